Source: an optimization exercise on an open RTL-to-GDS flow (aim: small area, a short achievable clock period and few clock cycles). Production flows keep margins and buffers that such runs may drop.
RTL that was checked went through simulation tests only; none was proved equivalent to the original.
Order is by start time. A run may have started before the one above it ended, and the first run may already hold edits.
Some runs may be left out. An edit can pass the tests and still lose a function that they never use.
No functional check of the RTL was part of runs 5 to 8 and 12.

[config.mk]
export PLATFORM = sky130hd
export DESIGN_NAME = rq_core
export DESIGN_NICKNAME = rq_core
export VERILOG_FILES = /design/flow/design.v
export SDC_FILE = /design/flow/constraint.sdc
export NUM_CORES = 4
export LEC_CHECK = 0
export CAP_MARGIN = 20
export CORE_MARGIN = 2
export CORE_UTILIZATION = 40
export SLEW_MARGIN = 20
[constraint.sdc]
create_clock -name core_clock -period 12.0 [get_ports {clk}]
set_input_delay 2.4000 -clock core_clock [delete_from_list [all_inputs] [get_ports {clk}]]
set_output_delay 2.4000 -clock core_clock [all_outputs]
set_load 0.01 [all_outputs]
[design.v]
module rq_qnt (
    input  wire [31:0] w,
    output reg  [15:0] q
);
    wire        s = w[31];
    wire [7:0]  e = w[30:23];
    wire [22:0] f = w[22:0];
    wire [23:0] m  = {1'b1, f};
    wire [38:0] p  = {m, 15'd0} - {15'd0, m};
    wire signed [40:0] a = s ? -$signed({2'b00, p}) : $signed({2'b00, p});
    wire [7:0]  sh8 = 8'd150 - e;
    wire signed [40:0] half    = $signed(41'd1) <<< (sh8 - 8'd1);
    wire signed [40:0] rounded = (a + half) >>> sh8;
    always @(*) begin
        if (e == 8'd255 && f != 23'd0)
            q = 16'h0000;                        
        else if (e >= 8'd128)
            q = s ? 16'h8000 : 16'h7fff;         
        else if (e <= 8'd110)
            q = 16'h0000;                        
        else if (rounded > 41'sd32767)
            q = 16'h7fff;
        else if (rounded < -41'sd32768)
            q = 16'h8000;
        else
            q = rounded[15:0];
    end
endmodule
module rq_core (
    input  wire        clk,
    input  wire        rst,         
    input  wire        cmd_valid,
    output wire        cmd_ready,
    input  wire [31:0] cmd_data,
    output reg         out_valid,
    output reg  [15:0] out_data
);
    localparam [1:0] ST_UNCONF = 2'd0, ST_READY = 2'd1, ST_ERROR = 2'd2;
    localparam [2:0] C_CFG_TARGET = 3'd1, C_CFG_RATES = 3'd2,
                     C_PROTOCOL   = 3'd3, C_ILLEGAL   = 3'd4;
    localparam [3:0] P_HDR   = 4'd0,    
                     P_CFG   = 4'd1,    
                     P_PRATE = 4'd2,    
                     P_MUL   = 4'd3,    
                     P_DIV   = 4'd4,    
                     P_EMIT0 = 4'd5,    
                     P_EMIT1 = 4'd6,    
                     P_SAMP  = 4'd7,    
                     P_DROP  = 4'd8;    
    reg [1:0]  state;
    reg [2:0]  cause;
    reg [31:0] trate;
    reg [3:0]  phase;
    reg [23:0] nin;           
    reg [31:0] nrate;         
    reg [24:0] remain;        
    reg        is_err;        
    reg [56:0] divq;          
    reg [33:0] divr;          
    reg [5:0]  divn;          
    reg [23:0] nout;          
    reg [23:0] iout;          
    reg [33:0] dacc;          
    reg        s_valid;
    reg [31:0] s_data;
    wire       hs   = cmd_valid & cmd_ready;
    wire [7:0] op   = cmd_data[31:24];
    wire [23:0] len = cmd_data[23:0];
    assign cmd_ready = (phase == P_HDR) || (phase == P_CFG) || (phase == P_PRATE) ||
                       (phase == P_SAMP) || (phase == P_DROP);
    wire [15:0] q;
    rq_qnt u_qnt (.w(s_data), .q(q));
    wire [33:0] div_shift = {divr[32:0], divq[56]};
    wire [33:0] div_den   = {1'b0, nrate, 1'b0};
    wire        div_ge    = div_shift >= div_den;
    wire [33:0] two_t = {1'b0, trate, 1'b0};
    wire [33:0] two_n = {1'b0, nrate, 1'b0};
    wire        pick  = (dacc < two_t) && (iout < nout);
    always @(posedge clk) begin
        if (rst) begin
            state     <= ST_UNCONF;
            cause     <= 3'd0;
            phase     <= P_HDR;
            out_valid <= 1'b0;
            s_valid   <= 1'b0;
        end else begin
            out_valid <= 1'b0;
            s_valid   <= 1'b0;
            if (s_valid) begin
                out_valid <= 1'b1;
                out_data  <= q;
            end
            case (phase)
            P_HDR: if (hs) begin
                if (state == ST_ERROR) begin
                    if (cmd_data == 32'h0300_0000) begin
                        state <= ST_UNCONF;
                        cause <= 3'd0;
                    end else if (cmd_data == 32'h0100_0000) begin
                        remain <= 25'd1;
                        phase  <= P_DROP;
                    end else if (op == 8'h02) begin
                        remain <= {1'b0, len} + 25'd1;
                        phase  <= P_DROP;
                    end
                end else if (cmd_data == 32'h0300_0000) begin
                    state <= ST_UNCONF;
                    cause <= 3'd0;
                end else if (cmd_data == 32'h0100_0000) begin
                    phase <= P_CFG;
                end else if (op == 8'h02) begin
                    nin   <= len;
                    phase <= P_PRATE;
                end else begin
                    state  <= ST_ERROR;
                    cause  <= C_ILLEGAL;
                    is_err <= 1'b1;
                    remain <= 25'd0;
                    phase  <= P_EMIT0;
                end
            end
            P_CFG: if (hs) begin
                if (state == ST_READY) begin
                    state  <= ST_ERROR;
                    cause  <= C_PROTOCOL;
                    is_err <= 1'b1;
                    remain <= 25'd0;
                    phase  <= P_EMIT0;
                end else if ($signed(cmd_data) <= 0) begin
                    state  <= ST_ERROR;
                    cause  <= C_CFG_TARGET;
                    is_err <= 1'b1;
                    remain <= 25'd0;
                    phase  <= P_EMIT0;
                end else begin
                    trate <= cmd_data;
                    state <= ST_READY;
                    phase <= P_HDR;
                end
            end
            P_PRATE: if (hs) begin
                if (state == ST_UNCONF) begin
                    state  <= ST_ERROR;
                    cause  <= C_PROTOCOL;
                    is_err <= 1'b1;
                    remain <= {1'b0, nin};
                    phase  <= P_EMIT0;
                end else if ($signed(cmd_data) < $signed(trate)) begin
                    state  <= ST_ERROR;
                    cause  <= C_CFG_RATES;
                    is_err <= 1'b1;
                    remain <= {1'b0, nin};
                    phase  <= P_EMIT0;
                end else begin
                    nrate  <= cmd_data;
                    is_err <= 1'b0;
                    remain <= {1'b0, nin};
                    phase  <= P_MUL;
                end
            end
            P_MUL: begin
                divq  <= {nin, 1'b0} * {25'd0, trate} + {25'd0, nrate};
                divr  <= 34'd0;
                divn  <= 6'd57;
                phase <= P_DIV;
            end
            P_DIV: begin
                if (div_ge) divr <= div_shift - div_den;
                else        divr <= div_shift;
                divq <= {divq[55:0], div_ge};
                divn <= divn - 6'd1;
                if (divn == 6'd1) phase <= P_EMIT0;
            end
            P_EMIT0: begin
                out_valid <= 1'b1;
                out_data  <= is_err ? 16'he000 : {8'h10, divq[23:16]};
                phase     <= P_EMIT1;
            end
            P_EMIT1: begin
                out_valid <= 1'b1;
                out_data  <= is_err ? {13'd0, cause} : divq[15:0];
                nout      <= divq[23:0];
                iout      <= 24'd0;
                dacc      <= {2'b00, trate};
                if (remain == 25'd0) phase <= P_HDR;
                else if (is_err)     phase <= P_DROP;
                else                 phase <= P_SAMP;
            end
            P_SAMP: if (hs) begin
                if (pick) begin
                    s_valid <= 1'b1;
                    s_data  <= cmd_data;
                    iout    <= iout + 24'd1;
                    dacc    <= dacc + two_n - two_t;
                end else begin
                    dacc    <= dacc - two_t;
                end
                remain <= remain - 25'd1;
                if (remain == 25'd1) phase <= P_HDR;
            end
            P_DROP: if (hs) begin
                remain <= remain - 25'd1;
                if (remain == 25'd1) phase <= P_HDR;
            end
            default: phase <= P_HDR;
            endcase
        end
    end
endmodule
[run.sh]
#!/bin/bash
# synth_recipe.tcl (not shown) runs the flow's synth.tcl, then flattens the netlist and writes it again
# the make line also repeats each setting of config.mk as NAME=value (left out here)
make -C /OpenROAD-flow-scripts/flow DESIGN_CONFIG=/design/flow/config.mk WORK_HOME=/design/flow/orfs CLKGATE_MAP_FILE= SYNTH_SCRIPT=/design/flow/synth_recipe.tcl finish
==> flow_metrics.tcl, run 1 <==
set metrics [dict create \
    finalMaxSlewViolations 0 \
    core_area_mm2 0.1392 \
    synth_top_cell_by_area "fa_1" \
    ys_seq_area_share_pct 18.56 \
    fin_crit_sh_pct 84.00 \
    synth_area_leaders "fa_1, edfxtp_1, ha_1, inv_1, nand2_1" \
    layout-drive-gt1-share_pct 4.465 \
    rsz0062_at_grt "false" \
    cts_resized 0 \
    drt-initial-drc-count 4434 \
    cp_slowest_cell "edfxtp_1" \
    grt_pass1_vias 46870 \
    required_ns 12.33 \
    grt_remaining_overflow 0 \
    crit_type "flop to flop" \
    ys_top_cells_by_count "inv_1, nand2_1, fa_1" \
    die_area_mm2 0.1431 \
    avgViaCountPerCell 5.693 \
    cts_hold_buf 0 \
    fin_crit_ns 10.08 \
    min_path_type "flop to flop" \
    ios 53 \
    clk_latency_ns 0.66 \
    root_buffer "clkbuf_16" \
    row_count 137 \
    synth_cell_types 106 \
    drcViolationCount 0 \
    worst_pin_slew_ns 1.152 \
    final_nets 7549 \
    vias 47280 \
    outcome "finished clean" \
    max_stage_delay_ns 1.11 \
    ant_nets 0 \
    synth_comb_area_leader "adder cells" \
    start_kind "flop" \
    synthMuxAreaShare_pct 0.9312 \
    ys_warn_count 2 \
    fin_tns_setup_ns 0 \
    grt_max_degree 78 \
    synthArstFlopShare_pct 0 \
    setup_viol 0 \
    arrival_ns 10.41 \
    yosysMostFrequentCell "inv_1" \
    synthXorXnorAreaFrac_pct 5.306 \
    routed_wl_mm 186.8 \
    synth_ff_type "edfxtp_1" \
    syn_area_per_cell_um2 8.662 \
    grt_antenna_before_repair 6 \
    synthCells 6468 \
    crit_path_end_kind "flop" \
    cts_buffers 43 \
    critical_path.most_common_cell "fa_1" \
    tritoncts "built" \
    port_buffers 52 \
    clk_pin_slew_worst_paths_ns 0.07 \
    synth_top_area_share_pct 24.83 \
    area_delta_synth_final_pct 7.698 \
    clk_path_buf_depth 3 \
    cts_setup_buffers 0 \
    grt_pass1_wl_mm 285.0 \
    synth_adder_area_share_pct 34.35 \
    max_cap_violations 0 \
    synth-edff-count 339 \
    synth_compound_area_share_pct 14.08 \
    yosys.area_share.simple_pct 18.38 \
    critPathMaxFanout 27 \
    skew_ns 0.05442 \
    first_pass_iters 6 \
    timing.fmax_ghz 0.09920 \
    cts.sink_count 350 \
    relSlewSlack_pct 23.23 \
    fp.dieH_um 378.3 \
    cts_max_level 2 \
    grt_usage_pct 26.05 \
    postSynthNetCount 7624 \
    gp_congestion 0.9566 \
    netlist_area_mm2 0.05603 \
    timing.final.hold_violations 0 \
    wire_per_inst_um 22.49 \
    dieWidth_um 378.3 \
    start_util_pct 40.25 \
    ys_ff_latch 350 \
    hpwl_mm 141.8 \
]
-- flip-flops by register name, summed over array words and instances, names as in the netlist, 6 cells and up --
register and count:
trate 32, nin 24, divq 57, nrate 32, out_data 16, dacc 33, divn 6, iout 24
nout 24, divr 33, remain 25, s_data 32
-- routing by layer --
metal	track usage, %	wire [µm]	vias up
met1	34.25	76470	23520
met2	43.08	88640	1944
met5	0	40	-
met4	11.02	8667	6
li1	-	-	21400
met3	3.420	13000	415
-- layout make-up --
cell class | count | area [µm²]
Fill cell | 13850 | 78850
Timing Repair Buffer | 182 | 1496
Tap cell | 1876 | 2347
Multi-Input combinational cell | 4874 | 41070
Sequential cell | 350 | 10400
Inverter | 942 | 3536
Clock buffer | 52 | 1110
Clock inverter | 28 | 376.6
Antenna cell | 1 | 2.502
-- cell families after synthesis --
logic type / Yosys count
fa+ha+maj: 1121
buf+inv: 1244
mux: 50
flops: 350
simple gates: 2189
xor+xnor: 337
compound gates: 1177
-- worst max-delay path: cells and delay by family (launching register included) --
| family | cells | cell delay, ns |
|---|---|---|
| adder cells (fa/ha/maj) | 9 | 3.79 |
| AO/OA/AOI/OAI | 13 | 3.20 |
| AND/OR/NAND/NOR | 7 | 1.28 |
| flip-flops | 1 | 1.11 |
| XOR/XNOR | 2 | 0.23 |
| buffers and inverters | 3 | 0.15 |
-- through the flow --
step	cells	util, %	cell area [µm²]	hold slack, ns	worst slack [ns]
2_1_floorplan	6468	-	56030	0.4268	1.954
3_3_place_gp	8224	42.28	58850	0.4426	2.143
3_5_place_dp	8224	42.28	58850	0.4526	2.041
4_1_cts	8304	43.35	60340	0.4611	1.955
5_1_grt	8304	43.35	60340	0.4800	1.133
6_report	8305	43.35	60340	0.4585	1.920
-- placed cells by master, fill, tap and decap left out, drive strengths merged, types with 54 or more instances in the layout --
cell    netlist  routed
edfxtp      339     339
ha          426     426
o21ai       247     247
nand3       124     124
nand2       894     894
a21o        117     117
inv         941     945
buf          26     130
fa          695     695
o211ai       54      54
and2        266     266
xor2        114     114
a211oi       61      61
xnor2       222     222
nor3        118     118
nor2        427     427
a21oi       292     292
-- worst paths after layout --
kind                  from  endpoint  slack, ns  cells after the start
hold reg to reg   cause[1]  cause[1]       0.46                      2
setup reg to reg  trate[6]  divq[46]       1.92                     34
hold / removal    cause[1]  cause[1]       0.46                      2
setup / recovery  trate[6]  divq[46]       1.92                     34
Testbench counts, summed over its fixed seeds: cycles 89,529.
Power of run 1 is not shown: the default activity estimate is doubtful for this run.
==> inputs of run 2 (changes only) <==
==> design.v (replaced) <==
module rq_qnt (
    input  wire [31:0] w,
    output wire [15:0] q
);
    wire        s = w[31];
    wire [7:0]  e = w[30:23];
    wire [22:0] f = w[22:0];
    wire [23:0] m  = {1'b1, f};
    wire [38:0] p  = {m, 15'd0} - {15'd0, m};
    wire [16:0] pt = p[38:22];
    wire [4:0]  a  = {~e[4], ~e[3:0]};
    wire [16:0] t  = pt >> a;
    wire exact = (e == 8'd127 && f[21:0] == 22'd0) || (e == 8'd126 && f == 23'd0);
    wire        inc = t[0] & (~s | ~exact);
    wire [15:0] h   = t[16:1];
    wire [16:0] r   = {s, h ^ {16{s}}} + {16'd0, inc ^ s};
    wire        ovf = r[16] ^ r[15];
    wire nan  = (e == 8'd255) && (f != 23'd0);
    wire big  = e[7];                        
    wire tiny = ~e[7] & ~(e[6:4] == 3'b111) & ~(e[6:0] == 7'h6f);   
    assign q = (nan | tiny) ? 16'h0000 :
               (big | ovf)  ? {s, {15{~s}}} : r[15:0];
endmodule
module rq_core (
    input  wire        clk,
    input  wire        rst,         
    input  wire        cmd_valid,
    output wire        cmd_ready,
    input  wire [31:0] cmd_data,
    output reg         out_valid,
    output reg  [15:0] out_data
);
    localparam [1:0] ST_UNCONF = 2'd0, ST_READY = 2'd1, ST_ERROR = 2'd2;
    localparam [2:0] C_CFG_TARGET = 3'd1, C_CFG_RATES = 3'd2,
                     C_PROTOCOL   = 3'd3, C_ILLEGAL   = 3'd4;
    localparam [3:0] P_HDR   = 4'd0,    
                     P_CFG   = 4'd1,    
                     P_PRATE = 4'd2,    
                     P_DIV   = 4'd3,    
                     P_CHK   = 4'd4,    
                     P_EMIT0 = 4'd5,    
                     P_EMIT1 = 4'd6,    
                     P_SAMP  = 4'd7,    
                     P_DROP  = 4'd8;    
    reg [1:0]  state;
    reg [2:0]  cause;
    reg [30:0] trate;         
    reg [3:0]  phase;
    reg        is_err;        
    reg        first;         
    reg [31:0] nrate;         
    reg [23:0] remain;        
    reg [23:0] qr;            
    reg [4:0]  cnt;           
    reg [32:0] acc;           
    reg        s_valid;
    reg [31:0] s_data;
    wire       rdy_e1 = (phase == P_EMIT1) && !is_err && (remain != 24'd0);
    assign cmd_ready = (phase == P_HDR) || (phase == P_CFG) || (phase == P_PRATE) ||
                       (phase == P_SAMP) || (phase == P_DROP) || rdy_e1;
    wire       hs   = cmd_valid & cmd_ready;
    wire [7:0] op   = cmd_data[31:24];
    wire [23:0] len = cmd_data[23:0];
    wire [15:0] q;
    rq_qnt u_qnt (.w(s_data), .q(q));
    wire [33:0] sub_r  = {1'b0, acc} - {3'b0, nrate[30:0]};      
    wire        ge     = ~sub_r[33];
    wire        qnz    = (qr != 24'd0);
    wire        pick   = acc[32] & qnz;
    wire        addr   = pick | first;
    wire [32:0] step   = acc - {1'b0, trate, 1'b0} + (addr ? {nrate[31:0], 1'b0} : 33'd0);
    always @(posedge clk) begin
        s_data <= cmd_data;
        if (rst) begin
            state     <= ST_UNCONF;
            cause     <= 3'd0;
            phase     <= P_HDR;
            out_valid <= 1'b0;
            s_valid   <= 1'b0;
            first     <= 1'b0;
        end else begin
            out_valid <= 1'b0;
            s_valid   <= 1'b0;
            if (s_valid) begin
                out_valid <= 1'b1;
                out_data  <= q;
            end
            case (phase)
            P_HDR: if (hs) begin
                remain <= len;
                if (len[23:10] == 14'd0) begin
                    qr  <= {len[9:0], 14'd0};
                    cnt <= 5'd10;
                end else begin
                    qr  <= len;
                    cnt <= 5'd24;
                end
                if (cmd_data == 32'h0300_0000) begin
                    state <= ST_UNCONF;
                    cause <= 3'd0;
                end else if (cmd_data == 32'h0100_0000) begin
                    phase <= P_CFG;
                end else if (op == 8'h02) begin
                    phase <= P_PRATE;
                end else if (state != ST_ERROR) begin
                    state  <= ST_ERROR;
                    cause  <= C_ILLEGAL;
                    is_err <= 1'b1;
                    remain <= 24'd0;
                    phase  <= P_EMIT0;
                end
            end
            P_CFG: if (hs) begin
                phase <= P_HDR;
                if (state == ST_ERROR) begin
                end else if (state == ST_READY) begin
                    state  <= ST_ERROR;
                    cause  <= C_PROTOCOL;
                    is_err <= 1'b1;
                    remain <= 24'd0;
                    phase  <= P_EMIT0;
                end else if (cmd_data[31] || cmd_data == 32'd0) begin
                    state  <= ST_ERROR;
                    cause  <= C_CFG_TARGET;
                    is_err <= 1'b1;
                    remain <= 24'd0;
                    phase  <= P_EMIT0;
                end else begin
                    trate <= cmd_data[30:0];
                    state <= ST_READY;
                end
            end
            P_PRATE: if (hs) begin
                nrate <= cmd_data;
                acc   <= 33'd0;
                if (state == ST_ERROR) begin
                    phase <= (remain == 24'd0) ? P_HDR : P_DROP;
                end else if (state == ST_UNCONF) begin
                    state  <= ST_ERROR;
                    cause  <= C_PROTOCOL;
                    is_err <= 1'b1;
                    phase  <= P_EMIT0;
                end else begin
                    is_err <= 1'b0;
                    first  <= 1'b1;
                    phase  <= P_DIV;
                end
            end
            P_DIV: begin
                first <= 1'b0;
                if (first && (nrate[31] || step[32])) begin
                    state  <= ST_ERROR;
                    cause  <= C_CFG_RATES;
                    is_err <= 1'b1;
                    phase  <= P_EMIT0;
                end else if (ge && !first) begin
                    acc <= sub_r[32:0];
                    qr  <= qr + 24'd1;
                end else if (cnt != 5'd0) begin
                    acc <= {acc[31:0], 1'b0} + (qr[23] ? {2'b0, trate} : 33'd0);
                    qr  <= {qr[22:0], 1'b0};
                    cnt <= cnt - 5'd1;
                end else begin
                    acc   <= {acc[31:0], 1'b0};
                    phase <= P_CHK;
                end
            end
            P_CHK: begin
                if (ge) qr <= qr + 24'd1;
                acc   <= {2'b0, trate};
                phase <= P_EMIT0;
            end
            P_EMIT0: begin
                out_valid <= 1'b1;
                out_data  <= is_err ? 16'he000 : {8'h10, qr[23:16]};
                acc       <= step;                
                phase     <= P_EMIT1;
            end
            P_EMIT1: begin
                out_valid <= 1'b1;
                out_data  <= is_err ? {13'd0, cause} : qr[15:0];
                if (remain == 24'd0) phase <= P_HDR;
                else if (is_err)     phase <= P_DROP;
                else                 phase <= P_SAMP;
                if (hs) begin
                    s_valid <= pick;
                    acc     <= step;
                    qr      <= qr - {23'd0, pick};
                    remain  <= remain - 24'd1;
                    if (remain == 24'd1) phase <= P_HDR;
                end
            end
            P_SAMP: if (hs) begin
                s_valid <= pick;
                acc     <= step;
                qr      <= qr - {23'd0, pick};
                remain  <= remain - 24'd1;
                if (remain == 24'd1) phase <= P_HDR;
            end
            P_DROP: if (hs) begin
                remain <= remain - 24'd1;
                if (remain == 24'd1) phase <= P_HDR;
            end
            default: phase <= P_HDR;
            endcase
        end
    end
endmodule
==> run 2 against run 1 <==
Against the previous run: still clean on timing, DRC and antenna; synthesized cell count shrank 64%; core utilization increased by 1.5 points; area after synthesis down 65%; die area fell by 65%; non-clock buffer count is 86 lower; via count decreased by 61%; clock-buffer cell count shrank 20; register-to-register slack improved by 2.4 ns; maximum frequency grew 31%; critical path type unchanged; critical endpoint is now acc[24]; highest routed layer is now met4.
==> flow_metrics.tcl, run 2 <==
set metrics [dict create \
    ys_warn_count 1 \
    cts_resized 0 \
    critical_path.most_common_cell "o21ai_0" \
    ios 53 \
    fp.dieH_um 224.6 \
    cts_setup_buffers 0 \
    yosysMostFrequentCell "nand2_1" \
    cts_buffers 26 \
    synth_ff_type "edfxtp_1" \
    fin_tns_setup_ns 0 \
    postSynthNetCount 2533 \
    worst_pin_slew_ns 1.099 \
    synth_compound_area_share_pct 25.67 \
    vias 18620 \
    dieWidth_um 224.6 \
    ys_ff_latch 210 \
    largest_register "acc" \
    synth_comb_area_leader "compound AO/OA/AOI/OAI gates" \
    ff2ff_path_depth 23 \
    start_kind "flop" \
    rsz0062_at_grt "false" \
    grt_max_degree 52 \
    cp_slowest_cell "a2111oi_0" \
    core_area_mm2 0.04785 \
    routed_wl_mm 67.38 \
    synthCells 2355 \
    ys_seq_area_share_pct 30.13 \
    port_buffers 52 \
    relSlewSlack_pct 26.53 \
    min_path_type "flop to flop" \
    start_util_pct 40.69 \
    max_cap_violations 0 \
    cts_max_level 1 \
    timing.fmax_ghz 0.1304 \
    die_area_mm2 0.05045 \
    required_ns 12.20 \
    grt_pass1_wl_mm 103.9 \
    drcViolationCount 0 \
    stdcell_count 2987 \
    netlist_area_mm2 0.01947 \
    cts.sink_count 210 \
    tritoncts "built" \
    final_nets 2528 \
    layout_commonest_cell "nand2_1" \
    cts_hold_buf 0 \
    wire_per_inst_um 22.56 \
    skew_ns 0.02251 \
    synth_adder_area_share_pct 10.55 \
    reg.largest.list "acc (33), nrate (32), s_data (32)" \
    hold_depth 2 \
    avgViaCountPerCell 6.235 \
    drt-initial-drc-count 2193 \
    outcome "finished clean" \
    crit_type "flop to flop" \
    yosys.area_share.simple_pct 19.67 \
    critPathMaxFanout 33 \
    clk_pin_slew_worst_paths_ns 0.07 \
    crit_chain "nor4_1 > nand3_1 > o21ai_0 > nand2b_1 > buf_4 > nand2_1 > fa_1 > inv_1 > ha_1 > nor2b_1 > o21ai_0 > a21boi_1 > o21a_1 > o21ai_1 > a31oi_1 > a2111oi_0 > o21ai_0 > a21o_1 > a311oi_1 > nor2_1 > a311oi_1 > nor2b_4 > buf_4" \
    final_cell_mix "nand2_1, inv_1, nor2_1" \
    synth_top_area_share_pct 25.60 \
    arrival_ns 7.87 \
    clk_path_buf_depth 3 \
    synth-edff-count 166 \
    hpwl_mm 47.60 \
    synth_top_cell_by_area "edfxtp_1" \
    timing.final.hold_violations 0 \
    synth_cell_types 99 \
    crit_path_end_kind "flop" \
    syn_area_per_cell_um2 8.267 \
    row_count 80 \
    area_delta_synth_final_pct 10.14 \
    numPlacedInstances 2937 \
    setup_viol 0 \
    first_pass_iters 9 \
    grt_pass1_vias 17540 \
    grt_antenna_before_repair 2 \
    finalMaxSlewViolations 0 \
    fin_crit_ns 7.668 \
    root_buffer "clkbuf_16" \
    synth_area_leaders "edfxtp_1, ha_1, nand2_1, a21oi_1, dfxtp_1" \
    synthXorXnorAreaFrac_pct 6.645 \
    largest_reg_flops 33 \
    synthArstFlopShare_pct 0 \
    grt_remaining_overflow 0 \
    gp_congestion 0.9464 \
    fin_crit_sh_pct 63.90 \
    clk_latency_ns 0.57 \
    max_stage_delay_ns 0.87 \
    ant_nets 0 \
    grt_usage_pct 26.29 \
    layout-drive-gt1-share_pct 6.329 \
    ys_top_cells_by_count "nand2_1, inv_1, nor2_1" \
    synthMuxAreaShare_pct 0.9576 \
]
-- run 2: cell types whose count changed in the layout (fill, tap and decap cells not counted), sizes merged, moves of 66 or more --
cell and delta:
nor2 -241, a21o -66, ha -317, a21oi -114
buf -86, and2 -218, edfxtp -173, fa -661
nand2 -653, o21ai -107, inv -757, xnor2 -127
-- run 2: cell families (layout without fill, tap and decap cells) --
family | Yosys count | in the layout
AND/OR/NAND/NOR | 785 | 785
AO/OA/AOI/OAI | 733 | 733
buffers and inverters | 319 | 334
flip-flops | 210 | 210
XOR/XNOR | 146 | 146
adder cells (fa/ha/maj) | 144 | 144
multiplexers | 18 | 18
other | 0 | 2
-- run 2: path summary, 6_finish.rpt --
path                    to      from  slack (ns)
hold / removal    cause[1]  cause[1]        0.51
setup reg to reg   acc[24]     qr[3]        4.33
hold reg to reg   cause[1]  cause[1]        0.51
setup / recovery   acc[24]     qr[3]        4.33
-- run 2: stage by stage --
step	utilization [%]	hold slack [ns]	setup WS, ns	instance area (µm²)
6_report	44.82	0.5052	4.332	21440
5_1_grt	44.81	0.5418	3.817	21440
4_1_cts	44.81	0.4994	4.485	21440
3_5_place_dp	43.11	0.4889	4.498	20630
3_3_place_gp	43.10	0.4809	4.811	20620
2_1_floorplan	-	0.4268	5.071	19470
-- run 2: layer usage --
metal | vias to the layer above | GRT usage, % | wire [µm]
li1 | 8655 | - | -
met1 | 8955 | 37.43 | 29740
met2 | 893 | 40.51 | 29430
met3 | 121 | 3.932 | 5828
met4 | 0 | 9.442 | 2381
met5 | - | 0 | 0
-- run 2: layout make-up --
type                    count  area [µm²]
diodes                      2       5.005
clock buffers              32       683.2
clock inverters            16       126.4
fillers                  4753       26400
inverters                 190       713.2
multi-input cells        1826       12430
flip-flops and latches    210        5866
well taps                 615       769.5
repair buffers             96       850.8
-- run 2: critical path: cells and delay by family (launching register included) --
family	cells	cell delay, ns
flip-flops	1	0.59
AO/OA/AOI/OAI	11	3.54
AND/OR/NAND/NOR	7	1.56
buffers and inverters	3	0.86
adder cells (fa/ha/maj)	2	0.69
Testbench counts for the RTL of run 2, summed over its fixed seeds: cycles 77,638.
Power of run 2 is not shown: the default activity estimate is doubtful for this run.
==> inputs of run 3 (changes only) <==
==> design.v (replaced) <==
module rq_qnt_pre (
    input  wire [31:0] w,
    output wire [25:0] k         
);
    wire        s = w[31];
    wire [7:0]  e = w[30:23];
    wire [22:0] f = w[22:0];
    wire brw   = (f[6:0] < f[21:15]) ||
                 ((f[6:0] == f[21:15]) && (f[14:0] != 15'd0));
    wire exact = (e == 8'd127 && f[21:0] == 22'd0) || (e == 8'd126 && f == 23'd0);
    wire nan   = (e == 8'd255) && (f != 23'd0);
    wire big   = e[7];                       
    wire tiny  = ~e[7] & ~(e[6:4] == 3'b111) & ~(e[6:0] == 7'h6f);   
    wire [1:0] cls = (nan | tiny) ? 2'b01 : big ? 2'b10 : 2'b00;
    wire [4:0] a   = {~e[4], ~e[3:0]};
    assign k = {s, cls, exact, brw, a, f[22:7]};
endmodule
module rq_qnt (
    input  wire [25:0] k,
    output wire [15:0] q
);
    function [15:0] pfx_and16;
        input [15:0] x;
        integer l, j;
        begin
            pfx_and16 = x;
            for (l = 0; l < 4; l = l + 1)
                for (j = 0; j < 16; j = j + 1)
                    if (j[l]) pfx_and16[j] = pfx_and16[j] & pfx_and16[((j >> l) << l) - 1];
        end
    endfunction
    function [17:0] pfx_and18;
        input [17:0] x;
        integer l, j;
        begin
            pfx_and18 = x;
            for (l = 0; l < 5; l = l + 1)
                for (j = 0; j < 18; j = j + 1)
                    if (j[l]) pfx_and18[j] = pfx_and18[j] & pfx_and18[((j >> l) << l) - 1];
        end
    endfunction
    wire        s     = k[25];
    wire [1:0]  cls   = k[24:23];
    wire        exact = k[22];
    wire        brw   = k[21];
    wire [4:0]  a     = k[20:16];
    wire [15:0] fh    = k[15:0];        
    wire [2:0]  dl  = {1'b0, fh[1:0]} - {1'b0, 1'b1, 1'b0} - {2'b0, fh[15]} - {2'b0, brw};
    wire        bo  = ~(({1'b0, fh[1:0]}) >= (3'd2 + {2'b0, fh[15]} + {2'b0, brw}));
    wire [14:0] xh  = {1'b1, fh[15:2]};
    wire [15:0] bz = pfx_and16({~xh, bo});
    wire [16:0] pt  = {xh ^ bz[14:0], dl[1:0]};
    wire [16:0] t   = pt >> a;
    wire        inc = t[0] & (~s | ~exact);
    wire [16:0] x   = {s, t[16:1] ^ {16{s}}};
    wire [17:0] c   = pfx_and18({x, inc ^ s});
    wire [16:0] r   = x ^ c[16:0];
    wire        ovf = r[16] ^ r[15];
    assign q = cls[0]           ? 16'h0000 :
               (cls[1] | ovf)   ? {s, {15{~s}}} : r[15:0];
endmodule
module rq_core (
    input  wire        clk,
    input  wire        rst,         
    input  wire        cmd_valid,
    output wire        cmd_ready,
    input  wire [31:0] cmd_data,
    output reg         out_valid,
    output reg  [15:0] out_data
);
    localparam [1:0] ST_UNCONF = 2'd0, ST_READY = 2'd1, ST_ERROR = 2'd2;
    localparam [2:0] C_CFG_TARGET = 3'd1, C_CFG_RATES = 3'd2,
                     C_PROTOCOL   = 3'd3, C_ILLEGAL   = 3'd4;
    localparam integer P_HDR   = 0,    
                       P_CFG   = 1,    
                       P_PRATE = 2,    
                       P_DIV   = 3,    
                       P_CHK   = 4,    
                       P_EMIT0 = 5,    
                       P_EMIT1 = 6,    
                       P_SAMP  = 7,    
                       P_DROP  = 8;    
    function [32:0] bk_add;
        input [32:0] a, b;
        input        ci;
        reg   [32:0] g, p;
        integer i, j;
        begin
            g = a & b;
            p = a ^ b;
            g[0] = g[0] | (p[0] & ci);
            for (i = 1; i <= 6; i = i + 1)
                for (j = 2**i - 1; j < 33; j = j + 2**i) begin
                    g[j] = g[j] | (p[j] & g[j - 2**(i-1)]);
                    p[j] = p[j] & p[j - 2**(i-1)];
                end
            for (i = 6; i > 0; i = i - 1)
                for (j = 2**i + 2**(i-1) - 1; j < 33; j = j + 2**i) begin
                    g[j] = g[j] | (p[j] & g[j - 2**(i-1)]);
                    p[j] = p[j] & p[j - 2**(i-1)];
                end
            bk_add = (a ^ b) ^ {g[31:0], ci};
        end
    endfunction
    reg [1:0]  state;
    reg [2:0]  cause;
    reg [30:0] trate;         
    reg [8:0]  ph;            
    reg        rdy;           
    reg        is_err;        
    reg        first;         
    reg [31:0] rreg;          
    reg [23:0] remain;        
    reg [23:0] qr;            
    reg        qz;            
    reg [4:0]  cnt;           
    reg [32:0] acc;           
    reg        s_valid;
    reg [25:0] s_data;
    assign cmd_ready = rdy;
    wire       hs   = cmd_valid & rdy;
    wire [7:0] op   = cmd_data[31:24];
    wire [23:0] len = cmd_data[23:0];
    wire [25:0] kq;
    wire [15:0] q;
    rq_qnt_pre u_pre (.w(cmd_data), .k(kq));
    rq_qnt     u_qnt (.k(s_data), .q(q));
    wire        samp  = ph[P_SAMP] | ph[P_EMIT1];
    wire        cnt_z = (cnt == 5'd0);
    wire        bit_n = qr[23];
    wire [32:0] a_op  = samp ? {rreg, 1'b0} : {rreg[31], rreg};
    wire        cina  = ~first;
    wire [32:0] sum_a = bk_add(acc, ~a_op, cina);
    wire        a_neg = sum_a[32];
    wire        x_zero = ph[P_PRATE] | ph[P_CHK] | first;
    wire        x_dbl  = ph[P_DIV] & ~first;
    wire [32:0] x_b    = x_zero ? 33'd0 : x_dbl ? {acc[31:0], 1'b0} : acc;
    wire        z_sub  = ph[P_EMIT0] | samp;
    wire        z_t    = ph[P_PRATE] | ph[P_CHK] | (ph[P_DIV] & bit_n & ~cnt_z);
    wire [32:0] z_b    = z_sub ? ~{1'b0, trate, 1'b0} : z_t ? {2'b0, trate} : 33'd0;
    wire [32:0] sum_b  = bk_add(x_b, z_b, z_sub);
    wire        pick = acc[32] & ~qz;
    wire        rbad = rreg[31] | ~a_neg;    
    wire        ge   = ~a_neg;               
    wire        len_small = (len[23:10] == 14'd0);
    wire        hdr_ill = ~(cmd_data == 32'h0300_0000) & ~(cmd_data == 32'h0100_0000) &
                          ~(op == 8'h02) & (state != ST_ERROR);
    wire        cfg_err = (state == ST_UNCONF) & (cmd_data[31] | (cmd_data == 32'd0));
    wire        samp_hs = (ph[P_SAMP] | ph[P_EMIT1]) & hs;
    wire        acc_a   = (ph[P_DIV] & ~first & ge) | (samp_hs & pick);
    wire        acc_en  = acc_a | (ph[P_PRATE] & hs) | ph[P_DIV] | ph[P_CHK] | ph[P_EMIT0] | samp_hs;
    wire        qr_ld     = ph[P_HDR] & hs;
    wire        qr_inc_en = (ph[P_DIV] & ~first & ge) | (ph[P_CHK] & ge);
    wire        qr_shl    = ph[P_DIV] & (first | ~ge) & ~cnt_z;
    wire        qr_dec_en = samp_hs & pick;
    wire [23:0] qr_inc = qr + 24'd1;
    wire [23:0] qr_dec = qr - 24'd1;
    wire        qr_one = (qr == 24'd1);
    wire [23:0] rm_dec = remain - 24'd1;
    wire        rm_one = (remain == 24'd1);
    wire        rm_z   = (remain == 24'd0);
    reg [8:0]  nph;
    always @* begin
        nph = ph;
        if (hs & (ph[P_SAMP] | ph[P_DROP] | ph[P_EMIT1]) & rm_one) begin
            nph = 9'd0; nph[P_HDR] = 1'b1;
        end else if (ph[P_EMIT1]) begin
            nph = 9'd0;
            if (rm_z)        nph[P_HDR]  = 1'b1;
            else if (is_err) nph[P_DROP] = 1'b1;
            else             nph[P_SAMP] = 1'b1;
        end else if (ph[P_HDR] & hs) begin
            nph = 9'd0;
            if (cmd_data == 32'h0300_0000)      nph[P_HDR]   = 1'b1;
            else if (cmd_data == 32'h0100_0000) nph[P_CFG]   = 1'b1;
            else if (op == 8'h02)               nph[P_PRATE] = 1'b1;
            else if (state != ST_ERROR)         nph[P_EMIT0] = 1'b1;
            else                                nph[P_HDR]   = 1'b1;
        end else if (ph[P_CFG] & hs) begin
            nph = 9'd0;
            if (state == ST_ERROR)                              nph[P_HDR]   = 1'b1;
            else if (state == ST_READY)                         nph[P_EMIT0] = 1'b1;
            else if (cmd_data[31] || cmd_data == 32'd0)         nph[P_EMIT0] = 1'b1;
            else                                                nph[P_HDR]   = 1'b1;
        end else if (ph[P_PRATE] & hs) begin
            nph = 9'd0;
            if (state == ST_ERROR)       nph[rm_z ? P_HDR : P_DROP] = 1'b1;
            else if (state == ST_UNCONF) nph[P_EMIT0] = 1'b1;
            else                         nph[P_DIV]   = 1'b1;
        end else if (ph[P_DIV]) begin
            if (first ? rbad : (!ge && cnt_z)) begin
                nph = 9'd0;
                nph[first ? P_EMIT0 : P_CHK] = 1'b1;
            end
        end else if (ph[P_CHK]) begin
            nph = 9'd0; nph[P_EMIT0] = 1'b1;
        end else if (ph[P_EMIT0]) begin
            nph = 9'd0; nph[P_EMIT1] = 1'b1;
        end
    end
    always @(posedge clk) begin
        s_data   <= kq;
        out_data <= ph[P_EMIT0] ? (is_err ? 16'he000 : {8'h10, qr[23:16]}) :
                    ph[P_EMIT1] ? (is_err ? {13'd0, cause} : qr[15:0]) : q;
        if (rst) begin
            state     <= ST_UNCONF;
            cause     <= 3'd0;
            ph        <= 9'd1;
            rdy       <= 1'b1;
            out_valid <= 1'b0;
            s_valid   <= 1'b0;
            first     <= 1'b0;
        end else begin
            ph        <= nph;
            rdy       <= nph[P_HDR] | nph[P_CFG] | nph[P_PRATE] | nph[P_SAMP] | nph[P_DROP] |
                         (nph[P_EMIT1] & ~is_err & ~rm_z);
            out_valid <= s_valid | ph[P_EMIT0] | ph[P_EMIT1];
            if (acc_en) acc <= acc_a ? sum_a : sum_b;
            if (qr_ld | qr_inc_en | qr_shl | qr_dec_en)
                qr <= qr_ld ? (len_small ? {len[9:0], 14'd0} : len) :
                      qr_inc_en ? qr_inc : qr_shl ? {qr[22:0], 1'b0} : qr_dec;
            if (qr_ld) cnt <= len_small ? 5'd10 : 5'd24;
            else if (qr_shl) cnt <= cnt - 5'd1;
            if (ph[P_PRATE] & hs) rreg <= cmd_data;
            else if (ph[P_EMIT0]) rreg <= sum_a[31:0];      
            if (ph[P_HDR] & hs) remain <= hdr_ill ? 24'd0 : len;
            else if ((ph[P_SAMP] | ph[P_EMIT1] | ph[P_DROP]) & hs) remain <= rm_dec;
            if (ph[P_EMIT0]) qz <= (qr == 24'd0);
            else if (qr_dec_en) qz <= qr_one;
            s_valid <= samp_hs & pick;
            if (ph[P_PRATE] & hs) first <= (state == ST_READY);
            else if (ph[P_DIV]) first <= 1'b0;
            if (ph[P_HDR] & hs) begin
                if (cmd_data == 32'h0300_0000) begin
                    state <= ST_UNCONF;
                    cause <= 3'd0;
                end else if (hdr_ill) begin
                    state  <= ST_ERROR;
                    cause  <= C_ILLEGAL;
                    is_err <= 1'b1;
                end
            end
            if (ph[P_CFG] & hs & (state != ST_ERROR)) begin
                if (state == ST_READY) begin
                    state  <= ST_ERROR;
                    cause  <= C_PROTOCOL;
                    is_err <= 1'b1;
                end else if (cfg_err) begin
                    state  <= ST_ERROR;
                    cause  <= C_CFG_TARGET;
                    is_err <= 1'b1;
                end else begin
                    trate <= cmd_data[30:0];
                    state <= ST_READY;
                end
            end
            if (ph[P_PRATE] & hs) begin
                if (state == ST_UNCONF) begin
                    state  <= ST_ERROR;
                    cause  <= C_PROTOCOL;
                    is_err <= 1'b1;
                end else if (state == ST_READY) begin
                    is_err <= 1'b0;
                end
            end
            if (ph[P_DIV] & first & rbad) begin
                state  <= ST_ERROR;
                cause  <= C_CFG_RATES;
                is_err <= 1'b1;
            end
        end
    end
endmodule
==> run 3 against run 2 <==
Against the previous run: critical path depth shrank 7; clock-buffer cell count increased by 1; flip-flop and latch count is 1 higher; via count down 23%; sequential share of layout area rose by 4.4 points; critical path type unchanged.
==> flow_metrics.tcl, run 3 <==
set metrics [dict create \
    outcome "finished clean" \
    r2r-end "qr[20]" \
    cts_resized 0 \
    hpwl_mm 37.06 \
    ios 53 \
    netlist_area_mm2 0.01636 \
    synthCells 1853 \
    syn_area_per_cell_um2 8.831 \
    ys_seq_area_share_pct 35.05 \
    hold_path_end "out_valid" \
    synth_top_cell_by_area "edfxtp_1" \
    routed_wl_mm 51.39 \
    largest_register "acc" \
    setup_viol 0 \
    final_nets 2005 \
    start_kind "flop" \
    drcViolationCount 0 \
    cts.sink_count 211 \
    vias 14310 \
    drt-initial-drc-count 1875 \
    final_cell_mix "nand2_1, nor2_1, edfxtp_1" \
    required_ns 12.21 \
    ys_top_cells_by_count "nand2_1, nor2_1, edfxtp_1" \
    crit_type "flop to flop" \
    grt_antenna_before_repair 3 \
    timing.critical_path.buf_inv 4 \
    grt_remaining_overflow 0 \
    synth-edff-count 151 \
    layout-drive-gt1-share_pct 6.813 \
    reg.largest.list "acc (33), rreg (32), trate (31)" \
    fin_crit_sh_pct 52.86 \
    ant_nets 0 \
    start_util_pct 40.26 \
    dieWidth_um 206.3 \
    arrival_ns 6.55 \
    max_cap_violations 0 \
    cp.depth 16 \
    timing.final.hold_violations 0 \
    cts_buffers 25 \
    ff2ff_path_depth 16 \
    port_buffers 52 \
    critPathMaxFanout 31 \
    setup_ws_ns 5.657 \
    fin_crit_ns 6.343 \
    hold_depth 2 \
    rsz0062_at_grt "false" \
    r2r_slack_ns 5.66 \
    timing.fmax_ghz 0.1577 \
    cts_setup_buffers 0 \
    cp_slowest_cell "dfxtp_1" \
    synth_cell_types 94 \
    clk_path_buf_depth 3 \
    row_count 74 \
    final_area_mm2 0.01809 \
    max_stage_delay_ns 0.71 \
    die_area_mm2 0.04255 \
    critical_path.most_common_cell "buf_4" \
    tritoncts "built" \
    cts_max_level 1 \
    first_pass_iters 8 \
    grt_max_degree 46 \
    root_buffer "clkbuf_16" \
    layout_commonest_cell "nand2_1" \
    core_area_mm2 0.04065 \
    ys_warn_count 2 \
    grt_pass1_wl_mm 80.74 \
    grt_pass1_vias 13930 \
    gp_congestion 0.9103 \
    cp_top_family "simple AND/OR/NAND/NOR gates" \
    hold_ws_ns 0.4722 \
    fin_tns_setup_ns 0 \
    crit_path_end_kind "flop" \
    synth_ff_type "edfxtp_1" \
    finalMaxSlewViolations 0 \
    postSynthNetCount 2012 \
    min_path_type "flop to flop" \
    synth_area_leaders "edfxtp_1, dfxtp_1, ha_1, nand2_1, nor2_1" \
    reg2reg_from "ph[6]" \
    skew_ns 0.01572 \
    grt_usage_pct 24.43 \
    largest_reg_flops 33 \
    crit_chain "or2_2 > buf_4 > mux2i_1 > ha_1 > nand4_1 > or3_1 > or3_1 > o32ai_1 > or4_1 > and3_1 > mux2i_2 > buf_4 > nor2_1 > buf_4 > a31oi_2 > buf_4" \
    wire_per_inst_um 21.44 \
    ys_ff_latch 211 \
    clk_pin_slew_worst_paths_ns 0.06 \
    clk_latency_ns 0.55 \
    relSlewSlack_pct 32.86 \
    worst_pin_slew_ns 1.004 \
    area_delta_synth_final_pct 10.57 \
    yosysMostFrequentCell "nand2_1" \
    cts_hold_buf 0 \
    synth_top_area_share_pct 27.71 \
    min_from "s_valid" \
    avgViaCountPerCell 5.968 \
    fp.dieH_um 206.3 \
    synthArstFlopShare_pct 0 \
    place_area_mm2 0.01737 \
    place_ws_ns 5.690 \
]
## run 3: cell type report
| cell class | instances | area (µm²) |
|---|---|---|
| inverter | 74 | 277.8 |
| tap | 532 | 665.6 |
| timing repair buffer | 82 | 745.7 |
| fill | 3934 | 22550 |
| clock inverter | 12 | 53.80 |
| sequential | 211 | 5737 |
| multi-input combinational | 1452 | 9946 |
| clock buffer | 33 | 665.6 |
| antenna | 1 | 2.502 |
## run 3: tightest hold or removal path, delay by kind of cell (launching register included)
family | cells | cell delay [ns]
and+or+nand+nor | 2 | 0.12
DFF | 1 | 0.31
## run 3: routing by layer
| layer | GRT usage, % | routed length, µm |
|---|---|---|
| met1 | 35.55 | 23680 |
| met2 | 38.34 | 22990 |
| met3 | 2.980 | 3590 |
| met4 | 6.327 | 1134 |
| met5 | 0 | 0 |
## run 3: stage by stage
step	utilization, %	std cells
floorplan	-	1853
CTS	44.51	2396
detailed placement	42.74	2351
global route	44.51	2396
global placement	42.74	2351
finish	44.51	2397
## run 3: worst max-delay path by stage
stage	start	endpoint	slack [ns]
final	ph[6]	qr[20]	5.66
after global routing	ph[6]	qr[2]	5.30
after CTS	ph[6]	qr[9]	5.66
after detailed placement	ph[6]	qr[9]	5.69
after global placement	cmd_data[10]	rdy	5.69
after floorplan	ph[6]	qr[0]	5.73
## run 3: cell families after synthesis
logic type      count (synthesis)  share of synthesized area [%]
compound gates                492                          19.75
xor+xnor                      117                          6.262
fa+ha+maj                     125                          11.10
buf+inv                       190                          4.526
flops                         211                          35.05
mux                            62                          4.113
simple gates                  656                          19.20
Testbench counts for the RTL of run 3, summed over its fixed seeds: cycles 77,638.
Power of run 3 is not shown: the default activity estimate is doubtful for this run.
==> inputs of run 4 (changes only) <==
--- a/config.mk
+++ b/config.mk
@@ -10,2 +10,3 @@
 export CORE_UTILIZATION = 40
+export SETUP_SLACK_MARGIN = 5
 export SLEW_MARGIN = 20
==> run 4 against run 3 <==
Against the previous run: still clean on timing, DRC and antenna; setup slack is the same; hold slack is the same; via count is the same; maximum frequency is the same; clock-buffer cell count is the same; synthesized cell count is the same; first-iteration DRC count is the same; critical endpoint unchanged.
==> flow_metrics.tcl, run 4 <==
set metrics [dict create \
    outcome "finished clean" \
    tritoncts "built" \
    ff2ff_path_depth 16 \
    avgViaCountPerCell 5.968 \
    clk_path_buf_depth 3 \
    ys_top_cells_by_count "nand2_1, nor2_1, edfxtp_1" \
    cp_slowest_cell "dfxtp_1" \
    yosysMostFrequentCell "nand2_1" \
    timing.final.hold_violations 0 \
    fp.dieH_um 206.3 \
    skew_ns 0.01572 \
    gr-usage-met3_pct 2.980 \
    ff_latch_area_mm2 0.005737 \
    grt_antenna_before_repair 3 \
    start_util_pct 40.26 \
    drt-initial-drc-count 1875 \
    cts.sink_count 211 \
    rsz0062_at_grt "false" \
    syn_area_per_cell_um2 8.831 \
    grt_busiest_layer "met2" \
    die_area_mm2 0.04255 \
    dieWidth_um 206.3 \
    synth_top_cell_by_area "edfxtp_1" \
    timing.critical_path.buf_inv 4 \
    row_count 74 \
    largest_register "acc" \
    ys_seq_area_share_pct 35.05 \
    grt_max_degree 46 \
    wire_per_inst_um 21.44 \
    cts_setup_buffers 0 \
    synthArstFlopShare_pct 0 \
    final_cell_mix "nand2_1, nor2_1, edfxtp_1" \
    fill_cells 3934 \
    grt_pass1_vias 13930 \
    fin_crit_sh_pct 52.86 \
    ant_nets 0 \
    finalMaxSlewViolations 0 \
    reg.largest.list "acc (33), rreg (32), trate (31)" \
    grt_usage_pct 24.43 \
    clk_pin_slew_worst_paths_ns 0.06 \
    synth_ff_type "edfxtp_1" \
    crit_path_end_kind "flop" \
    crit_start "ph[6]" \
    worst_pin_slew_ns 1.004 \
    r2r_slack_ns 5.66 \
    grt_pass1_wl_mm 80.74 \
    largest_reg_flops 33 \
    synth_area_leaders "edfxtp_1, dfxtp_1, ha_1, nand2_1, nor2_1" \
    vias 14310 \
    synth_cell_types 94 \
    reg2reg_from "ph[6]" \
    routed_wl_mm 51.39 \
    cts_resized 0 \
    timing.fmax_ghz 0.1577 \
    area_delta_synth_final_pct 10.57 \
    setup_viol 0 \
    postSynthNetCount 2012 \
    hpwl_mm 37.06 \
    fin_tns_setup_ns 0 \
    layout_commonest_cell "nand2_1" \
    cts_buffers 25 \
    cts_max_level 1 \
    max_cap_violations 0 \
    grt_remaining_overflow 0 \
    multi_input_area_mm2 0.009946 \
    final_nets 2005 \
    root_buffer "clkbuf_16" \
    max_stage_delay_ns 0.71 \
    crit_type "flop to flop" \
    relSlewSlack_pct 32.86 \
    met1_usage_pct 35.55 \
    crit_end "qr[20]" \
    port_buffers 52 \
    gp_congestion 0.9103 \
    cp_top_family "simple AND/OR/NAND/NOR gates" \
    critical_path.most_common_cell "buf_4" \
    grt_use_met2_pct 38.34 \
    drcViolationCount 0 \
    cts_hold_buf 0 \
    first_pass_iters 8 \
    critPathMaxFanout 31 \
    synthCells 1853 \
    start_kind "flop" \
    ios 53 \
    synth-edff-count 151 \
    cp.depth 16 \
    netlist_area_mm2 0.01636 \
    ys_ff_latch 211 \
    layout-drive-gt1-share_pct 6.813 \
    min_path_type "flop to flop" \
    required_ns 12.21 \
    ys_warn_count 2 \
    arrival_ns 6.55 \
    r2r-end "qr[20]" \
    fin_crit_ns 6.343 \
    synth_top_area_share_pct 27.71 \
    core_area_mm2 0.04065 \
    crit_chain "or2_2 > buf_4 > mux2i_1 > ha_1 > nand4_1 > or3_1 > or3_1 > o32ai_1 > or4_1 > and3_1 > mux2i_2 > buf_4 > nor2_1 > buf_4 > a31oi_2 > buf_4" \
    clk_latency_ns 0.55 \
]
-- run 4: cell type report --
cell class	count	share of cell area, %
multi-input cells	1452	54.97
well taps	532	3.679
clock buffers	33	3.679
clock inverters	12	0.2974
diodes	1	0.01383
repair buffers	82	4.121
inverters	74	1.535
flip-flops and latches	211	31.71
-- run 4: per-layer routing --
layer	share of wire [%]	vias up
met3	7.0	67
met2	45	504
met5	0	-
li1	-	6802
met4	2.2	0
met1	46	6933
-- run 4: worst min-delay path by stage --
stage | start | to | slack (ns) | cells after the start
after floorplan | s_valid | out_valid | 0.42 | 2
after global placement | s_valid | out_valid | 0.47 | 2
after detailed placement | s_valid | out_valid | 0.46 | 2
after CTS | s_valid | out_valid | 0.48 | 2
after global routing | s_valid | out_valid | 0.54 | 2
final | s_valid | out_valid | 0.47 | 2
-- run 4: logic make-up after synthesis --
logic type,after synthesis,share of synthesized area (%)
buf+inv,190,4.526
mux,62,4.113
flops,211,35.05
simple gates,656,19.20
fa+ha+maj,125,11.10
xor+xnor,117,6.262
compound gates,492,19.75
-- run 4: metrics by stage --
step / instances / instance area [µm²] / util, % / worst slack, ns / hold slack, ns
floorplan: 1853 / 16360 / - / 5.730 / 0.4154
global placement: 2351 / 17370 / 42.74 / 5.690 / 0.4705
detailed placement: 2351 / 17370 / 42.74 / 5.690 / 0.4609
CTS: 2396 / 18090 / 44.51 / 5.658 / 0.4819
global route: 2396 / 18090 / 44.51 / 5.298 / 0.5416
finish: 2397 / 18090 / 44.51 / 5.657 / 0.4722
-- run 4: tightest hold or removal path: cells and delay by family, from the launching register on --
family / cells / cell delay (ns)
flip-flops: 1 / 0.31
AND/OR/NAND/NOR: 2 / 0.12
Power of run 4 is not shown: the default activity estimate is doubtful for this run.
==> inputs of run 5 (changes only) <==
--- a/design.v
+++ b/design.v
@@ -2,3 +2,3 @@
     input  wire [31:0] w,
-    output wire [25:0] k         
+    output wire [24:0] k         
 );
@@ -7,4 +7,3 @@
     wire [22:0] f = w[22:0];
-    wire brw   = (f[6:0] < f[21:15]) ||
-                 ((f[6:0] == f[21:15]) && (f[14:0] != 15'd0));
+    wire brw   = {f[6:0], 1'b0} < {f[21:15], f[14:0] != 15'd0};
     wire exact = (e == 8'd127 && f[21:0] == 22'd0) || (e == 8'd126 && f == 23'd0);
@@ -13,49 +12,22 @@
     wire tiny  = ~e[7] & ~(e[6:4] == 3'b111) & ~(e[6:0] == 7'h6f);   
-    wire [1:0] cls = (nan | tiny) ? 2'b01 : big ? 2'b10 : 2'b00;
-    wire [4:0] a   = {~e[4], ~e[3:0]};
-    assign k = {s, cls, exact, brw, a, f[22:7]};
+    wire [1:0]  cls = (nan | tiny) ? 2'b01 : big ? 2'b10 : 2'b00;
+    wire [2:0]  d   = 3'd2 + {2'b0, f[22]} + {2'b0, brw} + {2'b0, s & exact};
+    wire [16:0] y   = {1'b1, f[22:7]} - {14'd0, d};
+    wire [4:0]  a   = {~e[4], ~e[3:0]};      
+    assign k = {s, cls, a, y};
 endmodule
 module rq_qnt (
-    input  wire [25:0] k,
+    input  wire [24:0] k,
     output wire [15:0] q
 );
-    function [15:0] pfx_and16;
-        input [15:0] x;
-        integer l, j;
-        begin
-            pfx_and16 = x;
-            for (l = 0; l < 4; l = l + 1)
-                for (j = 0; j < 16; j = j + 1)
-                    if (j[l]) pfx_and16[j] = pfx_and16[j] & pfx_and16[((j >> l) << l) - 1];
-        end
-    endfunction
-    function [17:0] pfx_and18;
-        input [17:0] x;
-        integer l, j;
-        begin
-            pfx_and18 = x;
-            for (l = 0; l < 5; l = l + 1)
-                for (j = 0; j < 18; j = j + 1)
-                    if (j[l]) pfx_and18[j] = pfx_and18[j] & pfx_and18[((j >> l) << l) - 1];
-        end
-    endfunction
-    wire        s     = k[25];
-    wire [1:0]  cls   = k[24:23];
-    wire        exact = k[22];
-    wire        brw   = k[21];
-    wire [4:0]  a     = k[20:16];
-    wire [15:0] fh    = k[15:0];        
-    wire [2:0]  dl  = {1'b0, fh[1:0]} - {1'b0, 1'b1, 1'b0} - {2'b0, fh[15]} - {2'b0, brw};
-    wire        bo  = ~(({1'b0, fh[1:0]}) >= (3'd2 + {2'b0, fh[15]} + {2'b0, brw}));
-    wire [14:0] xh  = {1'b1, fh[15:2]};
-    wire [15:0] bz = pfx_and16({~xh, bo});
-    wire [16:0] pt  = {xh ^ bz[14:0], dl[1:0]};
-    wire [16:0] t   = pt >> a;
-    wire        inc = t[0] & (~s | ~exact);
-    wire [16:0] x   = {s, t[16:1] ^ {16{s}}};
-    wire [17:0] c   = pfx_and18({x, inc ^ s});
-    wire [16:0] r   = x ^ c[16:0];
-    wire        ovf = r[16] ^ r[15];
-    assign q = cls[0]           ? 16'h0000 :
-               (cls[1] | ovf)   ? {s, {15{~s}}} : r[15:0];
+    wire        s     = k[24];
+    wire [1:0]  cls   = k[23:22];
+    wire [4:0]  a     = k[21:17];
+    wire [16:0] y     = k[16:0];
+    wire [17:0] xs  = {s, y ^ {17{s}}};
+    wire [17:0] t   = $signed(xs) >>> a;
+    wire [17:0] u   = t + 18'd1;
+    wire        ovf = u[17] ^ u[16];
+    assign q = cls[0]         ? 16'h0000 :
+               (cls[1] | ovf) ? {s, {15{~s}}} : u[16:1];
 endmodule
@@ -82,24 +54,2 @@
                        P_DROP  = 8;    
-    function [32:0] bk_add;
-        input [32:0] a, b;
-        input        ci;
-        reg   [32:0] g, p;
-        integer i, j;
-        begin
-            g = a & b;
-            p = a ^ b;
-            g[0] = g[0] | (p[0] & ci);
-            for (i = 1; i <= 6; i = i + 1)
-                for (j = 2**i - 1; j < 33; j = j + 2**i) begin
-                    g[j] = g[j] | (p[j] & g[j - 2**(i-1)]);
-                    p[j] = p[j] & p[j - 2**(i-1)];
-                end
-            for (i = 6; i > 0; i = i - 1)
-                for (j = 2**i + 2**(i-1) - 1; j < 33; j = j + 2**i) begin
-                    g[j] = g[j] | (p[j] & g[j - 2**(i-1)]);
-                    p[j] = p[j] & p[j - 2**(i-1)];
-                end
-            bk_add = (a ^ b) ^ {g[31:0], ci};
-        end
-    endfunction
     reg [1:0]  state;
@@ -111,3 +61,3 @@
     reg        first;         
-    reg [31:0] rreg;          
+    reg [32:0] rreg;          
     reg [23:0] remain;        
@@ -118,3 +68,3 @@
     reg        s_valid;
-    reg [25:0] s_data;
+    reg [24:0] s_data;
     assign cmd_ready = rdy;
@@ -123,3 +73,3 @@
     wire [23:0] len = cmd_data[23:0];
-    wire [25:0] kq;
+    wire [24:0] kq;
     wire [15:0] q;
@@ -130,5 +80,4 @@
     wire        bit_n = qr[23];
-    wire [32:0] a_op  = samp ? {rreg, 1'b0} : {rreg[31], rreg};
     wire        cina  = ~first;
-    wire [32:0] sum_a = bk_add(acc, ~a_op, cina);
+    wire [32:0] sum_a = acc + ~rreg + {32'd0, cina};
     wire        a_neg = sum_a[32];
@@ -140,3 +89,3 @@
     wire [32:0] z_b    = z_sub ? ~{1'b0, trate, 1'b0} : z_t ? {2'b0, trate} : 33'd0;
-    wire [32:0] sum_b  = bk_add(x_b, z_b, z_sub);
+    wire [32:0] sum_b  = x_b + z_b + {32'd0, z_sub};
     wire        pick = acc[32] & ~qz;
@@ -144,3 +93,3 @@
     wire        ge   = ~a_neg;               
-    wire        len_small = (len[23:10] == 14'd0);
+    wire        len_small = (len[23:9] == 15'd0);
     wire        hdr_ill = ~(cmd_data == 32'h0300_0000) & ~(cmd_data == 32'h0100_0000) &
@@ -219,8 +168,8 @@
             if (qr_ld | qr_inc_en | qr_shl | qr_dec_en)
-                qr <= qr_ld ? (len_small ? {len[9:0], 14'd0} : len) :
+                qr <= qr_ld ? (len_small ? {len[8:0], 15'd0} : len) :
                       qr_inc_en ? qr_inc : qr_shl ? {qr[22:0], 1'b0} : qr_dec;
-            if (qr_ld) cnt <= len_small ? 5'd10 : 5'd24;
+            if (qr_ld) cnt <= len_small ? 5'd9 : 5'd24;
             else if (qr_shl) cnt <= cnt - 5'd1;
-            if (ph[P_PRATE] & hs) rreg <= cmd_data;
-            else if (ph[P_EMIT0]) rreg <= sum_a[31:0];      
+            if (ph[P_PRATE] & hs) rreg <= {cmd_data[31], cmd_data};
+            else if (ph[P_EMIT0]) rreg <= {sum_a[31:0], 1'b0};    
             if (ph[P_HDR] & hs) remain <= hdr_ill ? 24'd0 : len;
==> flow/run.sh (new file) <==
#!/bin/bash
# Standard layout, with timing repair aimed below the clock period:
# repair_timing works to a setup slack of SETUP_SLACK_MARGIN ns.
set -euo pipefail
export SETUP_SLACK_MARGIN=8
bash standard.sh > standard_flow.log 2>&1
==> standard.sh (new file) <==
#!/bin/bash
# synth_recipe.tcl (not shown) runs the flow's synth.tcl, then flattens the netlist and writes it again
# the make line also repeats each setting of config.mk as NAME=value (left out here)
make -C /OpenROAD-flow-scripts/flow DESIGN_CONFIG=/design/flow/config.mk WORK_HOME=/design/flow/orfs CLKGATE_MAP_FILE= SYNTH_SCRIPT=/design/flow/synth_recipe.tcl "${@:-finish}"
--- a/config.mk
+++ b/config.mk
@@ -10,3 +10,2 @@
 export CORE_UTILIZATION = 40
-export SETUP_SLACK_MARGIN = 5
 export SLEW_MARGIN = 20
removed: run.sh
==> run 5 against run 4 <==
Against the previous run: still clean on timing, DRC and antenna; via count up 22%; final cell count up 14%; setup slack better by 1.7 ns; flip-flop and latch count unchanged; routed wire length up 29%; area after synthesis up 5.5%; largest cell class unchanged.
==> flow_metrics.tcl, run 5 <==
set metrics [dict create \
    outcome "finished clean" \
    row_count 76 \
    wire_per_inst_um 24.18 \
    synthArstFlopShare_pct 0 \
    cts_buffers 26 \
    hpwl_mm 42.38 \
    reg.largest.list "acc (33), rreg (33), trate (31)" \
    skew_ns 0.02627 \
    drt-initial-drc-count 1663 \
    postSynthNetCount 2160 \
    final_area_mm2 0.02293 \
    n_antenna_cell 0 \
    required_ns 12.47 \
    fp.dieH_um 211.7 \
    fill_cells 3785 \
    ys_top_cells_by_count "nand2_1, nor2_1, edfxtp_1" \
    start_kind "primary input" \
    gp_congestion 0.9475 \
    ys_ff_latch 211 \
    core_area_mm2 0.04279 \
    drcViolationCount 0 \
    fin_crit_ns 4.692 \
    routed_wl_mm 66.35 \
    fin_crit_sh_pct 39.10 \
    die_area_mm2 0.04483 \
    grt_remaining_overflow 0 \
    cts_max_level 1 \
    vias 17390 \
    clk_latency_ns 0.59 \
    place_area_mm2 0.01820 \
    first_pass_iters 6 \
    syn_area_per_cell_um2 8.477 \
    clk_path_buf_depth 3 \
    arrival_ns 5.16 \
    crit_type "primary input to flop" \
    max_cap_violations 0 \
    timing.fmax_ghz 0.2131 \
    grt_pass1_vias 16540 \
    worst_pin_slew_ns 1.056 \
    setup_viol 0 \
    final_cell_mix "nand2_1, nor2_1, edfxtp_1" \
    synth-edff-count 152 \
    finalMaxSlewViolations 0 \
    cts.sink_count 211 \
    synth_ff_type "edfxtp_1" \
    fin_tns_setup_ns 0 \
    clk_pin_slew_worst_paths_ns 0.06 \
    root_buffer "clkbuf_16" \
    grt_max_degree 69 \
    grt_usage_pct 28.11 \
    synth_top_cell_by_area "edfxtp_1" \
    ys_seq_area_share_pct 33.29 \
    avgViaCountPerCell 6.337 \
    yosysMostFrequentCell "nand2_1" \
    final_nets 2302 \
    place_ws_ns 5.788 \
    synth_cell_types 106 \
    crit_path_end_kind "flop" \
    synthCells 2036 \
    ios 53 \
    ys_warn_count 1 \
    layout-drive-gt1-share_pct 27.16 \
    setup_ws_ns 7.308 \
    grt_antenna_before_repair 0 \
    dieWidth_um 211.7 \
    netlist_area_mm2 0.01726 \
    start_util_pct 40.33 \
    tritoncts "built" \
    area_delta_synth_final_pct 32.88 \
    synth_area_leaders "edfxtp_1, dfxtp_1, ha_1, nand2_1, xnor2_1" \
    port_buffers 52 \
    timing.final.hold_violations 0 \
    critPathMaxFanout 6 \
    min_path_type "flop to flop" \
    rsz0062_at_grt "true" \
    ant_nets 0 \
    relSlewSlack_pct 29.08 \
    cts_hold_buf 0 \
    synth_top_area_share_pct 26.45 \
    grt_pass1_wl_mm 97.33 \
    layout_commonest_cell "nand2_1" \
]
## run 5: cell types whose count changed in the layout (fill, tap and decap cells not counted), sizes merged, moves of 14 or more
cell / delta
a211oi: -14
a21o: +14
a21oi: +19
buf: +163
clkdlybuf4s50: -33
fa: -29
inv: +29
mux2: -14
nand2: +44
o211ai: +18
o21ai: +30
o22ai: +34
xnor2: +29
xor2: -22
## run 5: stage by stage
step                std cells  hold slack [ns]  utilization, %
floorplan                2036           0.4154               -
global placement         2531           0.4686           42.53
detailed placement       2531           0.4702           42.54
CTS                      2692           0.4884           50.15
global route             2744           0.5449           53.60
finish                   2744           0.4836           53.60
## run 5: path summary, 6_finish.rpt
check	start	to	slack, ns	depth (start not counted)
worst max-delay path	cmd_data[0]	s_data[16]	7.31	17
worst max register to register	cnt[2]	acc[30]	7.64	19
worst min register to register	s_valid	out_valid	0.48	2
worst min-delay path	s_valid	out_valid	0.48	2
## run 5: cell families after synthesis
family / Yosys count / share of synthesized area [%]
and+or+nand+nor: 716 / 20.17
AOI/OAI and AO/OA: 606 / 23.42
buffers and inverters: 229 / 5.626
DFF: 211 / 33.29
xor gates and xnor gates: 124 / 6.293
adders and majority gates: 90 / 6.728
muxes: 60 / 4.473
## run 5: worst max-delay path, stage by stage
cell      delay [ns]
buf_12          0.12
ha_4            0.23
a31o_4          0.21
a21o_1          0.17
a21oi_2         0.11
nor2b_1         0.05
o21ai_1         0.13
nand2b_1        0.07
a21o_1          0.16
a21oi_2         0.15
fa_2            0.21
inv_2           0.04
ha_4            0.15
buf_6           0.11
a211oi_4        0.34
nand3_2         0.13
or3_1           0.35
## run 5: repair_timing
action                                  in CTS  in global routing
pin swaps                                  148                135
endpoints found under the setup margin     216                229
gates cloned                                16                  8
setup buffers                               97                 44
resized for setup                          437                226
## run 5: area by class of cell
| type | count | area, µm² | share of cell area, % |
|---|---|---|---|
| inverter | 103 | 402.9 | 1.757 |
| multi-input combinational | 1603 | 12500 | 54.49 |
| clock buffer | 27 | 664.4 | 2.897 |
| sequential | 211 | 5751 | 25.07 |
| tap | 546 | 683.2 | 2.979 |
| timing repair buffer | 232 | 2613 | 11.39 |
| timing repair inverter | 1 | 5.005 | 0.02182 |
| clock inverter | 21 | 319.1 | 1.391 |
## run 5: layer usage
layer | vias up | global-route usage, % | wire, µm
li1 | 7860 | - | -
met1 | 8442 | 37.60 | 27210
met2 | 889 | 44.99 | 30350
met3 | 197 | 3.976 | 5421
met4 | 0 | 12.97 | 3368
met5 | - | 0 | 0
Power of run 5 is not shown: the default activity estimate is doubtful for this run.
==> inputs of run 6 (changes only) <==
--- a/flow/run.sh
+++ b/flow/run.sh
@@ -4,3 +4,3 @@
 set -euo pipefail
-export SETUP_SLACK_MARGIN=8
+export SETUP_SLACK_MARGIN=6
 bash standard.sh > standard_flow.log 2>&1
==> run 6 against run 5 <==
Against the previous run: synthesized cell count stayed put; still clean on timing, DRC and antenna; register-to-register slack worse by 1.2 ns; critical path type unchanged; first-iteration DRC count is 0.54% higher; clock skew is 0.0082 ns higher; setup slack worse by 1.1 ns; core utilization is 8.8 points lower; global-route usage is 2.8 points lower; die area stayed put.
==> flow_metrics.tcl, run 6 <==
set metrics [dict create \
    place_ws_ns 5.494 \
    gp_congestion 0.9356 \
    setup_viol 0 \
    core_area_mm2 0.04279 \
    synthArstFlopShare_pct 0 \
    critPathMaxFanout 6 \
    routed_wl_mm 57.35 \
    max_stage_delay_ns 0.69 \
    skew_ns 0.03449 \
    grt_antenna_before_repair 1 \
    die_area_mm2 0.04483 \
    first_pass_iters 5 \
    fin_tns_setup_ns 0 \
    required_ns 12.49 \
    stdcell_count 2583 \
    clk_latency_ns 0.59 \
    cts_buffers 26 \
    netlist_area_mm2 0.01726 \
    tritoncts "built" \
    numPlacedInstances 2535 \
    min_path_type "flop to flop" \
    root_buffer "clkbuf_16" \
    ys_top_cells_by_count "nand2_1, nor2_1, edfxtp_1" \
    fill_cells 4152 \
    setup_ws_ns 6.256 \
    clk_path_buf_depth 3 \
    cts_setup_buffers 0 \
    arrival_ns 6.23 \
    crit_path_end_kind "flop" \
    hold_ws_ns 0.4999 \
    grt_usage_pct 25.31 \
    yosysMostFrequentCell "nand2_1" \
    grt_pass1_wl_mm 87.69 \
    fin_crit_ns 5.744 \
    clk_pin_slew_worst_paths_ns 0.07 \
    finalMaxSlewViolations 0 \
    synth_top_cell_by_area "edfxtp_1" \
    row_count 76 \
    drt-initial-drc-count 1672 \
    crit_chain "clkdlybuf4s50_1 > nor2_1 > and4_1 > a31o_2 > a21o_1 > a21oi_1 > nor2b_1 > o21ai_0 > nand2b_1 > a21o_1 > a21oi_1 > fa_1 > inv_1 > ha_1 > fa_1 > nor2_1 > nand2_1 > nor4_2 > xnor2_1" \
    final_nets 2141 \
    grt_max_degree 74 \
    synth_ff_type "edfxtp_1" \
    timing.final.hold_violations 0 \
    max_cap_violations 0 \
    synth_area_leaders "edfxtp_1, dfxtp_1, ha_1, nand2_1, xnor2_1" \
    synthCells 2036 \
    ant_nets 0 \
    avgViaCountPerCell 6.140 \
    ys_seq_area_share_pct 33.29 \
    timing.critical_path.buf_inv 2 \
    grt_remaining_overflow 0 \
    worst_pin_slew_ns 0.8913 \
    ys_warn_count 1 \
    cp_slowest_cell "clkdlybuf4s50_1" \
    relSlewSlack_pct 40.36 \
    dieWidth_um 211.7 \
    wire_per_inst_um 22.20 \
    fp.dieH_um 211.7 \
    synth_top_area_share_pct 26.45 \
    hpwl_mm 41.86 \
    rsz0062_at_grt "false" \
    start_kind "primary input" \
    cp_top_family "simple AND/OR/NAND/NOR gates" \
    area_delta_synth_final_pct 11.06 \
    layout_commonest_cell "nand2_1" \
    reg.largest.list "acc (33), rreg (33), trate (31)" \
    n_antenna_cell 0 \
    timing.fmax_ghz 0.1741 \
    fin_crit_sh_pct 47.87 \
    outcome "finished clean" \
    grt_pass1_vias 14840 \
    ios 53 \
    syn_area_per_cell_um2 8.477 \
    vias 15860 \
    cts.sink_count 211 \
    drcViolationCount 0 \
    start_util_pct 40.33 \
    final_cell_mix "nand2_1, nor2_1, edfxtp_1" \
    synth-edff-count 152 \
    port_buffers 52 \
    crit_type "primary input to flop" \
    cts_max_level 1 \
    synth_cell_types 106 \
    postSynthNetCount 2160 \
    ys_ff_latch 211 \
    layout-drive-gt1-share_pct 7.904 \
]
[run 6: changes by cell type in the layout (fill, tap and decap cells not counted), moves of 17 or more]
cell / previous run / this run
o21ai_2: 19 / 0
o22ai_1: 42 / 64
o21ai_1: 34 / 4
nor2_1: 159 / 177
a21oi_2: 23 / 2
o22ai_2: 19 / 0
nand2_1: 213 / 237
o21ai_0: 95 / 151
buf_6: 57 / 0
a21oi_1: 92 / 123
buf_12: 22 / 0
clkdlybuf4s50_1: 19 / 45
nor2_4: 17 / 0
buf_4: 96 / 27
[run 6: path summary, 6_finish.rpt]
check	start	to	slack, ns	depth (start not counted)
setup / recovery	cmd_data[8]	s_data[13]	6.26	19
hold / removal	s_valid	out_valid	0.50	2
setup reg to reg	ph[5]	acc[32]	6.47	18
hold reg to reg	s_valid	out_valid	0.50	2
[run 6: cell families after synthesis]
family	count (synthesis)	synth area share, %
AO/OA/AOI/OAI	606	23.42
XOR/XNOR	124	6.293
adder cells (fa/ha/maj)	90	6.728
buffers and inverters	229	5.626
flip-flops	211	33.29
multiplexers	60	4.473
AND/OR/NAND/NOR	716	20.17
[run 6: metal layers]
metal / routed length (µm) / up-vias / track usage, %
met5: 0 / - / 0
li1: - / 7509 / -
met4: 2220 / 0 / 9.131
met2: 25770 / 657 / 40.09
met3: 4233 / 120 / 3.575
met1: 25120 / 7573 / 35.20
[run 6: tightest hold or removal path, delay by kind of cell (launching register included)]
| kind | cells | cell delay (ns) |
|---|---|---|
| and+or+nand+nor | 2 | 0.17 |
| DFF | 1 | 0.30 |
[run 6: metrics by stage]
step                utilization [%]  area, µm²
floorplan                         -      17260
global placement              42.39      18140
detailed placement            42.39      18140
CTS                           44.70      19130
global route                  44.79      19170
finish                        44.79      19170
[run 6: final cells by class]
cell class,instances,area (µm²),area share [%]
clock buffers,39,887.1,4.628
clock inverters,9,100.1,0.5222
well taps,546,683.2,3.564
multi-input cells,1596,10620,55.43
repair buffers,79,740.7,3.864
inverters,103,386.6,2.017
flip-flops and latches,211,5746,29.98
[run 6: timing repair]
item	CTS	global route
hold buffers	0	0
endpoints found under the setup margin	0	8
resized for setup	0	11
Power of run 6 is not shown: the default activity estimate is doubtful for this run.
==> inputs of run 7 (changes only) <==
--- a/design.v
+++ b/design.v
@@ -13,4 +13,6 @@
     wire [1:0]  cls = (nan | tiny) ? 2'b01 : big ? 2'b10 : 2'b00;
-    wire [2:0]  d   = 3'd2 + {2'b0, f[22]} + {2'b0, brw} + {2'b0, s & exact};
-    wire [16:0] y   = {1'b1, f[22:7]} - {14'd0, d};
+    wire        xb  = brw | (s & exact);
+    wire [16:0] y0  = {1'b1, f[22:7]} - {15'd1, f[22]};
+    wire [16:0] y1  = {1'b1, f[22:7]} - {14'd0, f[22], ~f[22], ~f[22]};
+    wire [16:0] y   = xb ? y1 : y0;
     wire [4:0]  a   = {~e[4], ~e[3:0]};      
@@ -66,2 +68,3 @@
     reg [4:0]  cnt;           
+    reg        cz;            
     reg [32:0] acc;           
@@ -78,6 +81,7 @@
     wire        samp  = ph[P_SAMP] | ph[P_EMIT1];
-    wire        cnt_z = (cnt == 5'd0);
+    wire        cnt_z = cz;
     wire        bit_n = qr[23];
     wire        cina  = ~first;
-    wire [32:0] sum_a = acc + ~rreg + {32'd0, cina};
+    wire [33:0] sa2   = {acc, 1'b1} + {~rreg, cina};
+    wire [32:0] sum_a = sa2[33:1];
     wire        a_neg = sum_a[32];
@@ -89,3 +93,4 @@
     wire [32:0] z_b    = z_sub ? ~{1'b0, trate, 1'b0} : z_t ? {2'b0, trate} : 33'd0;
-    wire [32:0] sum_b  = x_b + z_b + {32'd0, z_sub};
+    wire [33:0] sb2    = {x_b, 1'b1} + {z_b, z_sub};
+    wire [32:0] sum_b  = sb2[33:1];
     wire        pick = acc[32] & ~qz;
@@ -170,4 +175,9 @@
                       qr_inc_en ? qr_inc : qr_shl ? {qr[22:0], 1'b0} : qr_dec;
-            if (qr_ld) cnt <= len_small ? 5'd9 : 5'd24;
-            else if (qr_shl) cnt <= cnt - 5'd1;
+            if (qr_ld) begin
+                cnt <= len_small ? 5'd9 : 5'd24;
+                cz  <= 1'b0;
+            end else if (qr_shl) begin
+                cnt <= cnt - 5'd1;
+                cz  <= (cnt == 5'd1);
+            end
             if (ph[P_PRATE] & hs) rreg <= {cmd_data[31], cmd_data};
--- a/flow/run.sh
+++ b/flow/run.sh
@@ -4,3 +4,3 @@
 set -euo pipefail
-export SETUP_SLACK_MARGIN=6
+export SETUP_SLACK_MARGIN=8
 bash standard.sh > standard_flow.log 2>&1
==> run 7 against run 6 <==
Against the previous run: setup slack improved by 0.90 ns; synthesized cell count decreased by 4.8%; core utilization increased by 6.9 points; flip-flop and latch count increased by 1; non-clock buffer count increased by 121; via count increased by 0.48%; maximum frequency increased by 19%; clock-buffer cell count decreased by 6; global-route usage about the same; still clean; final cell count increased by 0.85%.
==> flow_metrics.tcl, run 7 <==
set metrics [dict create \
    synth_top_cell_by_area "edfxtp_1" \
    fin_crit_ns 4.847 \
    critical_path.most_common_cell "a21o_1" \
    port_buffers 52 \
    ys_seq_area_share_pct 34.81 \
    gp_congestion 0.9002 \
    wire_per_inst_um 22.64 \
    clk_latency_ns 0.58 \
    cts.sink_count 212 \
    cts_max_level 1 \
    grt_pass1_vias 14980 \
    grt_remaining_overflow 0 \
    final_cell_mix "nand2_1, nor2_1, edfxtp_1" \
    first_pass_iters 5 \
    synth_top_area_share_pct 27.69 \
    timing.final.hold_violations 0 \
    synthArstFlopShare_pct 0 \
    clk_pin_slew_worst_paths_ns 0.06 \
    crit_start "cmd_data[10]" \
    fin_crit_sh_pct 40.39 \
    clk_path_buf_depth 3 \
    ios 53 \
    required_ns 12.46 \
    cts_buffers 27 \
    relSlewSlack_pct 37.77 \
    grt_antenna_before_repair 0 \
    max_stage_delay_ns 0.37 \
    ant_nets 0 \
    fp.dieH_um 207.7 \
    grt_max_degree 71 \
    layout-drive-gt1-share_pct 23.20 \
    timing.fmax_ghz 0.2063 \
    synthCells 1938 \
    final_nets 2174 \
    critPathMaxFanout 4 \
    avgViaCountPerCell 6.117 \
    cp_slowest_cell "fa_2" \
    skew_ns 0.02508 \
    min_from "s_valid" \
    dieWidth_um 207.7 \
    n_antenna_cell 0 \
    vias 15940 \
    cts_hold_buf 0 \
    max_cap_violations 0 \
    hpwl_mm 39.32 \
    arrival_ns 5.30 \
    start_kind "primary input" \
    root_buffer "clkbuf_16" \
    r2r_slack_ns 7.70 \
    min_path_type "flop to flop" \
    start_util_pct 40.54 \
    fill_cells 3798 \
    grt_pass1_wl_mm 86.99 \
    reg2reg_from "ph[3]" \
    crit_path_end_kind "flop" \
    tritoncts "built" \
    setup_viol 0 \
    drt-initial-drc-count 1761 \
    crit_chain "buf_12 > nor4_4 > nand4_1 > o21bai_1 > a21o_1 > a21o_1 > a21o_1 > a21o_1 > a21oi_2 > nor2b_1 > o21ai_1 > ha_2 > ha_4 > inv_2 > fa_2 > nand2_2 > and3_4 > and3_4 > xnor2_2" \
    drcViolationCount 0 \
    reg.largest.list "acc (33), rreg (33), trate (31)" \
    grt_usage_pct 25.27 \
    postSynthNetCount 2060 \
    crit_type "primary input to flop" \
    worst_pin_slew_ns 0.9335 \
    synth_cell_types 88 \
    fin_tns_setup_ns 0 \
    yosysMostFrequentCell "nand2_1" \
    synth-edff-count 153 \
    die_area_mm2 0.04312 \
    ys_warn_count 1 \
    rsz0062_at_grt "true" \
    ys_top_cells_by_count "nand2_1, nor2_1, edfxtp_1" \
    synth_area_leaders "edfxtp_1, dfxtp_1, ha_1, xnor2_1, nand2_1" \
    finalMaxSlewViolations 0 \
    layout_commonest_cell "nand2_1" \
    core_area_mm2 0.04092 \
    area_delta_synth_final_pct 27.43 \
    ys_ff_latch 212 \
    syn_area_per_cell_um2 8.561 \
    netlist_area_mm2 0.01659 \
    outcome "finished clean" \
    synth_ff_type "edfxtp_1" \
    routed_wl_mm 58.99 \
    row_count 74 \
]
-- run 7: final cells by class --
| type | count | area, µm² | share of cell area [%] |
|---|---|---|---|
| clock buffer | 33 | 729.5 | 3.450 |
| tap | 532 | 665.6 | 3.148 |
| clock inverter | 17 | 132.6 | 0.6273 |
| inverter | 89 | 354.1 | 1.675 |
| sequential | 212 | 5796 | 27.41 |
| multi-input combinational | 1522 | 11300 | 53.47 |
| timing repair buffer | 200 | 2160 | 10.21 |
-- run 7: final timing paths --
path              depth (start not counted)         end
setup reg to reg                         21     acc[25]
hold / removal                            2   out_valid
hold reg to reg                           2   out_valid
setup / recovery                         19  s_data[14]
-- run 7: stage by stage --
stage	setup slack [ns]	cells	hold slack, ns	area (µm²)	utilization (%)
2_1_floorplan	6.849	1938	0.4154	16990	-
3_3_place_gp	5.902	2425	0.4588	17720	43.29
3_5_place_dp	5.838	2425	0.4597	17720	43.31
4_1_cts	7.274	2545	0.4813	19790	48.35
5_1_grt	7.033	2605	0.5281	21140	51.66
6_report	7.153	2605	0.4766	21140	51.66
-- run 7: repair_timing --
action,CTS,global route
setup buffers,62,52
pin swaps,51,87
endpoints found under the setup margin,243,166
gates resized for setup,290,176
cloned,8,8
-- run 7: cell families after synthesis --
kind of cell             synth area share, %
AND/OR/NAND/NOR                        19.79
buffers and inverters                  4.992
multiplexers                           4.985
AO/OA/AOI/OAI                          21.74
XOR/XNOR                               6.968
adder cells (fa/ha/maj)                6.712
flip-flops                             34.81
-- run 7: metal layers --
layer / up-vias / GRT usage [%] / share of wire [%]
met5: - / 0 / 0
met4: 0 / 10.17 / 3.8
met3: 118 / 3.192 / 6.6
met2: 624 / 40.92 / 47
met1: 7779 / 34.29 / 43
li1: 7414 / - / -
-- run 7: worst max-delay path: cells and delay by family --
family          cells  cell delay [ns]
compound gates      7             0.78
buf+inv             2             0.15
simple gates        6             1.08
xor+xnor            1             0.06
fa+ha+maj           3             0.83
Power of run 7 is not shown: the default activity estimate is doubtful for this run.
==> inputs of run 8 (changes only) <==
==> flow/run.sh (replaced) <==
#!/bin/bash
# Standard layout without the full/half-adder cell mapping in synthesis,
# and with timing repair aimed below the clock period (setup slack target
# SETUP_SLACK_MARGIN ns).
set -euo pipefail
export SETUP_SLACK_MARGIN=8
export ADDER_MAP_FILE=
bash standard.sh > standard_flow.log 2>&1
==> run 8 against run 7 <==
Against the previous run: still clean; sequential share of layout area up 1.2 points; synthesized cell count down 5.0%; hold slack better by 0.027 ns; die area down 3.9%; clock skew down 0.015 ns; clock-buffer cell count unchanged; global-route usage up 0.42 points; setup slack worse by 0.23 ns; final cell count down 3.6%; first-iteration DRC count down 4.0%.
==> flow_metrics.tcl, run 8 <==
set metrics [dict create \
    outcome "finished clean" \
    dieWidth_um 203.6 \
    worst_pin_slew_ns 0.9612 \
    hold_path_end "cause[0]" \
    core_area_mm2 0.03955 \
    vias 15130 \
    tritoncts "built" \
    hpwl_mm 36.48 \
    synth_cell_types 104 \
    start_kind "primary input" \
    ys_seq_area_share_pct 36.25 \
    routed_wl_mm 55.41 \
    root_buffer "clkbuf_16" \
    fin_crit_sh_pct 42.30 \
    cts_max_level 1 \
    timing.fmax_ghz 0.1970 \
    crit_chain "buf_12 > or4_4 > or3_4 > or3_4 > or2_4 > nor4_4 > nor2_4 > maj3_2 > a2111o_1 > buf_12 > nor3_4 > xor2_1" \
    hold_ws_ns 0.5034 \
    ys_top_cells_by_count "nor2_1, nand2_1, edfxtp_1" \
    grt_antenna_before_repair 0 \
    reg2reg_from "ph[5]" \
    cts.sink_count 212 \
    grt_usage_pct 25.69 \
    ys_warn_count 1 \
    layout_commonest_cell "nand2_1" \
    setup_ws_ns 6.924 \
    final_cell_mix "nand2_1, nor2_1, edfxtp_1" \
    fin_crit_ns 5.076 \
    fp.dieH_um 203.6 \
    skew_ns 0.01054 \
    synthArstFlopShare_pct 0 \
    required_ns 12.48 \
    port_buffers 52 \
    first_pass_iters 7 \
    postSynthNetCount 1877 \
    ff2ff_path_depth 14 \
    crit_path_end_kind "flop" \
    clk_latency_ns 0.55 \
    reg.largest.list "acc (33), rreg (33), trate (31)" \
    fill_cells 3592 \
    min_from "cause[0]" \
    layout-drive-gt1-share_pct 23.41 \
    r2r-end "acc[32]" \
    synthCells 1842 \
    grt_pass1_vias 14260 \
    yosysMostFrequentCell "nor2_1" \
    place_ws_ns 5.573 \
    max_stage_delay_ns 0.52 \
    setup_viol 0 \
    grt_pass1_wl_mm 82.82 \
    cp_slowest_cell "or4_4" \
    arrival_ns 5.56 \
    hold_depth 2 \
    wire_per_inst_um 22.07 \
    synth_top_cell_by_area "edfxtp_1" \
    netlist_area_mm2 0.01593 \
    n_antenna_cell 0 \
    final_nets 2001 \
    fin_tns_setup_ns 0 \
    r2r_slack_ns 7.86 \
    crit_type "primary input to flop" \
    synth_area_leaders "edfxtp_1, dfxtp_1, xnor2_1, nor2_1, nand2_1" \
    min_path_type "flop to flop" \
    grt_remaining_overflow 0 \
    relSlewSlack_pct 35.46 \
    clk_path_buf_depth 3 \
    multi_input_area_mm2 0.01053 \
    synth_top_area_share_pct 28.84 \
    utilization_pct 51.32 \
    row_count 73 \
    ys_ff_latch 212 \
    die_area_mm2 0.04144 \
    timing.final.hold_violations 0 \
    clk_pin_slew_worst_paths_ns 0.06 \
    synth_ff_type "edfxtp_1" \
    drt-initial-drc-count 1691 \
    max_cap_violations 0 \
    ant_nets 0 \
    drcViolationCount 0 \
    grt_max_degree 63 \
    ff_latch_area_mm2 0.005802 \
    rsz0062_at_grt "true" \
    gp_congestion 0.9135 \
    syn_area_per_cell_um2 8.649 \
    cts_buffers 26 \
    synth-edff-count 153 \
    finalMaxSlewViolations 0 \
    area_delta_synth_final_pct 27.39 \
    start_util_pct 40.28 \
    critPathMaxFanout 7 \
    avgViaCountPerCell 6.025 \
    ios 53 \
]
run 8: what timing repair did:
action                     4_1_cts  5_1_grt
hold buffers                     0        0
pin swaps                       64       75
setup buffers                   75       49
setup endpoints to repair      289      216
gates cloned                    11        2
resized for setup              200      185
run 8: area by class of cell:
class | count | share of cell area, %
clock inverters | 15 | 0.9925
well taps | 525 | 3.237
clock buffers | 33 | 3.699
inverters | 61 | 1.134
flip-flops and latches | 212 | 28.59
multi-input cells | 1456 | 51.88
repair buffers | 209 | 10.47
run 8: how the worst max path moves through the flow:
stage	from	to	slack, ns	cells past startpoint
final	cmd_data[17]	s_data[14]	6.92	12
after global routing	cmd_data[17]	s_data[7]	6.84	12
after CTS	cmd_data[17]	s_data[14]	7.01	12
after global placement	cmd_data[16]	s_data[14]	5.60	11
after detailed placement	cmd_data[16]	s_data[14]	5.57	11
after floorplan	cmd_data[16]	s_data[14]	6.44	11
run 8: kinds of logic after synthesis:
logic type | count (synthesis) | synth area share (%)
buf+inv | 177 | 4.626
flops | 212 | 36.25
xor+xnor | 174 | 9.652
compound gates | 503 | 20.79
simple gates | 655 | 20.23
fa+ha+maj | 39 | 2.482
mux | 82 | 5.969
run 8: critical path, delay by kind of cell:
family / cells / cell delay [ns]
AOI/OAI and AO/OA: 1 / 0.42
xor gates and xnor gates: 1 / 0.15
buffers and inverters: 2 / 0.27
adders and majority gates: 1 / 0.35
and+or+nand+nor: 7 / 1.97
run 8: per-stage QoR:
stage / instance area (µm²) / instances
finish: 20300 / 2511
global route: 20300 / 2511
CTS: 19300 / 2460
detailed placement: 16920 / 2326
global placement: 16920 / 2326
floorplan: 16140 / 1842
run 8: per-layer routing:
layer	global-route usage, %	up-vias	share of wire (%)
li1	-	7037	-
met1	34.65	7350	42
met2	42.43	607	47
met3	3.260	135	7.2
met4	8.942	0	3.5
met5	0	-	0
Power of run 8 is not shown: the default activity estimate is doubtful for this run.
==> inputs of run 9 (changes only) <==
--- a/design.v
+++ b/design.v
@@ -62,2 +62,3 @@
     reg        is_err;        
+    reg        pflag;         
     reg        first;         
@@ -70,4 +71,5 @@
     reg [32:0] acc;           
-    reg        s_valid;
-    reg [24:0] s_data;
+    reg        s1v, s2v;
+    reg [31:0] s1;
+    reg [24:0] s2;
     assign cmd_ready = rdy;
@@ -78,6 +80,5 @@
     wire [15:0] q;
-    rq_qnt_pre u_pre (.w(cmd_data), .k(kq));
-    rq_qnt     u_qnt (.k(s_data), .q(q));
+    rq_qnt_pre u_pre (.w(s1), .k(kq));
+    rq_qnt     u_qnt (.k(s2), .q(q));
     wire        samp  = ph[P_SAMP] | ph[P_EMIT1];
-    wire        cnt_z = cz;
     wire        bit_n = qr[23];
@@ -91,3 +92,3 @@
     wire        z_sub  = ph[P_EMIT0] | samp;
-    wire        z_t    = ph[P_PRATE] | ph[P_CHK] | (ph[P_DIV] & bit_n & ~cnt_z);
+    wire        z_t    = ph[P_PRATE] | ph[P_CHK] | (ph[P_DIV] & bit_n & ~cz);
     wire [32:0] z_b    = z_sub ? ~{1'b0, trate, 1'b0} : z_t ? {2'b0, trate} : 33'd0;
@@ -98,12 +99,15 @@
     wire        ge   = ~a_neg;               
+    wire        h_stop  = (cmd_data == 32'h0300_0000);
+    wire        h_cfg   = (cmd_data == 32'h0100_0000);
+    wire        h_proc  = (op == 8'h02);
     wire        len_small = (len[23:9] == 15'd0);
-    wire        hdr_ill = ~(cmd_data == 32'h0300_0000) & ~(cmd_data == 32'h0100_0000) &
-                          ~(op == 8'h02) & (state != ST_ERROR);
-    wire        cfg_err = (state == ST_UNCONF) & (cmd_data[31] | (cmd_data == 32'd0));
-    wire        samp_hs = (ph[P_SAMP] | ph[P_EMIT1]) & hs;
+    wire        hdr_ill = ~h_stop & ~h_cfg & ~h_proc & (state != ST_ERROR);
+    wire        t_bad   = cmd_data[31] | (cmd_data == 32'd0);
+    wire        samp_hs = samp & hs;
+    wire        e0_go   = ph[P_EMIT0] & ~s1v & ~s2v;    
     wire        acc_a   = (ph[P_DIV] & ~first & ge) | (samp_hs & pick);
-    wire        acc_en  = acc_a | (ph[P_PRATE] & hs) | ph[P_DIV] | ph[P_CHK] | ph[P_EMIT0] | samp_hs;
-    wire        qr_ld     = ph[P_HDR] & hs;
+    wire        acc_en  = acc_a | ph[P_PRATE] | ph[P_DIV] | ph[P_CHK] | e0_go | samp_hs;
+    wire        qr_ld     = ph[P_HDR];
     wire        qr_inc_en = (ph[P_DIV] & ~first & ge) | (ph[P_CHK] & ge);
-    wire        qr_shl    = ph[P_DIV] & (first | ~ge) & ~cnt_z;
+    wire        qr_shl    = ph[P_DIV] & (first | ~ge) & ~cz;
     wire        qr_dec_en = samp_hs & pick;
@@ -122,18 +126,16 @@
             nph = 9'd0;
-            if (rm_z)        nph[P_HDR]  = 1'b1;
-            else if (is_err) nph[P_DROP] = 1'b1;
-            else             nph[P_SAMP] = 1'b1;
+            if (rm_z | (is_err & ~pflag)) nph[P_HDR]  = 1'b1;
+            else if (is_err)              nph[P_DROP] = 1'b1;
+            else                          nph[P_SAMP] = 1'b1;
         end else if (ph[P_HDR] & hs) begin
             nph = 9'd0;
-            if (cmd_data == 32'h0300_0000)      nph[P_HDR]   = 1'b1;
-            else if (cmd_data == 32'h0100_0000) nph[P_CFG]   = 1'b1;
-            else if (op == 8'h02)               nph[P_PRATE] = 1'b1;
-            else if (state != ST_ERROR)         nph[P_EMIT0] = 1'b1;
-            else                                nph[P_HDR]   = 1'b1;
+            if (h_cfg)        nph[P_CFG]   = 1'b1;
+            else if (h_proc)  nph[P_PRATE] = 1'b1;
+            else if (hdr_ill) nph[P_EMIT0] = 1'b1;
+            else              nph[P_HDR]   = 1'b1;
         end else if (ph[P_CFG] & hs) begin
             nph = 9'd0;
-            if (state == ST_ERROR)                              nph[P_HDR]   = 1'b1;
-            else if (state == ST_READY)                         nph[P_EMIT0] = 1'b1;
-            else if (cmd_data[31] || cmd_data == 32'd0)         nph[P_EMIT0] = 1'b1;
-            else                                                nph[P_HDR]   = 1'b1;
+            if (state == ST_ERROR)                   nph[P_HDR]   = 1'b1;
+            else if (state == ST_READY || t_bad)     nph[P_EMIT0] = 1'b1;
+            else                                     nph[P_HDR]   = 1'b1;
         end else if (ph[P_PRATE] & hs) begin
@@ -144,3 +146,3 @@
         end else if (ph[P_DIV]) begin
-            if (first ? rbad : (!ge && cnt_z)) begin
+            if (first ? rbad : (!ge && cz)) begin
                 nph = 9'd0;
@@ -150,3 +152,3 @@
             nph = 9'd0; nph[P_EMIT0] = 1'b1;
-        end else if (ph[P_EMIT0]) begin
+        end else if (e0_go) begin
             nph = 9'd0; nph[P_EMIT1] = 1'b1;
@@ -155,5 +157,26 @@
     always @(posedge clk) begin
-        s_data   <= kq;
+        s1 <= cmd_data;
+        s2 <= kq;
         out_data <= ph[P_EMIT0] ? (is_err ? 16'he000 : {8'h10, qr[23:16]}) :
                     ph[P_EMIT1] ? (is_err ? {13'd0, cause} : qr[15:0]) : q;
+        if (ph[P_CFG]) trate <= cmd_data[30:0];
+        if (ph[P_HDR]) remain <= len;
+        else if ((samp | ph[P_DROP]) & hs) remain <= rm_dec;
+        if (acc_en) acc <= acc_a ? sum_a : sum_b;
+        if (qr_ld | qr_inc_en | qr_shl | qr_dec_en)
+            qr <= qr_ld ? (len_small ? {len[8:0], 15'd0} : len) :
+                  qr_inc_en ? qr_inc : qr_shl ? {qr[22:0], 1'b0} : qr_dec;
+        if (qr_ld) begin
+            cnt <= len_small ? 5'd9 : 5'd24;
+            cz  <= 1'b0;
+        end else if (qr_shl) begin
+            cnt <= cnt - 5'd1;
+            cz  <= (cnt == 5'd1);
+        end
+        if (ph[P_PRATE]) rreg <= {cmd_data[31], cmd_data};
+        else if (e0_go)  rreg <= {sum_a[31:0], 1'b0};        
+        if (e0_go) qz <= (qr == 24'd0);
+        else if (qr_dec_en) qz <= qr_one;
+        if (ph[P_HDR]) pflag <= 1'b0;
+        else if (ph[P_PRATE]) pflag <= 1'b1;
         if (rst) begin
@@ -164,3 +187,4 @@
             out_valid <= 1'b0;
-            s_valid   <= 1'b0;
+            s1v       <= 1'b0;
+            s2v       <= 1'b0;
             first     <= 1'b0;
@@ -170,21 +194,5 @@
                          (nph[P_EMIT1] & ~is_err & ~rm_z);
-            out_valid <= s_valid | ph[P_EMIT0] | ph[P_EMIT1];
-            if (acc_en) acc <= acc_a ? sum_a : sum_b;
-            if (qr_ld | qr_inc_en | qr_shl | qr_dec_en)
-                qr <= qr_ld ? (len_small ? {len[8:0], 15'd0} : len) :
-                      qr_inc_en ? qr_inc : qr_shl ? {qr[22:0], 1'b0} : qr_dec;
-            if (qr_ld) begin
-                cnt <= len_small ? 5'd9 : 5'd24;
-                cz  <= 1'b0;
-            end else if (qr_shl) begin
-                cnt <= cnt - 5'd1;
-                cz  <= (cnt == 5'd1);
-            end
-            if (ph[P_PRATE] & hs) rreg <= {cmd_data[31], cmd_data};
-            else if (ph[P_EMIT0]) rreg <= {sum_a[31:0], 1'b0};    
-            if (ph[P_HDR] & hs) remain <= hdr_ill ? 24'd0 : len;
-            else if ((ph[P_SAMP] | ph[P_EMIT1] | ph[P_DROP]) & hs) remain <= rm_dec;
-            if (ph[P_EMIT0]) qz <= (qr == 24'd0);
-            else if (qr_dec_en) qz <= qr_one;
-            s_valid <= samp_hs & pick;
+            s1v       <= samp_hs & pick;
+            s2v       <= s1v;
+            out_valid <= s2v | e0_go | ph[P_EMIT1];
             if (ph[P_PRATE] & hs) first <= (state == ST_READY);
@@ -192,3 +200,3 @@
             if (ph[P_HDR] & hs) begin
-                if (cmd_data == 32'h0300_0000) begin
+                if (h_stop) begin
                     state <= ST_UNCONF;
@@ -206,3 +214,3 @@
                     is_err <= 1'b1;
-                end else if (cfg_err) begin
+                end else if (t_bad) begin
                     state  <= ST_ERROR;
@@ -211,3 +219,2 @@
                 end else begin
-                    trate <= cmd_data[30:0];
                     state <= ST_READY;
==> flow/run.sh (replaced) <==
#!/bin/bash
# Standard layout, with timing repair aimed below the clock period:
# repair_timing works to a setup slack of SETUP_SLACK_MARGIN ns.
set -euo pipefail
export SETUP_SLACK_MARGIN=8
bash standard.sh > standard_flow.log 2>&1
==> run 9 against run 8 <==
Against the previous run: clock skew rose by 0.0042 ns; clock-buffer cell count grew 13; register-to-register slack improved by 0.22 ns; routed wire length grew 3.5%; flip-flop and latch count up 34; design area grew 2.4%; die area increased by 9.2%; still clean on timing, DRC and antenna; final cell count is 5.4% higher.
==> flow_metrics.tcl, run 9 <==
set metrics [dict create \
    postSynthNetCount 2104 \
    stdcell_count 2647 \
    routed_wl_mm 57.34 \
    hpwl_mm 39.70 \
    grt_remaining_overflow 0 \
    start_util_pct 40.46 \
    root_buffer "clkbuf_16" \
    grt_pass1_vias 14800 \
    first_pass_iters 7 \
    row_count 76 \
    reg2reg_from "acc[1]" \
    syn_area_per_cell_um2 8.792 \
    grt_antenna_before_repair 0 \
    cts_hold_buf 0 \
    ys_top_cells_by_count "nand2_1, nor2_1, o21ai_0" \
    critPathMaxFanout 3 \
    hold_depth 0 \
    start_kind "primary input" \
    ff2ff_path_depth 14 \
    core_area_mm2 0.04308 \
    timing.fmax_ghz 0.2474 \
    arrival_ns 4.49 \
    fin_crit_sh_pct 33.69 \
    avgViaCountPerCell 5.994 \
    grt_max_degree 73 \
    port_buffers 52 \
    required_ns 12.45 \
    cts_buffers 30 \
    die_area_mm2 0.04525 \
    ys_warn_count 1 \
    min_from "s1[31]" \
    n_antenna_cell 0 \
    clk_pin_slew_worst_paths_ns 0.06 \
    utilization_pct 48.23 \
    min_path_type "flop to flop" \
    crit_path_end_kind "flop" \
    worst_pin_slew_ns 1.078 \
    drt-initial-drc-count 1648 \
    netlist_area_mm2 0.01743 \
    dieWidth_um 212.7 \
    wire_per_inst_um 21.66 \
    hold_path_end "s2[24]" \
    vias 15870 \
    ant_nets 0 \
    grt_pass1_wl_mm 86.26 \
    skew_ns 0.01476 \
    ios 53 \
    cts_max_level 1 \
    layout_commonest_cell "nand2_1" \
    synthArstFlopShare_pct 0 \
    timing.final.hold_violations 0 \
    gp_congestion 0.9342 \
    reg.largest.list "acc (33), rreg (33), s1 (32)" \
    rsz0062_at_grt "true" \
    fp.dieH_um 212.7 \
    area_delta_synth_final_pct 19.22 \
    yosysMostFrequentCell "nand2_1" \
    relSlewSlack_pct 28.13 \
    outcome "finished clean" \
    final_nets 2160 \
    finalMaxSlewViolations 0 \
    ys_seq_area_share_pct 36.99 \
    cts.sink_count 246 \
    synth_cell_types 94 \
    clk_latency_ns 0.59 \
    fin_tns_setup_ns 0 \
    final_area_mm2 0.02078 \
    clk_path_buf_depth 3 \
    layout-drive-gt1-share_pct 16.54 \
    r2r_slack_ns 8.08 \
    synth_area_leaders "edfxtp_1, dfxtp_1, ha_1, nand2_1, o21ai_0" \
    ys_ff_latch 246 \
    synth_top_area_share_pct 26.19 \
    final_cell_mix "nand2_1, nor2_1, edfxtp_1" \
    synth_ff_type "edfxtp_1" \
    tritoncts "built" \
    fin_crit_ns 4.042 \
    synth_top_cell_by_area "edfxtp_1" \
    place_area_mm2 0.01841 \
    setup_viol 0 \
    r2r-end "qr[20]" \
    numPlacedInstances 2530 \
    grt_usage_pct 24.45 \
    synthCells 1982 \
    crit_type "primary input to flop" \
    max_cap_violations 0 \
    drcViolationCount 0 \
    synth-edff-count 152 \
]
==> run 9: final cells by class <==
type | count | area [µm²]
Fill cell | 4063 | 22300
Multi-Input combinational cell | 1534 | 10840
Sequential cell | 246 | 6475
Timing Repair Buffer | 136 | 1331
Clock buffer | 46 | 949.7
Tap cell | 585 | 732.0
Inverter | 90 | 344.1
Clock inverter | 10 | 105.1
==> run 9: metrics by stage <==
stage	setup slack (ns)	hold WS [ns]
after floorplan	7.672	0.3308
after CTS	7.973	0.3549
final	7.958	0.3550
after detailed placement	6.316	0.3413
after global routing	7.885	0.3654
after global placement	6.342	0.3446
==> run 9: kinds of logic (layout without fill, tap and decap cells) <==
group | count (synthesis) | in the layout | synth area share [%]
multiplexers | 63 | 63 | 4.825
adder cells (fa/ha/maj) | 87 | 87 | 6.333
flip-flops | 246 | 246 | 36.99
AND/OR/NAND/NOR | 683 | 683 | 18.83
AO/OA/AOI/OAI | 562 | 562 | 21.15
XOR/XNOR | 139 | 139 | 6.986
buffers and inverters | 202 | 282 | 4.889
==> run 9: what timing repair did <==
item | 4_1_cts | 5_1_grt
setup buffers | 23 | 31
gates resized for setup | 156 | 163
cloned | 3 | 4
pin swaps | 24 | 53
endpoints found under the setup margin | 112 | 109
==> run 9: worst max path at each step <==
stage                       end  cells past startpoint  slack, ns    startpoint
after floorplan           qr[0]                      7       7.67     cmd_valid
after global placement      rdy                     10       6.34  cmd_data[10]
after detailed placement    rdy                     10       6.32  cmd_data[10]
after CTS                   rdy                     10       7.97  cmd_data[30]
after global routing        rdy                     10       7.88  cmd_data[30]
final                       rdy                     10       7.96  cmd_data[30]
==> run 9: layer usage <==
layer	up-vias	track usage (%)	wire (µm)
li1	7432	-	-
met1	7706	35.19	25840
met2	642	39.15	26000
met3	86	2.883	4171
met4	0	5.932	1325
met5	-	0	0
==> run 9: critical path, stage by stage <==
cell and delay (ns):
buf_8 0.10, or4_4 0.53, nor3_4 0.24, and4_4 0.32, and3_4 0.19, o21ai_2 0.07
o21ai_2 0.10, o221ai_1 0.16, a22o_1 0.23, nand4b_1 0.16
Testbench counts for the RTL of run 9, summed over its fixed seeds: cycles 77,367.
Power of run 9 is not shown: the default activity estimate is doubtful for this run.
==> inputs of run 10 (changes only) <==
--- a/flow/run.sh
+++ b/flow/run.sh
@@ -4,3 +4,3 @@
 set -euo pipefail
-export SETUP_SLACK_MARGIN=8
+export SETUP_SLACK_MARGIN=8.6
 bash standard.sh > standard_flow.log 2>&1
--- a/config.mk
+++ b/config.mk
@@ -9,3 +9,4 @@
 export CORE_MARGIN = 2
-export CORE_UTILIZATION = 40
+export CORE_UTILIZATION = 50
+export CTS_BUF_LIST = sky130_fd_sc_hd__clkbuf_4 sky130_fd_sc_hd__clkbuf_8
 export SLEW_MARGIN = 20
==> run 10 against run 9 <==
Against the previous run: still clean; clock-buffer cell count increased by 23; first-iteration DRC count increased by 12%; area after synthesis unchanged; non-clock buffer count increased by 145; clock skew increased by 0.037 ns; critical path depth increased by 2; design area is 14% higher.
==> flow_metrics.tcl, run 10 <==
set metrics [dict create \
    grt_antenna_before_repair 1 \
    grt_pass1_wl_mm 98.14 \
    layout-drive-gt1-share_pct 33.11 \
    reg2reg_from "ph[3]" \
    root_buffer "clkbuf_8" \
    setup_viol 0 \
    reg.largest.list "acc (33), rreg (33), s1 (32)" \
    timing.fmax_ghz 0.2417 \
    crit_type "primary input to flop" \
    cp_top_family "simple AND/OR/NAND/NOR gates" \
    hold_path_end "s2[20]" \
    max_stage_delay_ns 0.53 \
    port_buffers 52 \
    worst_pin_slew_ns 0.9244 \
    grt_usage_pct 35.62 \
    drcViolationCount 0 \
    tritoncts "built" \
    grt_max_degree 58 \
    finalMaxSlewViolations 0 \
    fin_tns_setup_ns 0 \
    grt_pass1_vias 16380 \
    postSynthNetCount 2104 \
    synth_top_area_share_pct 26.19 \
    cts_buffers 44 \
    final_nets 2320 \
    ys_warn_count 1 \
    fill_cells 2669 \
    ant_nets 0 \
    outcome "finished clean" \
    syn_area_per_cell_um2 8.792 \
    dieWidth_um 190.7 \
    relSlewSlack_pct 38.25 \
    timing.final.hold_violations 0 \
    ff2ff_path_depth 22 \
    drt-initial-drc-count 1842 \
    multi_input_area_mm2 0.01213 \
    synth-edff-count 152 \
    layout_commonest_cell "nand2_1" \
    synth_top_cell_by_area "edfxtp_1" \
    synthCells 1982 \
    hold_depth 1 \
    gp_congestion 0.9086 \
    avgViaCountPerCell 6.489 \
    grt_remaining_overflow 0 \
    skew_ns 0.05187 \
    start_kind "primary input" \
    ios 53 \
    min_path_type "flop to flop" \
    netlist_area_mm2 0.01743 \
    synthArstFlopShare_pct 0 \
    routed_wl_mm 67.11 \
    timing.critical_path.buf_inv 2 \
    synth_area_leaders "edfxtp_1, dfxtp_1, ha_1, nand2_1, o21ai_0" \
    fin_crit_ns 4.137 \
    r2r_slack_ns 8.05 \
    area_delta_synth_final_pct 35.97 \
    row_count 68 \
    first_pass_iters 6 \
    clk_pin_slew_worst_paths_ns 0.06 \
    synth_ff_type "edfxtp_1" \
    clk_latency_ns 0.64 \
    vias 17440 \
    min_from "s1[26]" \
    ys_ff_latch 246 \
    fp.dieH_um 190.7 \
    ys_seq_area_share_pct 36.99 \
    yosysMostFrequentCell "nand2_1" \
    core_area_mm2 0.03446 \
    final_cell_mix "nand2_1, edfxtp_1, nor2_1" \
    synth_cell_types 94 \
    rsz0062_at_grt "true" \
    max_cap_violations 0 \
    crit_path_end_kind "flop" \
    cts_hold_buf 0 \
    cp_slowest_cell "or4_4" \
    wire_per_inst_um 24.98 \
    ys_top_cells_by_count "nand2_1, nor2_1, o21ai_0" \
    clk_path_buf_depth 3 \
    crit_chain "buf_8 > or4_4 > nor3_4 > and4_4 > and3_4 > o21ai_4 > o21ai_2 > buf_4 > or2_4 > a311oi_2 > a21oi_1 > o31a_1" \
    n_antenna_cell 0 \
    r2r-end "acc[29]" \
    start_util_pct 50.57 \
    fin_crit_sh_pct 34.47 \
    ff_latch_area_mm2 0.006523 \
    arrival_ns 4.68 \
    critPathMaxFanout 3 \
    required_ns 12.54 \
    cts_max_level 2 \
    hpwl_mm 40.83 \
    cts.sink_count 246 \
    die_area_mm2 0.03636 \
]
[run 10: area by class of cell]
type | count | share of cell area (%)
repair buffers | 281 | 13.16
flip-flops and latches | 246 | 27.53
clock inverters | 11 | 0.5967
clock buffers | 69 | 3.612
multi-input cells | 1535 | 51.18
well taps | 455 | 2.403
inverters | 90 | 1.526
[run 10: repair_timing]
item                       in CTS  in global routing
hold endpoints to repair        0                  0
pin swaps                     149                115
gates resized for setup       542                198
setup endpoints to repair     187                154
cloned                         25                  2
setup buffers                 139                 45
[run 10: stage by stage]
step           cell area [µm²]  utilization, %  instances  hold WS [ns]  setup WS [ns]
2_1_floorplan            17750               -       1982        0.3308          7.672
3_3_place_gp             18380           53.33       2396        0.3661          6.212
3_5_place_dp             18380           53.33       2396        0.3613          6.216
4_1_cts                  22520           65.35       2640        0.3852          7.949
5_1_grt                  23700           68.77       2687        0.4048          7.871
6_report                 23700           68.77       2687        0.3797          7.863
[run 10: kinds of logic (layout without fill, tap and decap cells)]
family,Yosys count,after routing,synth area share (%)
AO/OA/AOI/OAI,562,562,21.15
XOR/XNOR,139,139,6.986
adder cells (fa/ha/maj),87,87,6.333
buffers and inverters,202,451,4.889
flip-flops,246,246,36.99
multiplexers,63,63,4.825
AND/OR/NAND/NOR,683,684,18.83
[run 10: worst max-delay path by stage]
stage               endpoint         start  depth (start not counted)
floorplan              qr[0]     cmd_valid                          7
finish                 ph[5]  cmd_data[31]                         12
global route           ph[5]  cmd_data[31]                         12
detailed placement       rdy  cmd_data[11]                         10
global placement         rdy  cmd_data[11]                         10
CTS                      rdy  cmd_data[31]                         10
[run 10: per-layer routing]
metal  track usage (%)  part of all wire [%]
met3             6.754                    10
met2             54.48                    44
met4             14.70                   5.0
met1             49.47                    41
met5                 0                     0
[run 10: worst register-to-register path, cell delays in order (launching register included)]
cell and delay (ns):
dfxtp_4 0.35, buf_12 0.13, clkinv_8 0.05, nor2_4 0.03, a211oi_4 0.26, nor2b_4 0.09, buf_12 0.15, buf_12 0.13
nand2_1 0.05, o21ai_1 0.06, ha_1 0.37, buf_6 0.12, nand4_1 0.14, buf_4 0.19, nor4_4 0.34, a2111oi_4 0.13
o21a_2 0.28, buf_6 0.13, o21ai_4 0.14, nand3_2 0.14, nand2_2 0.09, xor2_1 0.07, mux2_2 0.26
Power of run 10 is not shown: the default activity estimate is doubtful for this run.
==> inputs of run 11 (changes only) <==
--- a/flow/run.sh
+++ b/flow/run.sh
@@ -4,3 +4,3 @@
 set -euo pipefail
-export SETUP_SLACK_MARGIN=8.6
+export SETUP_SLACK_MARGIN=8
 bash standard.sh > standard_flow.log 2>&1
==> run 11 against run 10 <==
Against the previous run: first-iteration DRC count down 14%; hold slack worse by 0.015 ns; area after synthesis unchanged; design area down 13%; via count down 8.0%; die area unchanged.
==> flow_metrics.tcl, run 11 <==
set metrics [dict create \
    fp.dieH_um 190.7 \
    port_buffers 52 \
    avgViaCountPerCell 6.289 \
    min_path_type "flop to flop" \
    top_layer "met4" \
    ios 53 \
    synth_top_cell_by_area "edfxtp_1" \
    relSlewSlack_pct 28.78 \
    tritoncts "built" \
    grt_usage_pct 31.32 \
    place_ws_ns 6.383 \
    cts_max_level 2 \
    ff_latch_area_mm2 0.006481 \
    ys_seq_area_share_pct 36.99 \
    row_count 68 \
    reg2reg_from "ph[4]" \
    gp_congestion 0.9554 \
    crit_type "primary input to flop" \
    cts_buffers 45 \
    ant_nets 0 \
    layout_commonest_cell "nand2_1" \
    synth_cell_types 94 \
    drcViolationCount 0 \
    dieWidth_um 190.7 \
    required_ns 12.48 \
    setup_viol 0 \
    final_cell_mix "nand2_1, nor2_1, edfxtp_1" \
    synth-edff-count 152 \
    numPlacedInstances 2399 \
    layout-drive-gt1-share_pct 16.81 \
    ys_ff_latch 246 \
    final_nets 2182 \
    start_kind "primary input" \
    r2r-end "acc[25]" \
    area_delta_synth_final_pct 17.71 \
    timing.final.hold_violations 0 \
    synth_top_area_share_pct 26.19 \
    root_buffer "clkbuf_8" \
    synth_ff_type "edfxtp_1" \
    skew_ns 0.03278 \
    ys_top_cells_by_count "nand2_1, nor2_1, o21ai_0" \
    fin_crit_sh_pct 33.44 \
    worst_pin_slew_ns 1.068 \
    clk_pin_slew_worst_paths_ns 0.06 \
    critPathMaxFanout 3 \
    first_pass_iters 5 \
    routed_wl_mm 58.63 \
    grt_pass1_wl_mm 87.85 \
    postSynthNetCount 2104 \
    drt-initial-drc-count 1578 \
    core_area_mm2 0.03446 \
    critical_path.most_common_cell "o21ai_4" \
    fin_crit_ns 4.012 \
    cts.sink_count 246 \
    grt_remaining_overflow 0 \
    synthArstFlopShare_pct 0 \
    fill_cells 3116 \
    timing.fmax_ghz 0.2492 \
    ys_warn_count 1 \
    start_util_pct 50.57 \
    die_area_mm2 0.03636 \
    wire_per_inst_um 22.99 \
    r2r_slack_ns 8.10 \
    max_stage_delay_ns 0.54 \
    vias 16040 \
    grt_pass1_vias 14880 \
    ff2ff_path_depth 15 \
    finalMaxSlewViolations 0 \
    fin_tns_setup_ns 0 \
    synthCells 1982 \
    hpwl_mm 40.51 \
    crit_path_end_kind "flop" \
    synth_area_leaders "edfxtp_1, dfxtp_1, ha_1, nand2_1, o21ai_0" \
    grt_antenna_before_repair 1 \
    grt_max_degree 63 \
    clk_latency_ns 0.64 \
    multi_input_area_mm2 0.01077 \
    rsz0062_at_grt "true" \
    netlist_area_mm2 0.01743 \
    reg.largest.list "acc (33), rreg (33), s1 (32)" \
    cts_hold_buf 0 \
    route.met2.wl_mm 25.27 \
    crit_start "cmd_data[28]" \
    max_cap_violations 0 \
    cp_slowest_cell "or4_4" \
    crit_end "rdy" \
    m1WireLength_mm 26.40 \
    crit_chain "buf_8 > or4_4 > nor3_4 > and4_4 > and3_4 > o21ai_4 > o21ai_4 > o221ai_2 > a22o_1 > nand4b_1" \
    arrival_ns 4.50 \
    clk_path_buf_depth 3 \
    hold_depth 0 \
    syn_area_per_cell_um2 8.792 \
    setup_ws_ns 7.988 \
    wl_met3_mm 4.888 \
    yosysMostFrequentCell "nand2_1" \
    stdcell_count 2550 \
    outcome "finished clean" \
]
## run 11: cell count changes in the layout (fill, tap and decap cells not counted), sizes merged, moves of 3 or more
cell / change
bufbuf: -8
clkinv: +7
buf: -157
dlymetal6s2s: +3
clkdlybuf4s15: -3
dlygate4sd2: +3
bufinv: -3
clkdlybuf4s50: +18
## run 11: cell type report
cell class / count / share of cell area, %
sequential: 246 / 31.60
multi-input combinational: 1535 / 52.49
clock inverter: 15 / 0.4453
clock buffer: 66 / 4.001
timing repair buffer: 142 / 6.996
antenna: 1 / 0.01220
tap: 455 / 2.775
inverter: 90 / 1.677
## run 11: timing repair
item / CTS / global route
gates cloned: 3 / 6
pin swaps: 28 / 55
setup buffers: 17 / 43
gates resized for setup: 148 / 121
endpoints found under the setup margin: 105 / 86
## run 11: logic make-up after synthesis
group	after synthesis	synth area share [%]
simple gates	683	18.83
compound gates	562	21.15
flops	246	36.99
buf+inv	202	4.889
xor+xnor	139	6.986
fa+ha+maj	87	6.333
mux	63	4.825
## run 11: layer usage
layer	GRT usage, %	vias to the layer above
met5	0	-
met4	11.45	0
met3	4.987	117
met2	46.85	700
met1	45.53	7731
li1	-	7490
## run 11: how the worst min path moves through the flow
| stage | start | endpoint |
|---|---|---|
| 2_1_floorplan | s1[31] | s2[24] |
| 3_3_place_gp | s1[31] | s2[24] |
| 3_5_place_dp | s1[31] | s2[24] |
| 4_1_cts | s1[31] | s2[24] |
| 5_1_grt | s1[31] | s2[24] |
| 6_report | s1[31] | s2[24] |
## run 11: stage by stage
stage	area (µm²)	hold slack (ns)	utilization [%]
finish	20510	0.3647	59.53
global placement	18240	0.3545	52.93
floorplan	17500	0.3308	-
global route	20510	0.3647	59.52
CTS	19690	0.3629	57.13
detailed placement	18240	0.3529	52.93
## run 11: worst max-delay path, delay by kind of cell
family | cells | cell delay, ns
buffers and inverters | 1 | 0.10
and+or+nand+nor | 5 | 1.47
AOI/OAI and AO/OA | 4 | 0.52
Power of run 11 is not shown: the default activity estimate is doubtful for this run.
==> inputs of run 12 (changes only) <==
--- a/design.v
+++ b/design.v
@@ -71,2 +71,3 @@
     reg [32:0] acc;           
+    reg        x_zero, x_dbl, z_sub, zt_ph, samp;
     reg        s1v, s2v;
@@ -82,3 +83,2 @@
     rq_qnt     u_qnt (.k(s2), .q(q));
-    wire        samp  = ph[P_SAMP] | ph[P_EMIT1];
     wire        bit_n = qr[23];
@@ -88,7 +88,4 @@
     wire        a_neg = sum_a[32];
-    wire        x_zero = ph[P_PRATE] | ph[P_CHK] | first;
-    wire        x_dbl  = ph[P_DIV] & ~first;
     wire [32:0] x_b    = x_zero ? 33'd0 : x_dbl ? {acc[31:0], 1'b0} : acc;
-    wire        z_sub  = ph[P_EMIT0] | samp;
-    wire        z_t    = ph[P_PRATE] | ph[P_CHK] | (ph[P_DIV] & bit_n & ~cz);
+    wire        z_t    = zt_ph | (ph[P_DIV] & bit_n & ~cz);
     wire [32:0] z_b    = z_sub ? ~{1'b0, trate, 1'b0} : z_t ? {2'b0, trate} : 33'd0;
@@ -99,8 +96,3 @@
     wire        ge   = ~a_neg;               
-    wire        h_stop  = (cmd_data == 32'h0300_0000);
-    wire        h_cfg   = (cmd_data == 32'h0100_0000);
-    wire        h_proc  = (op == 8'h02);
     wire        len_small = (len[23:9] == 15'd0);
-    wire        hdr_ill = ~h_stop & ~h_cfg & ~h_proc & (state != ST_ERROR);
-    wire        t_bad   = cmd_data[31] | (cmd_data == 32'd0);
     wire        samp_hs = samp & hs;
@@ -119,39 +111,12 @@
     wire        rm_z   = (remain == 24'd0);
-    reg [8:0]  nph;
-    always @* begin
-        nph = ph;
-        if (hs & (ph[P_SAMP] | ph[P_DROP] | ph[P_EMIT1]) & rm_one) begin
-            nph = 9'd0; nph[P_HDR] = 1'b1;
-        end else if (ph[P_EMIT1]) begin
-            nph = 9'd0;
-            if (rm_z | (is_err & ~pflag)) nph[P_HDR]  = 1'b1;
-            else if (is_err)              nph[P_DROP] = 1'b1;
-            else                          nph[P_SAMP] = 1'b1;
-        end else if (ph[P_HDR] & hs) begin
-            nph = 9'd0;
-            if (h_cfg)        nph[P_CFG]   = 1'b1;
-            else if (h_proc)  nph[P_PRATE] = 1'b1;
-            else if (hdr_ill) nph[P_EMIT0] = 1'b1;
-            else              nph[P_HDR]   = 1'b1;
-        end else if (ph[P_CFG] & hs) begin
-            nph = 9'd0;
-            if (state == ST_ERROR)                   nph[P_HDR]   = 1'b1;
-            else if (state == ST_READY || t_bad)     nph[P_EMIT0] = 1'b1;
-            else                                     nph[P_HDR]   = 1'b1;
-        end else if (ph[P_PRATE] & hs) begin
-            nph = 9'd0;
-            if (state == ST_ERROR)       nph[rm_z ? P_HDR : P_DROP] = 1'b1;
-            else if (state == ST_UNCONF) nph[P_EMIT0] = 1'b1;
-            else                         nph[P_DIV]   = 1'b1;
-        end else if (ph[P_DIV]) begin
-            if (first ? rbad : (!ge && cz)) begin
-                nph = 9'd0;
-                nph[first ? P_EMIT0 : P_CHK] = 1'b1;
-            end
-        end else if (ph[P_CHK]) begin
-            nph = 9'd0; nph[P_EMIT0] = 1'b1;
-        end else if (e0_go) begin
-            nph = 9'd0; nph[P_EMIT1] = 1'b1;
-        end
-    end
+    wire [8:0] nph;
+    wire       rdy_n, is_err_n, first_n;
+    wire [1:0] state_n;
+    wire [2:0] cause_n;
+    rq_ctl u_ctl (
+        .cmd_data(cmd_data), .hs(hs), .ph(ph), .state(state), .cause(cause),
+        .is_err(is_err), .pflag(pflag), .first(first), .rbad(rbad), .ge(ge),
+        .cz(cz), .rm_one(rm_one), .rm_z(rm_z), .e0_go(e0_go),
+        .nph(nph), .rdy_n(rdy_n), .state_n(state_n), .cause_n(cause_n),
+        .is_err_n(is_err_n), .first_n(first_n));
     always @(posedge clk) begin
@@ -190,6 +155,14 @@
             first     <= 1'b0;
+            x_zero    <= 1'b0;
+            x_dbl     <= 1'b0;
+            z_sub     <= 1'b0;
+            zt_ph     <= 1'b0;
+            samp      <= 1'b0;
         end else begin
             ph        <= nph;
-            rdy       <= nph[P_HDR] | nph[P_CFG] | nph[P_PRATE] | nph[P_SAMP] | nph[P_DROP] |
-                         (nph[P_EMIT1] & ~is_err & ~rm_z);
+            rdy       <= rdy_n;
+            state     <= state_n;
+            cause     <= cause_n;
+            is_err    <= is_err_n;
+            first     <= first_n;
             s1v       <= samp_hs & pick;
@@ -197,41 +170,7 @@
             out_valid <= s2v | e0_go | ph[P_EMIT1];
-            if (ph[P_PRATE] & hs) first <= (state == ST_READY);
-            else if (ph[P_DIV]) first <= 1'b0;
-            if (ph[P_HDR] & hs) begin
-                if (h_stop) begin
-                    state <= ST_UNCONF;
-                    cause <= 3'd0;
-                end else if (hdr_ill) begin
-                    state  <= ST_ERROR;
-                    cause  <= C_ILLEGAL;
-                    is_err <= 1'b1;
-                end
-            end
-            if (ph[P_CFG] & hs & (state != ST_ERROR)) begin
-                if (state == ST_READY) begin
-                    state  <= ST_ERROR;
-                    cause  <= C_PROTOCOL;
-                    is_err <= 1'b1;
-                end else if (t_bad) begin
-                    state  <= ST_ERROR;
-                    cause  <= C_CFG_TARGET;
-                    is_err <= 1'b1;
-                end else begin
-                    state <= ST_READY;
-                end
-            end
-            if (ph[P_PRATE] & hs) begin
-                if (state == ST_UNCONF) begin
-                    state  <= ST_ERROR;
-                    cause  <= C_PROTOCOL;
-                    is_err <= 1'b1;
-                end else if (state == ST_READY) begin
-                    is_err <= 1'b0;
-                end
-            end
-            if (ph[P_DIV] & first & rbad) begin
-                state  <= ST_ERROR;
-                cause  <= C_CFG_RATES;
-                is_err <= 1'b1;
-            end
+            x_zero    <= nph[P_PRATE] | nph[P_CHK] | first_n;
+            x_dbl     <= nph[P_DIV] & ~first_n;
+            z_sub     <= nph[P_EMIT0] | nph[P_SAMP] | nph[P_EMIT1];
+            zt_ph     <= nph[P_PRATE] | nph[P_CHK];
+            samp      <= nph[P_SAMP] | nph[P_EMIT1];
         end
@@ -239 +178,122 @@
 endmodule
+module rq_ctl (
+    input  wire [31:0] cmd_data,
+    input  wire        hs,
+    input  wire [8:0]  ph,
+    input  wire [1:0]  state,
+    input  wire [2:0]  cause,
+    input  wire        is_err,
+    input  wire        pflag,
+    input  wire        first,
+    input  wire        rbad,
+    input  wire        ge,
+    input  wire        cz,
+    input  wire        rm_one,
+    input  wire        rm_z,
+    input  wire        e0_go,
+    output reg  [8:0]  nph,
+    output wire        rdy_n,
+    output reg  [1:0]  state_n,
+    output reg  [2:0]  cause_n,
+    output reg         is_err_n,
+    output reg         first_n
+);
+    localparam [1:0] ST_UNCONF = 2'd0, ST_READY = 2'd1, ST_ERROR = 2'd2;
+    localparam [2:0] C_CFG_TARGET = 3'd1, C_CFG_RATES = 3'd2,
+                     C_PROTOCOL   = 3'd3, C_ILLEGAL   = 3'd4;
+    localparam integer P_HDR = 0, P_CFG = 1, P_PRATE = 2, P_DIV = 3, P_CHK = 4,
+                       P_EMIT0 = 5, P_EMIT1 = 6, P_SAMP = 7, P_DROP = 8;
+    wire [7:0] op     = cmd_data[31:24];
+    wire       z24    = (cmd_data[23:0] == 24'd0);
+    wire       op_lo  = (op[7:2] == 6'd0);
+    wire       h_proc = op_lo & (op[1:0] == 2'd2);
+    wire       h_cfg  = op_lo & (op[1:0] == 2'd1) & z24;
+    wire       h_stop = op_lo & (op[1:0] == 2'd3) & z24;
+    wire       h_ill  = ~h_proc & ~h_cfg & ~h_stop;
+    wire       t_bad  = cmd_data[31] | (z24 & (op == 8'd0));
+    wire       st_err = (state == ST_ERROR);
+    wire       st_rdy = (state == ST_READY);
+    wire       st_unc = (state == ST_UNCONF);
+    always @* begin
+        nph = ph;
+        if (hs & (ph[P_SAMP] | ph[P_DROP] | ph[P_EMIT1]) & rm_one) begin
+            nph = 9'd0; nph[P_HDR] = 1'b1;
+        end else if (ph[P_EMIT1]) begin
+            nph = 9'd0;
+            if (rm_z | (is_err & ~pflag)) nph[P_HDR]  = 1'b1;
+            else if (is_err)              nph[P_DROP] = 1'b1;
+            else                          nph[P_SAMP] = 1'b1;
+        end else if (ph[P_HDR] & hs) begin
+            nph = 9'd0;
+            if (h_cfg)                 nph[P_CFG]   = 1'b1;
+            else if (h_proc)           nph[P_PRATE] = 1'b1;
+            else if (h_ill & ~st_err)  nph[P_EMIT0] = 1'b1;
+            else                       nph[P_HDR]   = 1'b1;
+        end else if (ph[P_CFG] & hs) begin
+            nph = 9'd0;
+            if (~st_err & (st_rdy | t_bad)) nph[P_EMIT0] = 1'b1;
+            else                            nph[P_HDR]   = 1'b1;
+        end else if (ph[P_PRATE] & hs) begin
+            nph = 9'd0;
+            if (st_err)      nph[rm_z ? P_HDR : P_DROP] = 1'b1;
+            else if (st_unc) nph[P_EMIT0] = 1'b1;
+            else             nph[P_DIV]   = 1'b1;
+        end else if (ph[P_DIV]) begin
+            if (first ? rbad : (!ge && cz)) begin
+                nph = 9'd0;
+                nph[first ? P_EMIT0 : P_CHK] = 1'b1;
+            end
+        end else if (ph[P_CHK]) begin
+            nph = 9'd0; nph[P_EMIT0] = 1'b1;
+        end else if (e0_go) begin
+            nph = 9'd0; nph[P_EMIT1] = 1'b1;
+        end
+    end
+    assign rdy_n = nph[P_HDR] | nph[P_CFG] | nph[P_PRATE] | nph[P_SAMP] | nph[P_DROP] |
+                   (nph[P_EMIT1] & ~is_err & ~rm_z);
+    always @* begin
+        state_n  = state;
+        cause_n  = cause;
+        is_err_n = is_err;
+        first_n  = first;
+        if (ph[P_PRATE] & hs) first_n = st_rdy;
+        else if (ph[P_DIV])   first_n = 1'b0;
+        if (ph[P_HDR] & hs) begin
+            if (h_stop) begin
+                state_n = ST_UNCONF;
+                cause_n = 3'd0;
+            end else if (h_ill & ~st_err) begin
+                state_n  = ST_ERROR;
+                cause_n  = C_ILLEGAL;
+                is_err_n = 1'b1;
+            end
+        end
+        if (ph[P_CFG] & hs & ~st_err) begin
+            if (st_rdy) begin
+                state_n  = ST_ERROR;
+                cause_n  = C_PROTOCOL;
+                is_err_n = 1'b1;
+            end else if (t_bad) begin
+                state_n  = ST_ERROR;
+                cause_n  = C_CFG_TARGET;
+                is_err_n = 1'b1;
+            end else begin
+                state_n = ST_READY;
+            end
+        end
+        if (ph[P_PRATE] & hs) begin
+            if (st_unc) begin
+                state_n  = ST_ERROR;
+                cause_n  = C_PROTOCOL;
+                is_err_n = 1'b1;
+            end else if (st_rdy) begin
+                is_err_n = 1'b0;
+            end
+        end
+        if (ph[P_DIV] & first & rbad) begin
+            state_n  = ST_ERROR;
+            cause_n  = C_CFG_RATES;
+            is_err_n = 1'b1;
+        end
+    end
+endmodule
==> run 12 against run 11 <==
Against the previous run: setup slack got worse by 0.23 ns; critical path depth rose by 2; flip-flop and latch count is 5 higher; global-route usage decreased by 1.9 points; synthesized cell count up 1.4%; die area increased by 0.72%; clock-buffer cell count grew 1; clock skew is 0.0073 ns higher; non-clock buffer count is 28 lower; register-to-register slack worse by 0.18 ns; largest cell class unchanged; highest routed layer unchanged.
==> flow_metrics.tcl, run 12 <==
set metrics [dict create \
    postSynthNetCount 2131 \
    synthXorXnorAreaFrac_pct 6.635 \
    timing.final.hold_violations 0 \
    area_delta_synth_final_pct 15.96 \
    ant_nets 0 \
    synthCells 2009 \
    grt_max_degree 75 \
    start_util_pct 50.82 \
    ys_seq_area_share_pct 37.29 \
    grt_pass1_vias 14690 \
    min_path_type "flop to flop" \
    relSlewSlack_pct 30.37 \
    tritoncts "built" \
    yosys.area_share.simple_pct 19.29 \
    fin_crit_ns 4.244 \
    cts.sink_count 251 \
    die_area_mm2 0.03663 \
    core_area_mm2 0.03454 \
    synth_cell_types 103 \
    crit_chain "buf_8 > or4_4 > nor3_4 > nand4_1 > nor4_4 > a21oi_2 > o21ai_1 > a21oi_2 > nor2b_1 > o31ai_1 > nand3_1 > a211o_1" \
    grt_busiest_layer "met2" \
    required_ns 12.51 \
    start_kind "primary input" \
    ys_top_cells_by_count "nand2_1, o21ai_0, nor2_1" \
    grt_antenna_before_repair 3 \
    critPathMaxFanout 3 \
    synthMuxAreaShare_pct 5.203 \
    outcome "finished clean" \
    drt-initial-drc-count 1395 \
    avgViaCountPerCell 6.133 \
    syn_area_per_cell_um2 8.738 \
    arrival_ns 4.75 \
    grt_remaining_overflow 0 \
    grt_usage_pct 29.42 \
    dieWidth_um 191.4 \
    setup_viol 0 \
    fin_crit_sh_pct 35.37 \
    synthArstFlopShare_pct 0 \
    clk_pin_slew_worst_paths_ns 0.06 \
    synth_adder_area_share_pct 6.286 \
    synth_top_cell_by_area "edfxtp_1" \
    layout-drive-gt1-share_pct 14.58 \
    clk_latency_ns 0.62 \
    cts_max_level 2 \
    root_buffer "clkbuf_8" \
    fp.dieH_um 191.4 \
    drcViolationCount 0 \
    rsz0062_at_grt "true" \
    cts_buffers 45 \
    fin_tns_setup_ns 0 \
    netlist_area_mm2 0.01756 \
    first_pass_iters 5 \
    finalMaxSlewViolations 0 \
    clk_path_buf_depth 3 \
    final_cell_mix "nand2_1, o21ai_0, nor2_1" \
    ys_warn_count 2 \
    ys_ff_latch 251 \
    max_stage_delay_ns 0.55 \
    cp_slowest_cell "or4_4" \
    skew_ns 0.04010 \
    ios 53 \
    synth-edff-count 152 \
    hpwl_mm 38.81 \
    met1_usage_pct 41.82 \
    crit_type "primary input to flop" \
    numPlacedInstances 2431 \
    critical_path.most_common_cell "a21oi_2" \
    worst_pin_slew_ns 1.044 \
    layout_commonest_cell "nand2_1" \
    wire_per_inst_um 21.35 \
    reg.largest.list "acc (33), rreg (33), s1 (32)" \
    grt_pass1_wl_mm 83.28 \
    vias 15730 \
    synth_area_leaders "edfxtp_1, dfxtp_1, ha_1, o21ai_0, nand2_1" \
    row_count 68 \
    crit_path_end_kind "flop" \
    synth_compound_area_share_pct 20.65 \
    gr-usage-met3_pct 4.938 \
    routed_wl_mm 54.75 \
    cts_hold_buf 0 \
    stdcell_count 2564 \
    synth_ff_type "edfxtp_1" \
    max_cap_violations 0 \
    timing.fmax_ghz 0.2356 \
    synth_comb_area_leader "compound AO/OA/AOI/OAI gates" \
    yosysMostFrequentCell "nand2_1" \
    gp_congestion 0.8757 \
    port_buffers 52 \
    synth_top_area_share_pct 26.00 \
    final_nets 2191 \
    grt_use_met2_pct 45.65 \
    setup_ws_ns 7.756 \
    place_ws_ns 6.013 \
]
[run 12: changes by cell type in the layout (fill, tap and decap cells not counted), moves of 19 or more]
cell     change
o22ai_1     -22
o21ai_0     +27
a21o_1      +19
mux2i_1     +20
a21oi_1     +25
nor3_1      -19
[run 12: area by class of cell]
class | instances | area, µm²
Timing Repair Buffer | 114 | 1074
Sequential cell | 251 | 6561
Multi-Input combinational cell | 1563 | 10790
Tap cell | 455 | 569.3
Inverter | 93 | 354.1
Antenna cell | 3 | 7.507
Fill cell | 3148 | 14180
Clock inverter | 17 | 146.4
Timing Repair inverter | 1 | 7.507
Clock buffer | 67 | 847.1
[run 12: kinds of logic (layout without fill, tap and decap cells)]
family	count (synthesis)	after routing
AND/OR/NAND/NOR	693	695
AO/OA/AOI/OAI	577	577
flip-flops	251	251
buffers and inverters	197	292
XOR/XNOR	130	130
adder cells (fa/ha/maj)	87	87
multiplexers	74	74
other	0	3
[run 12: final timing paths]
check,to,cells after the start,slack [ns],from
max reg2reg,acc[28],16,7.92,z_sub
min,s2[19],1,0.46,s1[25]
max,rdy,12,7.76,cmd_data[30]
min reg2reg,s2[19],1,0.46,s1[25]
[run 12: critical path, delay by kind of cell]
kind | cells | cell delay [ns]
AND/OR/NAND/NOR | 6 | 1.45
AO/OA/AOI/OAI | 5 | 0.79
buffers and inverters | 1 | 0.09
[run 12: timing repair]
item / 4_1_cts / 5_1_grt
pin swaps: 34 / 29
setup endpoints to repair: 125 / 102
resized for setup: 132 / 73
gates cloned: 3 / 1
setup buffers: 22 / 20
[run 12: through the flow]
step / utilization (%) / area (µm²) / hold WS (ns)
finish: 58.94 / 20360 / 0.4620
global route: 58.93 / 20360 / 0.4840
CTS: 57.49 / 19860 / 0.4596
detailed placement: 53.21 / 18380 / 0.4333
global placement: 53.21 / 18380 / 0.4318
floorplan: - / 17610 / 0.3308
[run 12: layer usage]
metal	part of all wire [%]	wire length (µm)
met5	0	0
met4	2.6	1421
met3	6.2	3416
met2	45	24850
met1	46	25070
Power of run 12 is not shown: the default activity estimate is doubtful for this run.
==> inputs of run 13 (changes only) <==
==> design.v: back to that of run 9 <==
--- a/flow/run.sh
+++ b/flow/run.sh
@@ -4,3 +4,3 @@
 set -euo pipefail
-export SETUP_SLACK_MARGIN=8
+export SETUP_SLACK_MARGIN=7.7
 bash standard.sh > standard_flow.log 2>&1
--- a/config.mk
+++ b/config.mk
@@ -9,3 +9,3 @@
 export CORE_MARGIN = 2
-export CORE_UTILIZATION = 50
+export CORE_UTILIZATION = 60
 export CTS_BUF_LIST = sky130_fd_sc_hd__clkbuf_4 sky130_fd_sc_hd__clkbuf_8
==> run 13 against run 12 <==
Against the previous run: register-to-register slack worse by 0.09 ns; flip-flop and latch count down 5; global-route usage up 5.6 points; clock skew up 0.0017 ns; first-iteration DRC count up 28%; area after synthesis down 0.73%; critical endpoint unchanged; via count up 1.6%; final cell count down 5.3%; synthesized cell count down 1.3%; sequential share of layout area up 0.93 points; core utilization up 9.1 points; critical path depth down 2.
==> flow_metrics.tcl, run 13 <==
set metrics [dict create \
    outcome "finished clean" \
    dieWidth_um 174.4 \
    timing.fmax_ghz 0.2348 \
    setup_viol 0 \
    drt-initial-drc-count 1782 \
    crit_path_end_kind "flop" \
    final_nets 2131 \
    gp_congestion 0.9858 \
    ff2ff_path_depth 16 \
    required_ns 12.43 \
    hpwl_mm 39.06 \
    route.met2.wl_mm 24.02 \
    synth_area_leaders "edfxtp_1, dfxtp_1, ha_1, nand2_1, o21ai_0" \
    min_path_type "flop to flop" \
    cts.sink_count 246 \
    m1WireLength_mm 23.11 \
    grt_remaining_overflow 0 \
    timing.final.hold_violations 0 \
    top_layer "met4" \
    synth-edff-count 152 \
    numPlacedInstances 2328 \
    fin_tns_setup_ns 0 \
    cts_buffers 44 \
    place_ws_ns 6.360 \
    tritoncts "built" \
    crit_type "primary input to flop" \
    ant_nets 0 \
    crit_end "rdy" \
    synthArstFlopShare_pct 0 \
    setup_ws_ns 7.741 \
    ys_warn_count 1 \
    arrival_ns 4.69 \
    synth_top_cell_by_area "edfxtp_1" \
    first_pass_iters 6 \
    clk_pin_slew_worst_paths_ns 0.06 \
    start_kind "primary input" \
    routed_wl_mm 54.65 \
    layout_commonest_cell "nand2_1" \
    reg.largest.list "acc (33), rreg (33), s1 (32)" \
    netlist_area_mm2 0.01743 \
    final_cell_mix "nand2_1, nor2_1, o21ai_0" \
    grt_antenna_before_repair 1 \
    fin_crit_ns 4.259 \
    syn_area_per_cell_um2 8.792 \
    skew_ns 0.04181 \
    port_buffers 52 \
    relSlewSlack_pct 29.97 \
    wl_met3_mm 5.523 \
    avgViaCountPerCell 6.575 \
    drcViolationCount 0 \
    rsz0062_at_grt "true" \
    clk_path_buf_depth 3 \
    root_buffer "clkbuf_8" \
    fin_crit_sh_pct 35.49 \
    ios 53 \
    clk_latency_ns 0.60 \
    ys_ff_latch 246 \
    finalMaxSlewViolations 0 \
    area_delta_synth_final_pct 11.83 \
    wire_per_inst_um 22.50 \
    synth_cell_types 94 \
    grt_pass1_wl_mm 83.86 \
    yosysMostFrequentCell "nand2_1" \
    grt_pass1_vias 14970 \
    stdcell_count 2429 \
    vias 15970 \
    core_area_mm2 0.02863 \
    crit_start "cmd_data[30]" \
    reg2reg_from "first" \
    grt_max_degree 73 \
    synth_top_area_share_pct 26.19 \
    worst_pin_slew_ns 1.051 \
    r2r_slack_ns 7.83 \
    postSynthNetCount 2104 \
    max_cap_violations 0 \
    utilization_pct 68.08 \
    ys_seq_area_share_pct 36.99 \
    die_area_mm2 0.03042 \
    start_util_pct 60.88 \
    row_count 62 \
    grt_usage_pct 35.00 \
    synth_ff_type "edfxtp_1" \
    critPathMaxFanout 4 \
    cts_max_level 2 \
    fp.dieH_um 174.4 \
    ys_top_cells_by_count "nand2_1, nor2_1, o21ai_0" \
    synthCells 1982 \
    r2r-end "acc[32]" \
    layout-drive-gt1-share_pct 11.64 \
]
[run 13: changes by cell type in the layout (fill, tap and decap cells not counted), sizes merged, moves of 8 or more]
cell	previous run	this run
mux2i	53	34
nand2	225	217
a21o	49	30
buf	66	39
o21ai	186	162
and3	12	20
xor2	42	53
o31ai	27	8
a21oi	140	110
a221oi	3	14
o22ai	14	36
nor3	51	70
[run 13: per-layer routing]
layer	vias to the layer above	GRT usage [%]
met1	7616	50.44
li1	7382	-
met5	-	0
met2	836	53.13
met3	136	5.512
met4	0	13.10
[run 13: area by class of cell]
class	instances	area [µm²]
diodes	1	2.502
clock buffers	65	807.0
clock inverters	16	142.6
fillers	2369	9136
inverters	90	337.8
multi-input cells	1536	10410
flip-flops and latches	246	6462
well taps	384	480.5
repair buffers	91	849.6
[run 13: metrics by stage]
step	cell area, µm²	hold WS (ns)
after floorplan	17480	0.3308
after global placement	18130	0.3644
after detailed placement	18130	0.3608
after CTS	19210	0.3651
after global routing	19490	0.3778
final	19490	0.3623
[run 13: worst max-delay path, stage by stage]
cell             delay, ns
clkdlybuf4s15_1       0.22
or4_4                 0.56
nor3_4                0.26
and4_4                0.33
and3_4                0.19
o21ai_2               0.07
o21ai_2               0.11
o221ai_2              0.11
a22o_1                0.25
nand4b_1              0.16
[run 13: what timing repair did]
action / 4_1_cts / 5_1_grt
resized for setup: 56 / 55
hold endpoints to repair: 0 / 0
endpoints found under the setup margin: 60 / 77
setup buffers: 3 / 12
cloned: 1 / 3
pin swaps: 5 / 17
hold buffers: 0 / 0
[run 13: logic make-up (layout without fill, tap and decap cells)]
family | after synthesis | count (layout) | share of synthesized area, %
xor+xnor | 139 | 139 | 6.986
simple gates | 683 | 684 | 18.83
compound gates | 562 | 563 | 21.15
buf+inv | 202 | 262 | 4.889
fa+ha+maj | 87 | 87 | 6.333
mux | 63 | 63 | 4.825
flops | 246 | 246 | 36.99
other cells | 0 | 1 | 0
[run 13: worst min path at each step]
stage	start	to	cells past startpoint
2_1_floorplan	s1[31]	s2[24]	0
3_3_place_gp	s1[31]	s2[24]	0
3_5_place_dp	s1[31]	s2[24]	0
4_1_cts	s1[31]	s2[24]	0
5_1_grt	s1[31]	s2[24]	0
6_report	s1[31]	s2[24]	0
Testbench counts for the RTL of run 13, summed over its fixed seeds: cycles 77,367.
Power of run 13 is not shown: the default activity estimate is doubtful for this run.
==> inputs of run 14 (changes only) <==
--- a/flow/run.sh
+++ b/flow/run.sh
@@ -4,3 +4,3 @@
 set -euo pipefail
-export SETUP_SLACK_MARGIN=7.7
+export SETUP_SLACK_MARGIN=8
 bash standard.sh > standard_flow.log 2>&1
--- a/config.mk
+++ b/config.mk
@@ -11,2 +11,3 @@
 export CTS_BUF_LIST = sky130_fd_sc_hd__clkbuf_4 sky130_fd_sc_hd__clkbuf_8
+export CTS_CLUSTER_SIZE = 25
 export SLEW_MARGIN = 20
==> run 14 against run 13 <==
Against the previous run: hold slack better by 0.020 ns; area after synthesis stayed put; design area is 3.2% higher; maximum frequency is 3.3% higher; critical path type unchanged; critical endpoint unchanged; highest routed layer is now met5.
==> flow_metrics.tcl, run 14 <==
set metrics [dict create \
    ff2ff_path_depth 13 \
    die_area_mm2 0.03042 \
    cp_top_family "simple AND/OR/NAND/NOR gates" \
    yosys.area_share.simple_pct 18.83 \
    grt_remaining_overflow 0 \
    final_area_mm2 0.02011 \
    syn_area_per_cell_um2 8.792 \
    hold_depth 1 \
    crit_path_end_kind "flop" \
    clk_latency_ns 0.59 \
    synth_top_cell_by_area "edfxtp_1" \
    fin_crit_ns 4.123 \
    grt_max_degree 70 \
    critPathMaxFanout 6 \
    start_util_pct 60.88 \
    utilization_pct 70.24 \
    grt_pass1_wl_mm 83.86 \
    synth_compound_area_share_pct 21.15 \
    outcome "finished clean" \
    ys_ff_latch 246 \
    start_kind "primary input" \
    row_count 62 \
    routed_wl_mm 55.24 \
    cp.depth 10 \
    n_antenna_cell 0 \
    grt_antenna_before_repair 1 \
    root_buffer "clkbuf_8" \
    synth_adder_area_share_pct 6.333 \
    synthXorXnorAreaFrac_pct 6.986 \
    tritoncts "built" \
    layout-drive-gt1-share_pct 15.23 \
    area_delta_synth_final_pct 15.38 \
    ys_top_cells_by_count "nand2_1, nor2_1, o21ai_0" \
    gp_congestion 0.9759 \
    finalMaxSlewViolations 0 \
    fin_crit_sh_pct 34.36 \
    cp_slowest_cell "or4_4" \
    required_ns 12.44 \
    stdcell_count 2452 \
    timing.fmax_ghz 0.2425 \
    cts_hold_buf 0 \
    avgViaCountPerCell 6.562 \
    synth_comb_area_leader "compound AO/OA/AOI/OAI gates" \
    synth_top_area_share_pct 26.19 \
    layout_commonest_cell "nand2_1" \
    synth-edff-count 152 \
    synth_cell_types 94 \
    reg.largest.list "acc (33), rreg (33), s1 (32)" \
    ys_seq_area_share_pct 36.99 \
    worst_pin_slew_ns 1.065 \
    synth_ff_type "edfxtp_1" \
    max_cap_violations 0 \
    ys_warn_count 1 \
    numPlacedInstances 2328 \
    arrival_ns 4.57 \
    synthCells 1982 \
    min_path_type "flop to flop" \
    clk_path_buf_depth 3 \
    postSynthNetCount 2104 \
    final_nets 2153 \
    synthArstFlopShare_pct 0 \
    relSlewSlack_pct 28.98 \
    core_area_mm2 0.02863 \
    fill_cells 2291 \
    vias 16090 \
    fp.dieH_um 174.4 \
    critical_path.most_common_cell "o21ai_4" \
    crit_type "primary input to flop" \
    cts_max_level 2 \
    setup_viol 0 \
    multi_input_area_mm2 0.01070 \
    drt-initial-drc-count 1874 \
    ios 53 \
    cts.sink_count 246 \
    port_buffers 52 \
    ff_latch_area_mm2 0.006484 \
    netlist_area_mm2 0.01743 \
    synth_area_leaders "edfxtp_1, dfxtp_1, ha_1, nand2_1, o21ai_0" \
    hpwl_mm 39.52 \
    fin_tns_setup_ns 0 \
    first_pass_iters 6 \
    wire_per_inst_um 22.53 \
    cts_buffers 45 \
    place_area_mm2 0.01815 \
    ant_nets 0 \
    drcViolationCount 0 \
    grt_pass1_vias 14840 \
    synthMuxAreaShare_pct 4.825 \
    final_cell_mix "nand2_1, nor2_1, o21ai_0, edfxtp_1, a21oi_1" \
    max_stage_delay_ns 0.53 \
    dieWidth_um 174.4 \
    yosysMostFrequentCell "nand2_1" \
    rsz0062_at_grt "true" \
    skew_ns 0.05401 \
    timing.critical_path.buf_inv 1 \
    clk_pin_slew_worst_paths_ns 0.06 \
    crit_chain "clkdlybuf4s15_2 > or4_4 > nor3_4 > and4_4 > and3_4 > o21ai_4 > o21ai_4 > o221ai_2 > a22o_1 > nand4b_1" \
    grt_usage_pct 35.18 \
    timing.final.hold_violations 0 \
]
[run 14: cell counts after synthesis]
No cell type changed its count.
[run 14: final timing paths]
kind | start | to | slack, ns
worst max-delay path | cmd_data[7] | rdy | 7.88
worst min-delay path | s1[25] | s2[19] | 0.38
worst max register to register | acc[1] | qr[16] | 8.12
worst min register to register | s1[25] | s2[19] | 0.38
[run 14: stage by stage]
| step | hold WS, ns | worst slack, ns |
|---|---|---|
| 2_1_floorplan | 0.3308 | 7.672 |
| 5_1_grt | 0.3766 | 7.840 |
| 6_report | 0.3822 | 7.877 |
| 3_3_place_gp | 0.3666 | 6.504 |
| 3_5_place_dp | 0.3658 | 6.434 |
| 4_1_cts | 0.3799 | 7.895 |
[run 14: area by class of cell]
class	instances	share of cell area [%]
clock buffers	72	4.462
inverters	90	1.680
well taps	384	2.390
repair buffers	114	5.520
multi-input cells	1534	53.23
clock inverters	12	0.4729
flip-flops and latches	246	32.25
[run 14: timing repair]
action / in CTS / in global routing
gates resized for setup: 127 / 101
pin swaps: 18 / 43
setup endpoints to repair: 102 / 81
gates cloned: 1 / 2
hold endpoints to repair: 0 / 0
setup buffers: 12 / 25
[run 14: worst reg2reg max path, stage by stage (launching register included)]
cell,delay (ns)
edfxtp_1,0.44
ha_1,0.37
o21a_1,0.13
o31a_1,0.19
o2111ai_1,0.21
a21oi_2,0.39
o211ai_1,0.13
buf_4,0.20
and3_1,0.27
o31ai_1,0.32
buf_4,0.29
nand2_2,0.19
nand4_1,0.17
buf_8,0.24
[run 14: logic make-up after synthesis]
logic type	count (synthesis)
XOR/XNOR	139
AO/OA/AOI/OAI	562
buffers and inverters	202
AND/OR/NAND/NOR	683
multiplexers	63
adder cells (fa/ha/maj)	87
flip-flops	246
[run 14: per-layer routing]
layer	wire [µm]	global-route usage [%]	vias up
li1	-	-	7418
met1	23010	48.78	7676
met2	24340	53.11	853
met3	5684	8.290	142
met4	2188	14.22	2
met5	13	0	-
Power of run 14 is not shown: the default activity estimate is doubtful for this run.
==> inputs of run 15 (changes only) <==
--- a/design.v
+++ b/design.v
@@ -159,3 +159,3 @@
         s2 <= kq;
-        out_data <= ph[P_EMIT0] ? (is_err ? 16'he000 : {8'h10, qr[23:16]}) :
+        out_data <= e0_go       ? (is_err ? 16'he000 : {8'h10, qr[23:16]}) :
                     ph[P_EMIT1] ? (is_err ? {13'd0, cause} : qr[15:0]) : q;
--- a/config.mk
+++ b/config.mk
@@ -9,5 +9,4 @@
 export CORE_MARGIN = 2
-export CORE_UTILIZATION = 60
+export CORE_UTILIZATION = 50
 export CTS_BUF_LIST = sky130_fd_sc_hd__clkbuf_4 sky130_fd_sc_hd__clkbuf_8
-export CTS_CLUSTER_SIZE = 25
 export SLEW_MARGIN = 20
==> run 15 against run 14 <==
Against the previous run: final cell count rose by 6.2%; setup slack improved by 0.091 ns; routed wire length up 4.9%; critical path depth up 1; still clean; design area rose by 3.9%; critical endpoint unchanged; critical path type unchanged.
==> flow_metrics.tcl, run 15 <==
set metrics [dict create \
    start_util_pct 50.70 \
    port_buffers 52 \
    setup_viol 0 \
    max_cap_violations 0 \
    gr-usage-met3_pct 6.738 \
    postSynthNetCount 2130 \
    drcViolationCount 0 \
    cts_max_level 2 \
    crit_chain "dlygate4sd2_1 > nor3_2 > nand4_1 > buf_6 > nor4b_4 > o21ai_1 > nand2_2 > nor4_1 > a21oi_1 > o21ai_1 > or4_1" \
    cp_top_family "simple AND/OR/NAND/NOR gates" \
    ant_nets 0 \
    layout-drive-gt1-share_pct 18.06 \
    row_count 68 \
    fin_tns_setup_ns 0 \
    core_area_mm2 0.03446 \
    grt_usage_pct 31.19 \
    synthArstFlopShare_pct 0 \
    arrival_ns 4.51 \
    yosysMostFrequentCell "nand2_1" \
    layout_commonest_cell "nand2_1" \
    synth-edff-count 152 \
    grt_use_met2_pct 46.93 \
    synth_cell_types 88 \
    ys_top_cells_by_count "nand2_1, nor2_1, o21ai_0" \
    utilization_pct 60.62 \
    relSlewSlack_pct 27.32 \
    dieWidth_um 190.9 \
    syn_area_per_cell_um2 8.700 \
    grt_remaining_overflow 0 \
    clk_latency_ns 0.64 \
    grt_pass1_wl_mm 87.52 \
    synth_top_cell_by_area "edfxtp_1" \
    tritoncts "built" \
    synth_ff_type "edfxtp_1" \
    critPathMaxFanout 6 \
    reg.largest.list "acc (33), rreg (33), s1 (32)" \
    hpwl_mm 39.45 \
    synth_area_leaders "edfxtp_1, dfxtp_1, ha_1, nand2_1, o21ai_0" \
    cts_buffers 46 \
    timing.fmax_ghz 0.2480 \
    finalMaxSlewViolations 0 \
    cp_slowest_cell "or4_1" \
    gp_congestion 0.9445 \
    ys_seq_area_share_pct 36.90 \
    rsz0062_at_grt "true" \
    critical_path.most_common_cell "o21ai_1" \
    fin_crit_sh_pct 33.60 \
    stdcell_count 2604 \
    min_path_type "flop to flop" \
    grt_max_degree 71 \
    drt-initial-drc-count 1663 \
    ios 53 \
    outcome "finished clean" \
    fin_crit_ns 4.032 \
    synthCells 2008 \
    grt_antenna_before_repair 3 \
    met1_usage_pct 43.95 \
    clk_pin_slew_worst_paths_ns 0.06 \
    crit_type "primary input to flop" \
    avgViaCountPerCell 6.218 \
    root_buffer "clkbuf_8" \
    crit_path_end_kind "flop" \
    max_stage_delay_ns 0.40 \
    area_delta_synth_final_pct 19.58 \
    final_nets 2233 \
    start_kind "primary input" \
    ys_ff_latch 246 \
    final_cell_mix "nand2_1, nor2_1, edfxtp_1" \
    synth_top_area_share_pct 26.13 \
    timing.final.hold_violations 0 \
    grt_pass1_vias 15130 \
    vias 16190 \
    cts.sink_count 246 \
    clk_path_buf_depth 3 \
    timing.critical_path.buf_inv 2 \
    ys_warn_count 1 \
    numPlacedInstances 2435 \
    grt_busiest_layer "met2" \
    netlist_area_mm2 0.01747 \
    die_area_mm2 0.03645 \
    worst_pin_slew_ns 1.090 \
    required_ns 12.47 \
    first_pass_iters 6 \
    skew_ns 0.04395 \
    fp.dieH_um 190.9 \
    routed_wl_mm 57.95 \
    wire_per_inst_um 22.25 \
]
-- run 15: cell count changes after synthesis, moves of 8 or more --
cell	before	now
nand2b_1	25	17
a21oi_1	108	122
o22ai_1	36	44
nand4_1	18	28
buf_4	11	3
nor3_1	69	57
o21ai_1	0	10
mux2i_1	33	23
a2bb2oi_1	11	2
a21o_1	30	47
-- run 15: timing repair --
item,in CTS,in global routing
hold buffers,0,0
setup endpoints to repair,132,96
cloned,4,3
resized for setup,135,125
hold endpoints to repair,0,0
setup buffers,42,34
pin swaps,48,71
-- run 15: layer usage --
metal	vias up	share of wire, %
met1	7670	44
li1	7646	-
met2	736	44
met5	-	0.021
met3	138	8.4
met4	2	3.7
-- run 15: cell type report --
cell class	instances	area, µm²
diodes	1	2.502
clock buffers	67	847.1
clock inverters	18	122.6
fillers	3021	13570
inverters	95	367.9
multi-input cells	1558	10890
flip-flops and latches	246	6475
well taps	455	569.3
repair buffers	164	1617
-- run 15: cells by family after synthesis --
logic type                 share of synthesized area, %
buffers and inverters                             4.698
AOI/OAI and AO/OA                                 21.54
adders and majority gates                         6.317
DFF                                               36.90
muxes                                             4.412
xor gates and xnor gates                          6.768
and+or+nand+nor                                   19.37
-- run 15: metrics by stage --
stage | hold slack [ns] | area, µm² | setup WS [ns]
6_report | 0.3822 | 20890 | 7.968
4_1_cts | 0.3823 | 20150 | 7.864
2_1_floorplan | 0.3308 | 17630 | 7.669
3_5_place_dp | 0.3618 | 18470 | 6.496
3_3_place_gp | 0.3614 | 18470 | 6.580
5_1_grt | 0.3915 | 20890 | 7.887
-- run 15: worst paths after layout --
| kind | from | end | slack [ns] | cells past startpoint |
|---|---|---|---|---|
| setup / recovery | cmd_data[20] | rdy | 7.97 | 11 |
| hold / removal | s1[31] | s2[24] | 0.38 | 0 |
| setup reg to reg | qr[23] | acc[32] | 8.03 | 17 |
| hold reg to reg | s1[31] | s2[24] | 0.38 | 0 |
-- run 15: worst register-to-register path: stages, from the launching register on --
cell and delay [ns]:
edfxtp_1 0.51, a211oi_4 0.36, nor2_4 0.11, buf_12 0.15, buf_4 0.15, nand2_1 0.07
o21ai_0 0.10, ha_1 0.36, nand4_1 0.24, buf_4 0.16, inv_1 0.06, a221oi_4 0.35
a311o_1 0.26, nand2b_1 0.11, a21oi_2 0.20, o21ai_2 0.09, xnor2_2 0.27, o22ai_2 0.13
Testbench counts for the RTL of run 15, summed over its fixed seeds: cycles 77,367.
Power of run 15 is not shown: the default activity estimate is doubtful for this run.
==> inputs of run 16 (changes only) <==
--- a/config.mk
+++ b/config.mk
@@ -7,2 +7,3 @@
 export LEC_CHECK = 0
+export ABC_AREA = 1
 export CAP_MARGIN = 20
==> run 16 against run 15 <==
Against the previous run: still clean on timing, DRC and antenna; setup slack improved by 0.099 ns; maximum frequency grew 2.5%; non-clock buffer count shrank 78; area after synthesis about the same; die area about the same; core utilization fell by 3.1 points; register-to-register slack improved by 0.20 ns; clock-buffer cell count rose by 6; design area down 5.1%; critical endpoint is now cmd_ready.
==> flow_metrics.tcl, run 16 <==
set metrics [dict create \
    fill_cells 3301 \
    core_area_mm2 0.03446 \
    drcViolationCount 0 \
    port_buffers 52 \
    required_ns 9.60 \
    cts_max_level 2 \
    postSynthNetCount 2521 \
    tritoncts "built" \
    avgViaCountPerCell 5.722 \
    drt-initial-drc-count 1508 \
    grt_remaining_overflow 0 \
    area_delta_synth_final_pct 13.43 \
    final_cell_mix "nand2_1, inv_1, nand3_1" \
    max_stage_delay_ns 0.56 \
    critPathMaxFanout 2 \
    cp_slowest_cell "clkdlybuf4s50_1" \
    skew_ns 0.04546 \
    synth_cell_types 58 \
    synthArstFlopShare_pct 0 \
    min_path_type "flop to flop" \
    synth_area_leaders "edfxtp_1, nand2_1, dfxtp_1, nand3_1, ha_1" \
    setup_viol 0 \
    start_util_pct 50.74 \
    layout_commonest_cell "nand2_1" \
    final_nets 2580 \
    clk_latency_ns 0.64 \
    reg.largest.list "acc (33), rreg (33), s1 (32)" \
    synth-edff-count 152 \
    ys_ff_latch 246 \
    timing.final.hold_violations 0 \
    arrival_ns 1.53 \
    grt_pass1_wl_mm 89.60 \
    rsz0062_at_grt "true" \
    layout-drive-gt1-share_pct 9.054 \
    row_count 68 \
    start_kind "flop" \
    first_pass_iters 5 \
    crit_chain "clkdlybuf4s50_1" \
    finalMaxSlewViolations 0 \
    grt_max_degree 64 \
    hpwl_mm 43.37 \
    reg2reg_from "first" \
    ys_top_cells_by_count "nand2_1, inv_1, nand3_1" \
    grt_usage_pct 32.00 \
    clk_path_buf_depth 3 \
    relSlewSlack_pct 38.44 \
    syn_area_per_cell_um2 7.288 \
    ant_nets 0 \
    grt_antenna_before_repair 0 \
    gp_congestion 0.9558 \
    clk_pin_slew_worst_paths_ns 0.06 \
    grt_pass1_vias 16130 \
    crit_path_end_kind "primary output" \
    r2r_slack_ns 8.23 \
    ff2ff_path_depth 18 \
    netlist_area_mm2 0.01748 \
    fp.dieH_um 191.0 \
    max_cap_violations 0 \
    wire_per_inst_um 19.70 \
    die_area_mm2 0.03648 \
    dieWidth_um 191.0 \
    cts.sink_count 246 \
    yosysMostFrequentCell "nand2_1" \
    cp_top_family "buffers and inverters" \
    fin_crit_ns 3.933 \
    synth_top_area_share_pct 26.11 \
    fin_crit_sh_pct 32.77 \
    fin_tns_setup_ns 0 \
    timing.critical_path.buf_inv 1 \
    vias 16890 \
    ios 53 \
    cts_hold_buf 0 \
    worst_pin_slew_ns 0.9200 \
    hold_path_end "s2[24]" \
    r2r-end "acc[31]" \
    ys_seq_area_share_pct 36.87 \
    ys_warn_count 1 \
    crit_type "flop to primary output" \
    min_from "s1[31]" \
    timing.fmax_ghz 0.2543 \
    synth_ff_type "edfxtp_1" \
    outcome "finished clean" \
    hold_depth 0 \
    n_antenna_cell 0 \
    routed_wl_mm 58.15 \
    synthCells 2399 \
    root_buffer "clkbuf_8" \
    synth_top_cell_by_area "edfxtp_1" \
    crit_start "rdy" \
    cts_buffers 46 \
]
run 16: timing repair:
item                       in CTS  in global routing
cloned                          2                  1
setup buffers                  10                 11
pin swaps                       1                  8
resized for setup              44                 71
setup endpoints to repair      61                 68
run 16: stage by stage:
step	hold WS (ns)	setup WS, ns	utilization (%)	std cells	cell area, µm²
floorplan	0.3311	8.012	-	2399	17480
global placement	0.3435	7.055	53.14	2841	18310
detailed placement	0.3444	6.946	53.14	2841	18310
CTS	0.3550	7.989	56.72	2939	19550
global route	0.3641	7.955	57.55	2951	19830
finish	0.3519	8.067	57.55	2951	19830
run 16: metal layers:
metal  vias to the layer above  part of all wire, %  global-route usage, %
li1                       8211                    -                      -
met1                      7873                   45                  46.02
met2                       695                   43                  48.94
met3                       108                  8.6                  4.975
met4                         0                  3.0                  10.64
met5                         -                    0                      0
run 16: cells by family (layout without fill, tap and decap cells):
group           after synthesis  after routing  synth area share [%]
simple gates               1128           1128                 28.03
compound gates              456            456                 14.38
buf+inv                     355            452                 8.044
flops                       246            246                 36.87
xor+xnor                    127            127                 6.362
fa+ha+maj                    87             87                 6.312
run 16: worst max-delay path by stage:
stage	to	slack (ns)	depth (start not counted)
floorplan	qr[0]	8.01	4
global placement	qr[0]	7.05	8
detailed placement	ph[5]	6.95	12
CTS	acc[32]	7.99	19
global route	ph[0]	7.95	13
finish	cmd_ready	8.07	1
run 16: area by class of cell:
cell class                 count  area [µm²]  area share [%]
tap                          455       569.3           2.871
sequential                   246        6456           32.56
timing repair buffer          86       829.5           4.183
clock inverter                13       132.6          0.6688
inverter                     277        1082           5.458
multi-input combinational   1798        9822           49.53
timing repair inverter         3       21.27          0.1073
clock buffer                  73       917.1           4.625
Power of run 16 is not shown: the default activity estimate is doubtful for this run.
==> inputs of run 17 (changes only) <==
--- a/config.mk
+++ b/config.mk
@@ -7,3 +7,2 @@
 export LEC_CHECK = 0
-export ABC_AREA = 1
 export CAP_MARGIN = 20
@@ -13 +12,2 @@
 export SLEW_MARGIN = 20
+export TNS_END_PERCENT = 5
==> run 17 against run 16 <==
Against the previous run: first-iteration DRC count is 5.2% higher; critical path type is now primary input to flop; largest cell class unchanged; clock skew is 0.0020 ns lower; sequential share of layout area is 0.82 points lower; final cell count is 13% lower; register-to-register slack worse by 0.21 ns; die area hardly changed; maximum frequency is 1.5% lower; core utilization is 1.6 points higher; hold slack hardly changed; routed wire length is 0.33% higher; setup slack worse by 0.062 ns.
==> flow_metrics.tcl, run 17 <==
set metrics [dict create \
    crit_type "primary input to flop" \
    timing.final.hold_violations 0 \
    r2r-end "acc[32]" \
    drcViolationCount 0 \
    clk_pin_slew_worst_paths_ns 0.06 \
    route.met2.wl_mm 25.50 \
    fin_crit_ns 3.995 \
    synthArstFlopShare_pct 0 \
    relSlewSlack_pct 31.00 \
    final_area_mm2 0.02038 \
    fp.dieH_um 190.9 \
    arrival_ns 4.48 \
    synth_area_leaders "edfxtp_1, dfxtp_1, ha_1, nand2_1, o21ai_0" \
    cts.sink_count 246 \
    r2r_slack_ns 8.02 \
    final_cell_mix "nand2_1, nor2_1, edfxtp_1" \
    vias 16070 \
    skew_ns 0.04342 \
    outcome "finished clean" \
    synth-edff-count 152 \
    m1WireLength_mm 26.51 \
    synth_compound_area_share_pct 21.54 \
    cts_hold_buf 0 \
    crit_start "cmd_valid" \
    hold_path_end "s2[24]" \
    clk_path_buf_depth 3 \
    grt_pass1_wl_mm 89.00 \
    synthMuxAreaShare_pct 4.412 \
    synth_comb_area_leader "compound AO/OA/AOI/OAI gates" \
    clk_latency_ns 0.63 \
    grt_pass1_vias 15060 \
    routed_wl_mm 58.34 \
    drt-initial-drc-count 1587 \
    port_buffers 52 \
    grt_remaining_overflow 0 \
    ys_seq_area_share_pct 36.90 \
    cts_buffers 45 \
    yosysMostFrequentCell "nand2_1" \
    timing.fmax_ghz 0.2503 \
    hold_depth 0 \
    layout_commonest_cell "nand2_1" \
    fin_crit_sh_pct 33.29 \
    ff2ff_path_depth 20 \
    rsz0062_at_grt "true" \
    start_util_pct 50.70 \
    synth_top_area_share_pct 26.13 \
    row_count 68 \
    top_layer "met5" \
    avgViaCountPerCell 6.280 \
    synth_ff_type "edfxtp_1" \
    ys_warn_count 1 \
    place_area_mm2 0.01837 \
    synthCells 2008 \
    gp_congestion 0.9280 \
    setup_viol 0 \
    synth_adder_area_share_pct 6.317 \
    grt_antenna_before_repair 2 \
    hpwl_mm 40.43 \
    crit_path_end_kind "flop" \
    grt_max_degree 71 \
    reg.largest.list "acc (33), rreg (33), s1 (32)" \
    yosys.area_share.simple_pct 19.37 \
    ys_top_cells_by_count "nand2_1, nor2_1, o21ai_0" \
    core_area_mm2 0.03446 \
    fin_tns_setup_ns 0 \
    min_path_type "flop to flop" \
    wire_per_inst_um 22.80 \
    wl_met3_mm 4.567 \
    grt_usage_pct 31.76 \
    tritoncts "built" \
    syn_area_per_cell_um2 8.700 \
    synth_top_cell_by_area "edfxtp_1" \
    synthXorXnorAreaFrac_pct 6.768 \
    ios 53 \
    required_ns 12.49 \
    critPathMaxFanout 8 \
    max_cap_violations 0 \
    final_nets 2190 \
    root_buffer "clkbuf_8" \
    reg2reg_from "ph[3]" \
    ys_ff_latch 246 \
    netlist_area_mm2 0.01747 \
    first_pass_iters 6 \
    finalMaxSlewViolations 0 \
    die_area_mm2 0.03645 \
    dieWidth_um 190.9 \
    ant_nets 0 \
    min_from "s1[31]" \
    postSynthNetCount 2130 \
    worst_pin_slew_ns 1.035 \
    layout-drive-gt1-share_pct 15.26 \
    area_delta_synth_final_pct 16.64 \
    cts_max_level 2 \
    synth_cell_types 88 \
    start_kind "primary input" \
]
## run 17: final cells by class
class	instances	area [µm²]
fillers	3104	14080
multi-input cells	1559	10720
flip-flops and latches	246	6466
repair buffers	121	1179
clock buffers	65	832.0
well taps	455	569.3
inverters	95	365.4
clock inverters	17	244.0
diodes	1	2.502
## run 17: how the worst max path moves through the flow
| stage | endpoint | slack [ns] | cells past startpoint |
|---|---|---|---|
| 2_1_floorplan | rdy | 7.67 | 8 |
| 3_3_place_gp | rdy | 6.59 | 10 |
| 3_5_place_dp | rdy | 6.48 | 9 |
| 4_1_cts | out_data[11] | 7.91 | 14 |
| 5_1_grt | acc[29] | 7.87 | 19 |
| 6_report | rdy | 8.01 | 10 |
## run 17: cell families after synthesis
group,count (synthesis)
and+or+nand+nor,696
xor gates and xnor gates,135
DFF,246
muxes,55
adders and majority gates,87
buffers and inverters,205
AOI/OAI and AO/OA,584
## run 17: worst max-delay path: stages
cell and delay, ns:
clkdlybuf4s50_1 0.52, and2_4 0.22, o31ai_1 0.19, nand3_1 0.21
nor2_1 0.05, nor2_1 0.10, o21ai_0 0.07, nand2_1 0.08
o21ai_0 0.09, or4_1 0.53
## run 17: what timing repair did
item,in CTS,in global routing
endpoints found under the setup margin,128,109
pin swaps,29,35
cloned,3,2
setup buffers,23,21
gates resized for setup,127,89
## run 17: per-layer routing
metal	track usage (%)	vias to the layer above
met5	0	-
met4	10.14	2
met3	5.710	109
li1	-	7554
met2	48.20	672
met1	45.78	7734
## run 17: per-stage QoR
step	utilization, %	std cells	hold slack, ns	setup WS (ns)
2_1_floorplan	-	2008	0.3308	7.668
3_3_place_gp	53.30	2426	0.3412	6.589
3_5_place_dp	53.31	2426	0.3473	6.484
4_1_cts	57.89	2534	0.3551	7.907
5_1_grt	59.13	2558	0.3632	7.873
6_report	59.14	2559	0.3516	8.005
Power of run 17 is not shown: the default activity estimate is doubtful for this run.
==> inputs of run 18 (changes only) <==
--- a/config.mk
+++ b/config.mk
@@ -7,2 +7,3 @@
 export LEC_CHECK = 0
+export ABC_AREA = 1
 export CAP_MARGIN = 20
==> run 18 against run 17 <==
Against the previous run: design area fell by 3.0%; non-clock buffer count fell by 39; sequential share of layout area rose by 0.91 points; via count rose by 4.7%; die area barely moved; clock skew rose by 0.0082 ns; clock-buffer cell count rose by 8; first-iteration DRC count fell by 7.6%; critical path type is now flop to primary output; critical endpoint is now cmd_ready; largest cell class unchanged; highest routed layer is now met4.
==> flow_metrics.tcl, run 18 <==
set metrics [dict create \
    outcome "finished clean" \
    ys_top_cells_by_count "nand2_1, inv_1, nand3_1" \
    cp.depth 1 \
    first_pass_iters 6 \
    n_antenna_cell 0 \
    clk_path_buf_depth 3 \
    ys_ff_latch 246 \
    crit_type "flop to primary output" \
    worst_pin_slew_ns 0.9225 \
    arrival_ns 1.62 \
    ys_seq_area_share_pct 36.87 \
    start_util_pct 50.74 \
    ios 53 \
    cp_top_family "buffers and inverters" \
    ant_nets 0 \
    critPathMaxFanout 2 \
    fill_cells 3310 \
    vias 16820 \
    layout_commonest_cell "nand2_1" \
    max_cap_violations 0 \
    r2r-end "qr[11]" \
    required_ns 9.60 \
    die_area_mm2 0.03648 \
    routed_wl_mm 57.92 \
    area_delta_synth_final_pct 13.10 \
    cts_buffers 46 \
    fin_tns_setup_ns 0 \
    clk_latency_ns 0.65 \
    crit_path_end_kind "primary output" \
    cts_hold_buf 0 \
    r2r_slack_ns 8.09 \
    netlist_area_mm2 0.01748 \
    fin_crit_ns 4.020 \
    synth_ff_type "edfxtp_1" \
    synth_top_cell_by_area "edfxtp_1" \
    grt_max_degree 64 \
    min_from "s1[31]" \
    fp.dieH_um 191.0 \
    final_nets 2575 \
    dieWidth_um 191.0 \
    syn_area_per_cell_um2 7.288 \
    final_cell_mix "nand2_1, inv_1, nand3_1" \
    gp_congestion 0.9558 \
    core_area_mm2 0.03446 \
    skew_ns 0.05158 \
    synth-edff-count 152 \
    cp_slowest_cell "clkdlybuf4s50_1" \
    synth_top_area_share_pct 26.11 \
    max_stage_delay_ns 0.59 \
    start_kind "flop" \
    root_buffer "clkbuf_8" \
    port_buffers 52 \
    synthArstFlopShare_pct 0 \
    timing.final.hold_violations 0 \
    drcViolationCount 0 \
    reg2reg_from "acc[7]" \
    grt_usage_pct 31.89 \
    ff2ff_path_depth 17 \
    tritoncts "built" \
    crit_chain "clkdlybuf4s50_1" \
    finalMaxSlewViolations 0 \
    timing.fmax_ghz 0.2487 \
    grt_pass1_wl_mm 89.33 \
    layout-drive-gt1-share_pct 8.912 \
    relSlewSlack_pct 38.27 \
    setup_viol 0 \
    synth_cell_types 58 \
    synthCells 2399 \
    drt-initial-drc-count 1467 \
    postSynthNetCount 2521 \
    min_path_type "flop to flop" \
    hpwl_mm 43.37 \
    rsz0062_at_grt "true" \
    grt_pass1_vias 16090 \
    grt_remaining_overflow 0 \
    synth_area_leaders "edfxtp_1, nand2_1, dfxtp_1, nand3_1, ha_1" \
    reg.largest.list "acc (33), rreg (33), s1 (32)" \
    cts_max_level 2 \
    grt_antenna_before_repair 0 \
    row_count 68 \
    avgViaCountPerCell 5.710 \
    crit_start "rdy" \
    ys_warn_count 1 \
    hold_ws_ns 0.3535 \
    wire_per_inst_um 19.66 \
    yosysMostFrequentCell "nand2_1" \
    timing.critical_path.buf_inv 1 \
    fin_crit_sh_pct 33.50 \
    clk_pin_slew_worst_paths_ns 0.06 \
    hold_depth 0 \
    hold_path_end "s2[24]" \
    cts.sink_count 246 \
]
-- run 18: cell families (layout without fill, tap and decap cells) --
| family | after synthesis | in the layout | share of synthesized area (%) |
|---|---|---|---|
| flops | 246 | 246 | 36.87 |
| compound gates | 456 | 456 | 14.38 |
| simple gates | 1128 | 1128 | 28.03 |
| buf+inv | 355 | 447 | 8.044 |
| xor+xnor | 127 | 127 | 6.362 |
| fa+ha+maj | 87 | 87 | 6.312 |
-- run 18: through the flow --
stage / util [%] / setup WS, ns / instances / instance area (µm²)
6_report: 57.38 / 7.980 / 2946 / 19770
5_1_grt: 57.38 / 7.944 / 2946 / 19770
3_5_place_dp: 53.14 / 6.946 / 2841 / 18310
4_1_cts: 56.53 / 7.908 / 2931 / 19480
3_3_place_gp: 53.14 / 7.055 / 2841 / 18310
2_1_floorplan: - / 8.012 / 2399 / 17480
-- run 18: worst max path at each step --
| stage | to | slack [ns] |
|---|---|---|
| global route | cmd_ready | 7.94 |
| global placement | qr[0] | 7.05 |
| detailed placement | ph[5] | 6.95 |
| CTS | qr[11] | 7.91 |
| finish | cmd_ready | 7.98 |
| floorplan | qr[0] | 8.01 |
-- run 18: worst reg2reg max path, stage by stage, from the launching register on --
cell and delay, ns:
edfxtp_1 0.44, ha_1 0.39, nand2_1 0.11, nor2_1 0.27, nand4_1 0.12, or2_0 0.22, nand3_2 0.17, nand2_1 0.11
nand3_1 0.18, nand2_1 0.15, o21ai_2 0.08, buf_4 0.22, inv_2 0.22, nor2_4 0.25, clkinvlp_4 0.21, o211ai_1 0.23
nand2_1 0.15, o21ai_1 0.22
-- run 18: layout make-up --
type	count	area, µm²	area share [%]
Multi-Input combinational cell	1798	9802	49.57
Inverter	277	1077	5.448
Timing Repair Buffer	82	804.5	4.069
Timing Repair inverter	2	16.27	0.08226
Tap cell	455	569.3	2.879
Sequential cell	246	6454	32.64
Clock inverter	13	132.6	0.6708
Clock buffer	73	917.1	4.638
-- run 18: repair_timing --
item / in CTS / in global routing
setup endpoints to repair: 61 / 70
resized for setup: 33 / 83
setup buffers: 3 / 14
pin swaps: 0 / 8
gates cloned: 1 / 1
-- run 18: layer usage --
| layer | part of all wire, % | up-vias | global-route usage, % |
|---|---|---|---|
| li1 | - | 8205 | - |
| met1 | 46 | 7806 | 46.18 |
| met2 | 43 | 697 | 48.61 |
| met3 | 7.9 | 113 | 4.516 |
| met4 | 3.1 | 0 | 10.82 |
| met5 | 0 | - | 0 |
Power of run 18 is not shown: the default activity estimate is doubtful for this run.
==> inputs of run 19 (changes only) <==
--- a/flow/run.sh
+++ b/flow/run.sh
@@ -4,3 +4,3 @@
 set -euo pipefail
-export SETUP_SLACK_MARGIN=8
+export SETUP_SLACK_MARGIN=8.3
 bash standard.sh > standard_flow.log 2>&1
==> run 19 against run 18 <==
Against the previous run: core utilization rose by 0.85 points; maximum frequency rose by 3.7%; register-to-register slack better by 0.17 ns; global-route usage shrank 0.49 points; routed wire length decreased by 0.22%; area after synthesis unchanged; clock-buffer cell count down 5; clock skew up 0.00056 ns; sequential share of layout area down 0.44 points; via count rose by 0.24%; design area up 1.5%; largest cell class unchanged.
==> flow_metrics.tcl, run 19 <==
set metrics [dict create \
    cts_max_level 2 \
    fill_cells 3306 \
    ff2ff_path_depth 18 \
    required_ns 9.60 \
    grt_pass1_vias 16120 \
    synth_compound_area_share_pct 14.38 \
    cp_slowest_cell "clkdlybuf4s50_1" \
    outcome "finished clean" \
    ys_ff_latch 246 \
    port_buffers 52 \
    top_layer "met4" \
    synth_comb_area_leader "simple AND/OR/NAND/NOR gates" \
    clk_latency_ns 0.64 \
    max_cap_violations 0 \
    syn_area_per_cell_um2 7.288 \
    start_kind "flop" \
    first_pass_iters 6 \
    setup_viol 0 \
    synth-edff-count 152 \
    min_from "s1[31]" \
    row_count 68 \
    synth_cell_types 58 \
    finalMaxSlewViolations 0 \
    final_cell_mix "nand2_1, inv_1, nand3_1" \
    ios 53 \
    cts.sink_count 246 \
    timing.final.hold_violations 0 \
    hold_ws_ns 0.3276 \
    yosys.area_share.simple_pct 28.03 \
    wire_per_inst_um 19.57 \
    synth_ff_type "edfxtp_1" \
    clk_path_buf_depth 3 \
    grt_max_degree 64 \
    routed_wl_mm 57.79 \
    drt-initial-drc-count 1604 \
    synthCells 2399 \
    critPathMaxFanout 1 \
    arrival_ns 1.48 \
    core_area_mm2 0.03446 \
    cts_buffers 46 \
    timing.critical_path.buf_inv 1 \
    synth_adder_area_share_pct 6.312 \
    r2r_slack_ns 8.26 \
    synthMuxAreaShare_pct 0 \
    start_util_pct 50.74 \
    ys_seq_area_share_pct 36.87 \
    synthArstFlopShare_pct 0 \
    place_area_mm2 0.01834 \
    fin_crit_ns 3.877 \
    grt_pass1_wl_mm 88.09 \
    cp.depth 1 \
    area_delta_synth_final_pct 14.78 \
    dieWidth_um 191.0 \
    fin_crit_sh_pct 32.31 \
    grt_antenna_before_repair 0 \
    vias 16860 \
    netlist_area_mm2 0.01748 \
    grt_usage_pct 31.40 \
    root_buffer "clkbuf_8" \
    die_area_mm2 0.03648 \
    wl_met3_mm 4.478 \
    drcViolationCount 0 \
    gp_congestion 0.9463 \
    tritoncts "built" \
    timing.fmax_ghz 0.2579 \
    clk_pin_slew_worst_paths_ns 0.06 \
    synth_area_leaders "edfxtp_1, nand2_1, dfxtp_1, nand3_1, ha_1" \
    crit_path_end_kind "primary output" \
    reg.largest.list "acc (33), rreg (33), s1 (32)" \
    rsz0062_at_grt "true" \
    crit_type "flop to primary output" \
    layout_commonest_cell "nand2_1" \
    crit_chain "clkdlybuf4s50_1" \
    hold_depth 0 \
    skew_ns 0.05215 \
    ys_warn_count 1 \
    min_path_type "flop to flop" \
    worst_pin_slew_ns 0.8955 \
    cts_hold_buf 0 \
    fin_tns_setup_ns 0 \
    avgViaCountPerCell 5.710 \
    max_stage_delay_ns 0.57 \
    synthXorXnorAreaFrac_pct 6.362 \
    hpwl_mm 43.50 \
    postSynthNetCount 2521 \
    synth_top_area_share_pct 26.11 \
    hold_path_end "s2[24]" \
    fp.dieH_um 191.0 \
    layout-drive-gt1-share_pct 11.33 \
    final_area_mm2 0.02007 \
    r2r-end "acc[20]" \
    grt_remaining_overflow 0 \
    final_nets 2582 \
    yosysMostFrequentCell "nand2_1" \
    route.met2.wl_mm 25.76 \
    n_antenna_cell 0 \
    ant_nets 0 \
    synth_top_cell_by_area "edfxtp_1" \
    cp_top_family "buffers and inverters" \
    ys_top_cells_by_count "nand2_1, inv_1, nand3_1" \
    m1WireLength_mm 26.03 \
    reg2reg_from "ph[3]" \
    relSlewSlack_pct 40.08 \
]
run 19: cell types whose count changed in the layout (fill, tap and decap cells not counted), moves of 5 or more:
cell | previous run | this run
ha_4 | 0 | 11
inv_1 | 252 | 247
clkbuf_8 | 59 | 54
nor2_1 | 206 | 197
clkbuf_2 | 4 | 15
dlymetal6s2s_1 | 21 | 12
buf_4 | 25 | 36
ha_1 | 85 | 73
nor2_2 | 11 | 19
run 19: logic make-up (layout without fill, tap and decap cells):
group,after synthesis,in the layout
AOI/OAI and AO/OA,456,456
xor gates and xnor gates,127,127
adders and majority gates,87,87
buffers and inverters,355,454
DFF,246,246
and+or+nand+nor,1128,1128
run 19: metal layers:
layer / vias to the layer above / track usage [%]
met5: - / 0
met4: 0 / 9.362
met3: 99 / 5.416
met2: 663 / 49.67
met1: 7889 / 43.86
li1: 8210 / -
run 19: timing repair:
item                       in CTS  in global routing
resized for setup              46                149
cloned                          1                  1
pin swaps                       0                 23
setup buffers                   7                 17
setup endpoints to repair     127                110
run 19: final cells by class:
cell class	count	area (µm²)	area share (%)
multi-input combinational	1798	10070	50.19
sequential	246	6461	32.20
inverter	277	1081	5.387
clock buffer	68	848.3	4.227
timing repair buffer	89	763.2	3.803
tap	455	569.3	2.837
clock inverter	18	259.0	1.291
timing repair inverter	2	12.51	0.06235
run 19: worst max path at each step:
stage / slack, ns / endpoint / from
after floorplan: 8.10 / qr[0] / cmd_valid
after global routing: 7.94 / acc[29] / ph[3]
after global placement: 7.17 / qr[0] / cmd_data[20]
after detailed placement: 7.05 / acc[32] / ph[3]
final: 8.12 / out_valid / out_valid
after CTS: 7.94 / ph[0] / cmd_data[15]
run 19: stage by stage:
stage | std cells | setup WS (ns) | util, %
finish | 2953 | 8.123 | 58.24
global route | 2953 | 7.943 | 58.24
CTS | 2935 | 7.941 | 56.96
detailed placement | 2841 | 7.048 | 53.23
global placement | 2841 | 7.169 | 53.23
floorplan | 2399 | 8.104 | -
Power of run 19 is not shown: the default activity estimate is doubtful for this run.
==> inputs of run 20 (changes only) <==
--- a/flow/run.sh
+++ b/flow/run.sh
@@ -4,3 +4,3 @@
 set -euo pipefail
-export SETUP_SLACK_MARGIN=8.3
+export SETUP_SLACK_MARGIN=8.6
 bash standard.sh > standard_flow.log 2>&1
==> run 20 against run 19 <==
Against the previous run: sequential share of layout area is 0.90 points lower; final cell count grew 1.6%; area after synthesis unchanged; critical path depth rose by 13; synthesized cell count did not move; flip-flop and latch count stayed put; routed wire length increased by 3.2%; hold slack hardly changed; design area is 3.3% higher; core utilization up 1.9 points; still clean; setup slack improved by 0.18 ns.
==> flow_metrics.tcl, run 20 <==
set metrics [dict create \
    outcome "finished clean" \
    min_path_type "flop to flop" \
    dieWidth_um 191.0 \
    cp_top_family "buffers and inverters" \
    synthCells 2399 \
    ys_seq_area_share_pct 36.87 \
    cts_max_level 2 \
    synthArstFlopShare_pct 0 \
    area_delta_synth_final_pct 18.55 \
    grt_antenna_before_repair 0 \
    skew_ns 0.04896 \
    grt_pass1_vias 16440 \
    start_kind "primary input" \
    fin_crit_sh_pct 30.79 \
    clk_path_buf_depth 3 \
    avgViaCountPerCell 5.727 \
    grt_max_degree 64 \
    synth_cell_types 58 \
    gp_congestion 0.9463 \
    timing.final.hold_violations 0 \
    n_antenna_cell 0 \
    die_area_mm2 0.03648 \
    layout_commonest_cell "nand2_1" \
    fill_cells 3264 \
    grt_usage_pct 32.00 \
    synth_top_area_share_pct 26.11 \
    required_ns 12.46 \
    tritoncts "built" \
    place_ws_ns 7.048 \
    fp.dieH_um 191.0 \
    synth-edff-count 152 \
    setup_ws_ns 8.306 \
    reg.largest.list "acc (33), rreg (33), s1 (32)" \
    yosysMostFrequentCell "nand2_1" \
    max_cap_violations 0 \
    wire_per_inst_um 19.87 \
    vias 17190 \
    crit_type "primary input to flop" \
    hpwl_mm 43.50 \
    multi_input_area_mm2 0.01034 \
    critPathMaxFanout 5 \
    final_area_mm2 0.02073 \
    ff_latch_area_mm2 0.006486 \
    finalMaxSlewViolations 0 \
    port_buffers 52 \
    fin_tns_setup_ns 0 \
    core_area_mm2 0.03446 \
    crit_path_end_kind "flop" \
    root_buffer "clkbuf_8" \
    cts_hold_buf 0 \
    synth_area_leaders "edfxtp_1, nand2_1, dfxtp_1, nand3_1, ha_1" \
    ys_warn_count 1 \
    cts.sink_count 246 \
    drcViolationCount 0 \
    row_count 68 \
    critical_path.most_common_cell "buf_4" \
    ios 53 \
    final_cell_mix "nand2_1, inv_1, nand3_1" \
    routed_wl_mm 59.62 \
    ys_ff_latch 246 \
    netlist_area_mm2 0.01748 \
    ant_nets 0 \
    final_nets 2630 \
    max_stage_delay_ns 0.19 \
    rsz0062_at_grt "true" \
    layout-drive-gt1-share_pct 15.99 \
    start_util_pct 50.74 \
    numPlacedInstances 2841 \
    crit_chain "buf_2 > inv_1 > nand4_1 > nor2_1 > nand2_1 > inv_2 > nand3_2 > o21bai_1 > buf_4 > buf_4 > buf_4 > a21oi_1 > a22oi_1 > a31oi_1" \
    grt_remaining_overflow 0 \
    grt_pass1_wl_mm 89.85 \
    postSynthNetCount 2521 \
    synth_ff_type "edfxtp_1" \
    worst_pin_slew_ns 0.9045 \
    stdcell_count 3001 \
    timing.fmax_ghz 0.2707 \
    setup_viol 0 \
    cts_buffers 46 \
    fin_crit_ns 3.694 \
    ys_top_cells_by_count "nand2_1, inv_1, nand3_1" \
    drt-initial-drc-count 1603 \
    clk_latency_ns 0.64 \
    place_area_mm2 0.01834 \
    synth_top_cell_by_area "edfxtp_1" \
    relSlewSlack_pct 39.48 \
    cp_slowest_cell "nor2_1" \
    syn_area_per_cell_um2 7.288 \
    clk_pin_slew_worst_paths_ns 0.06 \
    first_pass_iters 5 \
    arrival_ns 4.15 \
    timing.critical_path.buf_inv 6 \
]
-- run 20: cell count changes in the layout (fill, tap and decap cells not counted), sizes merged --
cell           change
nand2              +2
buf               +82
clkdlybuf4s15      +5
inv                -1
bufbuf             +1
clkinvlp           +2
clkdlybuf4s50     -17
clkbuf            -14
dlymetal6s2s      -12
-- run 20: worst register-to-register path, cell delays in order, from the launching register on --
cell,delay [ns]
edfxtp_1,0.43
ha_1,0.42
a21oi_2,0.23
o21ai_0,0.16
a21oi_1,0.22
nor2_1,0.06
nor2_1,0.14
nand2_1,0.07
nand2_1,0.14
nand2_2,0.11
o21ai_2,0.08
buf_6,0.16
inv_8,0.09
nor2_4,0.15
clkinvlp_4,0.22
o211ai_1,0.36
nand2_1,0.14
o21ai_1,0.14
-- run 20: cells by family after synthesis --
family	Yosys count	share of synthesized area, %
simple gates	1128	28.03
xor+xnor	127	6.362
fa+ha+maj	87	6.312
flops	246	36.87
buf+inv	355	8.044
compound gates	456	14.38
-- run 20: per-layer routing --
| layer | share of wire (%) | GRT usage, % | up-vias |
|---|---|---|---|
| met4 | 3.1 | 10.26 | 0 |
| met3 | 8.8 | 6.150 | 125 |
| met5 | 0 | 0 | - |
| met2 | 44 | 50.35 | 679 |
| li1 | - | - | 8318 |
| met1 | 44 | 44.23 | 8064 |
-- run 20: layout make-up --
type	instances	share of cell area [%]
inverters	277	5.349
clock inverters	18	1.250
repair inverters	3	0.1147
well taps	455	2.747
repair buffers	134	5.276
flip-flops and latches	246	31.29
multi-input cells	1800	49.88
clock buffers	68	4.093
-- run 20: metrics by stage --
stage	util (%)	hold WS [ns]
4_1_cts	58.17	0.3375
3_5_place_dp	53.23	0.3424
2_1_floorplan	-	0.3311
3_3_place_gp	53.23	0.3492
5_1_grt	60.15	0.3401
6_report	60.15	0.3277
-- run 20: path summary, 6_finish.rpt --
| kind | startpoint | end | slack (ns) | cells after the start |
|---|---|---|---|---|
| worst max-delay path | cmd_data[2] | cause[1] | 8.31 | 14 |
| worst min register to register | s1[31] | s2[24] | 0.33 | 0 |
| worst min-delay path | s1[31] | s2[24] | 0.33 | 0 |
| worst max register to register | acc[17] | qr[12] | 8.48 | 17 |
-- run 20: repair_timing --
action,4_1_cts,5_1_grt
cloned,2,5
pin swaps,28,50
resized for setup,331,110
setup buffers,39,28
endpoints found under the setup margin,200,139
Power of run 20 is not shown: the default activity estimate is doubtful for this run.
==> inputs of run 21 (changes only) <==
--- a/flow/run.sh
+++ b/flow/run.sh
@@ -4,3 +4,3 @@
 set -euo pipefail
-export SETUP_SLACK_MARGIN=8.6
+export SETUP_SLACK_MARGIN=9
 bash standard.sh > standard_flow.log 2>&1
==> run 21 against run 20 <==
Against the previous run: final cell count rose by 1.2%; clock skew fell by 0.0030 ns; flip-flop and latch count did not move; area after synthesis did not move; routed wire length rose by 1.4%; synthesized cell count did not move; global-route usage rose by 0.55 points; critical endpoint unchanged; via count rose by 1.9%; sequential share of layout area fell by 1.1 points; highest routed layer unchanged.
==> flow_metrics.tcl, run 21 <==
set metrics [dict create \
    postSynthNetCount 2521 \
    port_buffers 52 \
    fin_crit_sh_pct 30.73 \
    min_path_type "flop to flop" \
    cp_slowest_cell "nor2_1" \
    ant_nets 0 \
    max_stage_delay_ns 0.19 \
    ys_seq_area_share_pct 36.87 \
    area_delta_synth_final_pct 22.65 \
    ys_top_cells_by_count "nand2_1, inv_1, nand3_1" \
    cts_buffers 46 \
    synth_top_area_share_pct 26.11 \
    drt-initial-drc-count 1627 \
    grt_pass1_vias 16700 \
    first_pass_iters 6 \
    synthCells 2399 \
    final_cell_mix "nand2_1, inv_1, nor2_1" \
    arrival_ns 4.15 \
    grt_max_degree 53 \
    clk_latency_ns 0.64 \
    stdcell_count 3038 \
    hold_ws_ns 0.3237 \
    row_count 68 \
    core_area_mm2 0.03446 \
    cts_hold_buf 0 \
    ys_warn_count 1 \
    numPlacedInstances 2841 \
    finalMaxSlewViolations 0 \
    grt_usage_pct 32.55 \
    relSlewSlack_pct 20.79 \
    grt_antenna_before_repair 0 \
    ys_ff_latch 246 \
    gp_congestion 0.9463 \
    cts.sink_count 246 \
    max_cap_violations 0 \
    critical_path.most_common_cell "buf_4" \
    rsz0062_at_grt "true" \
    avgViaCountPerCell 5.766 \
    drcViolationCount 0 \
    synth_cell_types 58 \
    hpwl_mm 43.50 \
    layout_commonest_cell "nand2_1" \
    skew_ns 0.04597 \
    routed_wl_mm 60.47 \
    synthArstFlopShare_pct 0 \
    netlist_area_mm2 0.01748 \
    die_area_mm2 0.03648 \
    timing.fmax_ghz 0.2712 \
    syn_area_per_cell_um2 7.288 \
    clk_path_buf_depth 3 \
    fp.dieH_um 191.0 \
    critPathMaxFanout 5 \
    crit_chain "buf_2 > inv_1 > nand4_1 > nor2_1 > nand2_1 > inv_2 > nand3_2 > o21bai_1 > buf_4 > buf_4 > buf_4 > a21oi_1 > a22oi_1 > a31oi_1" \
    timing.final.hold_violations 0 \
    ios 53 \
    setup_ws_ns 8.313 \
    required_ns 12.46 \
    root_buffer "clkbuf_8" \
    worst_pin_slew_ns 1.184 \
    fill_cells 3195 \
    grt_pass1_wl_mm 91.63 \
    start_util_pct 50.74 \
    wire_per_inst_um 19.90 \
    synth_top_cell_by_area "edfxtp_1" \
    reg.largest.list "acc (33), rreg (33), s1 (32)" \
    synth-edff-count 152 \
    vias 17520 \
    fin_crit_ns 3.687 \
    outcome "finished clean" \
    synth_ff_type "edfxtp_1" \
    n_antenna_cell 0 \
    start_kind "primary input" \
    fin_tns_setup_ns 0 \
    final_nets 2667 \
    setup_viol 0 \
    cts_max_level 2 \
    dieWidth_um 191.0 \
    layout-drive-gt1-share_pct 19.59 \
    grt_remaining_overflow 0 \
    tritoncts "built" \
    synth_area_leaders "edfxtp_1, nand2_1, dfxtp_1, nand3_1, ha_1" \
    clk_pin_slew_worst_paths_ns 0.06 \
    crit_path_end_kind "flop" \
    crit_type "primary input to flop" \
    place_ws_ns 7.048 \
    yosysMostFrequentCell "nand2_1" \
]
[run 21: cell counts after synthesis]
Identical to the previous run, type by type.
[run 21: layout make-up]
type	instances	area (µm²)	share of cell area [%]
clock inverter	18	259.0	1.208
timing repair buffer	170	1441	6.722
multi-input combinational	1801	10710	49.92
sequential	246	6479	30.21
clock buffer	68	848.3	3.956
inverter	277	1120	5.222
timing repair inverter	3	21.27	0.09919
tap	455	569.3	2.655
[run 21: logic make-up after synthesis]
logic type                 synth area share (%)
and+or+nand+nor                           28.03
AOI/OAI and AO/OA                         14.38
buffers and inverters                     8.044
DFF                                       36.87
xor gates and xnor gates                  6.362
adders and majority gates                 6.312
[run 21: through the flow]
step | area [µm²] | util [%]
CTS | 20500 | 59.49
detailed placement | 18340 | 53.23
finish | 21440 | 62.23
global route | 21440 | 62.23
global placement | 18340 | 53.23
floorplan | 17510 | -
[run 21: what timing repair did]
item / in CTS / in global routing
gates resized for setup: 386 / 137
gates cloned: 6 / 4
setup buffers: 68 / 33
endpoints found under the hold margin: 0 / 0
pin swaps: 59 / 46
setup endpoints to repair: 220 / 222
[run 21: path summary, 6_finish.rpt]
kind | from | end | slack, ns | cells past startpoint
setup / recovery | cmd_data[2] | cause[1] | 8.31 | 14
hold / removal | s1[31] | s2[24] | 0.32 | 0
setup reg to reg | ph[3] | acc[24] | 8.52 | 18
hold reg to reg | s1[31] | s2[24] | 0.32 | 0
[run 21: critical path, delay by kind of cell]
| family | cells | cell delay [ns] |
|---|---|---|
| AND/OR/NAND/NOR | 4 | 0.56 |
| buffers and inverters | 6 | 0.68 |
| AO/OA/AOI/OAI | 4 | 0.51 |
[run 21: layer usage]
metal	global-route usage [%]	vias to the layer above	part of all wire, %
li1	-	8408	-
met1	45.31	8264	43
met2	51.48	735	45
met3	6.058	110	9.0
met4	9.362	0	2.7
met5	0	-	0
Power of run 21 is not shown: the default activity estimate is doubtful for this run.
==> inputs of run 22 (changes only) <==
==> flow/run.sh (replaced) <==
#!/bin/bash
# Standard layout, with timing repair aimed below the clock period
# (setup slack target SETUP_SLACK_MARGIN ns) and the port buffers made
# with buf_4 cells.
set -euo pipefail
export SETUP_SLACK_MARGIN=8.7
export BUFFER_PORTS_ARGS="-buffer_cell sky130_fd_sc_hd__buf_4"
bash standard.sh > standard_flow.log 2>&1
==> run 22 against run 21 <==
Against the previous run: still clean on timing, DRC and antenna; hold slack improved by 0.016 ns; maximum frequency rose by 0.47%; sequential share of layout area grew 1.1 points; final cell count is 1.6% lower; flip-flop and latch count did not move; synthesized cell count did not move; die area is the same; register-to-register slack got worse by 0.09 ns; via count shrank 2.2%; design area is 3.6% lower; area after synthesis unchanged; critical path depth unchanged; critical path type unchanged; largest cell class unchanged.
==> flow_metrics.tcl, run 22 <==
set metrics [dict create \
    outcome "finished clean" \
    first_pass_iters 6 \
    fin_tns_setup_ns 0 \
    max_cap_violations 0 \
    final_nets 2620 \
    avgViaCountPerCell 5.730 \
    ys_top_cells_by_count "nand2_1, inv_1, nand3_1" \
    ys_ff_latch 246 \
    m1WireLength_mm 26.59 \
    timing.fmax_ghz 0.2725 \
    layout_commonest_cell "nand2_1" \
    hpwl_mm 43.28 \
    clk_pin_slew_worst_paths_ns 0.07 \
    setup_viol 0 \
    synth_area_leaders "edfxtp_1, nand2_1, dfxtp_1, nand3_1, ha_1" \
    die_area_mm2 0.03648 \
    timing.final.hold_violations 0 \
    grt_max_degree 64 \
    core_area_mm2 0.03446 \
    postSynthNetCount 2521 \
    critPathMaxFanout 5 \
    syn_area_per_cell_um2 7.288 \
    final_area_mm2 0.02067 \
    finalMaxSlewViolations 0 \
    row_count 68 \
    layout-drive-gt1-share_pct 14.92 \
    synthMuxAreaShare_pct 0 \
    reg.largest.list "acc (33), rreg (33), s1 (32)" \
    synth_cell_types 58 \
    final_cell_mix "nand2_1, inv_1, nand3_1" \
    wire_per_inst_um 19.74 \
    synth_comb_area_leader "simple AND/OR/NAND/NOR gates" \
    synth_compound_area_share_pct 14.38 \
    routed_wl_mm 59.01 \
    area_delta_synth_final_pct 18.24 \
    port_buffers 52 \
    crit_path_end_kind "flop" \
    synth-edff-count 152 \
    grt_usage_pct 32.01 \
    rsz0062_at_grt "true" \
    fill_cells 3242 \
    ios 53 \
    n_antenna_cell 0 \
    grt_remaining_overflow 0 \
    worst_pin_slew_ns 0.9122 \
    wl_met3_mm 4.698 \
    place_area_mm2 0.01822 \
    clk_latency_ns 0.62 \
    synthXorXnorAreaFrac_pct 6.362 \
    cts_max_level 2 \
    route.met2.wl_mm 26.14 \
    synth_ff_type "edfxtp_1" \
    ys_warn_count 1 \
    grt_pass1_vias 16000 \
    multi_input_area_mm2 0.01032 \
    cts_buffers 44 \
    crit_type "primary input to flop" \
    fin_crit_ns 3.670 \
    cts.sink_count 246 \
    start_kind "primary input" \
    gp_congestion 0.9630 \
    fp.dieH_um 191.0 \
    vias 17130 \
    relSlewSlack_pct 38.96 \
    dieWidth_um 191.0 \
    synth_adder_area_share_pct 6.312 \
    fin_crit_sh_pct 30.58 \
    drt-initial-drc-count 1747 \
    arrival_ns 4.00 \
    synthArstFlopShare_pct 0 \
    clk_path_buf_depth 3 \
    skew_ns 0.04237 \
    min_path_type "flop to flop" \
    synth_top_area_share_pct 26.11 \
    grt_antenna_before_repair 1 \
    synth_top_cell_by_area "edfxtp_1" \
    top_layer "met5" \
    cts_hold_buf 0 \
    required_ns 12.33 \
    synthCells 2399 \
    netlist_area_mm2 0.01748 \
    ant_nets 0 \
    start_util_pct 50.74 \
    ff_latch_area_mm2 0.006475 \
    stdcell_count 2989 \
    drcViolationCount 0 \
    root_buffer "clkbuf_8" \
    yosys.area_share.simple_pct 28.03 \
    numPlacedInstances 2841 \
    yosysMostFrequentCell "nand2_1" \
    ys_seq_area_share_pct 36.87 \
    utilization_pct 59.99 \
    grt_pass1_wl_mm 89.62 \
    tritoncts "built" \
]
run 22: path summary, 6_finish.rpt:
kind	from	end	slack, ns	cells after the start
worst min-delay path	s1[31]	s2[24]	0.34	0
worst min register to register	s1[31]	s2[24]	0.34	0
worst max-delay path	cmd_data[0]	is_err	8.33	14
worst max register to register	ph[3]	acc[28]	8.43	19
run 22: cells by family after synthesis:
kind of cell | count (synthesis)
compound gates | 456
xor+xnor | 127
fa+ha+maj | 87
buf+inv | 355
flops | 246
simple gates | 1128
run 22: metal layers:
layer  GRT usage, %  vias to the layer above
li1               -                     8310
met1          46.46                     8028
met2          49.41                      687
met3          4.259                       99
met4          9.720                        2
met5              0                        -
run 22: timing repair:
| action | in CTS | in global routing |
|---|---|---|
| setup endpoints to repair | 114 | 142 |
| gates cloned | 5 | 3 |
| pin swaps | 23 | 23 |
| gates resized for setup | 92 | 95 |
| setup buffers | 42 | 16 |
run 22: layout make-up:
cell class	instances	share of cell area, %
Multi-Input combinational cell	1801	49.91
Sequential cell	246	31.32
Inverter	277	5.405
Timing Repair Buffer	126	5.345
Clock buffer	60	3.723
Tap cell	455	2.754
Clock inverter	22	1.471
Timing Repair inverter	2	0.07263
run 22: per-stage QoR:
| stage | worst slack (ns) | hold slack, ns |
|---|---|---|
| after floorplan | 8.104 | 0.3311 |
| after global placement | 7.387 | 0.3339 |
| after detailed placement | 7.171 | 0.3401 |
| after CTS | 8.361 | 0.3466 |
| after global routing | 8.249 | 0.3473 |
| final | 8.330 | 0.3392 |
run 22: worst max-delay path, stage by stage:
cell      delay [ns]
buf_12          0.12
nor2_4          0.11
nand3_2         0.09
nor4_2          0.23
nand2_1         0.16
inv_2           0.12
buf_4           0.11
nand4_1         0.08
nand3b_1        0.14
nor2_2          0.06
nand2_2         0.12
nand2_2         0.06
o22ai_2         0.09
nand3_1         0.09
Power of run 22 is not shown: the default activity estimate is doubtful for this run.
==> inputs of run 23 (changes only) <==
--- a/flow/run.sh
+++ b/flow/run.sh
@@ -5,3 +5,3 @@
 set -euo pipefail
-export SETUP_SLACK_MARGIN=8.7
+export SETUP_SLACK_MARGIN=8.3
 export BUFFER_PORTS_ARGS="-buffer_cell sky130_fd_sc_hd__buf_4"
==> run 23 against run 22 <==
Against the previous run: flip-flop and latch count is the same; die area is the same; routed wire length shrank 2.9%; core utilization shrank 2.3 points; non-clock buffer count shrank 36; clock-buffer cell count is the same; setup slack lost 0.054 ns.
==> flow_metrics.tcl, run 23 <==
set metrics [dict create \
    worst_pin_slew_ns 0.9024 \
    drcViolationCount 0 \
    port_buffers 52 \
    ys_top_cells_by_count "nand2_1, inv_1, nand3_1" \
    final_cell_mix "nand2_1, inv_1, nand3_1" \
    synth_cell_types 58 \
    clk_latency_ns 0.61 \
    start_kind "primary input" \
    rsz0062_at_grt "true" \
    start_util_pct 50.74 \
    grt_usage_pct 31.19 \
    avgViaCountPerCell 5.723 \
    yosysMostFrequentCell "nand2_1" \
    hpwl_mm 43.28 \
    cts_max_level 2 \
    timing.critical_path.buf_inv 3 \
    crit_chain "buf_4 > inv_1 > nand4_1 > nor2_2 > nand2_1 > inv_1 > nand3_1 > o21bai_2 > nor2_1 > nor2_2 > a21oi_1 > nand2_1 > o211ai_1 > a31oi_1" \
    die_area_mm2 0.03648 \
    synth_top_cell_by_area "edfxtp_1" \
    timing.fmax_ghz 0.2685 \
    grt_antenna_before_repair 0 \
    relSlewSlack_pct 39.62 \
    drt-initial-drc-count 1693 \
    cts.sink_count 246 \
    cp_slowest_cell "o21bai_2" \
    first_pass_iters 5 \
    synth_ff_type "edfxtp_1" \
    layout-drive-gt1-share_pct 11.54 \
    synthArstFlopShare_pct 0 \
    max_cap_violations 0 \
    crit_type "primary input to flop" \
    synth_area_leaders "edfxtp_1, nand2_1, dfxtp_1, nand3_1, ha_1" \
    grt_remaining_overflow 0 \
    ff2ff_path_depth 18 \
    fin_tns_setup_ns 0 \
    timing.final.hold_violations 0 \
    crit_path_end_kind "flop" \
    fin_crit_sh_pct 31.04 \
    postSynthNetCount 2521 \
    finalMaxSlewViolations 0 \
    synth-edff-count 152 \
    ant_nets 0 \
    critPathMaxFanout 4 \
    final_nets 2581 \
    gp_congestion 0.9630 \
    layout_commonest_cell "nand2_1" \
    ys_ff_latch 246 \
    min_path_type "flop to flop" \
    fin_crit_ns 3.725 \
    reg.largest.list "acc (33), rreg (33), s1 (32)" \
    row_count 68 \
    outcome "finished clean" \
    synth_top_area_share_pct 26.11 \
    arrival_ns 4.24 \
    fp.dieH_um 191.0 \
    clk_path_buf_depth 3 \
    grt_pass1_wl_mm 87.49 \
    wire_per_inst_um 19.41 \
    root_buffer "clkbuf_8" \
    area_delta_synth_final_pct 13.65 \
    cp.depth 14 \
    n_antenna_cell 0 \
    ys_seq_area_share_pct 36.87 \
    hold_depth 0 \
    grt_max_degree 64 \
    dieWidth_um 191.0 \
    required_ns 12.51 \
    routed_wl_mm 57.27 \
    clk_pin_slew_worst_paths_ns 0.07 \
    syn_area_per_cell_um2 7.288 \
    cp_top_family "simple AND/OR/NAND/NOR gates" \
    grt_pass1_vias 15710 \
    ys_warn_count 1 \
    netlist_area_mm2 0.01748 \
    setup_viol 0 \
    tritoncts "built" \
    core_area_mm2 0.03446 \
    skew_ns 0.03875 \
    vias 16880 \
    max_stage_delay_ns 0.19 \
    ios 53 \
    synthCells 2399 \
    cts_buffers 44 \
]
run 23: layer usage:
layer / vias to the layer above / global-route usage, % / part of all wire, %
li1: 8225 / - / -
met1: 7885 / 45.12 / 46
met3: 94 / 4.131 / 7.8
met5: - / 0 / 0
met4: 0 / 9.511 / 2.5
met2: 678 / 48.33 / 44
run 23: area by class of cell:
| type | count | area [µm²] |
|---|---|---|
| clock inverter | 22 | 304.0 |
| timing repair buffer | 90 | 703.2 |
| multi-input combinational | 1799 | 9956 |
| inverter | 277 | 1104 |
| clock buffer | 60 | 769.5 |
| sequential | 246 | 6457 |
| tap | 455 | 569.3 |
| timing repair inverter | 1 | 7.507 |
| fill | 3309 | 14590 |
run 23: metrics by stage:
stage	worst slack, ns	instances	area [µm²]	util, %	hold WS (ns)
3_5_place_dp	7.171	2841	18220	52.87	0.3401
5_1_grt	8.190	2950	19870	57.67	0.3558
6_report	8.275	2950	19870	57.67	0.3464
4_1_cts	8.151	2934	19510	56.63	0.3466
2_1_floorplan	8.104	2399	17510	-	0.3311
3_3_place_gp	7.387	2840	18200	52.83	0.3339
run 23: path summary, 6_finish.rpt:
path                      from     end  slack, ns
hold reg to reg         s1[31]  s2[24]       0.35
hold / removal          s1[31]  s2[24]       0.35
setup / recovery  cmd_data[12]   ph[5]       8.28
setup reg to reg        acc[9]  qr[14]       8.38
run 23: cells by family (layout without fill, tap and decap cells):
kind of cell               after synthesis  after routing  share of synthesized area (%)
AOI/OAI and AO/OA                      456            456                          14.38
xor gates and xnor gates               127            127                          6.362
adders and majority gates               87             87                          6.312
buffers and inverters                  355            450                          8.044
DFF                                    246            246                          36.87
and+or+nand+nor                       1128           1129                          28.03
run 23: repair_timing:
item	CTS	global route
pin swaps	3	14
resized for setup	33	55
gates cloned	1	1
setup buffers	10	15
setup endpoints to repair	60	81
hold buffers	0	0
Power of run 23 is not shown: the default activity estimate is doubtful for this run.
==> inputs of run 24 (changes only) <==
--- a/config.mk
+++ b/config.mk
@@ -13,2 +13,2 @@
 export SLEW_MARGIN = 20
-export TNS_END_PERCENT = 5
+export TNS_END_PERCENT = 1
==> run 24 against run 23 <==
Against the previous run: critical path depth did not move; hold slack lost 0.0013 ns; flip-flop and latch count unchanged; global-route usage hardly changed; design area is essentially flat; maximum frequency rose by 0.20%; via count hardly changed; synthesized cell count unchanged; critical endpoint unchanged; largest cell class unchanged; highest routed layer unchanged.
==> flow_metrics.tcl, run 24 <==
set metrics [dict create \
    worst_pin_slew_ns 0.9020 \
    port_buffers 52 \
    timing.final.hold_violations 0 \
    rsz0062_at_grt "true" \
    synth_cell_types 58 \
    critPathMaxFanout 4 \
    reg.largest.list "acc (33), rreg (33), s1 (32)" \
    postSynthNetCount 2521 \
    crit_start "cmd_data[12]" \
    min_path_type "flop to flop" \
    grt_antenna_before_repair 0 \
    synth_ff_type "edfxtp_1" \
    skew_ns 0.03832 \
    root_buffer "clkbuf_8" \
    clk_pin_slew_worst_paths_ns 0.07 \
    vias 16870 \
    min_from "s1[31]" \
    crit_chain "buf_4 > inv_1 > nand4_1 > nor2_2 > nand2_1 > inv_1 > nand3_1 > o21bai_2 > nor2_1 > nor2_2 > a21oi_1 > nand2_1 > o211ai_1 > a31oi_1" \
    reg2reg_from "ph[3]" \
    cts_max_level 2 \
    cp_top_family "simple AND/OR/NAND/NOR gates" \
    yosysMostFrequentCell "nand2_1" \
    layout-drive-gt1-share_pct 11.50 \
    cp_slowest_cell "o21bai_2" \
    clk_path_buf_depth 3 \
    ys_ff_latch 246 \
    crit_type "primary input to flop" \
    avgViaCountPerCell 5.718 \
    cts_hold_buf 0 \
    synthArstFlopShare_pct 0 \
    grt_pass1_wl_mm 87.44 \
    ff_latch_area_mm2 0.006457 \
    area_delta_synth_final_pct 13.63 \
    stdcell_count 2950 \
    cts_buffers 44 \
    die_area_mm2 0.03648 \
    multi_input_area_mm2 0.009943 \
    setup_viol 0 \
    fp.dieH_um 191.0 \
    syn_area_per_cell_um2 7.288 \
    hpwl_mm 43.28 \
    synth-edff-count 152 \
    synth_top_cell_by_area "edfxtp_1" \
    first_pass_iters 6 \
    drcViolationCount 0 \
    final_cell_mix "nand2_1, inv_1, nand3_1" \
    fin_tns_setup_ns 0 \
    cts.sink_count 246 \
    netlist_area_mm2 0.01748 \
    n_antenna_cell 0 \
    outcome "finished clean" \
    fin_crit_ns 3.717 \
    final_nets 2581 \
    ys_seq_area_share_pct 36.87 \
    wire_per_inst_um 19.35 \
    clk_latency_ns 0.61 \
    relSlewSlack_pct 39.65 \
    ys_warn_count 1 \
    timing.critical_path.buf_inv 3 \
    start_kind "primary input" \
    arrival_ns 4.23 \
    gp_congestion 0.9630 \
    grt_max_degree 64 \
    grt_remaining_overflow 0 \
    start_util_pct 50.74 \
    ys_top_cells_by_count "nand2_1, inv_1, nand3_1" \
    fin_crit_sh_pct 30.98 \
    required_ns 12.51 \
    max_cap_violations 0 \
    ios 53 \
    synthCells 2399 \
    ant_nets 0 \
    timing.fmax_ghz 0.2690 \
    drt-initial-drc-count 1585 \
    dieWidth_um 191.0 \
    grt_usage_pct 31.18 \
    finalMaxSlewViolations 0 \
    layout_commonest_cell "nand2_1" \
    fill_cells 3317 \
    routed_wl_mm 57.09 \
    hold_ws_ns 0.3451 \
    synth_area_leaders "edfxtp_1, nand2_1, dfxtp_1, nand3_1, ha_1" \
    tritoncts "built" \
    crit_path_end_kind "flop" \
    numPlacedInstances 2841 \
    grt_pass1_vias 15680 \
    max_stage_delay_ns 0.19 \
    synth_top_area_share_pct 26.11 \
    utilization_pct 57.65 \
    core_area_mm2 0.03446 \
    row_count 68 \
]
## run 24: metal layers
| layer | global-route usage [%] | part of all wire [%] |
|---|---|---|
| met1 | 45.18 | 46 |
| met2 | 48.26 | 44 |
| met3 | 4.057 | 7.4 |
| met4 | 9.511 | 2.5 |
| met5 | 0 | 0 |
## run 24: per-stage QoR
| stage | instance area (µm²) | worst slack (ns) |
|---|---|---|
| 2_1_floorplan | 17510 | 8.104 |
| 3_3_place_gp | 18200 | 7.387 |
| 3_5_place_dp | 18220 | 7.171 |
| 4_1_cts | 19480 | 8.113 |
| 5_1_grt | 19870 | 8.174 |
| 6_report | 19870 | 8.283 |
## run 24: worst register-to-register path: cells and delay by family (launching register included)
kind | cells | cell delay [ns]
DFF | 1 | 0.40
buffers and inverters | 3 | 0.64
and+or+nand+nor | 4 | 0.53
xor gates and xnor gates | 1 | 0.14
AOI/OAI and AO/OA | 7 | 1.30
adders and majority gates | 1 | 0.37
## run 24: final timing paths
path | to | slack (ns) | cells past startpoint
max | ph[5] | 8.28 | 14
min | s2[24] | 0.35 | 0
max reg2reg | acc[28] | 8.36 | 16
min reg2reg | s2[24] | 0.35 | 0
## run 24: cell type report
type	count	area share (%)
Clock buffer	60	3.873
Clock inverter	22	1.530
Inverter	277	5.599
Multi-Input combinational cell	1798	50.05
Sequential cell	246	32.50
Tap cell	455	2.866
Timing Repair Buffer	90	3.495
Timing Repair inverter	2	0.08187
## run 24: cell families after synthesis
group                      synth area share, %
DFF                                      36.87
and+or+nand+nor                          28.03
AOI/OAI and AO/OA                        14.38
xor gates and xnor gates                 6.362
buffers and inverters                    8.044
adders and majority gates                6.312
## run 24: what timing repair did
item,CTS,global route
endpoints found under the setup margin,60,87
pin swaps,2,7
cloned,1,1
resized for setup,30,54
setup buffers,7,18
Power of run 24 is not shown: the default activity estimate is doubtful for this run.
==> inputs of run 25 (changes only) <==
--- a/config.mk
+++ b/config.mk
@@ -10,5 +10,5 @@
 export CORE_MARGIN = 2
-export CORE_UTILIZATION = 50
+export CORE_UTILIZATION = 60
 export CTS_BUF_LIST = sky130_fd_sc_hd__clkbuf_4 sky130_fd_sc_hd__clkbuf_8
 export SLEW_MARGIN = 20
-export TNS_END_PERCENT = 1
+export TNS_END_PERCENT = 5
==> run 25 against run 24 <==
Against the previous run: still clean on timing, DRC and antenna; final cell count is 2.8% lower; maximum frequency is 0.40% lower; core utilization is 10 points higher; die area is 16% lower; critical endpoint unchanged.
==> flow_metrics.tcl, run 25 <==
set metrics [dict create \
    min_path_type "flop to flop" \
    ant_nets 0 \
    grt_antenna_before_repair 1 \
    synth_top_area_share_pct 26.11 \
    finalMaxSlewViolations 0 \
    row_count 62 \
    setup_viol 0 \
    critical_path.most_common_cell "nor2_2" \
    synth_ff_type "edfxtp_1" \
    ios 53 \
    critPathMaxFanout 6 \
    clk_latency_ns 0.59 \
    drt-initial-drc-count 1916 \
    timing.fmax_ghz 0.2679 \
    cts.sink_count 246 \
    tritoncts "built" \
    gp_congestion 1.014 \
    grt_remaining_overflow 0 \
    reg.largest.list "acc (33), rreg (33), s1 (32)" \
    outcome "finished clean" \
    core_area_mm2 0.02870 \
    avgViaCountPerCell 5.945 \
    syn_area_per_cell_um2 7.288 \
    ys_warn_count 1 \
    synth_area_leaders "edfxtp_1, nand2_1, dfxtp_1, nand3_1, ha_1" \
    crit_path_end_kind "flop" \
    fill_cells 2535 \
    first_pass_iters 6 \
    fp.dieH_um 174.7 \
    grt_pass1_vias 15930 \
    synthCells 2399 \
    cts_buffers 44 \
    arrival_ns 4.19 \
    max_cap_violations 0 \
    layout-drive-gt1-share_pct 10.64 \
    skew_ns 0.05778 \
    dieWidth_um 174.7 \
    cp_top_family "simple AND/OR/NAND/NOR gates" \
    die_area_mm2 0.03052 \
    port_buffers 52 \
    postSynthNetCount 2521 \
    fin_crit_sh_pct 31.10 \
    timing.critical_path.buf_inv 2 \
    crit_chain "buf_4 > nor4_1 > inv_1 > nor2_2 > nand3_1 > o21bai_2 > nor2_1 > nor2_2 > a21oi_1 > nand2_1 > o211ai_1 > a31oi_1" \
    final_cell_mix "nand2_1, inv_1, nand3_1" \
    max_stage_delay_ns 0.26 \
    grt_pass1_wl_mm 84.87 \
    drcViolationCount 0 \
    fin_crit_ns 3.732 \
    clk_path_buf_depth 3 \
    routed_wl_mm 54.64 \
    synth-edff-count 152 \
    synth_cell_types 58 \
    worst_pin_slew_ns 1.130 \
    vias 17040 \
    cts_max_level 2 \
    n_antenna_cell 0 \
    layout_commonest_cell "nand2_1" \
    required_ns 12.46 \
    clk_pin_slew_worst_paths_ns 0.06 \
    hpwl_mm 40.52 \
    wire_per_inst_um 19.06 \
    ys_seq_area_share_pct 36.87 \
    fin_tns_setup_ns 0 \
    timing.final.hold_violations 0 \
    cp_slowest_cell "nor4_1" \
    yosysMostFrequentCell "nand2_1" \
    grt_usage_pct 35.17 \
    grt_max_degree 53 \
    rsz0062_at_grt "true" \
    crit_type "primary input to flop" \
    netlist_area_mm2 0.01748 \
    start_util_pct 60.91 \
    root_buffer "clkbuf_8" \
    start_kind "primary input" \
    area_delta_synth_final_pct 11.72 \
    synthArstFlopShare_pct 0 \
    relSlewSlack_pct 24.45 \
    ys_ff_latch 246 \
    final_nets 2569 \
    synth_top_cell_by_area "edfxtp_1" \
    ys_top_cells_by_count "nand2_1, inv_1, nand3_1" \
]
run 25: layout make-up:
class	instances	area, µm²	area share, %
repair inverters	1	8.758	0.04484
inverters	277	1100	5.631
well taps	384	480.5	2.460
clock buffers	63	804.5	4.119
repair buffers	79	600.6	3.075
flip-flops and latches	246	6457	33.06
multi-input cells	1798	9888	50.63
clock inverters	18	191.4	0.9801
run 25: timing repair:
| action | in CTS | in global routing |
|---|---|---|
| pin swaps | 0 | 7 |
| gates cloned | 1 | 0 |
| setup buffers | 1 | 14 |
| hold buffers | 0 | 0 |
| endpoints found under the setup margin | 83 | 85 |
| resized for setup | 28 | 45 |
run 25: path summary, 6_finish.rpt:
check	from	to	slack [ns]	cells past startpoint
setup / recovery	cmd_data[17]	ph[5]	8.27	12
hold / removal	s1[31]	s2[24]	0.40	0
setup reg to reg	first	acc[32]	8.33	17
hold reg to reg	s1[31]	s2[24]	0.40	0
run 25: kinds of logic after synthesis:
| family | count (synthesis) | share of synthesized area, % |
|---|---|---|
| adders and majority gates | 87 | 6.312 |
| xor gates and xnor gates | 127 | 6.362 |
| AOI/OAI and AO/OA | 456 | 14.38 |
| DFF | 246 | 36.87 |
| buffers and inverters | 355 | 8.044 |
| and+or+nand+nor | 1128 | 28.03 |
run 25: per-stage QoR:
stage / cell area [µm²] / util, % / cells / hold slack [ns] / setup WS (ns)
after global routing: 19530 / 68.05 / 2866 / 0.3862 / 8.137
after CTS: 19230 / 67.01 / 2852 / 0.3800 / 8.060
after global placement: 18110 / 63.10 / 2769 / 0.3388 / 7.359
after detailed placement: 18110 / 63.10 / 2769 / 0.3454 / 7.265
final: 19530 / 68.05 / 2866 / 0.3991 / 8.268
after floorplan: 17510 / - / 2399 / 0.3311 / 8.104
run 25: per-layer routing:
layer | global-route usage (%) | share of wire (%)
met1 | 49.94 | 43
met2 | 55.76 | 45
met3 | 4.678 | 10
met4 | 11.53 | 3.0
met5 | 0 | 0
Power of run 25 is not shown: the default activity estimate is doubtful for this run.
==> inputs of run 26 (changes only) <==
--- a/config.mk
+++ b/config.mk
@@ -10,3 +10,3 @@
 export CORE_MARGIN = 2
-export CORE_UTILIZATION = 60
+export CORE_UTILIZATION = 70
 export CTS_BUF_LIST = sky130_fd_sc_hd__clkbuf_4 sky130_fd_sc_hd__clkbuf_8
==> run 26 against run 25 <==
Against the previous run: still clean on timing, DRC and antenna; global-route usage is 6.7 points higher; hold slack worse by 0.025 ns; non-clock buffer count is 3 higher; routed wire length is 4.5% higher; sequential share of layout area is 0.10 points higher; area after synthesis stayed put; critical endpoint is now s2[12]; largest cell class unchanged; highest routed layer unchanged.
==> flow_metrics.tcl, run 26 <==
set metrics [dict create \
    rsz0062_at_grt "true" \
    dieWidth_um 162.0 \
    row_count 57 \
    yosysMostFrequentCell "nand2_1" \
    ant_nets 0 \
    cts.sink_count 246 \
    outcome "finished clean" \
    n_antenna_cell 0 \
    required_ns 12.45 \
    arrival_ns 4.30 \
    fill_cells 1659 \
    drcViolationCount 0 \
    ff_latch_area_mm2 0.006454 \
    synthCells 2399 \
    ys_seq_area_share_pct 36.87 \
    postSynthNetCount 2521 \
    core_area_mm2 0.02439 \
    start_kind "flop" \
    synth_cell_types 58 \
    grt_usage_pct 41.91 \
    synthArstFlopShare_pct 0 \
    vias 17970 \
    ys_top_cells_by_count "nand2_1, inv_1, nand3_1" \
    fin_tns_setup_ns 0 \
    cts_max_level 2 \
    cts_hold_buf 0 \
    final_nets 2571 \
    relSlewSlack_pct 34.60 \
    ys_warn_count 1 \
    avgViaCountPerCell 6.404 \
    timing.final.hold_violations 0 \
    clk_path_buf_depth 3 \
    worst_pin_slew_ns 0.9773 \
    grt_antenna_before_repair 0 \
    first_pass_iters 6 \
    grt_pass1_vias 16510 \
    synth_top_area_share_pct 26.11 \
    area_delta_synth_final_pct 11.30 \
    synth_top_cell_by_area "edfxtp_1" \
    syn_area_per_cell_um2 7.288 \
    timing.fmax_ghz 0.2597 \
    setup_viol 0 \
    port_buffers 52 \
    gr-usage-met3_pct 9.346 \
    skew_ns 0.02955 \
    synth_area_leaders "edfxtp_1, nand2_1, dfxtp_1, nand3_1, ha_1" \
    die_area_mm2 0.02626 \
    synth_ff_type "edfxtp_1" \
    final_cell_mix "nand2_1, inv_1, nand3_1" \
    max_cap_violations 0 \
    setup_ws_ns 8.149 \
    critPathMaxFanout 4 \
    place_ws_ns 7.401 \
    crit_path_end_kind "flop" \
    met1_usage_pct 57.31 \
    grt_busiest_layer "met2" \
    cts_buffers 42 \
    multi_input_area_mm2 0.009907 \
    ys_ff_latch 246 \
    final_area_mm2 0.01946 \
    layout-drive-gt1-share_pct 10.88 \
    hold_ws_ns 0.3739 \
    grt_remaining_overflow 0 \
    root_buffer "clkbuf_8" \
    routed_wl_mm 57.11 \
    clk_pin_slew_worst_paths_ns 0.06 \
    ios 53 \
    clk_latency_ns 0.56 \
    fp.dieH_um 162.0 \
    hpwl_mm 39.84 \
    layout_commonest_cell "nand2_1" \
    synth-edff-count 152 \
    netlist_area_mm2 0.01748 \
    tritoncts "built" \
    gp_congestion 1.042 \
    crit_type "flop to flop" \
    start_util_pct 71.68 \
    place_area_mm2 0.01803 \
    fin_crit_sh_pct 32.09 \
    grt_use_met2_pct 64.80 \
    drt-initial-drc-count 3154 \
    grt_pass1_wl_mm 86.67 \
    reg.largest.list "acc (33), rreg (33), s1 (32)" \
    wire_per_inst_um 20.35 \
    min_path_type "flop to flop" \
    finalMaxSlewViolations 0 \
    grt_max_degree 64 \
    fin_crit_ns 3.851 \
]
run 26: worst max-delay path: stages, from the launching register on:
cell and delay, ns:
dfxtp_1 0.37, nor4_2 0.44, nand3_1 0.20, nor3_2 0.30, nand4_1 0.13, o22ai_1 0.19, ha_1 0.14, ha_1 0.13
inv_1 0.07, fa_1 0.43, nand2_1 0.14, nand3_1 0.15, nor3_2 0.24, nand2_1 0.13, nor2_2 0.16, nand2_1 0.13
nor3_2 0.14, xor2_1 0.25
run 26: final cells by class:
type,instances,share of cell area [%]
tap,324,2.083
inverter,277,5.626
timing repair buffer,82,3.350
timing repair inverter,2,0.08359
clock inverter,9,0.3537
multi-input combinational,1798,50.91
clock buffer,68,4.424
sequential,246,33.17
run 26: worst paths after layout:
| check | slack (ns) | end | cells past startpoint | startpoint |
|---|---|---|---|---|
| max | 8.15 | s2[12] | 17 | s1[17] |
| min | 0.37 | s2[24] | 0 | s1[31] |
| max reg2reg | 8.15 | s2[12] | 17 | s1[17] |
| min reg2reg | 0.37 | s2[24] | 0 | s1[31] |
run 26: metal layers:
metal	share of wire (%)	wire, µm
met5	0	0
met2	44	24890
met1	37	21370
met3	14	8187
met4	4.7	2664
run 26: through the flow:
stage,utilization (%),cells
finish,79.78,2806
global route,79.78,2806
detailed placement,73.92,2708
floorplan,-,2399
global placement,73.92,2708
CTS,78.32,2792
run 26: repair_timing:
| action | in CTS | in global routing |
|---|---|---|
| endpoints found under the setup margin | 55 | 84 |
| cloned | 1 | 1 |
| setup buffers | 6 | 12 |
| resized for setup | 27 | 61 |
| pin swaps | 1 | 16 |
run 26: kinds of logic after synthesis:
| group | Yosys count | synth area share (%) |
|---|---|---|
| simple gates | 1128 | 28.03 |
| xor+xnor | 127 | 6.362 |
| fa+ha+maj | 87 | 6.312 |
| compound gates | 456 | 14.38 |
| buf+inv | 355 | 8.044 |
| flops | 246 | 36.87 |
Power of run 26 is not shown: the default activity estimate is doubtful for this run.

-- separate check: timing with driven ports --
In the flow no input, the clock included, has a driving cell. The finished layouts below were timed again as built, in two steps.
Step 1 (the two cells are an assumption about what drives the block):
set clk [get_ports {clk}]
set_driving_cell -lib_cell sky130_fd_sc_hd__clkbuf_16 $clk
set_driving_cell -lib_cell sky130_fd_sc_hd__buf_2 [delete_from_list [all_inputs] $clk]
Step 2 adds t to the input delays and takes it off the output delays; t is the mean of the earliest and latest rising clock arrival at the registers after step 1. Input paths then give back, and output paths get back, about the clock's delay inside the block.
Three values: ideal, step 1, step 2; two values: the first two.
run	shift t [ns]	slack for setup (ns)	hold slack, ns	worst setup path at the end	clock arrival spread, ns
run 1	0.716	1.920 / 1.920 / 1.920	0.459 / 0.459 / 0.459	register to register	0.055 / 0.055
run 2	0.611	4.332 / 4.332 / 4.332	0.505 / 0.505 / 0.505	register to register	0.023 / 0.023
run 3	0.595	5.657 / 5.657 / 5.657	0.472 / 0.472 / 0.472	register to register	0.017 / 0.017
run 4	0.595	5.657 / 5.657 / 5.657	0.472 / 0.472 / 0.472	register to register	0.017 / 0.017
run 5	0.628	7.308 / 7.302 / 6.674	0.484 / 0.484 / 0.484	input to register	0.026 / 0.026
run 6	0.623	6.256 / 6.282 / 5.659	0.500 / 0.500 / 0.500	input to register	0.035 / 0.035
run 7	0.622	7.153 / 7.161 / 6.539	0.477 / 0.477 / 0.477	input to register	0.026 / 0.026
run 8	0.599	6.924 / 6.929 / 6.330	0.503 / 0.503 / 0.503	input to register	0.011 / 0.011
run 9	0.639	7.958 / 7.968 / 7.329	0.355 / 0.355 / 0.355	input to register	0.015 / 0.015
run 10	0.665	7.863 / 7.872 / 7.207	0.380 / 0.380 / 0.380	input to register	0.052 / 0.052
run 11	0.679	7.988 / 7.974 / 7.295	0.365 / 0.365 / 0.365	input to register	0.033 / 0.033
run 12	0.655	7.756 / 7.767 / 7.111	0.462 / 0.462 / 0.462	input to register	0.045 / 0.045
run 13	0.629	7.741 / 7.769 / 7.140	0.362 / 0.362 / 0.362	input to register	0.042 / 0.043
run 14	0.615	7.877 / 7.901 / 7.286	0.382 / 0.382 / 0.382	input to register	0.054 / 0.054
run 15	0.674	7.968 / 7.961 / 7.330	0.382 / 0.382 / 0.382	input to register	0.044 / 0.045
run 16	0.666	8.067 / 8.018 / 7.442	0.352 / 0.352 / 0.352	input to register	0.047 / 0.047
run 17	0.655	8.005 / 7.974 / 7.359	0.352 / 0.352 / 0.352	input to register	0.043 / 0.043
run 18	0.669	7.980 / 7.930 / 7.375	0.353 / 0.353 / 0.353	input to register	0.053 / 0.053
run 19	0.666	8.123 / 8.071 / 7.649	0.328 / 0.328 / 0.328	input to register	0.058 / 0.058
run 20	0.664	8.306 / 8.336 / 7.672	0.328 / 0.328 / 0.328	input to register	0.053 / 0.052
run 21	0.672	8.313 / 8.348 / 7.675	0.324 / 0.324 / 0.324	input to register	0.050 / 0.051
run 22	0.651	8.330 / 8.338 / 7.688	0.339 / 0.339 / 0.339	input to register	0.043 / 0.043
run 23	0.645	8.275 / 8.243 / 7.650	0.346 / 0.346 / 0.346	input to register	0.038 / 0.039
run 24	0.643	8.283 / 8.249 / 7.659	0.345 / 0.345 / 0.345	input to register	0.039 / 0.039
run 25	0.601	8.268 / 8.289 / 7.688	0.399 / 0.399 / 0.399	input to register	0.059 / 0.059
run 26	0.597	8.149 / 8.149 / 7.614	0.374 / 0.374 / 0.374	input to register	0.031 / 0.031
After both steps every run listed still meets setup and hold. The setup slack of run 11, which loses most, moves by -0.014 ns with the drivers and by -0.693 ns with both steps.
